Source: an optimization exercise on an open RTL-to-GDS flow (aim: small area). Production flows keep margins and buffers that such runs may drop. Function was checked by simulation only, so behaviour that the tests miss may differ from the original. Runs are listed by start time; runs that overlapped did not see each other's results, and the first one shown may already differ from the original design. Not every run is shown, and edits may drop behaviour that the tests do not exercise.

--- design/flow/run.sh ---
#!/bin/bash
# synth_recipe.tcl (not shown) runs the flow's synth.tcl, then flattens the netlist and writes it again
# the make line also repeats each setting of config.mk as NAME=value (left out here)
make -C /OpenROAD-flow-scripts/flow DESIGN_CONFIG=/design/flow/config.mk WORK_HOME=/design/flow/orfs CLKGATE_MAP_FILE= SYNTH_SCRIPT=/design/flow/synth_recipe.tcl finish
--- design/flow/design.v ---
module bcd_clock_core (
    input  wire        clk,
    input  wire        rst,         
    input  wire        cmd_valid,
    input  wire [31:0] cmd,
    input  wire [31:0] now,
    output wire        cmd_ready,
    output reg         bus_req,
    output reg         bus_we,
    output reg  [7:0]  bus_addr,
    output reg  [7:0]  bus_wdata,
    input  wire        bus_done,
    input  wire [7:0]  bus_rdata,
    input  wire        bus_err,
    output wire [3:0]  led_hour,
    output wire [5:0]  led_min,
    output wire [15:0] pwm,
    output wire [15:0] result,
    output wire [7:0]  status
);
    localparam [15:0] PWM_MAX     = 16'd1024;
    localparam [6:0]  HOUR_WRAP   = 7'd24;
    localparam [31:0] DEBOUNCE_MS = 32'd200;
    localparam        SEC_HALT    = 1'b0;
    localparam [7:0] REG_SEC  = 8'h00;
    localparam [7:0] REG_MIN  = 8'h01;
    localparam [7:0] REG_HOUR = 8'h02;
    localparam [3:0] OP_DEC  = 4'h1, OP_ENC  = 4'h2, OP_TO12 = 4'h3,
                     OP_HLED = 4'h4, OP_MLED = 4'h5, OP_BRT  = 4'h6,
                     OP_DEB  = 4'h7, OP_INCH = 4'h8, OP_INCM = 4'h9,
                     OP_BTNH = 4'hA, OP_BTNM = 4'hB, OP_SYNC = 4'hC,
                     OP_REF  = 4'hD;
    localparam [3:0] S_IDLE     = 4'd0,
                     S_EXEC     = 4'd1,    
                     S_INCH_RD  = 4'd2,    
                     S_INCH_WR  = 4'd3,    
                     S_INCM_RD  = 4'd4,    
                     S_CARRY_RD = 4'd5,    
                     S_CARRY_WR = 4'd6,    
                     S_INCM_WR  = 4'd7,    
                     S_SYNC_WH  = 4'd8,    
                     S_SYNC_WM  = 4'd9,
                     S_SYNC_WS  = 4'd10,
                     S_REF_RH   = 4'd11,   
                     S_REF_RM   = 4'd12,
                     S_REF_RS   = 4'd13;
    function [6:0] decode_field;
        input [1:0] sel;
        input [7:0] p;
        reg   [2:0] tens;
        begin
            if (sel == 2'd0)
                tens = {1'b0, p[5:4]};
            else
                tens = p[6:4];
            decode_field = tens * 7'd10 + {3'b000, p[3:0]};
        end
    endfunction
    function [7:0] encode_field;
        input [7:0] v;
        reg   [7:0] tens;
        reg   [7:0] ones;
        begin
            tens = v / 8'd10;
            ones = v % 8'd10;
            encode_field = {tens[3:0], ones[3:0]};
        end
    endfunction
    function [3:0] to12hour;
        input [7:0] h;
        begin
            if (h >= 8'd24)
                to12hour = 4'd0;
            else if (h > 8'd12)
                to12hour = h - 8'd12;
            else
                to12hour = h[3:0];
        end
    endfunction
    function [15:0] brightness;
        input [7:0] s;
        reg   [23:0] num;
        begin
            num = 24'd2 * s * PWM_MAX + 24'd59;
            brightness = num / 24'd118;
        end
    endfunction
    reg [3:0]  state;
    reg [31:0] cmd_r;
    reg [31:0] now_r;
    reg        last_valid;
    reg [31:0] last_ts;
    reg [3:0]  out_hour;
    reg [5:0]  out_min;
    reg [15:0] pwm_r;
    reg [15:0] result_r;
    reg        dom_err, bus_err_f, ill_err, acc;
    reg [7:0]  rd_hour;      
    reg [7:0]  rd_min;
    reg [7:0]  wr_byte;      
    reg [7:0]  min_byte;     
    assign cmd_ready = (state == S_IDLE) && !rst;
    assign led_hour  = out_hour;
    assign led_min   = out_min;
    assign pwm       = pwm_r;
    assign result    = result_r;
    assign status    = {3'b000, (state != S_IDLE), acc, ill_err, bus_err_f, dom_err};
    wire [3:0] op  = cmd_r[31:28];
    wire [1:0] rsv = cmd_r[27:26];
    wire [1:0] sel = cmd_r[25:24];
    wire [7:0] fa  = cmd_r[23:16];
    wire [7:0] fb  = cmd_r[15:8];
    wire [7:0] fc  = cmd_r[7:0];
    reg legal;
    always @(*) begin
        case (op)
            OP_DEC:                        legal = (rsv == 2'd0) && (sel != 2'd3) && (fa == 8'd0) && (fb == 8'd0);
            OP_ENC, OP_TO12, OP_HLED,
            OP_MLED, OP_BRT:               legal = (rsv == 2'd0) && (sel == 2'd0) && (fa == 8'd0) && (fb == 8'd0);
            OP_DEB:                        legal = (rsv == 2'd0) && (sel != 2'd3) && (fa == 8'd0) && (fb == 8'd0) && (fc == 8'd0);
            OP_INCH, OP_INCM, OP_BTNH,
            OP_BTNM, OP_REF:               legal = (cmd_r[27:0] == 28'd0);
            OP_SYNC:                       legal = (rsv == 2'd0) && (sel == 2'd0);
            default:                       legal = 1'b0;
        endcase
    end
    wire [31:0] ts_diff = now_r - last_ts;
    wire        accept  = !last_valid || (ts_diff > DEBOUNCE_MS);
    wire [6:0] rd_as_hour = decode_field(2'd0, bus_rdata);
    wire [6:0] rd_as_min  = decode_field(2'd1, bus_rdata);
    wire [6:0] ref_h = decode_field(2'd0, rd_hour);
    wire [6:0] ref_m = decode_field(2'd1, rd_min);
    wire [6:0] ref_s = decode_field(2'd2, bus_rdata & 8'h7F);
    always @(*) begin
        bus_req   = 1'b0;
        bus_we    = 1'b0;
        bus_addr  = 8'h00;
        bus_wdata = wr_byte;
        case (state)
            S_INCH_RD, S_CARRY_RD, S_REF_RH: begin bus_req = 1'b1; bus_addr = REG_HOUR; end
            S_INCM_RD, S_REF_RM:             begin bus_req = 1'b1; bus_addr = REG_MIN;  end
            S_REF_RS:                        begin bus_req = 1'b1; bus_addr = REG_SEC;  end
            S_INCH_WR, S_CARRY_WR, S_SYNC_WH: begin bus_req = 1'b1; bus_we = 1'b1; bus_addr = REG_HOUR; end
            S_INCM_WR, S_SYNC_WM:            begin bus_req = 1'b1; bus_we = 1'b1; bus_addr = REG_MIN;  end
            S_SYNC_WS:                       begin bus_req = 1'b1; bus_we = 1'b1; bus_addr = REG_SEC;  end
            default: ;
        endcase
    end
    always @(posedge clk) begin
        if (rst) begin
            state      <= S_IDLE;
            last_valid <= 1'b0;
            last_ts    <= 32'd0;
            out_hour   <= 4'd0;
            out_min    <= 6'd0;
            pwm_r      <= 16'd0;
            result_r   <= 16'd0;
            dom_err    <= 1'b0;
            bus_err_f  <= 1'b0;
            ill_err    <= 1'b0;
            acc        <= 1'b0;
        end else begin
            case (state)
                S_IDLE: begin
                    if (cmd_valid) begin
                        cmd_r <= cmd;
                        now_r <= now;
                        state <= S_EXEC;
                    end
                end
                S_EXEC: begin
                    state <= S_IDLE;
                    if (!legal) begin
                        ill_err <= 1'b1;
                    end else begin
                        case (op)
                            OP_DEC:  result_r <= {9'd0, decode_field(sel, fc)};
                            OP_ENC:  if (fc > 8'd59) dom_err <= 1'b1;
                                     else result_r <= {8'd0, encode_field(fc)};
                            OP_TO12: result_r <= {12'd0, to12hour(fc)};
                            OP_HLED: result_r <= {12'd0, to12hour(fc)};
                            OP_MLED: if (fc > 8'd59) dom_err <= 1'b1;
                                     else result_r <= {10'd0, fc[5:0]};
                            OP_BRT:  if (fc > 8'd59) dom_err <= 1'b1;
                                     else result_r <= brightness(fc);
                            OP_DEB: begin
                                acc      <= accept;
                                result_r <= {15'd0, accept};
                                if (accept) begin
                                    last_ts    <= now_r;
                                    last_valid <= 1'b1;
                                end
                            end
                            OP_INCH: state <= S_INCH_RD;
                            OP_INCM: state <= S_INCM_RD;
                            OP_BTNH, OP_BTNM: begin
                                acc <= accept;
                                if (accept) begin
                                    last_ts    <= now_r;
                                    last_valid <= 1'b1;
                                    state      <= (op == OP_BTNH) ? S_INCH_RD : S_INCM_RD;
                                end
                            end
                            OP_SYNC: begin
                                acc <= accept;
                                if (accept) begin
                                    last_ts    <= now_r;
                                    last_valid <= 1'b1;
                                    if (fb > 8'd59 || fc > 8'd59) begin
                                        dom_err <= 1'b1;
                                    end else begin
                                        wr_byte <= encode_field({4'd0, to12hour(fa)});
                                        state   <= S_SYNC_WH;
                                    end
                                end
                            end
                            OP_REF:  state <= S_REF_RH;
                            default: ;
                        endcase
                    end
                end
                S_INCH_RD, S_CARRY_RD: begin
                    if (bus_done) begin
                        if (bus_err) begin
                            bus_err_f <= 1'b1;
                            state     <= S_IDLE;
                        end else if (rd_as_hour >= HOUR_WRAP) begin
                            dom_err <= 1'b1;
                            state   <= S_IDLE;
                        end else begin
                            if (rd_as_hour + 7'd1 == HOUR_WRAP)
                                wr_byte <= 8'h00;
                            else
                                wr_byte <= encode_field({1'b0, rd_as_hour} + 8'd1);
                            state <= (state == S_INCH_RD) ? S_INCH_WR : S_CARRY_WR;
                        end
                    end
                end
                S_INCH_WR: begin
                    if (bus_done) begin
                        if (bus_err) bus_err_f <= 1'b1;
                        state <= S_IDLE;
                    end
                end
                S_INCM_RD: begin
                    if (bus_done) begin
                        if (bus_err) begin
                            bus_err_f <= 1'b1;
                            state     <= S_IDLE;
                        end else if (rd_as_min > 7'd59) begin
                            dom_err <= 1'b1;
                            state   <= S_IDLE;
                        end else if (rd_as_min == 7'd59) begin
                            min_byte <= 8'h00;
                            state    <= S_CARRY_RD;
                        end else begin
                            wr_byte <= encode_field({1'b0, rd_as_min} + 8'd1);
                            state   <= S_INCM_WR;
                        end
                    end
                end
                S_CARRY_WR: begin
                    if (bus_done) begin
                        if (bus_err) begin
                            bus_err_f <= 1'b1;
                            state     <= S_IDLE;
                        end else begin
                            wr_byte <= min_byte;
                            state   <= S_INCM_WR;
                        end
                    end
                end
                S_INCM_WR: begin
                    if (bus_done) begin
                        if (bus_err) bus_err_f <= 1'b1;
                        state <= S_IDLE;
                    end
                end
                S_SYNC_WH: begin
                    if (bus_done) begin
                        if (bus_err) begin
                            bus_err_f <= 1'b1;
                            state     <= S_IDLE;
                        end else begin
                            wr_byte <= encode_field(fb);
                            state   <= S_SYNC_WM;
                        end
                    end
                end
                S_SYNC_WM: begin
                    if (bus_done) begin
                        if (bus_err) begin
                            bus_err_f <= 1'b1;
                            state     <= S_IDLE;
                        end else begin
                            wr_byte <= encode_field(fc) | {SEC_HALT, 7'd0};
                            state   <= S_SYNC_WS;
                        end
                    end
                end
                S_SYNC_WS: begin
                    if (bus_done) begin
                        if (bus_err) bus_err_f <= 1'b1;
                        state <= S_IDLE;
                    end
                end
                S_REF_RH: begin
                    if (bus_done) begin
                        if (bus_err) begin
                            bus_err_f <= 1'b1;
                            state     <= S_IDLE;
                        end else begin
                            rd_hour <= bus_rdata;
                            state   <= S_REF_RM;
                        end
                    end
                end
                S_REF_RM: begin
                    if (bus_done) begin
                        if (bus_err) begin
                            bus_err_f <= 1'b1;
                            state     <= S_IDLE;
                        end else begin
                            rd_min <= bus_rdata;
                            state  <= S_REF_RS;
                        end
                    end
                end
                S_REF_RS: begin
                    if (bus_done) begin
                        state <= S_IDLE;
                        if (bus_err) begin
                            bus_err_f <= 1'b1;
                        end else if (ref_m > 7'd59 || ref_s > 7'd59) begin
                            dom_err <= 1'b1;
                        end else begin
                            out_hour <= to12hour({1'b0, ref_h});
                            out_min  <= ref_m[5:0];
                            pwm_r    <= brightness({1'b0, ref_s});
                        end
                    end
                end
                default: state <= S_IDLE;
            endcase
        end
    end
endmodule
--- design/flow/config.mk ---
export PLATFORM = sky130hd
export DESIGN_NAME = bcd_clock_core
export DESIGN_NICKNAME = bcd_clock_core
export VERILOG_FILES = /design/flow/design.v
export SDC_FILE = /design/flow/constraint.sdc
export NUM_CORES = 4
export LEC_CHECK = 0
export CAP_MARGIN = 20
export CORE_MARGIN = 2
export CORE_UTILIZATION = 40
export SLEW_MARGIN = 20
--- design/flow/constraint.sdc ---
create_clock -name core_clock -period 20.0 [get_ports {clk}]
set_input_delay 4.0000 -clock core_clock [delete_from_list [all_inputs] [get_ports {clk}]]
set_output_delay 4.0000 -clock core_clock [all_outputs]
set_load 0.01 [all_outputs]
==> reports/metrics.cfg, run 1 <==
[place]
gp_congestion = 0.9193
dpl.hpwl_um = 49710
io_buffer_count = 128
dpl_cell_area_sq_um = 22160

[floorplan]
start_util = 0.4058
die_h_um = 229.8
die_width_um = 229.8
coreArea_sq_um = 50270
placementRows = 82
die_area_sq_um = 52830
ioPinCount = 146

[synthesis]
syn_avg_cell_area_sq_um = 7.568
yosys.area.top_type = edfxtp_1
synth-edff-count = 85
synth_warnings = 1
ys_types = 121
synth_seq_cells = 165
synth_area_sq_um = 20400
ys_seq_area_frac = 0.2036
async_flop_share = 0
synthTopCellsByCount = nor2_1, nand2_1, a21oi_1, o21ai_0, inv_1
synth.top_cell.area_share = 0.1251
synthCells = 2696
synth_flop_cell = edfxtp_1
yosysMostFrequentCell = nor2_1
yosys-top-cells-area = edfxtp_1, dfxtp_1, ha_1

[grt]
grt_max_degree = 65
antenna_found_initial = 0
globalRouteOverflowTotal = 0
grt_pass1_vias = 20060
grt_usage = 0.2408
grt_pass1_wl_um = 105100

[worst_setup_path]
crit_path_end_kind = flip-flop
rr_endpoint = result_r[0]
cp-endpoint = result_r[0]
slowest_stage = o32ai_1
worstPathRequired_ns = 20.39
ff2ff_path_depth = 50
worst-path-max-fanout = 24
critPathMaxStageDelay_ns = 0.73
crit_type = reg -> reg
crit_arrival_ns = 18.55
crit_start = cmd_r[2]
reg2reg_setup_slack_ns = 1.83
cp-start-kind = flip-flop
timing.rr.start = cmd_r[2]

[cts]
clk_pin_slew_ns = 0.08
cts_root_buffer = clkbuf_16
clockBufferDepth = 2
cts_buffers = 17
cts_max_level = 4
post_cts_buffers = 0
clkSinkCount = 165
worst_skew_pair.late_latency_ns = 0.49
postCtsHoldBufs = 0
cts_resized = 0
cts_tree = done

[final_layout]
areaGrowthSynthToFinish_pct = 11.54
fill_cells = 5013
finalInstanceArea_sq_um = 22760
nets = 2930
antenna_cells = 0
drive_above_1_share = 0.06481
final_util = 0.4526

[timing]
fmax_mhz = 55.05
slew_viol_final = 0
skew_ns = 0.01932
period_needed_ns = 18.17
worst_pin_slew_ns = 1.009
period_share = 0.9083
setup_tns_ns = 0
hold_viol = 0
slew_headroom = 0.3081
finalSetupViolations = 0
rsz0062_at_grt = false

[drt]
drt_iter0_drc = 1965
via_count = 21240
vias_per_cell = 6.185
wire_per_inst_um = 18.86
drc = 0
drt-total-wl_um = 64760
drtPass1Iterations = 6
detail-route-antenna-nets = 0

[outcome]
status = complete, no violations

[job]
drv_cap = 0

[min_path]
hold_path_class = reg -> reg
min_from = out_hour[2]

cell usage in the layout, fill, tap and decap left out, types with 86 or more instances in the layout:
cell	Yosys	layout
nor2_1	292	292
nand2_1	240	239
a21oi_1	168	168
o21ai_0	149	149
clkdlybuf4s50_1	0	127
inv_1	120	120
nand3_1	102	102
ha_1	99	99
xnor2_1	97	97
mux2i_1	86	86
cell families (layout without fill, tap and decap cells):
group                    after synthesis  after routing  synth area share
multiplexers                         106            106           0.05335
flip-flops                           165            165            0.2036
AND/OR/NAND/NOR                     1025           1025            0.2484
buffers and inverters                271            322           0.05624
AO/OA/AOI/OAI                        879            879            0.3093
adder cells (fa/ha/maj)              110            110           0.06856
other                                  1             16         0.0001838
XOR/XNOR                             139            139           0.06035
metal layers:
| layer | routed length (um) | track usage |
|---|---|---|
| met5 | 0 | 0 |
| met4 | 1956 | 0.09052 |
| met3 | 3384 | 0.03175 |
| met2 | 30100 | 0.3980 |
| met1 | 29320 | 0.3191 |
worst min-delay path by stage:
| stage | endpoint | slack (ns) | cells past startpoint |
|---|---|---|---|
| finish | out_hour[2] | 0.48 | 2 |
| global route | result_r[11] | 0.51 | 1 |
| CTS | out_hour[2] | 0.48 | 2 |
| detailed placement | out_hour[2] | 0.47 | 2 |
| global placement | out_hour[1] | 0.46 | 2 |
| floorplan | ill_err | 0.44 | 2 |
state kept, by name, summed over array words and instances, names as in the netlist, 2 cells and up:
register  count
state         4
pwm_r        12
rd_min        7
bus_addr      2
now_r        32
result_r     13
wr_byte       8
out_hour      4
rd_hour       6
cmd_r        32
out_min       6
last_ts      32
area by class of cell:
class	instances	area, sq um	share of cell area
multi-input cells	2275	15180	0.6672
flip-flops and latches	165	4154	0.1825
repair buffers	158	1501	0.06598
well taps	672	840.8	0.03695
inverters	132	495.5	0.02177
clock buffers	17	425.4	0.01869
clock inverters	15	156.4	0.006873
per-stage QoR:
step	instances	setup slack (ns)	hold WS, ns
after floorplan	2711	3.455	0.4380
after global placement	3401	1.728	0.4630
after detailed placement	3402	1.594	0.4668
after CTS	3434	2.077	0.4774
after global routing	3434	0.3931	0.5069
final	3434	1.833	0.4763
critical path, delay by kind of cell (launching register included):
| kind | cells | cell delay (ns) |
|---|---|---|
| muxes | 1 | 0.19 |
| xor gates and xnor gates | 2 | 0.46 |
| DFF | 1 | 0.72 |
| AOI/OAI and AO/OA | 18 | 7.61 |
| adders and majority gates | 5 | 1.65 |
| buffers and inverters | 6 | 1.97 |
| and+or+nand+nor | 18 | 5.41 |
Power of run 1 is left out: the tool's default activity adds up to more than one toggle a clock period on the data nets, which glitch-free logic cannot reach.
==> inputs of run 2 (changes only) <==
==> design/flow/design.v (replaced) <==
module bcd_clock_core (
    input  wire        clk,
    input  wire        rst,         
    input  wire        cmd_valid,
    input  wire [31:0] cmd,
    input  wire [31:0] now,
    output wire        cmd_ready,
    output wire        bus_req,
    output wire        bus_we,
    output wire [7:0]  bus_addr,
    output wire [7:0]  bus_wdata,
    input  wire        bus_done,
    input  wire [7:0]  bus_rdata,
    input  wire        bus_err,
    output wire [3:0]  led_hour,
    output wire [5:0]  led_min,
    output wire [15:0] pwm,
    output wire [15:0] result,
    output wire [7:0]  status
);
    localparam [3:0] S_IDLE    = 4'd0,
                     S_ENC     = 4'd1,    
                     S_DIV_RES = 4'd2,    
                     S_DIV_PWM = 4'd3,    
                     S_INCH_RH = 4'd4,    
                     S_INCH_WH = 4'd5,    
                     S_INCM_RM = 4'd6,    
                     S_CAR_RH  = 4'd7,    
                     S_CAR_WH  = 4'd8,    
                     S_INCM_WM = 4'd9,    
                     S_SYNC_WH = 4'd10,
                     S_SYNC_WM = 4'd11,
                     S_SYNC_WS = 4'd12,
                     S_REF_RH  = 4'd13,
                     S_REF_RM  = 4'd14,
                     S_REF_RS  = 4'd15;
    function [6:0] encode6;      
        input [5:0] v;
        begin
            case (v)
                6'd0: encode6 = 7'h00;
                6'd1: encode6 = 7'h01;
                6'd2: encode6 = 7'h02;
                6'd3: encode6 = 7'h03;
                6'd4: encode6 = 7'h04;
                6'd5: encode6 = 7'h05;
                6'd6: encode6 = 7'h06;
                6'd7: encode6 = 7'h07;
                6'd8: encode6 = 7'h08;
                6'd9: encode6 = 7'h09;
                6'd10: encode6 = 7'h10;
                6'd11: encode6 = 7'h11;
                6'd12: encode6 = 7'h12;
                6'd13: encode6 = 7'h13;
                6'd14: encode6 = 7'h14;
                6'd15: encode6 = 7'h15;
                6'd16: encode6 = 7'h16;
                6'd17: encode6 = 7'h17;
                6'd18: encode6 = 7'h18;
                6'd19: encode6 = 7'h19;
                6'd20: encode6 = 7'h20;
                6'd21: encode6 = 7'h21;
                6'd22: encode6 = 7'h22;
                6'd23: encode6 = 7'h23;
                6'd24: encode6 = 7'h24;
                6'd25: encode6 = 7'h25;
                6'd26: encode6 = 7'h26;
                6'd27: encode6 = 7'h27;
                6'd28: encode6 = 7'h28;
                6'd29: encode6 = 7'h29;
                6'd30: encode6 = 7'h30;
                6'd31: encode6 = 7'h31;
                6'd32: encode6 = 7'h32;
                6'd33: encode6 = 7'h33;
                6'd34: encode6 = 7'h34;
                6'd35: encode6 = 7'h35;
                6'd36: encode6 = 7'h36;
                6'd37: encode6 = 7'h37;
                6'd38: encode6 = 7'h38;
                6'd39: encode6 = 7'h39;
                6'd40: encode6 = 7'h40;
                6'd41: encode6 = 7'h41;
                6'd42: encode6 = 7'h42;
                6'd43: encode6 = 7'h43;
                6'd44: encode6 = 7'h44;
                6'd45: encode6 = 7'h45;
                6'd46: encode6 = 7'h46;
                6'd47: encode6 = 7'h47;
                6'd48: encode6 = 7'h48;
                6'd49: encode6 = 7'h49;
                6'd50: encode6 = 7'h50;
                6'd51: encode6 = 7'h51;
                6'd52: encode6 = 7'h52;
                6'd53: encode6 = 7'h53;
                6'd54: encode6 = 7'h54;
                6'd55: encode6 = 7'h55;
                6'd56: encode6 = 7'h56;
                6'd57: encode6 = 7'h57;
                6'd58: encode6 = 7'h58;
                6'd59: encode6 = 7'h59;
                6'd60: encode6 = 7'h60;
                6'd61: encode6 = 7'h61;
                6'd62: encode6 = 7'h62;
                6'd63: encode6 = 7'h63;
            endcase
        end
    endfunction
    function [6:0] dec_tab;      
        input [6:0] p;
        begin
            case (p)
                7'h00: dec_tab = 7'd0;
                7'h01: dec_tab = 7'd1;
                7'h02: dec_tab = 7'd2;
                7'h03: dec_tab = 7'd3;
                7'h04: dec_tab = 7'd4;
                7'h05: dec_tab = 7'd5;
                7'h06: dec_tab = 7'd6;
                7'h07: dec_tab = 7'd7;
                7'h08: dec_tab = 7'd8;
                7'h09: dec_tab = 7'd9;
                7'h0a: dec_tab = 7'd10;
                7'h0b: dec_tab = 7'd11;
                7'h0c: dec_tab = 7'd12;
                7'h0d: dec_tab = 7'd13;
                7'h0e: dec_tab = 7'd14;
                7'h0f: dec_tab = 7'd15;
                7'h10: dec_tab = 7'd10;
                7'h11: dec_tab = 7'd11;
                7'h12: dec_tab = 7'd12;
                7'h13: dec_tab = 7'd13;
                7'h14: dec_tab = 7'd14;
                7'h15: dec_tab = 7'd15;
                7'h16: dec_tab = 7'd16;
                7'h17: dec_tab = 7'd17;
                7'h18: dec_tab = 7'd18;
                7'h19: dec_tab = 7'd19;
                7'h1a: dec_tab = 7'd20;
                7'h1b: dec_tab = 7'd21;
                7'h1c: dec_tab = 7'd22;
                7'h1d: dec_tab = 7'd23;
                7'h1e: dec_tab = 7'd24;
                7'h1f: dec_tab = 7'd25;
                7'h20: dec_tab = 7'd20;
                7'h21: dec_tab = 7'd21;
                7'h22: dec_tab = 7'd22;
                7'h23: dec_tab = 7'd23;
                7'h24: dec_tab = 7'd24;
                7'h25: dec_tab = 7'd25;
                7'h26: dec_tab = 7'd26;
                7'h27: dec_tab = 7'd27;
                7'h28: dec_tab = 7'd28;
                7'h29: dec_tab = 7'd29;
                7'h2a: dec_tab = 7'd30;
                7'h2b: dec_tab = 7'd31;
                7'h2c: dec_tab = 7'd32;
                7'h2d: dec_tab = 7'd33;
                7'h2e: dec_tab = 7'd34;
                7'h2f: dec_tab = 7'd35;
                7'h30: dec_tab = 7'd30;
                7'h31: dec_tab = 7'd31;
                7'h32: dec_tab = 7'd32;
                7'h33: dec_tab = 7'd33;
                7'h34: dec_tab = 7'd34;
                7'h35: dec_tab = 7'd35;
                7'h36: dec_tab = 7'd36;
                7'h37: dec_tab = 7'd37;
                7'h38: dec_tab = 7'd38;
                7'h39: dec_tab = 7'd39;
                7'h3a: dec_tab = 7'd40;
                7'h3b: dec_tab = 7'd41;
                7'h3c: dec_tab = 7'd42;
                7'h3d: dec_tab = 7'd43;
                7'h3e: dec_tab = 7'd44;
                7'h3f: dec_tab = 7'd45;
                7'h40: dec_tab = 7'd40;
                7'h41: dec_tab = 7'd41;
                7'h42: dec_tab = 7'd42;
                7'h43: dec_tab = 7'd43;
                7'h44: dec_tab = 7'd44;
                7'h45: dec_tab = 7'd45;
                7'h46: dec_tab = 7'd46;
                7'h47: dec_tab = 7'd47;
                7'h48: dec_tab = 7'd48;
                7'h49: dec_tab = 7'd49;
                7'h4a: dec_tab = 7'd50;
                7'h4b: dec_tab = 7'd51;
                7'h4c: dec_tab = 7'd52;
                7'h4d: dec_tab = 7'd53;
                7'h4e: dec_tab = 7'd54;
                7'h4f: dec_tab = 7'd55;
                7'h50: dec_tab = 7'd50;
                7'h51: dec_tab = 7'd51;
                7'h52: dec_tab = 7'd52;
                7'h53: dec_tab = 7'd53;
                7'h54: dec_tab = 7'd54;
                7'h55: dec_tab = 7'd55;
                7'h56: dec_tab = 7'd56;
                7'h57: dec_tab = 7'd57;
                7'h58: dec_tab = 7'd58;
                7'h59: dec_tab = 7'd59;
                7'h5a: dec_tab = 7'd60;
                7'h5b: dec_tab = 7'd61;
                7'h5c: dec_tab = 7'd62;
                7'h5d: dec_tab = 7'd63;
                7'h5e: dec_tab = 7'd64;
                7'h5f: dec_tab = 7'd65;
                7'h60: dec_tab = 7'd60;
                7'h61: dec_tab = 7'd61;
                7'h62: dec_tab = 7'd62;
                7'h63: dec_tab = 7'd63;
                7'h64: dec_tab = 7'd64;
                7'h65: dec_tab = 7'd65;
                7'h66: dec_tab = 7'd66;
                7'h67: dec_tab = 7'd67;
                7'h68: dec_tab = 7'd68;
                7'h69: dec_tab = 7'd69;
                7'h6a: dec_tab = 7'd70;
                7'h6b: dec_tab = 7'd71;
                7'h6c: dec_tab = 7'd72;
                7'h6d: dec_tab = 7'd73;
                7'h6e: dec_tab = 7'd74;
                7'h6f: dec_tab = 7'd75;
                7'h70: dec_tab = 7'd70;
                7'h71: dec_tab = 7'd71;
                7'h72: dec_tab = 7'd72;
                7'h73: dec_tab = 7'd73;
                7'h74: dec_tab = 7'd74;
                7'h75: dec_tab = 7'd75;
                7'h76: dec_tab = 7'd76;
                7'h77: dec_tab = 7'd77;
                7'h78: dec_tab = 7'd78;
                7'h79: dec_tab = 7'd79;
                7'h7a: dec_tab = 7'd80;
                7'h7b: dec_tab = 7'd81;
                7'h7c: dec_tab = 7'd82;
                7'h7d: dec_tab = 7'd83;
                7'h7e: dec_tab = 7'd84;
                7'h7f: dec_tab = 7'd85;
            endcase
        end
    endfunction
    function [7:0] add8;             
        input [7:0] a, b;
        input       ci;
        integer     i;
        reg         c;
        begin
            c = ci;
            for (i = 0; i < 8; i = i + 1) begin
                add8[i] = a[i] ^ b[i] ^ c;
                c = (a[i] & b[i]) | (c & (a[i] ^ b[i]));
            end
        end
    endfunction
    function gt8;                    
        input [7:0] x, k;
        integer     i;
        reg         g;
        begin
            g = 1'b0;
            for (i = 0; i < 8; i = i + 1)
                g = k[i] ? (x[i] & g) : (x[i] | g);
            gt8 = g;
        end
    endfunction
    function [3:0] to12;
        input [7:0] h;
        begin
            if (gt8(h, 8'd23))       to12 = 4'd0;
            else if (gt8(h, 8'd12))  to12 = add8({4'd0, h[3:0]}, 8'd4, 1'b0);
            else                     to12 = h[3:0];
        end
    endfunction
    reg [3:0]  state;
    reg        last_valid;
    reg [31:0] last_ts;
    reg [3:0]  out_hour;
    reg [5:0]  out_min;
    reg [10:0] pwm_r;
    reg [10:0] result_r;
    reg        dom_err, bus_err_f, ill_err, acc;
    reg [5:0]  sa;
    reg        sr;           
    reg [5:0]  sb;
    reg [5:0]  sc;
    wire idle = (state == S_IDLE);
    assign cmd_ready = idle && !rst;
    assign led_hour  = out_hour;
    assign led_min   = out_min;
    assign pwm       = {5'd0, pwm_r};
    assign result    = {5'd0, result_r};
    assign status    = {3'b000, !idle, acc, ill_err, bus_err_f, dom_err};
    reg       req, we;
    reg [1:0] addr;
    always @(*) begin
        req = 1'b1; we = 1'b0; addr = 2'd2;
        case (state)
            S_INCH_RH, S_CAR_RH, S_REF_RH: ;
            S_INCM_RM, S_REF_RM:           addr = 2'd1;
            S_REF_RS:                      addr = 2'd0;
            S_INCH_WH, S_CAR_WH, S_SYNC_WH: we = 1'b1;
            S_INCM_WM, S_SYNC_WM:          begin we = 1'b1; addr = 2'd1; end
            S_SYNC_WS:                     begin we = 1'b1; addr = 2'd0; end
            default:                       req = 1'b0;
        endcase
    end
    assign bus_req   = req;
    assign bus_we    = we;
    assign bus_addr  = {6'd0, addr};
    assign bus_wdata = {1'b0, encode6(sa)};
    wire [3:0] op  = cmd[31:28];
    wire [1:0] sel = cmd[25:24];
    wire [7:0] fa  = cmd[23:16];
    wire [7:0] fb  = cmd[15:8];
    wire [7:0] fc  = cmd[7:0];
    wire rsv0  = (cmd[27:26] == 2'd0);
    wire ab0   = (cmd[23:8] == 16'd0);
    wire c0    = (fc == 8'd0);
    reg legal;
    always @(*) begin
        case (op)
            4'h1:                   legal = rsv0 && (sel != 2'd3) && ab0;
            4'h2, 4'h3, 4'h4,
            4'h5, 4'h6:             legal = rsv0 && (sel == 2'd0) && ab0;
            4'h7:                   legal = rsv0 && (sel != 2'd3) && ab0 && c0;
            4'h8, 4'h9, 4'hA,
            4'hB, 4'hD:             legal = rsv0 && (sel == 2'd0) && ab0 && c0;
            4'hC:                   legal = rsv0 && (sel == 2'd0);
            default:                legal = 1'b0;
        endcase
    end
    reg [7:0] dlo;
    reg       bw, z0, z1;
    integer   k;
    always @(*) begin
        bw = 1'b0;
        for (k = 0; k < 8; k = k + 1) begin
            dlo[k] = now[k] ^ last_ts[k] ^ bw;
            bw = (!now[k] & last_ts[k]) | (bw & !(now[k] ^ last_ts[k]));
        end
        z0 = !bw;        
        z1 = bw;         
        for (k = 8; k < 32; k = k + 1) begin
            {z0, z1} = {(now[k] ~^ last_ts[k]) ? z0 : (z1 & now[k]),
                        (now[k] ^ last_ts[k]) & z1 & !now[k]};
        end
    end
    wire accept = !last_valid || !(z0 || z1) || gt8(dlo, 8'd200);
    wire c_big = gt8(fc, 8'd59);
    wire b_big = gt8(fb, 8'd59);
    wire [7:0] dec_in   = idle ? fc : bus_rdata;
    wire       dec_hour = idle ? (sel == 2'd0) : (addr == 2'd2);
    wire [6:0] dec_v    = dec_tab({dec_hour ? 1'b0 : dec_in[6], dec_in[5:0]});
    wire       dec_big  = gt8({1'b0, dec_v}, 8'd59);
    wire [10:0] dst   = (state == S_DIV_RES) ? result_r : pwm_r;
    wire [7:0]  r2    = {sr, sa, dst[10]};
    wire        ge    = gt8(r2, 8'd117);
    wire [7:0]  r2s   = add8(r2, 8'd138, 1'b0);
    wire [6:0]  rnext = ge ? r2s[6:0] : r2[6:0];
    wire [7:0]  inc_v = add8({1'b0, dec_v}, 8'd0, 1'b1);
    wire [7:0]  cnt_n = add8({2'd0, sc}, 8'd0, 1'b1);
    always @(posedge clk) begin
        if (rst) begin
            state      <= S_IDLE;
            last_valid <= 1'b0;
            out_hour   <= 4'd0;
            out_min    <= 6'd0;
            pwm_r      <= 11'd0;
            result_r   <= 11'd0;
            dom_err    <= 1'b0;
            bus_err_f  <= 1'b0;
            ill_err    <= 1'b0;
            acc        <= 1'b0;
        end else begin
            case (state)
                S_IDLE: if (cmd_valid) begin
                    if (!legal) begin
                        ill_err <= 1'b1;
                    end else begin
                        case (op)
                            4'h1: result_r <= {4'd0, dec_v};
                            4'h2: if (c_big) dom_err <= 1'b1;
                                  else begin sa <= fc[5:0]; state <= S_ENC; end
                            4'h3, 4'h4: result_r <= {7'd0, to12(fc)};
                            4'h5: if (c_big) dom_err <= 1'b1;
                                  else result_r <= {5'd0, fc[5:0]};
                            4'h6: if (c_big) dom_err <= 1'b1;
                                  else begin
                                      sr <= 1'b0; sa <= fc[5:0]; sc <= 6'd0;
                                      result_r <= 11'd59;
                                      state <= S_DIV_RES;
                                  end
                            4'h7: begin
                                acc      <= accept;
                                result_r <= {10'd0, accept};
                                if (accept) begin
                                    last_ts    <= now;
                                    last_valid <= 1'b1;
                                end
                            end
                            4'h8: state <= S_INCH_RH;
                            4'h9: state <= S_INCM_RM;
                            4'hA, 4'hB: begin
                                acc <= accept;
                                if (accept) begin
                                    last_ts    <= now;
                                    last_valid <= 1'b1;
                                    state      <= op[0] ? S_INCM_RM : S_INCH_RH;
                                end
                            end
                            4'hC: begin
                                acc <= accept;
                                if (accept) begin
                                    last_ts    <= now;
                                    last_valid <= 1'b1;
                                    if (b_big || c_big) begin
                                        dom_err <= 1'b1;
                                    end else begin
                                        sa    <= {2'd0, to12(fa)};
                                        sb    <= fb[5:0];
                                        sc    <= fc[5:0];
                                        state <= S_SYNC_WH;
                                    end
                                end
                            end
                            4'hD: state <= S_REF_RH;
                            default: ;
                        endcase
                    end
                end
                S_ENC: begin
                    result_r <= {4'd0, encode6(sa)};
                    state    <= S_IDLE;
                end
                S_DIV_RES, S_DIV_PWM: begin
                    {sr, sa} <= rnext;
                    if (state == S_DIV_RES) result_r <= {result_r[9:0], ge};
                    else                    pwm_r    <= {pwm_r[9:0], ge};
                    sc <= cnt_n[5:0];
                    if (sc == 6'd10) state <= S_IDLE;
                end
                S_INCH_RH, S_CAR_RH: if (bus_done) begin
                    if (bus_err) begin
                        bus_err_f <= 1'b1;
                        state     <= S_IDLE;
                    end else if (gt8({1'b0, dec_v}, 8'd23)) begin
                        dom_err <= 1'b1;
                        state   <= S_IDLE;
                    end else begin
                        sa    <= (dec_v == 7'd23) ? 6'd0 : inc_v[5:0];
                        state <= (state == S_INCH_RH) ? S_INCH_WH : S_CAR_WH;
                    end
                end
                S_INCH_WH, S_INCM_WM, S_SYNC_WS: if (bus_done) begin
                    if (bus_err) bus_err_f <= 1'b1;
                    state <= S_IDLE;
                end
                S_INCM_RM: if (bus_done) begin
                    if (bus_err) begin
                        bus_err_f <= 1'b1;
                        state     <= S_IDLE;
                    end else if (dec_big) begin
                        dom_err <= 1'b1;
                        state   <= S_IDLE;
                    end else if (dec_v == 7'd59) begin
                        state <= S_CAR_RH;
                    end else begin
                        sa    <= inc_v[5:0];
                        state <= S_INCM_WM;
                    end
                end
                S_CAR_WH: if (bus_done) begin
                    if (bus_err) begin
                        bus_err_f <= 1'b1;
                        state     <= S_IDLE;
                    end else begin
                        sa    <= 6'd0;
                        state <= S_INCM_WM;
                    end
                end
                S_SYNC_WH, S_SYNC_WM: if (bus_done) begin
                    if (bus_err) begin
                        bus_err_f <= 1'b1;
                        state     <= S_IDLE;
                    end else begin
                        sa    <= sb;
                        sb    <= sc;
                        state <= (state == S_SYNC_WH) ? S_SYNC_WM : S_SYNC_WS;
                    end
                end
                S_REF_RH: if (bus_done) begin
                    if (bus_err) begin
                        bus_err_f <= 1'b1;
                        state     <= S_IDLE;
                    end else begin
                        sb[3:0] <= to12({1'b0, dec_v});
                        state   <= S_REF_RM;
                    end
                end
                S_REF_RM: if (bus_done) begin
                    if (bus_err) begin
                        bus_err_f <= 1'b1;
                        state     <= S_IDLE;
                    end else begin
                        sc    <= dec_v[5:0];
                        sa[0] <= dec_big;
                        state <= S_REF_RS;
                    end
                end
                S_REF_RS: if (bus_done) begin
                    state <= S_IDLE;
                    if (bus_err) begin
                        bus_err_f <= 1'b1;
                    end else if (sa[0] || dec_big) begin
                        dom_err <= 1'b1;
                    end else begin
                        out_hour <= sb[3:0];
                        out_min  <= sc;
                        sr       <= 1'b0;
                        sa       <= dec_v[5:0];
                        sc       <= 6'd0;
                        pwm_r    <= 11'd59;
                        state    <= S_DIV_PWM;
                    end
                end
                default: state <= S_IDLE;
            endcase
        end
    end
endmodule
--- a/design/flow/config.mk
+++ b/design/flow/config.mk
@@ -5,6 +5,7 @@
 export SDC_FILE = /design/flow/constraint.sdc
 export NUM_CORES = 4
 export LEC_CHECK = 0
+export ABC_AREA = 1
 export CAP_MARGIN = 20
 export CORE_MARGIN = 2
 export CORE_UTILIZATION = 40
==> run 2 against run 1 <==
  * Critical path depth rose by 10
  * Area after synthesis fell by 64%
  * Final area fell by 60%
  * Largest cell class unchanged
  * Sequential share of layout area rose by 8.8 points
  * Wire length fell by 66%
  * Clock skew fell by 0.0098 ns
==> reports/metrics.cfg, run 2 <==
[worst_setup_path]
rr_endpoint = sb[5]
crit_type = in -> reg
worstPathRequired_ns = 19.98  ; -0.41 ns
ff2ff_path_depth = 58  ; +16%
crit_arrival_ns = 10.17  ; -8.38 ns
crit_path_end_kind = flip-flop
worst-path-max-fanout = 4  ; -83%
cp_common_cell = nand2_1
cp-endpoint = sb[5]
crit_start = now[0]
cp-start-kind = primary input
timing.rr.start = last_ts[0]
slowest_stage = a2111oi_0
critPathMaxStageDelay_ns = 0.78  ; +0.05 ns
reg2reg_setup_slack_ns = 13.60  ; +11.77 ns

[synthesis]
synth-xor-area-share = 0.007162  ; -0.05318
synth_seq_cells = 96  ; -42%
synth_mux_area_frac = 0  ; -0.05335
yosys-top-cells-area = edfxtp_1, dfxtp_1, nand2_1
ys_types = 54  ; -55%
synth_warnings = 1  ; unchanged
synth_comb_area_leader = simple AND/OR/NAND/NOR gates
synth_fa_ha_area_frac = 0.07538  ; +0.006811
synthCells = 1048  ; -61%
synth_area_sq_um = 7337  ; -64%
synth-simple-area-share = 0.2805  ; +0.03209
synth.top_cell.area_share = 0.2087  ; +0.08362
synthTopCellsByCount = nand2_1, inv_1, nor2_1, o21ai_0, nand3_1
synth_flop_cell = edfxtp_1
yosys.area.top_type = edfxtp_1
async_flop_share = 0  ; unchanged
ys_seq_area_frac = 0.3315  ; +0.1279
syn_avg_cell_area_sq_um = 7.001  ; -7.5%
yosysMostFrequentCell = nand2_1
synth-edff-count = 51  ; -40%
synth_compound_area_frac = 0.1738  ; -0.1355

[timing]
fmax_mhz = 98.12  ; +78%
period_share = 0.5096  ; -0.3988
hold_viol = 0  ; unchanged
slew_viol_final = 0  ; unchanged
period_needed_ns = 10.19  ; -7.976 ns
skew_ns = 0.009488  ; -0.009829 ns
slew_headroom = 0.2948  ; -0.01333
whs_ns = 0.4553  ; -0.02097 ns
rsz0062_at_grt = false
finalSetupViolations = 0  ; unchanged
worst_pin_slew_ns = 1.054  ; +0.04497 ns
setup_tns_ns = 0  ; unchanged

[cts]
cts_tree = done
cts_resized = 0  ; unchanged
clkSinkCount = 96  ; -42%
clk_pin_slew_ns = 0.07  ; about the same
postCtsHoldBufs = 0  ; unchanged
cts_max_level = 3  ; -1
clockBufferDepth = 2  ; unchanged
cts_buffers = 9  ; -8
post_cts_buffers = 0  ; unchanged
cts_root_buffer = clkbuf_16
worst_skew_pair.late_latency_ns = 0.36  ; -0.13 ns

[drt]
detail-route-antenna-nets = 0  ; unchanged
drtPass1Iterations = 5  ; -1
drt-total-wl_um = 22050  ; -66%
drt_iter0_drc = 546  ; -72%
drc = 0  ; unchanged
wire_per_inst_um = 15.77  ; -16%
vias_per_cell = 5.090  ; -18%
via_count = 7116  ; -66%

[final_layout]
layout_commonest_cell = nand2_1
antenna_cells = 0  ; unchanged
largestRegisters = last_ts (32), pwm_r (11), result_r (11)
top_register = last_ts
layout_common_cells = nand2_1, inv_1, nor2_1, clkdlybuf4s50_1, o21ai_0
largest_reg_flops = 32
stdcell_count = 1398  ; -59%
nets = 1281  ; -56%
areaGrowthSynthToFinish_pct = 22.73
drive_above_1_share = 0.06758  ; +0.002771

[grt]
antenna_found_initial = 0  ; unchanged
grt_max_degree = 33  ; -49%
grt_usage = 0.2297  ; -0.01106
grt_pass1_wl_um = 35490  ; -66%
grt_pass1_vias = 6751  ; -66%
globalRouteOverflowTotal = 0  ; unchanged

[place]
io_buffer_count = 124  ; -3.1%
dp.cells = 1382  ; -59%
gp_congestion = 0.9694  ; +5.4%
dpl.hpwl_um = 17480  ; -65%

[outcome]
status = complete, no violations

[floorplan]
ioPinCount = 146  ; unchanged
die_area_sq_um = 19440  ; -63%
die_h_um = 139.4  ; -39%
die_width_um = 139.4  ; -39%
placementRows = 49  ; -40%
start_util = 0.4084  ; +0.002618
coreArea_sq_um = 17960  ; -64%

[job]
drv_cap = 0  ; unchanged

[min_path]
hold_path_class = reg -> reg
min_from = ill_err

## run 2: changes by cell type in the layout (fill, tap and decap cells not counted), sizes merged, moves of 66 or more
| cell | change |
|---|---|
| o21ai | -88 |
| xnor2 | -93 |
| ha | -66 |
| nor2 | -122 |
| a21oi | -122 |
| mux2i | -87 |
| nor3 | -70 |
## run 2: stage by stage
stage	instance area, sq um	util	setup slack, ns
floorplan	7408	-	10.58
global placement	8725	0.4857	9.370
detailed placement	8725	0.4857	9.383
CTS	8999	0.5009	9.756
global route	9005	0.5013	9.149
finish	9005	0.5013	9.809
## run 2: worst min path at each step
stage / end / cells past startpoint
2_1_floorplan: last_valid / 2
3_3_place_gp: last_valid / 2
3_5_place_dp: ill_err / 2
4_1_cts: ill_err / 2
5_1_grt: ill_err / 2
6_report: ill_err / 2
## run 2: layout make-up
class	count	area, sq um
multi-input cells	740	4023
repair buffers	130	1286
flip-flops and latches	96	2432
well taps	229	286.5
clock buffers	11	232.7
inverters	187	703.2
fillers	1826	8959
clock inverters	5	41.29
## run 2: kinds of logic (layout without fill, tap and decap cells)
group | after synthesis | after routing
AO/OA/AOI/OAI | 201 | 201
buffers and inverters | 231 | 333
other | 1 | 20
adder cells (fa/ha/maj) | 40 | 40
flip-flops | 96 | 96
XOR/XNOR | 6 | 6
AND/OR/NAND/NOR | 473 | 473
## run 2: critical path: cells and delay by family
kind	cells	cell delay, ns
compound gates	2	0.96
fa+ha+maj	8	2.03
buf+inv	7	0.82
simple gates	43	2.37
## run 2: layer usage
layer | GRT usage | share of wire | vias to the layer above
met5 | 0 | 0 | -
met4 | 0.05742 | 0.014 | 0
met3 | 0.04577 | 0.072 | 19
met2 | 0.3566 | 0.44 | 251
met1 | 0.3288 | 0.47 | 3198
li1 | - | - | 3648
Power of run 2 is not shown: the default activity estimate is doubtful for this run.
==> inputs of run 3 (changes only) <==
==> design/flow/flow/run.sh (new file) <==
#!/bin/bash
set -euo pipefail
cd "$(dirname "$0")/.."
bash standard.sh BUFFER_PORTS_ARGS="-buffer_cell sky130_fd_sc_hd__buf_1" finish > standard.log 2>&1
==> design/flow/standard.sh (new file) <==
#!/bin/bash
# synth_recipe.tcl (not shown) runs the flow's synth.tcl, then flattens the netlist and writes it again
# the make line also repeats each setting of config.mk as NAME=value (left out here)
make -C /OpenROAD-flow-scripts/flow DESIGN_CONFIG=/design/flow/config.mk WORK_HOME=/design/flow/orfs CLKGATE_MAP_FILE= SYNTH_SCRIPT=/design/flow/synth_recipe.tcl "${@:-finish}"
removed: design/flow/run.sh
==> run 3 against run 2 <==
  * Still clean
  * Die area did not move
  * Area after synthesis is the same
  * Sequential share of layout area up 2.4 points
  * Worst setup slack gained 0.29 ns
  * Register-to-register slack worse by 0.05 ns
  * Clock skew rose by 0.00087 ns
  * Synthesized cell count unchanged
  * Non-clock buffer count increased by 1
  * Final area is 8.3% lower
  * Wire length down 1.9%
  * Largest cell class unchanged
==> reports/metrics.cfg, run 3 <==
[final_layout]
top_register = last_ts
areaGrowthSynthToFinish_pct = 12.55
largestRegisters = last_ts (32), pwm_r (11), result_r (11)
antenna_cells = 0  ; unchanged
nets = 1282  ; +0.078%
largest_reg_flops = 32  ; unchanged
drive_above_1_share = 0.06923  ; +0.001652
fill_cells = 1943  ; +6.4%
multi_input_area_sq_um = 4020  ; about the same
layout_common_cells = nand2_1, inv_1, nor2_1, buf_1, o21ai_0
layout_commonest_cell = nand2_1
regArea_sq_um = 2432  ; unchanged

[worst_setup_path]
crit_type = in -> reg
crit_path_end_kind = flip-flop
worst-path-max-fanout = 4  ; unchanged
reg2reg_setup_slack_ns = 13.55  ; -0.05 ns
cp-start-kind = primary input
ff2ff_path_depth = 55  ; -5.2%
worstPathRequired_ns = 19.98  ; about the same
cp_common_cell = nand2_1
slowest_stage = a2111oi_0
critPathMaxStageDelay_ns = 0.84  ; +0.06 ns
crit_arrival_ns = 9.87  ; -0.30 ns

[place]
place_ws_ns = 9.758  ; +0.3743 ns
io_buffer_count = 124  ; unchanged
gp_congestion = 0.9618  ; -0.78%
dpl.hpwl_um = 17140  ; -1.9%

[synthesis]
yosys.area.top_type = edfxtp_1
yosys-top-cells-area = edfxtp_1, dfxtp_1, nand2_1
syn_avg_cell_area_sq_um = 7.001  ; unchanged
synth.top_cell.area_share = 0.2087  ; unchanged
synth_warnings = 1  ; unchanged
synth_flop_cell = edfxtp_1
synthCells = 1048  ; unchanged
synth_area_sq_um = 7337  ; unchanged
synth-edff-count = 51  ; unchanged
ys_types = 54  ; unchanged
synth_seq_cells = 96  ; unchanged
async_flop_share = 0  ; unchanged
synthTopCellsByCount = nand2_1, inv_1, nor2_1, o21ai_0, nand3_1
yosysMostFrequentCell = nand2_1
ys_seq_area_frac = 0.3315  ; unchanged

[floorplan]
placementRows = 49  ; unchanged
die_h_um = 139.4  ; unchanged
die_width_um = 139.4  ; unchanged
ioPinCount = 146  ; unchanged
die_area_sq_um = 19440  ; unchanged
start_util = 0.4084  ; unchanged
coreArea_sq_um = 17960  ; unchanged

[cts]
cts_tree = done
clockBufferDepth = 2  ; unchanged
postCtsHoldBufs = 0  ; unchanged
cts_max_level = 3  ; unchanged
post_cts_buffers = 0  ; unchanged
cts_root_buffer = clkbuf_16
clk_pin_slew_ns = 0.08  ; about the same
worst_skew_pair.late_latency_ns = 0.36  ; about the same
cts_buffers = 9  ; unchanged
clkSinkCount = 96  ; unchanged
cts_resized = 0  ; unchanged

[timing]
fmax_mhz = 101.0  ; +3.0%
period_share = 0.4948  ; -0.01474
skew_ns = 0.01036  ; +0.0008681 ns
hold_viol = 0  ; unchanged
slew_viol_final = 0  ; unchanged
setup_tns_ns = 0  ; unchanged
rsz0062_at_grt = false
period_needed_ns = 9.896  ; -0.2947 ns
finalSetupViolations = 0  ; unchanged
worst_pin_slew_ns = 1.075  ; +0.02065 ns
fin_ws_ns = 10.10  ; +0.2947 ns
slew_headroom = 0.2651  ; -0.02970

[job]
drv_cap = 0  ; unchanged

[outcome]
status = complete, no violations

[drt]
drc = 0  ; unchanged
drt_iter0_drc = 529  ; -3.1%
via_count = 7228  ; +1.6%
drtPass1Iterations = 5  ; unchanged
vias_per_cell = 5.167  ; +1.5%
drt-total-wl_um = 21640  ; -1.9%
detail-route-antenna-nets = 0  ; unchanged
wire_per_inst_um = 15.47  ; -1.9%

[min_path]
worstHoldPathCells = 2  ; unchanged
hold_path_class = reg -> reg

[grt]
globalRouteOverflowTotal = 0  ; unchanged
grt_pass1_vias = 6666  ; -1.3%
grt_max_degree = 33  ; unchanged
antenna_found_initial = 0  ; unchanged
grt_pass1_wl_um = 35360  ; -0.39%
grt_usage = 0.2272  ; -0.002517

run 3: cell families after synthesis:
logic type	synth area share
compound gates	0.1738
xor+xnor	0.007162
fa+ha+maj	0.07538
buf+inv	0.1311
flops	0.3315
other cells	0.0005111
simple gates	0.2805
run 3: cell type report:
type                       count  share of cell area
sequential                    96              0.2945
clock buffer                   9             0.02727
tap                          229             0.03470
clock inverter                 7            0.008788
timing repair buffer         131             0.06273
inverter                     187             0.08515
multi-input combinational    740              0.4868
run 3: final timing paths:
path	from	end
worst max-delay path	now[0]	sb[4]
worst min-delay path	ill_err	ill_err
worst max register to register	last_ts[0]	sb[4]
worst min register to register	ill_err	ill_err
run 3: critical path: cells and delay by family:
family	cells	cell delay [ns]
and+or+nand+nor	42	2.30
adders and majority gates	8	2.22
AOI/OAI and AO/OA	2	1.02
buffers and inverters	5	0.31
run 3: through the flow:
step | instances | util | hold slack (ns) | area [sq um]
3_5_place_dp | 1383 | 0.4428 | 0.4433 | 7954
3_3_place_gp | 1383 | 0.4428 | 0.4391 | 7954
2_1_floorplan | 1067 | - | 0.4275 | 7408
5_1_grt | 1399 | 0.4597 | 0.4762 | 8258
4_1_cts | 1399 | 0.4594 | 0.4553 | 8252
6_report | 1399 | 0.4597 | 0.4530 | 8258
run 3: routing by layer:
layer	track usage	share of wire
met1	0.3153	0.46
met2	0.3550	0.44
met3	0.05334	0.074
met4	0.06380	0.019
met5	0	0
Power of run 3 is not shown: the default activity estimate is doubtful for this run.
==> inputs of run 4 (changes only) <==
==> design/flow/flow/run.sh (replaced) <==
#!/bin/bash
set -euo pipefail
cd "$(dirname "$0")/.."
W=$PWD
R=$W/orfs/results/$FLOW_PLATFORM/bcd_clock_core/base
bash standard.sh synth > synth.log 2>&1
cp $R/1_2_yosys.v $W/1_2_yosys_standard.v
REABC_LIB=$FLOW_HOME/platforms/$FLOW_PLATFORM/lib/sky130_fd_sc_hd__tt_025C_1v80.lib \
REABC_IN=$W/1_2_yosys_standard.v REABC_OUT=$R/1_2_yosys.v \
REABC_SCRIPT=$W/flow/abc.script REABC_STAT=$W/reabc_stat.txt \
  yosys -c $W/flow/reabc.tcl > reabc.log 2>&1
rm -f $R/1_synth.odb $R/1_synth.sdc
bash standard.sh BUFFER_PORTS_ARGS="-buffer_cell sky130_fd_sc_hd__buf_1" finish > layout.log 2>&1
==> design/flow/flow/abc.script (new file) <==
strash
&get -n
&deepsyn -T 30
&dch -f
&nf -R 1000
&put
==> design/flow/flow/reabc.tcl (new file) <==
# Re-map the combinational logic of the standard synthesis netlist with a
# stronger ABC script. Flip-flops are kept as they are (same instances, names
# and cell types); only the gates between them are re-optimised.
set lib $::env(REABC_LIB)
yosys read_liberty -ignore_miss_func $lib
yosys blackbox sky130_fd_sc_hd__*df* sky130_fd_sc_hd__*dl*
yosys read_verilog $::env(REABC_IN)
yosys hierarchy -top $::env(FLOW_TOP)
yosys flatten
yosys rename -hide w:* x:* %d
yosys opt_clean -purge
yosys opt -purge
yosys abc -script $::env(REABC_SCRIPT) -liberty $lib -dont_use *lpflow* -dont_use *probe*
yosys splitnets
yosys opt_clean -purge
yosys hilomap -hicell sky130_fd_sc_hd__conb_1 HI -locell sky130_fd_sc_hd__conb_1 LO
yosys opt_clean -purge
yosys tee -o $::env(REABC_STAT) stat -liberty $lib
yosys write_verilog -noattr -noexpr -nohex -nodec $::env(REABC_OUT)
==> run 4 against run 3 <==
  * Final area shrank 18%
  * Global-route usage shrank 0.36 points
  * First-iteration DRC count grew 2.6%
  * Die area shrank 20%
  * Critical endpoint is now cmd_ready
==> reports/metrics.cfg, run 4 <==
[timing]
period_share = 0.4289  ; -0.06589
rsz0062_at_grt = false
fmax_mhz = 116.6  ; +15%
slew_headroom = 0.2701  ; +0.004999
setup_tns_ns = 0  ; unchanged
finalSetupViolations = 0  ; unchanged
worst_pin_slew_ns = 1.091  ; +0.01626 ns
hold_viol = 0  ; unchanged
slew_viol_final = 0  ; unchanged
fin_ws_ns = 11.42  ; +1.318 ns
skew_ns = 0.008362  ; -0.001994 ns
period_needed_ns = 8.579  ; -1.318 ns

[floorplan]
coreArea_sq_um = 13990  ; -22%
placementRows = 43  ; -12%
die_h_um = 124.3  ; -11%
die_area_sq_um = 15460  ; -20%
die_width_um = 124.3  ; -11%
ioPinCount = 146  ; unchanged
start_util = 0.4140  ; +0.005601

[worst_setup_path]
rr_endpoint = sa[3]
worst-path-max-fanout = 23  ; +19
crit_path_end_kind = primary output
crit_arrival_ns = 4.58  ; -5.29 ns
timing.rr.start = state[0]
worstPathRequired_ns = 16.00  ; -3.98 ns
cp-start-kind = primary input
crit_type = in -> out
cp-endpoint = cmd_ready
ff2ff_path_depth = 15  ; -73%
crit_start = rst
reg2reg_setup_slack_ns = 14.44  ; +0.89 ns

[final_layout]
layout_commonest_cell = buf_1
nets = 893  ; -30%
finalInstanceArea_sq_um = 6780  ; -18%
layout_common_cells = buf_1, nor2_1, nand2_1, edfxtp_1, o21ai_0
largestRegisters = last_ts (32), pwm_r (11), result_r (11)
top_register = last_ts
drive_above_1_share = 0.02192  ; -0.04731
antenna_cells = 0  ; unchanged
stdcell_count = 1001  ; -28%
largest_reg_flops = 32  ; unchanged
areaGrowthSynthToFinish_pct = 17.07

[synthesis]
synth_area_sq_um = 5792  ; -21%
synthCells = 678  ; -35%
synth_warnings = 1  ; unchanged
syn_avg_cell_area_sq_um = 8.542  ; +22%

[drt]
drt-total-wl_um = 17590  ; -19%
detail-route-antenna-nets = 0  ; unchanged
via_count = 5802  ; -20%
drt_iter0_drc = 543  ; +2.6%
drc = 0  ; unchanged
drtPass1Iterations = 6  ; +1
wire_per_inst_um = 17.58  ; +14%
vias_per_cell = 5.796  ; +12%

[place]
io_buffer_count = 124  ; unchanged
dpl_cell_area_sq_um = 6505  ; -18%
dpl.hpwl_um = 13800  ; -19%
place_ws_ns = 11.15  ; +1.389 ns
dp.cells = 985  ; -29%
gp_congestion = 1.049  ; +9.1%

[grt]
grt_pass1_vias = 5363  ; -20%
grt_max_degree = 33  ; unchanged
grt_pass1_wl_um = 27980  ; -21%
grt_usage = 0.2236  ; -0.003579
antenna_found_initial = 0  ; unchanged
globalRouteOverflowTotal = 0  ; unchanged

[cts]
clk_pin_slew_ns = 0.07  ; about the same
cts_tree = done
post_cts_buffers = 0  ; unchanged
clockBufferDepth = 2  ; unchanged
cts_resized = 0  ; unchanged
clkSinkCount = 96  ; unchanged
cts_buffers = 9  ; unchanged
cts_root_buffer = clkbuf_16
worst_skew_pair.late_latency_ns = 0.36  ; about the same
cts_max_level = 3  ; unchanged
postCtsHoldBufs = 0  ; unchanged

[job]
drv_cap = 0  ; unchanged

[outcome]
status = complete, no violations

[min_path]
hold_path_class = reg -> reg

==> run 4: worst min path at each step <==
stage,startpoint,end,slack (ns),depth (start not counted)
5_1_grt,last_valid,last_valid,0.49,2
4_1_cts,last_valid,last_valid,0.46,2
3_5_place_dp,last_valid,last_valid,0.45,2
2_1_floorplan,last_valid,last_valid,0.41,2
6_report,last_valid,last_valid,0.46,2
3_3_place_gp,last_valid,last_valid,0.43,2
==> run 4: per-layer routing <==
metal | up-vias | GRT usage | part of all wire
met5 | - | 0 | 0
met4 | 0 | 0.07799 | 0.024
met3 | 31 | 0.05369 | 0.077
met2 | 271 | 0.3552 | 0.46
met1 | 2717 | 0.2983 | 0.44
li1 | 2783 | - | -
==> run 4: critical path, stage by stage <==
cell and delay [ns]:
buf_1 0.07, buf_4 0.21, nor2_1 0.13, buf_1 0.17
==> run 4: final cells by class <==
class | instances | area [sq um]
Fill cell | 1405 | 7208
Multi-Input combinational cell | 544 | 3217
Timing Repair Buffer | 127 | 488.0
Inverter | 38 | 142.6
Tap cell | 180 | 225.2
Clock buffer | 10 | 229.0
Sequential cell | 96 | 2432
Clock inverter | 6 | 46.29
==> run 4: through the flow <==
stage | util | hold WS (ns)
after floorplan | - | 0.4146
after global placement | 0.4650 | 0.4312
final | 0.4847 | 0.4575
after global routing | 0.4847 | 0.4884
after detailed placement | 0.4650 | 0.4472
after CTS | 0.4847 | 0.4589
Power of run 4 is not shown: the default activity estimate is doubtful for this run.
==> inputs of run 5 (changes only) <==
--- a/design/flow/design.v
+++ b/design/flow/design.v
@@ -331,7 +331,7 @@
         endcase
     end
     reg [7:0] dlo;
-    reg       bw, z0, z1;
+    reg       bw, hz;
     integer   k;
     always @(*) begin
         bw = 1'b0;
@@ -339,14 +339,11 @@
             dlo[k] = now[k] ^ last_ts[k] ^ bw;
             bw = (!now[k] & last_ts[k]) | (bw & !(now[k] ^ last_ts[k]));
         end
-        z0 = !bw;        
-        z1 = bw;         
-        for (k = 8; k < 32; k = k + 1) begin
-            {z0, z1} = {(now[k] ~^ last_ts[k]) ? z0 : (z1 & now[k]),
-                        (now[k] ^ last_ts[k]) & z1 & !now[k]};
-        end
+        hz = ((now[8] ~^ last_ts[8]) == !bw);
+        for (k = 9; k < 32; k = k + 1)
+            hz = hz & ((now[k] ~^ last_ts[k]) == (now[k-1] | !last_ts[k-1]));
     end
-    wire accept = !last_valid || !(z0 || z1) || gt8(dlo, 8'd200);
+    wire accept = !last_valid || !hz || gt8(dlo, 8'd200);
     wire c_big = gt8(fc, 8'd59);
     wire b_big = gt8(fb, 8'd59);
     wire [7:0] dec_in   = idle ? fc : bus_rdata;
==> run 5 against run 4 <==
  * Still clean on timing, DRC and antenna
  * Cell count rose by 0.70%
  * Sequential share of layout area fell by 0.53 points
  * Global-route usage rose by 1.3 points
  * Worst setup slack got worse by 0.0059 ns
  * Non-clock buffer count rose by 2
  * Via count rose by 1.9%
  * Critical path depth did not move
  * Largest cell class unchanged
==> reports/metrics.cfg, run 5 <==
[timing]
slew_headroom = 0.3019  ; +0.03182
finalSetupViolations = 0  ; unchanged
rsz0062_at_grt = false
fmax_mhz = 116.5  ; about the same
hold_viol = 0  ; unchanged
worst_pin_slew_ns = 1.039  ; -0.05169 ns
period_needed_ns = 8.585  ; +0.005900 ns
setup_tns_ns = 0  ; unchanged
slew_viol_final = 0  ; unchanged
skew_ns = 0.01102  ; +0.002654 ns
whs_ns = 0.4775  ; +0.01998 ns
period_share = 0.4292  ; about the same

[cts]
cts_resized = 0  ; unchanged
post_cts_buffers = 0  ; unchanged
postCtsHoldBufs = 0  ; unchanged
worst_skew_pair.late_latency_ns = 0.36  ; about the same
cts_tree = done
clockBufferDepth = 2  ; unchanged
clk_pin_slew_ns = 0.07  ; about the same
clkSinkCount = 96  ; unchanged
cts_root_buffer = clkbuf_16
cts_buffers = 9  ; unchanged
cts_max_level = 3  ; unchanged

[worst_setup_path]
reg2reg_setup_slack_ns = 14.73  ; +0.29 ns
cp-start-kind = primary input
crit_path_end_kind = primary output
crit_type = in -> out
worstPathRequired_ns = 16.00  ; about the same
worst-path-max-fanout = 18  ; -22%
crit_arrival_ns = 4.58  ; about the same

[floorplan]
ioPinCount = 146  ; unchanged
die_h_um = 124.8  ; +0.41%
coreArea_sq_um = 14420  ; +3.1%
die_area_sq_um = 15580  ; +0.81%
placementRows = 44  ; +2.3%
start_util = 0.4049  ; -0.009116
die_width_um = 124.8  ; +0.41%

[drt]
vias_per_cell = 5.865  ; +1.2%
detail-route-antenna-nets = 0  ; unchanged
drc = 0  ; unchanged
drt-total-wl_um = 18760  ; +6.6%
via_count = 5912  ; +1.9%
drtPass1Iterations = 5  ; -1
drt_iter0_drc = 499  ; -8.1%
wire_per_inst_um = 18.61  ; +5.9%

[grt]
grt_max_degree = 23  ; -30%
grt_pass1_wl_um = 29120  ; +4.1%
grt_pass1_vias = 5472  ; +2.0%
grt_usage = 0.2362  ; +0.01261
antenna_found_initial = 0  ; unchanged
globalRouteOverflowTotal = 0  ; unchanged

[final_layout]
layout_commonest_cell = buf_1
antenna_cells = 0  ; unchanged
largestRegisters = last_ts (32), pwm_r (11), result_r (11)
layout_common_cells = buf_1, nor2_1, nand2_1, a21oi_1, edfxtp_1
largest_reg_flops = 32  ; unchanged
final_util = 0.4771  ; -0.007606
areaGrowthSynthToFinish_pct = 17.82
fill_cells = 1460  ; +3.9%
top_register = last_ts
drive_above_1_share = 0.02913  ; +0.007202
nets = 896  ; +0.34%

[synthesis]
synth_area_sq_um = 5841  ; +0.84%
syn_avg_cell_area_sq_um = 8.602  ; +0.69%
synthCells = 679  ; +0.15%
synth_warnings = 1  ; unchanged

[outcome]
status = complete, no violations

[place]
dpl.hpwl_um = 14360  ; +4.0%
io_buffer_count = 124  ; unchanged
gp_congestion = 0.9701  ; -7.6%

[job]
drv_cap = 0  ; unchanged

[min_path]
hold_path_class = reg -> reg

run 5: worst paths after layout:
path               from    endpoint  cells past startpoint
max                 rst   cmd_ready                      4
min          out_min[2]  out_min[2]                      1
max reg2reg    state[1]   pwm_r[10]                     16
min reg2reg  out_min[2]  out_min[2]                      1
run 5: final cells by class:
cell class                 instances  area [sq um]  share of cell area
clock buffer                      11         252.7             0.03673
clock inverter                     5         38.79            0.005636
inverter                          30         112.6             0.01636
multi-input combinational        553          3312              0.4813
sequential                        96          2432              0.3535
tap                              184         230.2             0.03345
timing repair buffer             129         503.0             0.07309
run 5: critical path, cell delays in order:
cell and delay [ns]:
buf_1 0.07, buf_4 0.20, nor2_1 0.14, buf_1 0.18
run 5: stage by stage:
stage / worst slack [ns] / std cells / cell area [sq um]
floorplan: 11.83 / 679 / 5841
global placement: 11.43 / 992 / 6579
detailed placement: 11.41 / 992 / 6579
CTS: 11.41 / 1008 / 6870
global route: 11.36 / 1008 / 6882
finish: 11.42 / 1008 / 6882
run 5: layer usage:
layer	GRT usage	wire, um	up-vias
met1	0.3285	8473	2776
met5	0	0	-
met3	0.03995	1367	45
met2	0.3590	8300	289
li1	-	-	2802
met4	0.1098	620	0
Power of run 5 is not shown: the default activity estimate is doubtful for this run.
==> inputs of run 6 (changes only) <==
--- a/design/flow/config.mk
+++ b/design/flow/config.mk
@@ -9,4 +9,5 @@
 export CAP_MARGIN = 20
 export CORE_MARGIN = 2
 export CORE_UTILIZATION = 40
+export CTS_BUF_LIST = sky130_fd_sc_hd__clkbuf_8
 export SLEW_MARGIN = 20
==> run 6 against run 5 <==
  * Critical path type unchanged
  * Sequential share of layout area rose by 0.53 points
  * Critical path depth did not move
  * First-iteration DRC count rose by 12%
  * Via count fell by 0.47%
  * Synthesized cell count did not move
  * Largest cell class unchanged
  * Wire length barely moved
  * Hold slack improved by 0.0077 ns
  * Final area fell by 1.5%
  * Critical endpoint unchanged
  * Still clean
==> reports/metrics.cfg, run 6 <==
[outcome]
status = complete, no violations

[place]
place_ws_ns = 11.41  ; unchanged
io_buffer_count = 124  ; unchanged
dpl.hpwl_um = 14360  ; unchanged
gp_congestion = 0.9701  ; unchanged

[worst_setup_path]
cp-start-kind = primary input
crit_arrival_ns = 4.59  ; about the same
crit_path_end_kind = primary output
ff2ff_path_depth = 16  ; unchanged
reg2reg_setup_slack_ns = 14.76  ; +0.03 ns
crit_type = in -> out
worstPathRequired_ns = 16.00  ; about the same
cp_cell_sequence = buf_1 > buf_4 > nor2_1 > buf_1
cp_common_cell = buf_1
timing.rr.start = state[1]
rr_endpoint = pwm_r[10]
crit_start = rst
slowest_stage = buf_4
critPathMaxStageDelay_ns = 0.20  ; about the same
worst-path-max-fanout = 18  ; unchanged

[timing]
fin_ws_ns = 11.41  ; -0.002200 ns
rsz0062_at_grt = false
hold_viol = 0  ; unchanged
setup_tns_ns = 0  ; unchanged
skew_ns = 0.01317  ; +0.002151 ns
fmax_mhz = 116.5  ; about the same
slew_headroom = 0.3285  ; +0.02664
period_share = 0.4293  ; about the same
slew_viol_final = 0  ; unchanged
worst_pin_slew_ns = 0.9995  ; -0.03965 ns
period_needed_ns = 8.587  ; +0.002200 ns
finalSetupViolations = 0  ; unchanged

[cts]
post_cts_buffers = 0  ; unchanged
clk_pin_slew_ns = 0.10  ; +0.03 ns
cts_root_buffer = clkbuf_8
cts_max_level = 3  ; unchanged
cts_tree = done
clockBufferDepth = 2  ; unchanged
cts_buffers = 9  ; unchanged
worst_skew_pair.late_latency_ns = 0.40  ; +0.04 ns
cts_resized = 0  ; unchanged
postCtsHoldBufs = 0  ; unchanged
clkSinkCount = 96  ; unchanged

[floorplan]
die_h_um = 124.8  ; unchanged
die_width_um = 124.8  ; unchanged
ioPinCount = 146  ; unchanged
placementRows = 44  ; unchanged
die_area_sq_um = 15580  ; unchanged
coreArea_sq_um = 14420  ; unchanged
start_util = 0.4049  ; unchanged

[grt]
grt_usage = 0.2355  ; -0.0007299
grt_pass1_vias = 5481  ; +0.16%
antenna_found_initial = 0  ; unchanged
globalRouteOverflowTotal = 0  ; unchanged
grt_pass1_wl_um = 29050  ; -0.26%
grt_max_degree = 23  ; unchanged

[final_layout]
areaGrowthSynthToFinish_pct = 16.09
multi_input_area_sq_um = 3312  ; unchanged
drive_above_1_share = 0.02913  ; unchanged
layout_common_cells = buf_1, nor2_1, nand2_1, a21oi_1, edfxtp_1
top_register = last_ts
regArea_sq_um = 2432  ; unchanged
layout_commonest_cell = buf_1
final_util = 0.4701  ; -0.007026
fill_cells = 1480  ; +1.4%
antenna_cells = 0  ; unchanged
nets = 896  ; unchanged
largest_reg_flops = 32  ; unchanged
largestRegisters = last_ts (32), pwm_r (11), result_r (11)

[min_path]
holdPathEnd = out_min[2]
min_from = out_min[2]
worstHoldPathCells = 1  ; unchanged
hold_path_class = reg -> reg

[drt]
wire_per_inst_um = 18.59  ; about the same
drt-total-wl_um = 18740  ; about the same
drtPass1Iterations = 5  ; unchanged
vias_per_cell = 5.837  ; -0.47%
drt_iter0_drc = 558  ; +12%
detail-route-antenna-nets = 0  ; unchanged
via_count = 5884  ; -0.47%
drc = 0  ; unchanged

[synthesis]
synth_warnings = 1  ; unchanged
synth_area_sq_um = 5841  ; unchanged
syn_avg_cell_area_sq_um = 8.602  ; unchanged
synthCells = 679  ; unchanged

[job]
drv_cap = 0  ; unchanged

run 6: final cells by class:
class	count	area share
Multi-Input combinational cell	553	0.4885
Sequential cell	96	0.3587
Timing Repair Buffer	129	0.07418
Tap cell	184	0.03395
Clock buffer	11	0.02233
Inverter	30	0.01661
Clock inverter	5	0.005721
run 6: worst max-delay path, delay by kind of cell:
| kind | cells | cell delay (ns) |
|---|---|---|
| buf+inv | 3 | 0.45 |
| simple gates | 1 | 0.14 |
run 6: metrics by stage:
step / area [sq um] / std cells / hold slack (ns)
6_report: 6780 / 1008 / 0.4852
4_1_cts: 6769 / 1008 / 0.4869
3_5_place_dp: 6579 / 992 / 0.4618
3_3_place_gp: 6579 / 992 / 0.4568
2_1_floorplan: 5841 / 679 / 0.4304
5_1_grt: 6780 / 1008 / 0.5011
run 6: metal layers:
| metal | vias to the layer above | track usage | wire length (um) | share of wire |
|---|---|---|---|---|
| met1 | 2773 | 0.3272 | 8494 | 0.45 |
| met3 | 45 | 0.04639 | 1382 | 0.074 |
| met5 | - | 0 | 0 | 0 |
| met4 | 0 | 0.1020 | 582 | 0.031 |
| li1 | 2807 | - | - | - |
| met2 | 259 | 0.3571 | 8284 | 0.44 |
run 6: how the worst max path moves through the flow:
stage | end | slack, ns | cells after the start
floorplan | cmd_ready | 11.83 | 1
global placement | cmd_ready | 11.43 | 4
detailed placement | cmd_ready | 11.41 | 4
CTS | cmd_ready | 11.41 | 4
global route | cmd_ready | 11.36 | 4
finish | cmd_ready | 11.41 | 4
Power of run 6 is not shown: the default activity estimate is doubtful for this run.
==> inputs of run 7 (changes only) <==
==> design/flow/flow/run.sh (replaced) <==
#!/bin/bash
set -euo pipefail
cd "$(dirname "$0")/.."
W=$PWD
R=$W/orfs/results/$FLOW_PLATFORM/bcd_clock_core/base
LIB=$FLOW_HOME/platforms/$FLOW_PLATFORM/lib/sky130_fd_sc_hd__tt_025C_1v80.lib
bash standard.sh synth > synth.log 2>&1
cp $R/1_2_yosys.v $W/1_2_yosys_standard.v
best=""
best_area=""
pids=()
for s in 1 2 3 4; do
  mkdir -p $W/reabc_$s
  printf 'strash\n&get -n\n&deepsyn -T 60 -S %s\n&dch -f\n&nf -R 1000\n&put\n' $s > $W/reabc_$s/abc.script
  ( cd $W/reabc_$s && REABC_LIB=$LIB REABC_IN=$W/1_2_yosys_standard.v REABC_OUT=$W/reabc_$s/out.v \
      REABC_SCRIPT=$W/reabc_$s/abc.script REABC_STAT=$W/reabc_$s/stat.txt \
      yosys -c $W/flow/reabc.tcl > $W/reabc_$s.log 2>&1 ) &
  pids+=($!)
done
for p in "${pids[@]}"; do wait $p || true; done
for s in 1 2 3 4; do
  a=$(grep "Chip area" $W/reabc_$s/stat.txt 2>/dev/null | awk '{print $NF}' || true)
  [[ -n "$a" && -s $W/reabc_$s/out.v ]] || continue
  if [[ -z "$best" ]] || awk -v a=$a -v b=$best_area 'BEGIN{exit !(a<b)}'; then best=$s; best_area=$a; fi
done
echo "re-mapped netlist: seed $best, area $best_area" > reabc_choice.log
if [[ -n "$best" ]]; then
  cp $W/reabc_$best/out.v $R/1_2_yosys.v
  rm -f $R/1_synth.odb $R/1_synth.sdc
fi
bash standard.sh BUFFER_PORTS_ARGS="-buffer_cell sky130_fd_sc_hd__buf_1" finish > layout.log 2>&1
removed: design/flow/flow/abc.script
==> run 7 against run 6 <==
  * Die area fell by 2.2%
  * Critical path type unchanged
  * Register-to-register slack better by 0.16 ns
  * Largest cell class unchanged
  * Critical path depth unchanged
  * Worst setup slack gained 0.014 ns
  * Wire length is 4.2% lower
  * Sequential cell count unchanged
  * Still clean on timing, DRC and antenna
  * Maximum frequency grew 0.16%
==> reports/metrics.cfg, run 7 <==
[outcome]
status = complete, no violations

[grt]
grt_pass1_vias = 5323  ; -2.9%
grt_pass1_wl_um = 27790  ; -4.3%
grt_busiest_layer = met2
globalRouteOverflowTotal = 0  ; unchanged
use_met1 = 0.3377  ; +0.01050
grt_usage = 0.2380  ; +0.002550
grt_util_met2 = 0.3695  ; +0.01239
grt_max_degree = 33  ; +43%
grt_use_met3 = 0.03690  ; -0.009491
antenna_found_initial = 0  ; unchanged

[final_layout]
layout_common_cells = buf_1, nor2_1, nand2_1, edfxtp_1, a21oi_1
largestRegisters = last_ts (32), pwm_r (11), result_r (11)
layout_commonest_cell = buf_1
top_register = last_ts
drive_above_1_share = 0.03042  ; +0.001292
antenna_cells = 0  ; unchanged
largest_reg_flops = 32  ; unchanged
areaGrowthSynthToFinish_pct = 17.03
nets = 861  ; -3.9%
finalInstanceArea_sq_um = 6681  ; -1.5%

[floorplan]
die_width_um = 123.5  ; -1.1%
ioPinCount = 146  ; unchanged
start_util = 0.4097  ; +0.004788
die_area_sq_um = 15240  ; -2.2%
placementRows = 43  ; -2.3%
die_h_um = 123.5  ; -1.1%
coreArea_sq_um = 13930  ; -3.4%

[min_path]
min_from = result_r[3]
hold_path_class = reg -> reg
worstHoldPathCells = 2  ; +1
holdPathEnd = result_r[3]

[drt]
drc = 0  ; unchanged
via_count = 5727  ; -2.7%
detail-route-antenna-nets = 0  ; unchanged
vias_per_cell = 5.910  ; +1.2%
wire_per_inst_um = 18.53  ; -0.34%
drt_iter0_drc = 597  ; +7.0%
drt-total-wl_um = 17960  ; -4.2%
drtPass1Iterations = 5  ; unchanged

[cts]
postCtsHoldBufs = 0  ; unchanged
cts_resized = 0  ; unchanged
clk_pin_slew_ns = 0.10  ; about the same
clockBufferDepth = 2  ; unchanged
cts_tree = done
post_cts_buffers = 0  ; unchanged
cts_buffers = 9  ; unchanged
cts_max_level = 3  ; unchanged
cts_root_buffer = clkbuf_8
worst_skew_pair.late_latency_ns = 0.38  ; -0.02 ns
clkSinkCount = 96  ; unchanged

[timing]
fmax_mhz = 116.6  ; +0.16%
period_share = 0.4286  ; -0.0006950
worst_pin_slew_ns = 0.9210  ; -0.07845 ns
hold_viol = 0  ; unchanged
setup_tns_ns = 0  ; unchanged
finalSetupViolations = 0  ; unchanged
rsz0062_at_grt = false
skew_ns = 0.008159  ; -0.005007 ns
period_needed_ns = 8.573  ; -0.01390 ns
slew_headroom = 0.3837  ; +0.05516
slew_viol_final = 0  ; unchanged

[worst_setup_path]
timing.rr.start = state[3]
cp_cell_sequence = buf_1 > buf_4 > nor2_1 > buf_1
slowest_stage = buf_4
crit_type = in -> out
reg2reg_setup_slack_ns = 14.92  ; +0.16 ns
worstPathRequired_ns = 16.00  ; about the same
cp-start-kind = primary input
ff2ff_path_depth = 13  ; -3
rr_endpoint = sa[4]
crit_arrival_ns = 4.57  ; -0.02 ns
critPathMaxStageDelay_ns = 0.22  ; +0.02 ns
worst-path-max-fanout = 21  ; +3
cp_common_cell = buf_1
crit_path_end_kind = primary output

[synthesis]
syn_avg_cell_area_sq_um = 8.879  ; +3.2%
synth_area_sq_um = 5709  ; -2.2%
synthCells = 643  ; -5.3%
synth_warnings = 1  ; unchanged

[place]
dpl.hpwl_um = 13820  ; -3.8%
dpl_cell_area_sq_um = 6455  ; -1.9%
gp_congestion = 0.9747  ; +0.47%
io_buffer_count = 124  ; unchanged

[job]
drv_cap = 0  ; unchanged

run 7: cell types whose count changed in the layout (fill, tap and decap cells not counted), sizes merged, moves of 7 or more:
cell	change
nor2	-17
clkinv	-16
nor2b	+13
nand2b	+12
nand2	-9
a221o	+8
a21o	-7
xnor2	-7
run 7: cell type report:
cell class	count	area, sq um
Clock buffer	9	123.9
Clock inverter	7	102.6
Fill cell	1400	7253
Sequential cell	96	2432
Inverter	16	60.06
Timing Repair Buffer	130	510.5
Tap cell	180	225.2
Multi-Input combinational cell	531	3227
run 7: critical path: cells and delay by family:
| family | cells | cell delay (ns) |
|---|---|---|
| and+or+nand+nor | 1 | 0.12 |
| buffers and inverters | 3 | 0.45 |
run 7: worst max-delay path by stage:
stage / slack (ns) / startpoint / cells past startpoint / endpoint
3_3_place_gp: 11.42 / rst / 4 / cmd_ready
6_report: 11.43 / rst / 4 / cmd_ready
4_1_cts: 11.42 / rst / 4 / cmd_ready
3_5_place_dp: 11.43 / rst / 4 / cmd_ready
5_1_grt: 11.36 / bus_rdata[4] / 14 / out_hour[3]
2_1_floorplan: 11.83 / rst / 1 / cmd_ready
run 7: per-layer routing:
metal  part of all wire  wire, um
met1               0.46      8293
met2               0.45      8047
met3              0.069      1245
met4              0.021       371
met5                  0         0
run 7: through the flow:
step	utilization	hold WS, ns	cells	setup slack, ns
after detailed placement	0.4632	0.4618	953	11.43
after CTS	0.4795	0.4847	969	11.42
after floorplan	-	0.4318	643	11.83
after global routing	0.4795	0.5040	969	11.36
after global placement	0.4629	0.4524	953	11.42
final	0.4795	0.4769	969	11.43
Power of run 7 is not shown: the default activity estimate is doubtful for this run.
==> inputs of run 8 (changes only) <==
--- a/design/flow/design.v
+++ b/design/flow/design.v
@@ -18,22 +18,15 @@
     output wire [15:0] result,
     output wire [7:0]  status
 );
-    localparam [3:0] S_IDLE    = 4'd0,
-                     S_ENC     = 4'd1,    
-                     S_DIV_RES = 4'd2,    
-                     S_DIV_PWM = 4'd3,    
-                     S_INCH_RH = 4'd4,    
-                     S_INCH_WH = 4'd5,    
-                     S_INCM_RM = 4'd6,    
-                     S_CAR_RH  = 4'd7,    
-                     S_CAR_WH  = 4'd8,    
-                     S_INCM_WM = 4'd9,    
-                     S_SYNC_WH = 4'd10,
-                     S_SYNC_WM = 4'd11,
-                     S_SYNC_WS = 4'd12,
-                     S_REF_RH  = 4'd13,
-                     S_REF_RM  = 4'd14,
-                     S_REF_RS  = 4'd15;
+    localparam [4:0] S_IDLE    = 5'b0_00_00,
+                     S_ENC     = 5'b0_00_01,
+                     S_DIV_RES = 5'b0_00_10,
+                     S_DIV_PWM = 5'b0_00_11,
+                     S_INCH    = 5'b1_00_00,
+                     S_INCM    = 5'b1_01_00,
+                     S_CARRY   = 5'b1_01_01,
+                     S_SYNC    = 5'b1_10_00,
+                     S_REF     = 5'b1_11_00;
     function [6:0] encode6;      
         input [5:0] v;
         begin
@@ -272,7 +265,7 @@
             else                     to12 = h[3:0];
         end
     endfunction
-    reg [3:0]  state;
+    reg [4:0]  state;
     reg        last_valid;
     reg [31:0] last_ts;
     reg [3:0]  out_hour;
@@ -291,21 +284,14 @@
     assign pwm       = {5'd0, pwm_r};
     assign result    = {5'd0, result_r};
     assign status    = {3'b000, !idle, acc, ill_err, bus_err_f, dom_err};
-    reg       req, we;
-    reg [1:0] addr;
-    always @(*) begin
-        req = 1'b1; we = 1'b0; addr = 2'd2;
-        case (state)
-            S_INCH_RH, S_CAR_RH, S_REF_RH: ;
-            S_INCM_RM, S_REF_RM:           addr = 2'd1;
-            S_REF_RS:                      addr = 2'd0;
-            S_INCH_WH, S_CAR_WH, S_SYNC_WH: we = 1'b1;
-            S_INCM_WM, S_SYNC_WM:          begin we = 1'b1; addr = 2'd1; end
-            S_SYNC_WS:                     begin we = 1'b1; addr = 2'd0; end
-            default:                       req = 1'b0;
-        endcase
-    end
-    assign bus_req   = req;
+    wire       sbus  = state[4];
+    wire [1:0] mode  = state[3:2];
+    wire [1:0] phase = state[1:0];
+    wire       we    = mode[1] ? !mode[0] : (mode[0] ? phase[1] : phase[0]);
+    wire [1:0] addr  = mode[1] ? {phase == 2'd0, phase == 2'd1} :
+                       mode[0] ? ((phase[0] ^ phase[1]) ? 2'd2 : 2'd1) : 2'd2;
+    wire       last_phase = mode[1] ? phase[1] : (mode[0] ? (phase == 2'd3) : phase[0]);
+    assign bus_req   = sbus;
     assign bus_we    = we;
     assign bus_addr  = {6'd0, addr};
     assign bus_wdata = {1'b0, encode6(sa)};
@@ -356,7 +342,7 @@
     wire [7:0]  r2s   = add8(r2, 8'd138, 1'b0);
     wire [6:0]  rnext = ge ? r2s[6:0] : r2[6:0];
     wire [7:0]  inc_v = add8({1'b0, dec_v}, 8'd0, 1'b1);
-    wire [7:0]  cnt_n = add8({2'd0, sc}, 8'd0, 1'b1);
+    wire [7:0]  cnt_n = add8({2'd0, sb}, 8'd0, 1'b1);
     always @(posedge clk) begin
         if (rst) begin
             state      <= S_IDLE;
@@ -372,19 +358,22 @@
         end else begin
             case (state)
                 S_IDLE: if (cmd_valid) begin
+                    sr <= 1'b0;
+                    sa <= (op == 4'hC) ? {2'd0, to12(fa)} : fc[5:0];
+                    sb <= fb[5:0];
+                    sc <= fc[5:0];
                     if (!legal) begin
                         ill_err <= 1'b1;
                     end else begin
                         case (op)
                             4'h1: result_r <= {4'd0, dec_v};
                             4'h2: if (c_big) dom_err <= 1'b1;
-                                  else begin sa <= fc[5:0]; state <= S_ENC; end
+                                  else state <= S_ENC;
                             4'h3, 4'h4: result_r <= {7'd0, to12(fc)};
                             4'h5: if (c_big) dom_err <= 1'b1;
                                   else result_r <= {5'd0, fc[5:0]};
                             4'h6: if (c_big) dom_err <= 1'b1;
                                   else begin
-                                      sr <= 1'b0; sa <= fc[5:0]; sc <= 6'd0;
                                       result_r <= 11'd59;
                                       state <= S_DIV_RES;
                                   end
@@ -396,14 +385,14 @@
                                     last_valid <= 1'b1;
                                 end
                             end
-                            4'h8: state <= S_INCH_RH;
-                            4'h9: state <= S_INCM_RM;
+                            4'h8: state <= S_INCH;
+                            4'h9: state <= S_INCM;
                             4'hA, 4'hB: begin
                                 acc <= accept;
                                 if (accept) begin
                                     last_ts    <= now;
                                     last_valid <= 1'b1;
-                                    state      <= op[0] ? S_INCM_RM : S_INCH_RH;
+                                    state      <= op[0] ? S_INCM : S_INCH;
                                 end
                             end
                             4'hC: begin
@@ -414,14 +403,11 @@
                                     if (b_big || c_big) begin
                                         dom_err <= 1'b1;
                                     end else begin
-                                        sa    <= {2'd0, to12(fa)};
-                                        sb    <= fb[5:0];
-                                        sc    <= fc[5:0];
-                                        state <= S_SYNC_WH;
+                                        state <= S_SYNC;
                                     end
                                 end
                             end
-                            4'hD: state <= S_REF_RH;
+                            4'hD: state <= S_REF;
                             default: ;
                         endcase
                     end
@@ -434,94 +420,57 @@
                     {sr, sa} <= rnext;
                     if (state == S_DIV_RES) result_r <= {result_r[9:0], ge};
                     else                    pwm_r    <= {pwm_r[9:0], ge};
-                    sc <= cnt_n[5:0];
-                    if (sc == 6'd10) state <= S_IDLE;
+                    sb <= cnt_n[5:0];
+                    if (sb == 6'd10) state <= S_IDLE;
                 end
-                S_INCH_RH, S_CAR_RH: if (bus_done) begin
-                    if (bus_err) begin
-                        bus_err_f <= 1'b1;
-                        state     <= S_IDLE;
-                    end else if (gt8({1'b0, dec_v}, 8'd23)) begin
-                        dom_err <= 1'b1;
-                        state   <= S_IDLE;
-                    end else begin
-                        sa    <= (dec_v == 7'd23) ? 6'd0 : inc_v[5:0];
-                        state <= (state == S_INCH_RH) ? S_INCH_WH : S_CAR_WH;
-                    end
-                end
-                S_INCH_WH, S_INCM_WM, S_SYNC_WS: if (bus_done) begin
-                    if (bus_err) bus_err_f <= 1'b1;
+                default: if (!sbus) begin
                     state <= S_IDLE;
-                end
-                S_INCM_RM: if (bus_done) begin
-                    if (bus_err) begin
-                        bus_err_f <= 1'b1;
-                        state     <= S_IDLE;
-                    end else if (dec_big) begin
-                        dom_err <= 1'b1;
-                        state   <= S_IDLE;
-                    end else if (dec_v == 7'd59) begin
-                        state <= S_CAR_RH;
-                    end else begin
-                        sa    <= inc_v[5:0];
-                        state <= S_INCM_WM;
-                    end
-                end
-                S_CAR_WH: if (bus_done) begin
-                    if (bus_err) begin
-                        bus_err_f <= 1'b1;
-                        state     <= S_IDLE;
-                    end else begin
-                        sa    <= 6'd0;
-                        state <= S_INCM_WM;
-                    end
-                end
-                S_SYNC_WH, S_SYNC_WM: if (bus_done) begin
+                end else if (bus_done) begin
+                    state <= last_phase ? S_IDLE : {state[4:2], phase[1] ^ phase[0], !phase[0]};
                     if (bus_err) begin
                         bus_err_f <= 1'b1;
                         state     <= S_IDLE;
+                    end else if (mode == 2'd3) begin
+                        if (phase == 2'd0) begin
+                            sb[3:0] <= to12({1'b0, dec_v});
+                        end else if (phase == 2'd1) begin
+                            sc    <= dec_v[5:0];
+                            sa[0] <= dec_big;
+                        end else if (sa[0] || dec_big) begin
+                            dom_err <= 1'b1;
+                        end else begin
+                            out_hour <= sb[3:0];
+                            out_min  <= sc;
+                            sr       <= 1'b0;
+                            sa       <= dec_v[5:0];
+                            sb       <= 6'd0;
+                            pwm_r    <= 11'd59;
+                            state    <= S_DIV_PWM;
+                        end
+                    end else if (mode == 2'd2) begin
+                        sa <= sb;
+                        sb <= sc;
+                    end else if (!we) begin
+                        if (addr[1]) begin
+                            if (gt8({1'b0, dec_v}, 8'd23)) begin
+                                dom_err <= 1'b1;
+                                state   <= S_IDLE;
+                            end else begin
+                                sa <= (dec_v == 7'd23) ? 6'd0 : inc_v[5:0];
+                            end
+                        end else begin
+                            if (dec_big) begin
+                                dom_err <= 1'b1;
+                                state   <= S_IDLE;
+                            end else if (dec_v != 7'd59) begin
+                                sa    <= inc_v[5:0];
+                                state <= {state[4:2], 2'd3};
+                            end
+                        end
                     end else begin
-                        sa    <= sb;
-                        sb    <= sc;
-                        state <= (state == S_SYNC_WH) ? S_SYNC_WM : S_SYNC_WS;
-                    end
-                end
-                S_REF_RH: if (bus_done) begin
-                    if (bus_err) begin
-                        bus_err_f <= 1'b1;
-                        state     <= S_IDLE;
-                    end else begin
-                        sb[3:0] <= to12({1'b0, dec_v});
-                        state   <= S_REF_RM;
-                    end
-                end
-                S_REF_RM: if (bus_done) begin
-                    if (bus_err) begin
-                        bus_err_f <= 1'b1;
-                        state     <= S_IDLE;
-                    end else begin
-                        sc    <= dec_v[5:0];
-                        sa[0] <= dec_big;
-                        state <= S_REF_RS;
-                    end
-                end
-                S_REF_RS: if (bus_done) begin
-                    state <= S_IDLE;
-                    if (bus_err) begin
-                        bus_err_f <= 1'b1;
-                    end else if (sa[0] || dec_big) begin
-                        dom_err <= 1'b1;
-                    end else begin
-                        out_hour <= sb[3:0];
-                        out_min  <= sc;
-                        sr       <= 1'b0;
-                        sa       <= dec_v[5:0];
-                        sc       <= 6'd0;
-                        pwm_r    <= 11'd59;
-                        state    <= S_DIV_PWM;
+                        sa <= 6'd0;
                     end
                 end
-                default: state <= S_IDLE;
             endcase
         end
     end
--- a/design/flow/flow/run.sh
+++ b/design/flow/flow/run.sh
@@ -28,4 +28,6 @@
   cp $W/reabc_$best/out.v $R/1_2_yosys.v
   rm -f $R/1_synth.odb $R/1_synth.sdc
 fi
-bash standard.sh BUFFER_PORTS_ARGS="-buffer_cell sky130_fd_sc_hd__buf_1" finish > layout.log 2>&1
+bash standard.sh BUFFER_PORTS_ARGS="-buffer_cell sky130_fd_sc_hd__buf_1" \
+  CTS_ARGS="-sink_clustering_enable -repair_clock_nets -buf_list sky130_fd_sc_hd__clkbuf_8 -sink_clustering_size 24 -sink_clustering_max_diameter 250 -dont_use_dummy_load" \
+  finish > layout.log 2>&1
==> run 8 against run 7 <==
  * Clock skew rose by 0.016 ns
  * Register-to-register slack got worse by 0.14 ns
  * Sequential cell count down 3
  * Die area is 4.5% lower
  * First-iteration DRC count shrank 24%
  * Non-clock buffer count fell by 1
  * Critical path depth unchanged
  * Sequential share of layout area is 1.2 points higher
  * Cell count fell by 2.8%
  * Count of clock-buffer cells in the layout stayed put
  * Utilization shrank 0.54 points
  * Synthesized cell count decreased by 2.3%
  * Critical endpoint unchanged
  * Largest cell class unchanged
==> reports/metrics.cfg, run 8 <==
[floorplan]
die_area_sq_um = 14570  ; -4.5%
die_width_um = 120.7  ; -2.3%
die_h_um = 120.7  ; -2.3%
coreArea_sq_um = 13300  ; -4.6%
placementRows = 42  ; -2.3%
ioPinCount = 146  ; unchanged
start_util = 0.4097  ; about the same

[drt]
via_count = 5473  ; -4.4%
drc = 0  ; unchanged
detail-route-antenna-nets = 0  ; unchanged
vias_per_cell = 5.810  ; -1.7%
drt-total-wl_um = 17170  ; -4.4%
drtPass1Iterations = 6  ; +1
wire_per_inst_um = 18.23  ; -1.6%
drt_iter0_drc = 456  ; -24%

[timing]
setup_tns_ns = 0  ; unchanged
period_share = 0.4399  ; +0.01126
finalSetupViolations = 0  ; unchanged
slew_headroom = 0.3756  ; -0.008072
worst_pin_slew_ns = 0.9331  ; +0.01206 ns
hold_viol = 0  ; unchanged
fmax_mhz = 113.7  ; -2.6%
skew_ns = 0.02398  ; +0.01582 ns
rsz0062_at_grt = false
period_needed_ns = 8.798  ; +0.2252 ns
slew_viol_final = 0  ; unchanged

[cts]
cts_root_buffer = clkbuf_8
worst_skew_pair.late_latency_ns = 0.39  ; about the same
cts_resized = 0  ; unchanged
postCtsHoldBufs = 0  ; unchanged
clk_pin_slew_ns = 0.07  ; -0.03 ns
post_cts_buffers = 0  ; unchanged
clockBufferDepth = 2  ; unchanged
clkSinkCount = 93  ; -3.1%
cts_max_level = 3  ; unchanged
cts_buffers = 9  ; unchanged
cts_tree = done

[worst_setup_path]
crit_arrival_ns = 4.80  ; +0.23 ns
cp_cell_sequence = buf_1 > buf_4 > nor2_1 > buf_1
worst-path-max-fanout = 25  ; +19%
crit_family = buffers and inverters
critPathMaxStageDelay_ns = 0.32  ; +0.10 ns
slowest_stage = nor2_1
cp_common_cell = buf_1
crit_type = in -> out
worstPathRequired_ns = 16.00  ; about the same
cp-start-kind = primary input
critPathBufInv = 3  ; unchanged
crit_path_end_kind = primary output

[outcome]
status = complete, no violations

[grt]
grt_pass1_wl_um = 26410  ; -5.0%
globalRouteOverflowTotal = 0  ; unchanged
grt_pass1_vias = 4942  ; -7.2%
grt_usage = 0.2353  ; -0.002691
antenna_found_initial = 0  ; unchanged
grt_max_degree = 33  ; unchanged

[synthesis]
syn_avg_cell_area_sq_um = 8.673  ; -2.3%
synthCells = 628  ; -2.3%
synth_area_sq_um = 5446  ; -4.6%
synth_warnings = 1  ; unchanged

[final_layout]
layout_commonest_cell = buf_1
antenna_cells = 0  ; unchanged
areaGrowthSynthToFinish_pct = 15.74
fill_cells = 1361  ; -2.8%
nets = 845  ; -1.9%
layout_common_cells = buf_1, nor2_1, nand2_1, edfxtp_1, a21oi_1
regArea_sq_um = 2372  ; -2.5%
top_register = last_ts
multi_input_area_sq_um = 2972  ; -7.9%
largest_reg_flops = 32  ; unchanged
drive_above_1_share = 0.02089  ; -0.009531
largestRegisters = last_ts (32), pwm_r (11), result_r (11)

[place]
gp_congestion = 0.9552  ; -2.0%
io_buffer_count = 124  ; unchanged
dpl.hpwl_um = 13380  ; -3.2%

[job]
drv_cap = 0  ; unchanged

[min_path]
hold_path_class = reg -> reg

run 8: path summary, 6_finish.rpt:
check | start | to | slack [ns] | depth (start not counted)
max | rst | cmd_ready | 11.20 | 4
min | ill_err | ill_err | 0.45 | 2
min reg2reg | ill_err | ill_err | 0.45 | 2
max reg2reg | state[3] | sa[4] | 14.78 | 17
run 8: worst min-delay path: stages, from the launching register on:
cell	delay (ns)
dfxtp_1	0.32
clkinv_1	0.04
o21ai_0	0.05
run 8: routing by layer:
layer	vias to the layer above	global-route usage	wire (um)	part of all wire
met2	258	0.3651	7791	0.45
met4	0	0.07485	266	0.015
met3	22	0.04481	1251	0.073
met1	2592	0.3311	7864	0.46
met5	-	0	0	0
li1	2601	-	-	-
run 8: area by class of cell:
class	count	area share
clock buffer	9	0.01965
tap	176	0.03493
sequential	93	0.3763
multi-input combinational	505	0.4714
inverter	30	0.01786
timing repair buffer	129	0.07979
run 8: metrics by stage:
stage / util / hold WS [ns] / instance area (sq um) / instances / worst slack [ns]
detailed placement: 0.4648 / 0.4387 / 6180 / 933 / 11.23
global route: 0.4741 / 0.4644 / 6304 / 942 / 11.16
floorplan: - / 0.4149 / 5446 / 628 / 11.74
CTS: 0.4741 / 0.4506 / 6304 / 942 / 11.23
finish: 0.4741 / 0.4477 / 6304 / 942 / 11.20
global placement: 0.4648 / 0.4383 / 6180 / 933 / 11.23
Power of run 8 is not shown: the default activity estimate is doubtful for this run.
==> inputs of run 9 (changes only) <==
--- a/design/flow/flow/run.sh
+++ b/design/flow/flow/run.sh
@@ -29,5 +29,5 @@
   rm -f $R/1_synth.odb $R/1_synth.sdc
 fi
 bash standard.sh BUFFER_PORTS_ARGS="-buffer_cell sky130_fd_sc_hd__buf_1" \
-  CTS_ARGS="-sink_clustering_enable -repair_clock_nets -buf_list sky130_fd_sc_hd__clkbuf_8 -sink_clustering_size 24 -sink_clustering_max_diameter 250 -dont_use_dummy_load" \
+  CTS_ARGS="-sink_clustering_enable -repair_clock_nets -buf_list sky130_fd_sc_hd__clkbuf_8 -dont_use_dummy_load" \
   finish > layout.log 2>&1
==> run 9 against run 8 <==
  * Still clean on timing, DRC and antenna
  * Critical path depth unchanged
  * Final area unchanged
  * Worst setup slack did not move
  * Cell count is the same
  * Critical endpoint unchanged
  * Largest cell class unchanged
==> reports/metrics.cfg, run 9 <==
[outcome]
status = complete, no violations

[drt]
drtPass1Iterations = 6  ; unchanged
via_count = 5473  ; unchanged
drc = 0  ; unchanged
vias_per_cell = 5.810  ; unchanged
wire_per_inst_um = 18.23  ; unchanged
drt-total-wl_um = 17170  ; unchanged
detail-route-antenna-nets = 0  ; unchanged
drt_iter0_drc = 456  ; unchanged

[synthesis]
syn_avg_cell_area_sq_um = 8.673  ; unchanged
synth_warnings = 1  ; unchanged
synth_area_sq_um = 5446  ; unchanged
synthCells = 628  ; unchanged

[floorplan]
die_h_um = 120.7  ; unchanged
placementRows = 42  ; unchanged
die_width_um = 120.7  ; unchanged
ioPinCount = 146  ; unchanged
start_util = 0.4097  ; unchanged
die_area_sq_um = 14570  ; unchanged
coreArea_sq_um = 13300  ; unchanged

[final_layout]
fill_cells = 1361  ; unchanged
drive_above_1_share = 0.02089  ; unchanged
areaGrowthSynthToFinish_pct = 15.74  ; unchanged
stdcell_count = 942  ; unchanged
layout_commonest_cell = buf_1
largestRegisters = last_ts (32), pwm_r (11), result_r (11)
regArea_sq_um = 2372  ; unchanged
antenna_cells = 0  ; unchanged
nets = 845  ; unchanged
largest_reg_flops = 32  ; unchanged
multi_input_area_sq_um = 2972  ; unchanged
top_register = last_ts
layout_common_cells = buf_1, nor2_1, nand2_1, edfxtp_1, a21oi_1

[worst_setup_path]
timing.rr.start = state[3]
cp.depth = 4  ; unchanged
worst-path-max-fanout = 25  ; unchanged
crit_family = buffers and inverters
cp-start-kind = primary input
critPathBufInv = 3  ; unchanged
ff2ff_path_depth = 17  ; unchanged
crit_start = rst
reg2reg_setup_slack_ns = 14.78  ; about the same
worstPathRequired_ns = 16.00  ; about the same
crit_type = in -> out
cp_cell_sequence = buf_1 > buf_4 > nor2_1 > buf_1
slowest_stage = nor2_1
rr_endpoint = sa[4]
cp_common_cell = buf_1
crit_arrival_ns = 4.80  ; about the same
crit_path_end_kind = primary output
cp-endpoint = cmd_ready
critPathMaxStageDelay_ns = 0.32  ; about the same

[cts]
clockBufferDepth = 2  ; unchanged
cts_resized = 0  ; unchanged
clk_pin_slew_ns = 0.07  ; about the same
postCtsHoldBufs = 0  ; unchanged
clkSinkCount = 93  ; unchanged
cts_max_level = 3  ; unchanged
cts_tree = done
cts_buffers = 9  ; unchanged
post_cts_buffers = 0  ; unchanged
cts_root_buffer = clkbuf_8
worst_skew_pair.late_latency_ns = 0.39  ; about the same

[timing]
period_needed_ns = 8.798  ; unchanged
hold_viol = 0  ; unchanged
fmax_mhz = 113.7  ; unchanged
slew_viol_final = 0  ; unchanged
worst_pin_slew_ns = 0.9331  ; unchanged
period_share = 0.4399  ; unchanged
whs_ns = 0.4477  ; unchanged
setup_tns_ns = 0  ; unchanged
rsz0062_at_grt = false
finalSetupViolations = 0  ; unchanged
skew_ns = 0.02398  ; unchanged
slew_headroom = 0.3756  ; unchanged

[min_path]
hold_path_class = reg -> reg

[grt]
antenna_found_initial = 0  ; unchanged
globalRouteOverflowTotal = 0  ; unchanged
grt_usage = 0.2353  ; unchanged
grt_max_degree = 33  ; unchanged
grt_pass1_vias = 4942  ; unchanged
grt_pass1_wl_um = 26410  ; unchanged

[place]
dpl.hpwl_um = 13380  ; unchanged
io_buffer_count = 124  ; unchanged
gp_congestion = 0.9552  ; unchanged
dp.cells = 933  ; unchanged

[job]
drv_cap = 0  ; unchanged

==> run 9: layout make-up <==
type                       count  area share
sequential                    93      0.3763
inverter                      30     0.01786
tap                          176     0.03493
multi-input combinational    505      0.4714
timing repair buffer         129     0.07979
clock buffer                   9     0.01965
==> run 9: worst min path at each step <==
stage                     depth (start not counted)       start         end
after floorplan                                   2  last_valid  last_valid
after global placement                            2     ill_err     ill_err
after detailed placement                          2  last_valid  last_valid
after CTS                                         2  last_valid  last_valid
after global routing                              2     ill_err     ill_err
final                                             2     ill_err     ill_err
==> run 9: per-layer routing <==
metal	track usage	up-vias	wire [um]
li1	-	2601	-
met1	0.3311	2592	7864
met2	0.3651	258	7791
met3	0.04481	22	1251
met4	0.07485	0	266
met5	0	-	0
==> run 9: through the flow <==
stage	util	setup slack, ns	area [sq um]
after floorplan	-	11.74	5446
after CTS	0.4741	11.23	6304
final	0.4741	11.20	6304
after global routing	0.4741	11.16	6304
after detailed placement	0.4648	11.23	6180
after global placement	0.4648	11.23	6180
==> run 9: tightest hold or removal path: cells and delay by family (launching register included) <==
| kind | cells | cell delay, ns |
|---|---|---|
| flops | 1 | 0.32 |
| compound gates | 1 | 0.05 |
| buf+inv | 1 | 0.04 |
Power of run 9 is not shown: the default activity estimate is doubtful for this run.
==> inputs of run 10 (changes only) <==
--- a/design/flow/design.v
+++ b/design/flow/design.v
@@ -330,19 +330,20 @@
             hz = hz & ((now[k] ~^ last_ts[k]) == (now[k-1] | !last_ts[k-1]));
     end
     wire accept = !last_valid || !hz || gt8(dlo, 8'd200);
+    wire [3:0] t12 = to12(op[3] ? fa : fc);
     wire c_big = gt8(fc, 8'd59);
     wire b_big = gt8(fb, 8'd59);
     wire [7:0] dec_in   = idle ? fc : bus_rdata;
     wire       dec_hour = idle ? (sel == 2'd0) : (addr == 2'd2);
     wire [6:0] dec_v    = dec_tab({dec_hour ? 1'b0 : dec_in[6], dec_in[5:0]});
     wire       dec_big  = gt8({1'b0, dec_v}, 8'd59);
-    wire [10:0] dst   = (state == S_DIV_RES) ? result_r : pwm_r;
-    wire [7:0]  r2    = {sr, sa, dst[10]};
+    wire        nb    = (sb[3:0] >= 4'd5) && (sb[3:0] != 4'd8);
+    wire [7:0]  r2    = {sr, sa, nb};
     wire        ge    = gt8(r2, 8'd117);
     wire [7:0]  r2s   = add8(r2, 8'd138, 1'b0);
     wire [6:0]  rnext = ge ? r2s[6:0] : r2[6:0];
     wire [7:0]  inc_v = add8({1'b0, dec_v}, 8'd0, 1'b1);
-    wire [7:0]  cnt_n = add8({2'd0, sb}, 8'd0, 1'b1);
+    wire [7:0]  cnt_n = add8({4'd0, sb[3:0]}, 8'd0, 1'b1);
     always @(posedge clk) begin
         if (rst) begin
             state      <= S_IDLE;
@@ -359,7 +360,7 @@
             case (state)
                 S_IDLE: if (cmd_valid) begin
                     sr <= 1'b0;
-                    sa <= (op == 4'hC) ? {2'd0, to12(fa)} : fc[5:0];
+                    sa <= (op == 4'hC) ? {2'd0, t12} : fc[5:0];
                     sb <= fb[5:0];
                     sc <= fc[5:0];
                     if (!legal) begin
@@ -369,14 +370,11 @@
                             4'h1: result_r <= {4'd0, dec_v};
                             4'h2: if (c_big) dom_err <= 1'b1;
                                   else state <= S_ENC;
-                            4'h3, 4'h4: result_r <= {7'd0, to12(fc)};
+                            4'h3, 4'h4: result_r <= {7'd0, t12};
                             4'h5: if (c_big) dom_err <= 1'b1;
                                   else result_r <= {5'd0, fc[5:0]};
                             4'h6: if (c_big) dom_err <= 1'b1;
-                                  else begin
-                                      result_r <= 11'd59;
-                                      state <= S_DIV_RES;
-                                  end
+                                  else state <= S_DIV_RES;
                             4'h7: begin
                                 acc      <= accept;
                                 result_r <= {10'd0, accept};
@@ -420,8 +418,8 @@
                     {sr, sa} <= rnext;
                     if (state == S_DIV_RES) result_r <= {result_r[9:0], ge};
                     else                    pwm_r    <= {pwm_r[9:0], ge};
-                    sb <= cnt_n[5:0];
-                    if (sb == 6'd10) state <= S_IDLE;
+                    sb[3:0] <= cnt_n[3:0];
+                    if (sb[3:0] == 4'd10) state <= S_IDLE;
                 end
                 default: if (!sbus) begin
                     state <= S_IDLE;
@@ -444,7 +442,6 @@
                             sr       <= 1'b0;
                             sa       <= dec_v[5:0];
                             sb       <= 6'd0;
-                            pwm_r    <= 11'd59;
                             state    <= S_DIV_PWM;
                         end
                     end else if (mode == 2'd2) begin
==> run 10 against run 9 <==
  * Wire length is 2.3% lower
  * Final area down 0.36%
  * Utilization about the same
  * Clock skew grew 0.0068 ns
  * Maximum frequency grew 1.8%
  * Synthesized cell count fell by 1.3%
  * First-iteration DRC count fell by 15%
  * Critical path depth unchanged
  * Still clean
  * Count of clock-buffer cells in the layout did not move
  * Hold slack improved by 0.0040 ns
==> reports/metrics.cfg, run 10 <==
[final_layout]
largestRegisters = last_ts (32), pwm_r (11), result_r (11)
areaGrowthSynthToFinish_pct = 15.88
fill_cells = 1314  ; -3.5%
top_register = last_ts
antenna_cells = 0  ; unchanged
layout_common_cells = buf_1, nor2_1, nand2_1, edfxtp_1
nets = 837  ; -0.95%
multi_input_area_sq_um = 2968  ; -0.13%
layout_commonest_cell = buf_1
drive_above_1_share = 0.02243  ; +0.001540
regArea_sq_um = 2372  ; unchanged
largest_reg_flops = 32  ; unchanged

[worst_setup_path]
crit_arrival_ns = 4.64  ; -0.16 ns
cp-start-kind = primary input
rr_endpoint = result_r[4]
ff2ff_path_depth = 17  ; unchanged
worst-path-max-fanout = 19  ; -24%
timing.rr.start = state[1]
crit_path_end_kind = primary output
worstPathRequired_ns = 16.00  ; about the same
crit_type = in -> out
reg2reg_setup_slack_ns = 14.97  ; +0.19 ns

[synthesis]
synthCells = 620  ; -1.3%
synth_warnings = 1  ; unchanged
synth_area_sq_um = 5420  ; -0.48%
syn_avg_cell_area_sq_um = 8.742  ; +0.80%

[drt]
detail-route-antenna-nets = 0  ; unchanged
vias_per_cell = 5.802  ; -0.14%
drc = 0  ; unchanged
via_count = 5419  ; -0.99%
wire_per_inst_um = 17.96  ; -1.5%
drt_iter0_drc = 386  ; -15%
drtPass1Iterations = 5  ; -1
drt-total-wl_um = 16780  ; -2.3%

[timing]
slew_headroom = 0.2307  ; -0.1449
rsz0062_at_grt = false
period_share = 0.4320  ; -0.007930
worst_pin_slew_ns = 1.145  ; +0.2120 ns
finalSetupViolations = 0  ; unchanged
fmax_mhz = 115.7  ; +1.8%
setup_tns_ns = 0  ; unchanged
skew_ns = 0.03076  ; +0.006783 ns
slew_viol_final = 0  ; unchanged
period_needed_ns = 8.639  ; -0.1586 ns
hold_viol = 0  ; unchanged

[cts]
cts_root_buffer = clkbuf_8
cts_max_level = 3  ; unchanged
clk_pin_slew_ns = 0.09  ; +0.02 ns
cts_resized = 0  ; unchanged
clockBufferDepth = 2  ; unchanged
post_cts_buffers = 0  ; unchanged
cts_buffers = 9  ; unchanged
clkSinkCount = 93  ; unchanged
postCtsHoldBufs = 0  ; unchanged
worst_skew_pair.late_latency_ns = 0.38  ; about the same
cts_tree = done

[floorplan]
ioPinCount = 146  ; unchanged
die_h_um = 120.4  ; -0.24%
die_area_sq_um = 14500  ; -0.47%
coreArea_sq_um = 13240  ; -0.40%
start_util = 0.4093  ; about the same
die_width_um = 120.4  ; -0.24%
placementRows = 42  ; unchanged

[min_path]
min_from = acc
holdPathEnd = acc
worstHoldPathCells = 2  ; unchanged
hold_path_class = reg -> reg

[grt]
grt_usage = 0.2275  ; -0.007787
grt_max_degree = 33  ; unchanged
grt_pass1_vias = 4960  ; +0.36%
antenna_found_initial = 0  ; unchanged
globalRouteOverflowTotal = 0  ; unchanged
grt_pass1_wl_um = 25790  ; -2.4%

[outcome]
status = complete, no violations

[place]
dpl.hpwl_um = 12980  ; -3.0%
gp_congestion = 0.9711  ; +1.7%
io_buffer_count = 124  ; unchanged

[job]
drv_cap = 0  ; unchanged

[run 10: worst max path at each step]
stage,end,startpoint,slack [ns]
finish,cmd_ready,rst,11.36
global route,cmd_ready,rst,11.31
CTS,cmd_ready,rst,11.36
detailed placement,cmd_ready,rst,11.36
global placement,cmd_ready,rst,11.36
floorplan,cmd_ready,rst,11.77
[run 10: per-layer routing]
metal,share of wire,track usage,vias to the layer above,routed length (um)
met3,0.067,0.03915,34,1125
met2,0.47,0.3722,237,7838
met1,0.44,0.3002,2560,7355
met5,0,0,-,0
li1,-,-,2588,-
met4,0.027,0.08866,0,459
[run 10: cell type report]
class | count | share of cell area
inverters | 25 | 0.01494
flip-flops and latches | 93 | 0.3777
multi-input cells | 502 | 0.4725
clock buffers | 9 | 0.01972
repair buffers | 129 | 0.08008
well taps | 176 | 0.03506
[run 10: critical path: stages]
cell and delay [ns]:
buf_1 0.07, buf_4 0.20, nor2_1 0.19, buf_1 0.18
[run 10: metrics by stage]
step,util,std cells,setup WS [ns],hold WS [ns],cell area [sq um]
CTS,0.4738,934,11.36,0.4574,6275
floorplan,-,620,11.77,0.4439,5420
global route,0.4743,934,11.31,0.4994,6281
global placement,0.4641,925,11.36,0.4322,6146
detailed placement,0.4645,925,11.36,0.4430,6151
finish,0.4743,934,11.36,0.4518,6281
Power of run 10 is not shown: the default activity estimate is doubtful for this run.
==> inputs of run 11 (changes only) <==
--- a/design/flow/design.v
+++ b/design/flow/design.v
@@ -20,6 +20,7 @@
 );
     localparam [4:0] S_IDLE    = 5'b0_00_00,
                      S_ENC     = 5'b0_00_01,
+                     S_COPY    = 5'b0_01_00,    
                      S_DIV_RES = 5'b0_00_10,
                      S_DIV_PWM = 5'b0_00_11,
                      S_INCH    = 5'b1_00_00,
@@ -342,7 +343,7 @@
     wire        ge    = gt8(r2, 8'd117);
     wire [7:0]  r2s   = add8(r2, 8'd138, 1'b0);
     wire [6:0]  rnext = ge ? r2s[6:0] : r2[6:0];
-    wire [7:0]  inc_v = add8({1'b0, dec_v}, 8'd0, 1'b1);
+    wire [7:0]  inc_v = add8({1'b0, dec_v}, 8'd0, mode != 2'd3);
     wire [7:0]  cnt_n = add8({4'd0, sb[3:0]}, 8'd0, 1'b1);
     always @(posedge clk) begin
         if (rst) begin
@@ -359,20 +360,24 @@
         end else begin
             case (state)
                 S_IDLE: if (cmd_valid) begin
-                    sr <= 1'b0;
-                    sa <= (op == 4'hC) ? {2'd0, t12} : fc[5:0];
+                    if (op == 4'h1)
+                        {sr, sa} <= dec_v;
+                    else if (op == 4'hC || op == 4'h3 || op == 4'h4)
+                        {sr, sa} <= {3'd0, t12};
+                    else
+                        {sr, sa} <= {1'b0, fc[5:0]};
                     sb <= fb[5:0];
                     sc <= fc[5:0];
                     if (!legal) begin
                         ill_err <= 1'b1;
                     end else begin
                         case (op)
-                            4'h1: result_r <= {4'd0, dec_v};
+                            4'h1: state <= S_COPY;
                             4'h2: if (c_big) dom_err <= 1'b1;
                                   else state <= S_ENC;
-                            4'h3, 4'h4: result_r <= {7'd0, t12};
+                            4'h3, 4'h4: state <= S_COPY;
                             4'h5: if (c_big) dom_err <= 1'b1;
-                                  else result_r <= {5'd0, fc[5:0]};
+                                  else state <= S_COPY;
                             4'h6: if (c_big) dom_err <= 1'b1;
                                   else state <= S_DIV_RES;
                             4'h7: begin
@@ -414,6 +419,10 @@
                     result_r <= {4'd0, encode6(sa)};
                     state    <= S_IDLE;
                 end
+                S_COPY: begin
+                    result_r <= {4'd0, sr, sa};
+                    state    <= S_IDLE;
+                end
                 S_DIV_RES, S_DIV_PWM: begin
                     {sr, sa} <= rnext;
                     if (state == S_DIV_RES) result_r <= {result_r[9:0], ge};
@@ -440,7 +449,7 @@
                             out_hour <= sb[3:0];
                             out_min  <= sc;
                             sr       <= 1'b0;
-                            sa       <= dec_v[5:0];
+                            sa       <= inc_v[5:0];
                             sb       <= 6'd0;
                             state    <= S_DIV_PWM;
                         end
==> run 11 against run 10 <==
  * Wire length shrank 8.4%
  * Maximum frequency shrank 0.21%
  * First-iteration DRC count grew 31%
  * Hold slack gained 0.0071 ns
  * Critical path depth is the same
  * Register-to-register slack is essentially flat
  * Worst setup slack lost 0.018 ns
  * Via count shrank 3.8%
  * Count of clock-buffer cells in the layout is the same
  * Non-clock buffer count is the same
  * Final area shrank 0.58%
  * Clock skew shrank 0.0034 ns
==> reports/metrics.cfg, run 11 <==
[final_layout]
fill_cells = 1317  ; +0.23%
finalInstanceArea_sq_um = 6245  ; -0.58%
largest_reg_flops = 32  ; unchanged
stdcell_count = 923  ; -1.2%
largestRegisters = last_ts (32), pwm_r (11), result_r (11)
layout_common_cells = buf_1, nand2_1, nor2_1, edfxtp_1, o21ai_0
areaGrowthSynthToFinish_pct = 16.12
top_register = last_ts
drive_above_1_share = 0.01874  ; -0.003686
antenna_cells = 0  ; unchanged
nets = 826  ; -1.3%
layout_commonest_cell = buf_1

[cts]
post_cts_buffers = 0  ; unchanged
cts_buffers = 9  ; unchanged
cts_max_level = 3  ; unchanged
cts_resized = 0  ; unchanged
cts_root_buffer = clkbuf_8
clockBufferDepth = 2  ; unchanged
postCtsHoldBufs = 0  ; unchanged
clkSinkCount = 93  ; unchanged
cts_tree = done
worst_skew_pair.late_latency_ns = 0.38  ; about the same
clk_pin_slew_ns = 0.06  ; -0.03 ns

[worst_setup_path]
ff2ff_path_depth = 11  ; -6
cp_cell_sequence = buf_1 > buf_4 > nor2_1 > buf_1
worstPathRequired_ns = 16.00  ; about the same
cp_common_cell = buf_1
critPathBufInv = 3  ; unchanged
crit_family = buffers and inverters
crit_path_end_kind = primary output
critPathMaxStageDelay_ns = 0.23  ; +0.03 ns
crit_arrival_ns = 4.66  ; +0.02 ns
crit_type = in -> out
slowest_stage = buf_1
cp.depth = 4  ; unchanged
cp-start-kind = primary input
worst-path-max-fanout = 19  ; unchanged

[timing]
period_share = 0.4329  ; +0.0009150
skew_ns = 0.02736  ; -0.003404 ns
slew_headroom = 0.3891  ; +0.1584
worst_pin_slew_ns = 0.8932  ; -0.2518 ns
rsz0062_at_grt = false
slew_viol_final = 0  ; unchanged
finalSetupViolations = 0  ; unchanged
hold_viol = 0  ; unchanged
fin_ws_ns = 11.34  ; -0.01830 ns
setup_tns_ns = 0  ; unchanged
period_needed_ns = 8.658  ; +0.01830 ns
fmax_mhz = 115.5  ; -0.21%

[grt]
grt_usage = 0.2160  ; -0.01149
grt_max_degree = 31  ; -6.1%
globalRouteOverflowTotal = 0  ; unchanged
grt_pass1_vias = 4863  ; -2.0%
antenna_found_initial = 0  ; unchanged
grt_pass1_wl_um = 24690  ; -4.3%

[drt]
wire_per_inst_um = 16.66  ; -7.3%
drc = 0  ; unchanged
via_count = 5211  ; -3.8%
drt-total-wl_um = 15370  ; -8.4%
detail-route-antenna-nets = 0  ; unchanged
vias_per_cell = 5.646  ; -2.7%
drt_iter0_drc = 506  ; +31%
drtPass1Iterations = 8  ; +3

[floorplan]
die_width_um = 120.0  ; -0.38%
start_util = 0.4077  ; -0.001594
die_h_um = 120.0  ; -0.38%
placementRows = 42  ; unchanged
coreArea_sq_um = 13190  ; -0.40%
die_area_sq_um = 14390  ; -0.75%
ioPinCount = 146  ; unchanged

[synthesis]
synthCells = 609  ; -1.8%
synth_warnings = 1  ; unchanged
syn_avg_cell_area_sq_um = 8.830  ; +1.0%
synth_area_sq_um = 5378  ; -0.78%

[job]
drv_cap = 0  ; unchanged

[place]
place_ws_ns = 11.34  ; -0.02410 ns
gp_congestion = 0.9445  ; -2.7%
io_buffer_count = 124  ; unchanged
dp.cells = 914  ; -1.2%
dpl.hpwl_um = 11840  ; -8.8%
dpl_cell_area_sq_um = 6121  ; -0.49%

[min_path]
worstHoldPathCells = 2  ; unchanged
hold_path_class = reg -> reg

[outcome]
status = complete, no violations

## run 11: path summary, 6_finish.rpt
path / start / to / slack [ns]
worst min-delay path: dom_err / dom_err / 0.46
worst min register to register: dom_err / dom_err / 0.46
worst max register to register: state[3] / last_ts[26] / 14.96
worst max-delay path: rst / cmd_ready / 11.34
## run 11: per-layer routing
metal / vias up / routed length [um] / share of wire / GRT usage
met5: - / 0 / 0 / 0
met3: 32 / 1202 / 0.078 / 0.04230
met4: 0 / 327 / 0.021 / 0.07500
met1: 2451 / 6533 / 0.42 / 0.2823
li1: 2509 / - / - / -
met2: 219 / 7310 / 0.48 / 0.3565
## run 11: cell type report
class                   count  area, sq um  area share
clock buffers               9        123.9     0.01984
inverters                  21        78.83     0.01262
multi-input cells         495         2927      0.4686
flip-flops and latches     93         2372      0.3799
well taps                 176        220.2     0.03526
repair buffers            129        523.0     0.08375
## run 11: stage by stage
stage	util	hold WS, ns
2_1_floorplan	-	0.4270
3_3_place_gp	0.4620	0.4489
3_5_place_dp	0.4640	0.4555
4_1_cts	0.4734	0.4657
5_1_grt	0.4734	0.4780
6_report	0.4734	0.4589
## run 11: tightest hold or removal path, cell delays in order, from the launching register on
cell and delay [ns]:
dfxtp_1 0.31, clkinv_1 0.04, o32ai_1 0.06
Power of run 11 is not shown: the default activity estimate is doubtful for this run.
==> inputs of run 12 (changes only) <==
--- a/design/flow/design.v
+++ b/design/flow/design.v
@@ -101,137 +101,11 @@
     endfunction
     function [6:0] dec_tab;      
         input [6:0] p;
+        reg   [7:0] t8, t2;
         begin
-            case (p)
-                7'h00: dec_tab = 7'd0;
-                7'h01: dec_tab = 7'd1;
-                7'h02: dec_tab = 7'd2;
-                7'h03: dec_tab = 7'd3;
-                7'h04: dec_tab = 7'd4;
-                7'h05: dec_tab = 7'd5;
-                7'h06: dec_tab = 7'd6;
-                7'h07: dec_tab = 7'd7;
-                7'h08: dec_tab = 7'd8;
-                7'h09: dec_tab = 7'd9;
-                7'h0a: dec_tab = 7'd10;
-                7'h0b: dec_tab = 7'd11;
-                7'h0c: dec_tab = 7'd12;
-                7'h0d: dec_tab = 7'd13;
-                7'h0e: dec_tab = 7'd14;
-                7'h0f: dec_tab = 7'd15;
-                7'h10: dec_tab = 7'd10;
-                7'h11: dec_tab = 7'd11;
-                7'h12: dec_tab = 7'd12;
-                7'h13: dec_tab = 7'd13;
-                7'h14: dec_tab = 7'd14;
-                7'h15: dec_tab = 7'd15;
-                7'h16: dec_tab = 7'd16;
-                7'h17: dec_tab = 7'd17;
-                7'h18: dec_tab = 7'd18;
-                7'h19: dec_tab = 7'd19;
-                7'h1a: dec_tab = 7'd20;
-                7'h1b: dec_tab = 7'd21;
-                7'h1c: dec_tab = 7'd22;
-                7'h1d: dec_tab = 7'd23;
-                7'h1e: dec_tab = 7'd24;
-                7'h1f: dec_tab = 7'd25;
-                7'h20: dec_tab = 7'd20;
-                7'h21: dec_tab = 7'd21;
-                7'h22: dec_tab = 7'd22;
-                7'h23: dec_tab = 7'd23;
-                7'h24: dec_tab = 7'd24;
-                7'h25: dec_tab = 7'd25;
-                7'h26: dec_tab = 7'd26;
-                7'h27: dec_tab = 7'd27;
-                7'h28: dec_tab = 7'd28;
-                7'h29: dec_tab = 7'd29;
-                7'h2a: dec_tab = 7'd30;
-                7'h2b: dec_tab = 7'd31;
-                7'h2c: dec_tab = 7'd32;
-                7'h2d: dec_tab = 7'd33;
-                7'h2e: dec_tab = 7'd34;
-                7'h2f: dec_tab = 7'd35;
-                7'h30: dec_tab = 7'd30;
-                7'h31: dec_tab = 7'd31;
-                7'h32: dec_tab = 7'd32;
-                7'h33: dec_tab = 7'd33;
-                7'h34: dec_tab = 7'd34;
-                7'h35: dec_tab = 7'd35;
-                7'h36: dec_tab = 7'd36;
-                7'h37: dec_tab = 7'd37;
-                7'h38: dec_tab = 7'd38;
-                7'h39: dec_tab = 7'd39;
-                7'h3a: dec_tab = 7'd40;
-                7'h3b: dec_tab = 7'd41;
-                7'h3c: dec_tab = 7'd42;
-                7'h3d: dec_tab = 7'd43;
-                7'h3e: dec_tab = 7'd44;
-                7'h3f: dec_tab = 7'd45;
-                7'h40: dec_tab = 7'd40;
-                7'h41: dec_tab = 7'd41;
-                7'h42: dec_tab = 7'd42;
-                7'h43: dec_tab = 7'd43;
-                7'h44: dec_tab = 7'd44;
-                7'h45: dec_tab = 7'd45;
-                7'h46: dec_tab = 7'd46;
-                7'h47: dec_tab = 7'd47;
-                7'h48: dec_tab = 7'd48;
-                7'h49: dec_tab = 7'd49;
-                7'h4a: dec_tab = 7'd50;
-                7'h4b: dec_tab = 7'd51;
-                7'h4c: dec_tab = 7'd52;
-                7'h4d: dec_tab = 7'd53;
-                7'h4e: dec_tab = 7'd54;
-                7'h4f: dec_tab = 7'd55;
-                7'h50: dec_tab = 7'd50;
-                7'h51: dec_tab = 7'd51;
-                7'h52: dec_tab = 7'd52;
-                7'h53: dec_tab = 7'd53;
-                7'h54: dec_tab = 7'd54;
-                7'h55: dec_tab = 7'd55;
-                7'h56: dec_tab = 7'd56;
-                7'h57: dec_tab = 7'd57;
-                7'h58: dec_tab = 7'd58;
-                7'h59: dec_tab = 7'd59;
-                7'h5a: dec_tab = 7'd60;
-                7'h5b: dec_tab = 7'd61;
-                7'h5c: dec_tab = 7'd62;
-                7'h5d: dec_tab = 7'd63;
-                7'h5e: dec_tab = 7'd64;
-                7'h5f: dec_tab = 7'd65;
-                7'h60: dec_tab = 7'd60;
-                7'h61: dec_tab = 7'd61;
-                7'h62: dec_tab = 7'd62;
-                7'h63: dec_tab = 7'd63;
-                7'h64: dec_tab = 7'd64;
-                7'h65: dec_tab = 7'd65;
-                7'h66: dec_tab = 7'd66;
-                7'h67: dec_tab = 7'd67;
-                7'h68: dec_tab = 7'd68;
-                7'h69: dec_tab = 7'd69;
-                7'h6a: dec_tab = 7'd70;
-                7'h6b: dec_tab = 7'd71;
-                7'h6c: dec_tab = 7'd72;
-                7'h6d: dec_tab = 7'd73;
-                7'h6e: dec_tab = 7'd74;
-                7'h6f: dec_tab = 7'd75;
-                7'h70: dec_tab = 7'd70;
-                7'h71: dec_tab = 7'd71;
-                7'h72: dec_tab = 7'd72;
-                7'h73: dec_tab = 7'd73;
-                7'h74: dec_tab = 7'd74;
-                7'h75: dec_tab = 7'd75;
-                7'h76: dec_tab = 7'd76;
-                7'h77: dec_tab = 7'd77;
-                7'h78: dec_tab = 7'd78;
-                7'h79: dec_tab = 7'd79;
-                7'h7a: dec_tab = 7'd80;
-                7'h7b: dec_tab = 7'd81;
-                7'h7c: dec_tab = 7'd82;
-                7'h7d: dec_tab = 7'd83;
-                7'h7e: dec_tab = 7'd84;
-                7'h7f: dec_tab = 7'd85;
-            endcase
+            t8 = {1'b0, p[6:4], 4'd0} >> 1;      
+            t2 = {4'd0, p[6:4], 1'b0};           
+            dec_tab = add8(add8(t8, t2, 1'b0), {4'd0, p[3:0]}, 1'b0);
         end
     endfunction
     function [7:0] add8;             
==> run 12 against run 11 <==
  * Largest cell class unchanged
  * Die area fell by 0.61%
  * Cell count fell by 1.4%
  * Register-to-register slack got worse by 1.1 ns
  * Still clean
  * Sequential cell count did not move
  * Sequential share of layout area rose by 0.38 points
  * Area after synthesis fell by 0.63%
==> reports/metrics.cfg, run 12 <==
[worst_setup_path]
crit_arrival_ns = 4.67  ; about the same
ff2ff_path_depth = 21  ; +10
crit_type = in -> out
worstPathRequired_ns = 16.00  ; about the same
cp-start-kind = primary input
crit_path_end_kind = primary output
worst-path-max-fanout = 19  ; unchanged

[timing]
skew_ns = 0.01366  ; -0.01370 ns
hold_viol = 0  ; unchanged
setup_tns_ns = 0  ; unchanged
slew_viol_final = 0  ; unchanged
period_needed_ns = 8.674  ; +0.01650 ns
fmax_mhz = 115.3  ; -0.19%
slew_headroom = 0.4773  ; +0.08819
finalSetupViolations = 0  ; unchanged
rsz0062_at_grt = false
period_share = 0.4337  ; +0.0008250
worst_pin_slew_ns = 0.7812  ; -0.1121 ns

[floorplan]
ioPinCount = 146  ; unchanged
start_util = 0.4068  ; -0.0009407
die_area_sq_um = 14300  ; -0.61%
coreArea_sq_um = 13140  ; -0.40%
die_h_um = 119.6  ; -0.30%
die_width_um = 119.6  ; -0.30%
placementRows = 42  ; unchanged

[place]
dpl_cell_area_sq_um = 6055  ; -1.1%
io_buffer_count = 124  ; unchanged
dpl.hpwl_um = 11840  ; about the same
gp_congestion = 0.9606  ; +1.7%

[final_layout]
antenna_cells = 0  ; unchanged
fill_cells = 1350  ; +2.5%
largest_reg_flops = 32  ; unchanged
layout_commonest_cell = buf_1
drive_above_1_share = 0.01907  ; +0.0003319
largestRegisters = last_ts (32), pwm_r (11), result_r (11)
layout_common_cells = buf_1, nand2_1, edfxtp_1, nor2_1, o21ai_0
finalInstanceArea_sq_um = 6183  ; -0.98%
nets = 813  ; -1.6%
areaGrowthSynthToFinish_pct = 15.71
top_register = last_ts

[drt]
drc = 0  ; unchanged
drt-total-wl_um = 15460  ; +0.55%
drtPass1Iterations = 6  ; -2
drt_iter0_drc = 544  ; +7.5%
wire_per_inst_um = 16.99  ; +2.0%
detail-route-antenna-nets = 0  ; unchanged
via_count = 5138  ; -1.4%
vias_per_cell = 5.646  ; about the same

[cts]
cts_root_buffer = clkbuf_8
cts_resized = 0  ; unchanged
cts_tree = done
cts_buffers = 9  ; unchanged
clockBufferDepth = 2  ; unchanged
worst_skew_pair.late_latency_ns = 0.38  ; about the same
postCtsHoldBufs = 0  ; unchanged
clkSinkCount = 93  ; unchanged
clk_pin_slew_ns = 0.09  ; +0.03 ns
post_cts_buffers = 0  ; unchanged
cts_max_level = 3  ; unchanged

[synthesis]
syn_avg_cell_area_sq_um = 8.936  ; +1.2%
synthCells = 598  ; -1.8%
synth_warnings = 1  ; unchanged
synth_area_sq_um = 5344  ; -0.63%

[grt]
grt_pass1_vias = 4768  ; -2.0%
grt_max_degree = 33  ; +6.5%
grt_usage = 0.2169  ; +0.0008120
globalRouteOverflowTotal = 0  ; unchanged
grt_pass1_wl_um = 24510  ; -0.73%
antenna_found_initial = 0  ; unchanged

[min_path]
worstHoldPathCells = 2  ; unchanged
hold_path_class = reg -> reg

[outcome]
status = complete, no violations

[job]
drv_cap = 0  ; unchanged

## run 12: worst paths after layout
kind	start	to	slack [ns]
worst max-delay path	rst	cmd_ready	11.33
worst min-delay path	result_r[2]	result_r[3]	0.47
worst max register to register	state[3]	sr	13.87
worst min register to register	result_r[2]	result_r[3]	0.47
## run 12: routing by layer
layer / GRT usage / vias up / part of all wire / wire length (um)
met4: 0.08529 / 0 / 0.022 / 344
met5: 0 / - / 0 / 0
li1: - / 2488 / - / -
met3: 0.04373 / 25 / 0.081 / 1257
met1: 0.3095 / 2392 / 0.46 / 7131
met2: 0.3225 / 233 / 0.44 / 6725
## run 12: through the flow
stage / setup slack (ns) / instances / hold slack, ns / utilization
2_1_floorplan: 11.80 / 598 / 0.4429 / -
3_3_place_gp: 11.35 / 901 / 0.4446 / 0.4609
3_5_place_dp: 11.33 / 901 / 0.4540 / 0.4609
4_1_cts: 11.33 / 910 / 0.4715 / 0.4703
5_1_grt: 11.23 / 910 / 0.5006 / 0.4707
6_report: 11.33 / 910 / 0.4739 / 0.4707
## run 12: worst max-delay path, cell delays in order
cell	delay [ns]
buf_1	0.07
buf_4	0.20
nor2_1	0.19
buf_1	0.22
## run 12: final cells by class
| type | count | area [sq um] | area share |
|---|---|---|---|
| Tap cell | 176 | 220.2 | 0.03561 |
| Multi-Input combinational cell | 470 | 2848 | 0.4605 |
| Clock buffer | 9 | 123.9 | 0.02003 |
| Sequential cell | 93 | 2372 | 0.3837 |
| Inverter | 35 | 131.4 | 0.02125 |
| Timing Repair Buffer | 127 | 488.0 | 0.07892 |
Power of run 12 is not shown: the default activity estimate is doubtful for this run.
==> inputs of run 13 (changes only) <==
--- a/design/flow/config.mk
+++ b/design/flow/config.mk
@@ -6,8 +6,8 @@
 export NUM_CORES = 4
 export LEC_CHECK = 0
 export ABC_AREA = 1
-export CAP_MARGIN = 20
+export CAP_MARGIN = 0
 export CORE_MARGIN = 2
 export CORE_UTILIZATION = 40
 export CTS_BUF_LIST = sky130_fd_sc_hd__clkbuf_8
-export SLEW_MARGIN = 20
+export SLEW_MARGIN = 0
==> run 13 against run 12 <==
  * Largest cell class unchanged
  * Utilization hardly changed
  * Global-route usage unchanged
  * Critical path type unchanged
  * Critical path depth unchanged
==> reports/metrics.cfg, run 13 <==
[floorplan]
die_width_um = 119.6  ; unchanged
start_util = 0.4068  ; unchanged
placementRows = 42  ; unchanged
die_area_sq_um = 14300  ; unchanged
die_h_um = 119.6  ; unchanged
ioPinCount = 146  ; unchanged
coreArea_sq_um = 13140  ; unchanged

[min_path]
hold_path_class = reg -> reg

[timing]
setup_tns_ns = 0  ; unchanged
rsz0062_at_grt = false
finalSetupViolations = 0  ; unchanged
fmax_mhz = 115.3  ; about the same
slew_viol_final = 0  ; unchanged
hold_viol = 0  ; unchanged
skew_ns = 0.01630  ; +0.002636 ns
period_needed_ns = 8.669  ; -0.004900 ns
worst_pin_slew_ns = 1.063  ; +0.2818 ns
fin_ws_ns = 11.33  ; +0.004900 ns
period_share = 0.4335  ; about the same
slew_headroom = 0.2898  ; -0.1875

[cts]
post_cts_buffers = 0  ; unchanged
cts_max_level = 3  ; unchanged
postCtsHoldBufs = 0  ; unchanged
cts_root_buffer = clkbuf_8
clkSinkCount = 93  ; unchanged
clockBufferDepth = 2  ; unchanged
clk_pin_slew_ns = 0.09  ; about the same
cts_tree = done
cts_resized = 0  ; unchanged
worst_skew_pair.late_latency_ns = 0.38  ; about the same
cts_buffers = 9  ; unchanged

[final_layout]
largestRegisters = last_ts (32), pwm_r (11), result_r (11)
largest_reg_flops = 32  ; unchanged
fill_cells = 1351  ; +0.074%
antenna_cells = 0  ; unchanged
nets = 813  ; unchanged
drive_above_1_share = 0.01771  ; -0.001362
top_register = last_ts
layout_commonest_cell = buf_1
layout_common_cells = buf_1, nand2_1, edfxtp_1, nor2_1, o21ai_0
final_util = 0.4703  ; about the same
areaGrowthSynthToFinish_pct = 15.62  ; about the same

[worst_setup_path]
timing.rr.start = state[3]
crit_type = in -> out
crit_arrival_ns = 4.67  ; about the same
cp-start-kind = primary input
crit_path_end_kind = primary output
worstPathRequired_ns = 16.00  ; about the same
crit_start = rst
cp-endpoint = cmd_ready
worst-path-max-fanout = 19  ; unchanged
ff2ff_path_depth = 21  ; unchanged
reg2reg_setup_slack_ns = 13.87  ; about the same
rr_endpoint = sr

[synthesis]
synth_warnings = 1  ; unchanged
synth_area_sq_um = 5344  ; unchanged
syn_avg_cell_area_sq_um = 8.936  ; unchanged
synthCells = 598  ; unchanged

[drt]
detail-route-antenna-nets = 0  ; unchanged
wire_per_inst_um = 16.92  ; -0.40%
vias_per_cell = 5.621  ; -0.45%
drt_iter0_drc = 552  ; +1.5%
drc = 0  ; unchanged
drt-total-wl_um = 15400  ; -0.40%
via_count = 5115  ; -0.45%
drtPass1Iterations = 6  ; unchanged

[grt]
antenna_found_initial = 0  ; unchanged
grt_busiest_layer = met2
grt_max_degree = 33  ; unchanged
grt_use_met3 = 0.04373  ; unchanged
use_met1 = 0.3095  ; unchanged
grt_pass1_vias = 4768  ; unchanged
globalRouteOverflowTotal = 0  ; unchanged
grt_pass1_wl_um = 24510  ; unchanged
grt_util_met2 = 0.3225  ; unchanged
grt_usage = 0.2169  ; unchanged

[job]
drv_cap = 0  ; unchanged

[place]
gp_congestion = 0.9606  ; unchanged
dpl.hpwl_um = 11840  ; unchanged
place_ws_ns = 11.33  ; unchanged
io_buffer_count = 124  ; unchanged

[outcome]
status = complete, no violations

[run 13: stage by stage]
stage	instance area [sq um]	hold WS, ns	cells
2_1_floorplan	5344	0.4429	598
3_3_place_gp	6055	0.4446	901
3_5_place_dp	6055	0.4540	901
4_1_cts	6178	0.4715	910
5_1_grt	6178	0.5006	910
6_report	6178	0.4751	910
[run 13: layer usage]
metal,part of all wire,routed length (um)
met5,0,0
met4,0.023,348
met2,0.43,6670
met1,0.47,7196
met3,0.077,1180
[run 13: critical path, stage by stage]
cell and delay [ns]:
buf_1 0.07, buf_4 0.19, nor2_1 0.18, buf_1 0.22
[run 13: worst min path at each step]
| stage | end | cells after the start | start | slack [ns] |
|---|---|---|---|---|
| after global routing | result_r[6] | 2 | result_r[5] | 0.50 |
| after global placement | result_r[4] | 2 | result_r[3] | 0.44 |
| after CTS | result_r[6] | 2 | result_r[5] | 0.47 |
| after detailed placement | pwm_r[10] | 1 | pwm_r[10] | 0.45 |
| after floorplan | result_r[2] | 2 | sa[2] | 0.44 |
| final | result_r[3] | 2 | result_r[2] | 0.48 |
[run 13: cell type report]
class / instances / area, sq um / share of cell area
inverters: 35 / 131.4 / 0.02126
repair buffers: 127 / 488.0 / 0.07898
clock buffers: 9 / 123.9 / 0.02005
flip-flops and latches: 93 / 2372 / 0.3840
well taps: 176 / 220.2 / 0.03564
multi-input cells: 470 / 2843 / 0.4601
Power of run 13 is not shown: the default activity estimate is doubtful for this run.
==> inputs of run 14 (changes only) <==
==> design/flow/config.mk (replaced) <==
export PLATFORM = sky130hd
export DESIGN_NAME = bcd_clock_core
export DESIGN_NICKNAME = bcd_clock_core
export VERILOG_FILES = /design/flow/design.v
export SDC_FILE = /design/flow/constraint.sdc
export NUM_CORES = 4
export LEC_CHECK = 0
export ABC_AREA = 1
export CAP_MARGIN = 20
export CORE_MARGIN = 2
export CORE_UTILIZATION = 70
export PLACE_DENSITY = 0.85
export SLEW_MARGIN = 20
==> run 14 against run 13 <==
  * Clock skew grew 0.0071 ns
  * Hold slack lost 0.019 ns
  * Utilization grew 36 points
  * Critical path depth is the same
  * Sequential share of layout area grew 0.61 points
  * Highest routed layer unchanged
  * Wire length grew 0.12%
  * Still clean on timing, DRC and antenna
  * Via count grew 6.6%
  * Synthesized cell count is the same
  * Cell count shrank 8.5%
  * Maximum frequency grew 0.16%
  * Register-to-register slack gained 0.14 ns
==> reports/metrics.cfg, run 14 <==
[outcome]
status = complete, no violations

[worst_setup_path]
worstPathRequired_ns = 16.00  ; about the same
crit_type = in -> out
cp-start-kind = primary input
cp_common_cell = buf_1
crit_path_end_kind = primary output
critPathBufInv = 3  ; unchanged
cp_cell_sequence = buf_1 > buf_4 > nor2_1 > buf_1
crit_family = buffers and inverters
critPathMaxStageDelay_ns = 0.21  ; about the same
worst-path-max-fanout = 19  ; unchanged
crit_arrival_ns = 4.66  ; about the same
slowest_stage = buf_4

[grt]
antenna_found_initial = 0  ; unchanged
grt_pass1_vias = 5083  ; +6.6%
grt_pass1_wl_um = 24600  ; +0.37%
globalRouteOverflowTotal = 0  ; unchanged
grt_max_degree = 33  ; unchanged
grt_usage = 0.3719  ; +0.1550

[drt]
drtPass1Iterations = 6  ; unchanged
via_count = 5454  ; +6.6%
drt_iter0_drc = 753  ; +36%
detail-route-antenna-nets = 0  ; unchanged
vias_per_cell = 6.547  ; +16%
drt-total-wl_um = 15420  ; +0.12%
drc = 0  ; unchanged
wire_per_inst_um = 18.51  ; +9.4%

[final_layout]
layout_common_cells = buf_1, nand2_1, edfxtp_1, nor2_1, o21ai_0
largestRegisters = last_ts (32), pwm_r (11), result_r (11)
layout_commonest_cell = buf_1
nets = 813  ; unchanged
largest_reg_flops = 32  ; unchanged
top_register = last_ts
fill_cells = 474  ; -65%
drive_above_1_share = 0.01771  ; unchanged
antenna_cells = 0  ; unchanged
areaGrowthSynthToFinish_pct = 13.81

[cts]
cts_resized = 0  ; unchanged
worst_skew_pair.late_latency_ns = 0.38  ; about the same
cts_buffers = 9  ; unchanged
cts_max_level = 3  ; unchanged
cts_tree = done
clk_pin_slew_ns = 0.11  ; +0.02 ns
clockBufferDepth = 2  ; unchanged
cts_root_buffer = clkbuf_8
post_cts_buffers = 0  ; unchanged
postCtsHoldBufs = 0  ; unchanged
clkSinkCount = 93  ; unchanged

[job]
drv_cap = 0  ; unchanged

[timing]
setup_tns_ns = 0  ; unchanged
period_share = 0.4328  ; -0.0006700
finalSetupViolations = 0  ; unchanged
slew_headroom = 0.3335  ; +0.04372
hold_viol = 0  ; unchanged
worst_pin_slew_ns = 0.9976  ; -0.06544 ns
slew_viol_final = 0  ; unchanged
rsz0062_at_grt = false
period_needed_ns = 8.656  ; -0.01340 ns
skew_ns = 0.02345  ; +0.007147 ns
fmax_mhz = 115.5  ; +0.16%

[place]
io_buffer_count = 124  ; unchanged
gp_congestion = 0.9757  ; +1.6%
dpl.hpwl_um = 11680  ; -1.4%

[synthesis]
synthCells = 598  ; unchanged
synth_warnings = 1  ; unchanged
syn_avg_cell_area_sq_um = 8.936  ; unchanged
synth_area_sq_um = 5344  ; unchanged

[floorplan]
die_area_sq_um = 8349  ; -42%
start_util = 0.7290  ; +0.3222
die_width_um = 91.38  ; -24%
coreArea_sq_um = 7331  ; -44%
ioPinCount = 146  ; unchanged
placementRows = 31  ; -26%
die_h_um = 91.38  ; -24%

[min_path]
hold_path_class = reg -> reg

## run 14: per-stage QoR
stage | cells | cell area [sq um] | hold slack (ns) | util | setup WS, ns
floorplan | 598 | 5344 | 0.4429 | - | 11.80
global route | 833 | 6082 | 0.4778 | 0.8297 | 11.28
global placement | 824 | 5958 | 0.4363 | 0.8128 | 11.38
detailed placement | 824 | 5958 | 0.4529 | 0.8128 | 11.36
CTS | 833 | 6082 | 0.4551 | 0.8297 | 11.36
finish | 833 | 6082 | 0.4557 | 0.8297 | 11.34
## run 14: cell type report
| cell class | count | area, sq um | share of cell area |
|---|---|---|---|
| Clock buffer | 9 | 123.9 | 0.02037 |
| Inverter | 35 | 131.4 | 0.02160 |
| Multi-Input combinational cell | 470 | 2843 | 0.4674 |
| Sequential cell | 93 | 2372 | 0.3900 |
| Tap cell | 99 | 123.9 | 0.02037 |
| Timing Repair Buffer | 127 | 488.0 | 0.08023 |
## run 14: worst paths after layout
path | from | end | slack [ns] | cells after the start
worst max register to register | state[3] | sr | 14.01 | 21
worst min-delay path | result_r[3] | result_r[4] | 0.46 | 2
worst max-delay path | rst | cmd_ready | 11.34 | 4
worst min register to register | result_r[3] | result_r[4] | 0.46 | 2
## run 14: worst min-delay path: stages, from the launching register on
cell	delay [ns]
dfxtp_1	0.33
nand2_1	0.06
nand2_1	0.04
## run 14: layer usage
layer	track usage	part of all wire	vias up
li1	-	-	2487
met1	0.4986	0.39	2496
met2	0.6056	0.46	436
met3	0.09046	0.13	35
met4	0.09975	0.018	0
met5	0	0	-
Power of run 14 is not shown: the default activity estimate is doubtful for this run.
==> inputs of run 15 (changes only) <==
--- a/design/flow/flow/run.sh
+++ b/design/flow/flow/run.sh
@@ -8,17 +8,20 @@
 cp $R/1_2_yosys.v $W/1_2_yosys_standard.v
 best=""
 best_area=""
-pids=()
-for s in 1 2 3 4; do
-  mkdir -p $W/reabc_$s
-  printf 'strash\n&get -n\n&deepsyn -T 60 -S %s\n&dch -f\n&nf -R 1000\n&put\n' $s > $W/reabc_$s/abc.script
-  ( cd $W/reabc_$s && REABC_LIB=$LIB REABC_IN=$W/1_2_yosys_standard.v REABC_OUT=$W/reabc_$s/out.v \
-      REABC_SCRIPT=$W/reabc_$s/abc.script REABC_STAT=$W/reabc_$s/stat.txt \
-      yosys -c $W/flow/reabc.tcl > $W/reabc_$s.log 2>&1 ) &
-  pids+=($!)
+# deepsyn with 8 seeds, NUM_CORES at a time
+for batch in "1 2 3 4" "5 6 7 8"; do
+  pids=()
+  for s in $batch; do
+    mkdir -p $W/reabc_$s
+    printf 'strash\n&get -n\n&deepsyn -T 60 -S %s\n&dch -f\n&nf -R 1000\n&put\n' $s > $W/reabc_$s/abc.script
+    ( cd $W/reabc_$s && REABC_LIB=$LIB REABC_IN=$W/1_2_yosys_standard.v REABC_OUT=$W/reabc_$s/out.v \
+        REABC_SCRIPT=$W/reabc_$s/abc.script REABC_STAT=$W/reabc_$s/stat.txt \
+        yosys -c $W/flow/reabc.tcl > $W/reabc_$s.log 2>&1 ) &
+    pids+=($!)
+  done
+  for p in "${pids[@]}"; do wait $p || true; done
 done
-for p in "${pids[@]}"; do wait $p || true; done
-for s in 1 2 3 4; do
+for s in 1 2 3 4 5 6 7 8; do
   a=$(grep "Chip area" $W/reabc_$s/stat.txt 2>/dev/null | awk '{print $NF}' || true)
   [[ -n "$a" && -s $W/reabc_$s/out.v ]] || continue
   if [[ -z "$best" ]] || awk -v a=$a -v b=$best_area 'BEGIN{exit !(a<b)}'; then best=$s; best_area=$a; fi
--- a/design/flow/config.mk
+++ b/design/flow/config.mk
@@ -8,6 +8,6 @@
 export ABC_AREA = 1
 export CAP_MARGIN = 20
 export CORE_MARGIN = 2
-export CORE_UTILIZATION = 70
-export PLACE_DENSITY = 0.85
+export CORE_UTILIZATION = 40
+export CTS_BUF_LIST = sky130_fd_sc_hd__clkbuf_8
 export SLEW_MARGIN = 20
==> run 15 against run 14 <==
  * Still clean on timing, DRC and antenna
  * Via count fell by 5.8%
  * Global-route usage fell by 16 points
  * Area after synthesis stayed put
  * Maximum frequency down 0.21%
  * Die area grew 71%
  * Sequential cell count unchanged
  * Critical endpoint unchanged
  * Largest cell class unchanged
==> reports/metrics.cfg, run 15 <==
[outcome]
status = complete, no violations

[cts]
clk_pin_slew_ns = 0.09  ; -0.02 ns
post_cts_buffers = 0  ; unchanged
cts_tree = done
cts_resized = 0  ; unchanged
postCtsHoldBufs = 0  ; unchanged
cts_max_level = 3  ; unchanged
clockBufferDepth = 2  ; unchanged
cts_root_buffer = clkbuf_8
cts_buffers = 9  ; unchanged
clkSinkCount = 93  ; unchanged
worst_skew_pair.late_latency_ns = 0.38  ; about the same

[final_layout]
regArea_sq_um = 2372  ; unchanged
layout_commonest_cell = buf_1
nets = 813  ; unchanged
areaGrowthSynthToFinish_pct = 15.71
largestRegisters = last_ts (32), pwm_r (11), result_r (11)
layout_common_cells = buf_1, nand2_1, edfxtp_1, nor2_1, o21ai_0
fill_cells = 1350  ; +180%
multi_input_area_sq_um = 2848  ; +0.18%
antenna_cells = 0  ; unchanged
drive_above_1_share = 0.01907  ; +0.001362
largest_reg_flops = 32  ; unchanged
top_register = last_ts

[worst_setup_path]
cp.depth = 4  ; unchanged
worst-path-max-fanout = 19  ; unchanged
crit_arrival_ns = 4.67  ; about the same
cp_common_cell = buf_1
cp_cell_sequence = buf_1 > buf_4 > nor2_1 > buf_1
crit_family = buffers and inverters
ff2ff_path_depth = 21  ; unchanged
cp-start-kind = primary input
crit_type = in -> out
crit_path_end_kind = primary output
worstPathRequired_ns = 16.00  ; about the same
critPathMaxStageDelay_ns = 0.22  ; about the same
slowest_stage = buf_1
critPathBufInv = 3  ; unchanged

[place]
gp_congestion = 0.9606  ; -1.5%
dpl.hpwl_um = 11840  ; +1.4%
io_buffer_count = 124  ; unchanged

[min_path]
hold_path_class = reg -> reg
worstHoldPathCells = 2  ; unchanged

[grt]
globalRouteOverflowTotal = 0  ; unchanged
grt_max_degree = 33  ; unchanged
grt_pass1_wl_um = 24510  ; -0.37%
grt_usage = 0.2169  ; -0.1550
antenna_found_initial = 0  ; unchanged
grt_pass1_vias = 4768  ; -6.2%

[timing]
rsz0062_at_grt = false
finalSetupViolations = 0  ; unchanged
worst_pin_slew_ns = 0.7812  ; -0.2164 ns
hold_viol = 0  ; unchanged
period_needed_ns = 8.674  ; +0.01830 ns
period_share = 0.4337  ; +0.0009150
slew_viol_final = 0  ; unchanged
setup_tns_ns = 0  ; unchanged
slew_headroom = 0.4773  ; +0.1438
fmax_mhz = 115.3  ; -0.21%
skew_ns = 0.01366  ; -0.009783 ns

[floorplan]
die_width_um = 119.6  ; +31%
die_area_sq_um = 14300  ; +71%
start_util = 0.4068  ; -0.3222
placementRows = 42  ; +35%
die_h_um = 119.6  ; +31%
ioPinCount = 146  ; unchanged
coreArea_sq_um = 13140  ; +79%

[drt]
drtPass1Iterations = 6  ; unchanged
vias_per_cell = 5.646  ; -14%
detail-route-antenna-nets = 0  ; unchanged
drc = 0  ; unchanged
via_count = 5138  ; -5.8%
wire_per_inst_um = 16.99  ; -8.2%
drt_iter0_drc = 544  ; -28%
drt-total-wl_um = 15460  ; +0.28%

[synthesis]
synthCells = 598  ; unchanged
syn_avg_cell_area_sq_um = 8.936  ; unchanged
synth_area_sq_um = 5344  ; unchanged
synth_warnings = 1  ; unchanged

[job]
drv_cap = 0  ; unchanged

==> run 15: final cells by class <==
| cell class | instances | area share |
|---|---|---|
| clock buffer | 9 | 0.02003 |
| inverter | 35 | 0.02125 |
| multi-input combinational | 470 | 0.4605 |
| sequential | 93 | 0.3837 |
| tap | 176 | 0.03561 |
| timing repair buffer | 127 | 0.07892 |
==> run 15: final timing paths <==
| kind | slack [ns] | start | to |
|---|---|---|---|
| setup / recovery | 11.33 | rst | cmd_ready |
| hold / removal | 0.47 | result_r[2] | result_r[3] |
| setup reg to reg | 13.87 | state[3] | sr |
| hold reg to reg | 0.47 | result_r[2] | result_r[3] |
==> run 15: per-stage QoR <==
step	std cells	instance area (sq um)	hold slack, ns	utilization	worst slack, ns
global route	910	6183	0.5006	0.4707	11.23
finish	910	6183	0.4739	0.4707	11.33
floorplan	598	5344	0.4429	-	11.80
global placement	901	6055	0.4446	0.4609	11.35
CTS	910	6178	0.4715	0.4703	11.33
detailed placement	901	6055	0.4540	0.4609	11.33
==> run 15: routing by layer <==
| metal | GRT usage | share of wire | up-vias |
|---|---|---|---|
| met5 | 0 | 0 | - |
| met4 | 0.08529 | 0.022 | 0 |
| met3 | 0.04373 | 0.081 | 25 |
| met2 | 0.3225 | 0.44 | 233 |
| met1 | 0.3095 | 0.46 | 2392 |
| li1 | - | - | 2488 |
==> run 15: worst reg2reg max path, stage by stage, from the launching register on <==
cell,delay (ns)
dfxtp_1,0.51
nor3_1,0.41
and2_0,0.18
buf_4,0.28
clkinv_1,0.53
nor2_1,0.30
a21oi_1,0.08
a22oi_1,0.45
nor2b_1,0.34
mux2i_1,0.16
o21ai_0,0.12
nand3_1,0.12
o21ai_0,0.17
or3_1,0.23
nand2_1,0.10
nand2b_1,0.15
a21boi_0,0.29
nand2_1,0.11
nor2_1,0.22
nand4_1,0.25
nor2_1,0.67
or2_0,0.20
Power of run 15 is not shown: the default activity estimate is doubtful for this run.

## afterwards: timing with drivers on the ports
How much do the figures lean on ideal ports? The routed layouts below were timed once more, with nothing changed but the port constraints.
Step 1 assumes that a clkbuf_16 drives the clock port and a buf_2 every other input.
Step 2 also shifts input and output timing later by t, the mid clock arrival at the registers, as if the neighbouring blocks saw the same clock.
Three values: no drivers, after step 1, after step 2; two values: the first two.
run | t (ns) | setup slack, ns | worst setup path after step 2 | clock arrival spread, ns | pins driven straight from the clock port
run 1 | 0.535 | 1.833 / 1.833 / 1.332 | input to register | 0.020 / 0.020 | 1
run 2 | 0.400 | 9.809 / 9.832 / 9.432 | input to register | 0.009 / 0.010 | 1
run 3 | 0.401 | 10.104 / 10.128 / 9.726 | input to register | 0.012 / 0.011 | 1
run 4 | 0.393 | 11.421 / 11.398 / 11.143 | input to register | 0.008 / 0.009 | 1
run 5 | 0.393 | 11.416 / 11.396 / 11.396 | input to output | 0.011 / 0.012 | 1
run 6 | 0.424 | 11.413 / 11.394 / 11.394 | input to output | 0.013 / 0.014 | 1
run 7 | 0.408 | 11.427 / 11.406 / 11.395 | input to register | 0.008 / 0.009 | 1
run 8 | 0.411 | 11.202 / 11.179 / 11.179 | input to output | 0.024 / 0.024 | 1
run 9 | 0.411 | 11.202 / 11.179 / 11.179 | input to output | 0.024 / 0.024 | 1
run 10 | 0.401 | 11.361 / 11.341 / 11.341 | input to output | 0.031 / 0.031 | 1
run 11 | 0.398 | 11.342 / 11.321 / 11.321 | input to output | 0.027 / 0.028 | 1
run 12 | 0.407 | 11.326 / 11.303 / 11.303 | input to output | 0.019 / 0.018 | 1
run 13 | 0.405 | 11.331 / 11.307 / 11.307 | input to output | 0.019 / 0.018 | 1
run 14 | 0.400 | 11.344 / 11.324 / 11.324 | input to output | 0.023 / 0.023 | 1
run 15 | 0.407 | 11.326 / 11.303 / 11.303 | input to output | 0.019 / 0.018 | 1
After both steps every run listed still meets setup and hold. For run 1, which loses most, drivers alone change the setup slack by 0.000 ns; drivers and shift together by -0.501 ns.
